Context: an optimization exercise on an open-source flow, tuned for small area, a short achievable clock period and few clock cycles. The choices shown serve that exercise and are no tape-out recipe.
Where RTL was checked, it was by simulation tests only, not by an equivalence proof against the original.
The runs stand in the order in which they began. Some may have run side by side, so a run need not build on the results above it, and the first need not be the original design.
The series may have gaps, and a smaller design here may also do less where the tests do not look.
Only the layout flow was run in runs 5 to 7, 10, 14 and 16; the RTL was not checked for function there.
Power is estimated from default activity; no workload was simulated.

==> flow/design.v <==
module rfd_bin_decoder (
    input  wire        clk,
    input  wire        rst,         
    input  wire        in_valid,
    input  wire [7:0]  in_byte,
    output wire        in_ready,
    output wire        out_valid,
    input  wire        out_ready,
    output wire        out_ok,
    output wire [7:0]  out_len,
    output wire [15:0] out_pm1,
    output wire [15:0] out_pm2,
    output wire [15:0] out_n,
    output wire [15:0] out_m,
    output wire [15:0] out_g,
    output wire [31:0] out_x,
    output wire [31:0] out_y,
    output wire [31:0] out_z,
    output wire [31:0] out_e,
    output wire [31:0] out_f,
    output wire [7:0]  out_t,
    output wire [31:0] out_s,
    output wire [31:0] out_p,
    output wire [31:0] out_i,
    output wire [31:0] out_j,
    output wire [31:0] out_r,
    output wire [6:0]  out_tlen,
    input  wire [6:0]  text_addr,
    output wire [7:0]  text_byte
);
    localparam [4:0] F_BF1 = 5'd0,  F_BF2 = 5'd1,  F_TL  = 5'd2,  F_N   = 5'd3,
                     F_M   = 5'd4,  F_G   = 5'd5,  F_X   = 5'd6,  F_Y   = 5'd7,
                     F_Z   = 5'd8,  F_E   = 5'd9,  F_F   = 5'd10, F_T   = 5'd11,
                     F_S   = 5'd12, F_P   = 5'd13, F_I   = 5'd14, F_J   = 5'd15,
                     F_R   = 5'd16, F_TXT = 5'd17, F_CK  = 5'd18;
    reg        rec_valid;            
    reg [4:0]  fld;                  
    reg [6:0]  fbyte;                
    reg [7:0]  len;                  
    reg [15:0] bf1, bf2;
    reg [6:0]  tlen;
    reg [7:0]  sum1, sum2;
    reg        ck1_ok, ok;
    reg [15:0] n_r, m_r, g_r;
    reg [31:0] x_r, y_r, z_r, e_r, f_r, s_r, p_r, i_r, j_r, r_r;
    reg [7:0]  t_r;
    reg [7:0]  txt [0:78];
    assign in_ready = !rec_valid || out_ready;
    wire   fire     = in_valid && in_ready;
    wire [7:0]  hb1 = (fld == F_BF1) ? in_byte : bf1[15:8];
    wire [15:0] h1  = {hb1, bf1[7:0]};
    wire        hv2 = h1[12];
    wire        tnz = (fld == F_TL) ? (in_byte != 8'd0) : (tlen != 7'd0);
    wire        v2  = bf1[12];
    function field_present(input [4:0] f);
        case (f)
            F_BF2:   field_present = hv2;
            F_TL:    field_present = hv2 & h1[15];
            F_N:     field_present = h1[0];
            F_M:     field_present = h1[1];
            F_G:     field_present = h1[2];
            F_X:     field_present = h1[3];
            F_Y:     field_present = h1[4];
            F_Z:     field_present = h1[5];
            F_E:     field_present = h1[6];
            F_F:     field_present = h1[8];
            F_T:     field_present = h1[9];
            F_S:     field_present = h1[10];
            F_P:     field_present = h1[11];
            F_I:     field_present = hv2 & bf2[0];
            F_J:     field_present = hv2 & bf2[1];
            F_R:     field_present = hv2 & bf2[2];
            F_TXT:   field_present = h1[15] & (!hv2 | tnz);
            default: field_present = 1'b0;
        endcase
    endfunction
    reg [4:0] next_field;
    integer k, b;
    wire [3:0] bsel = 4'b0001 << fbyte[1:0];
    always @(*) begin
        next_field = F_CK;
        for (k = 17; k >= 1; k = k - 1)
            if (k > fld && field_present(k[4:0]))
                next_field = k[4:0];
    end
    reg last_fbyte;
    always @(*) begin
        case (fld)
            F_BF1, F_BF2, F_N, F_CK: last_fbyte = (fbyte[0] == 1'b1);
            F_TL, F_T:               last_fbyte = 1'b1;
            F_M, F_G:                last_fbyte = !v2 || fbyte[0];
            F_TXT:                   last_fbyte = (fbyte + 7'd1 == tlen);
            default:                 last_fbyte = (fbyte[1:0] == 2'd3);
        endcase
    end
    wire       start  = (fld == F_BF1) && (fbyte == 7'd0);
    wire [7:0] s1_b   = start ? 8'd0 : sum1;
    wire [7:0] s2_b   = start ? 8'd0 : sum2;
    wire [8:0] s1_add = {1'b0, s1_b} + {1'b0, in_byte};
    wire [7:0] s1_nxt = s1_add[7:0] + {7'd0, s1_add[8]};
    wire [8:0] s2_add = {1'b0, s2_b} + {1'b0, s1_nxt};
    wire [7:0] s2_nxt = s2_add[7:0] + {7'd0, s2_add[8]};
    wire [7:0] s1_n   = (&sum1) ? 8'd0 : sum1;
    wire [7:0] s2_n   = (&sum2) ? 8'd0 : sum2;
    always @(posedge clk) begin
        if (rst) begin
            rec_valid <= 1'b0;
            fld       <= F_BF1;
            fbyte     <= 7'd0;
        end else begin
            if (out_ready)
                rec_valid <= 1'b0;
            if (fire) begin
                if (fld == F_CK && fbyte[0]) begin
                    rec_valid <= 1'b1;
                    fld       <= F_BF1;
                    fbyte     <= 7'd0;
                end else if (last_fbyte) begin
                    fld   <= next_field;
                    fbyte <= 7'd0;
                end else begin
                    fbyte <= fbyte + 7'd1;
                end
            end
        end
    end
    always @(posedge clk) begin
        if (fire) begin
            len <= start ? 8'd1 : len + 8'd1;
            if (fld != F_CK) begin
                sum1 <= s1_nxt;
                sum2 <= s2_nxt;
            end
            case (fld)
                F_BF1: begin
                    if (fbyte[0]) begin
                        bf1[15:8] <= in_byte;
                        tlen      <= (in_byte[7] && !in_byte[4]) ? 7'd16 : 7'd0;
                        if (!in_byte[4]) bf2 <= 16'd0;
                    end else begin
                        bf1[7:0] <= in_byte;
                    end
                end
                F_BF2: bf2[fbyte[0]*8 +: 8] <= in_byte;
                F_TL:  tlen <= (in_byte > 8'd79) ? 7'd79 : in_byte[6:0];
                F_M: if (!fbyte[0]) m_r[7:0] <= in_byte;
                F_G: if (!fbyte[0]) g_r[7:0] <= in_byte;
                F_T: t_r <= in_byte;
                F_TXT: txt[fbyte] <= in_byte;
                F_CK: begin
                    if (fbyte[0]) ok <= ck1_ok && (in_byte == s2_n);
                    else          ck1_ok <= (in_byte == s1_n);
                end
                default: ;
            endcase
            for (b = 0; b < 4; b = b + 1) begin
                if (bsel[b]) begin
                    if (b < 2 && fld == F_N) n_r[b*8 +: 8] <= in_byte;
                    if (fld == F_X) x_r[b*8 +: 8] <= in_byte;
                    if (fld == F_Y) y_r[b*8 +: 8] <= in_byte;
                    if (fld == F_Z) z_r[b*8 +: 8] <= in_byte;
                    if (fld == F_E) e_r[b*8 +: 8] <= in_byte;
                    if (fld == F_F) f_r[b*8 +: 8] <= in_byte;
                    if (fld == F_S) s_r[b*8 +: 8] <= in_byte;
                    if (fld == F_P) p_r[b*8 +: 8] <= in_byte;
                    if (fld == F_I) i_r[b*8 +: 8] <= in_byte;
                    if (fld == F_J) j_r[b*8 +: 8] <= in_byte;
                    if (fld == F_R) r_r[b*8 +: 8] <= in_byte;
                end
            end
            if ((fld == F_M) && (fbyte[0] || !v2)) m_r[15:8] <= fbyte[0] ? in_byte : 8'd0;
            if ((fld == F_G) && (fbyte[0] || !v2)) g_r[15:8] <= fbyte[0] ? in_byte : 8'd0;
        end
    end
    assign out_valid = rec_valid;
    assign out_ok    = ok;
    assign out_len   = len;
    assign out_pm1   = bf1;
    assign out_pm2   = bf2;
    assign out_n     = n_r;
    assign out_m     = m_r;
    assign out_g     = g_r;
    assign out_x     = x_r;
    assign out_y     = y_r;
    assign out_z     = z_r;
    assign out_e     = e_r;
    assign out_f     = f_r;
    assign out_t     = t_r;
    assign out_s     = s_r;
    assign out_p     = p_r;
    assign out_i     = i_r;
    assign out_j     = j_r;
    assign out_r     = r_r;
    assign out_tlen  = tlen;
    assign text_byte = (text_addr < tlen) ? txt[text_addr] : 8'd0;
endmodule
==> flow/run.sh <==
#!/bin/bash
# synth_recipe.tcl (not shown) runs the flow's synth.tcl, then flattens the netlist and writes it again
# the make line also repeats each setting of config.mk as NAME=value (left out here)
make -C /OpenROAD-flow-scripts/flow DESIGN_CONFIG=/design/flow/config.mk WORK_HOME=/design/flow/orfs CLKGATE_MAP_FILE= SYNTH_SCRIPT=/design/flow/synth_recipe.tcl finish
==> flow/config.mk <==
export PLATFORM = sky130hd
export DESIGN_NAME = rfd_bin_decoder
export DESIGN_NICKNAME = rfd_bin_decoder
export VERILOG_FILES = /design/flow/design.v
export SDC_FILE = /design/flow/constraint.sdc
export NUM_CORES = 4
export LEC_CHECK = 0
export CAP_MARGIN = 20
export CORE_MARGIN = 2
export CORE_UTILIZATION = 40
export PLACE_DENSITY = 0.6
export SLEW_MARGIN = 20
==> flow/constraint.sdc <==
create_clock -name core_clock -period 14.0 [get_ports {clk}]
set_input_delay 2.8000 -clock core_clock [delete_from_list [all_inputs] [get_ports {clk}]]
set_output_delay 2.8000 -clock core_clock [all_outputs]
set_load 0.01 [all_outputs]
==> parameters.txt, run 1 <==
Parameter                              Value

Floorplanning
  Die Wd    327 µm
  Placeable core region    103,000 µm²
  Initial core utilization    40.3%
  Number of rows created at floorplan    118
  Number of top-level pins    453
  Die Span Y    327 µm
  Floorplan die area    107,000 µm²

Route
  DR WL/cell    27.5 µm
  Initial DRT Pass Iterations    5
  Routed wire length    115,000 µm
  Vias    23,100
  Residual antenna-violating net count after detailed routing    0
  Final routed DRC violation total    0
  Vias per inst    5.56
  Initial drt markers    2,066

Power and ir drop
  Worst ir drop on vdd    0.104 mV
  Power per standard cell area    138 nW/µm²
  Power, Total    7.11 mW
  Leakage component of the power    16.4 nW

Cells and area
  Layout area overhead    23.4%
  Most frequent cells in the layout    edfxtp_1 (1,073), clkdlybuf4s50_1 (442), nor2_1 (165), mux4_2 (160), clkbuf_16 (111)
  Fraction of layout instances using a drive strength above 1    14.4%
  Post-layout nets    2,745
  Commonest non-fill, non-tap cell in the layout    edfxtp_1
  Final Non-Filler Cells    4,162
  Layout Cell Area excl Fill    51,500 µm²
  Post-Route Utilization    49.7%
  Total of fill cells in the finished design    8,362

Clock network
  Maximum number of buffers from clock root to sink    3
  Source-to-sink clock delay at the later pin of the worst-skew pair    0.70 ns
  Root buffer cell    clkbuf_16
  TritonCTS Buffers    108
  Number of buffers added to fix hold violations after cts    0
  Resized Gates After CTS    0
  Post-CTS setup buffers    0
  Clock H-tree levels    3
  Clock Sinks    1,086
  TritonCTS clock tree    done
  Register clock-pin slew on the reported worst setup and hold paths    0.06 ns

Timing
  Fmax    101 MHz
  Post-layout minimum cycle time    9.92 ns
  Max Clock Skew    0.0356 ns
  Worst-case setup margin in the final layout    4.08 ns
  Post-Route Setup TNS    0 ns
  Tightest Pin Transition    1.15 ns
  Final cycle utilization of the critical path    70.9%
  Number of failing setup endpoints in the final timing report    0
  Final Hold Viols    0
  Worst hold margin    0.579 ns
  Max Transition Viols Final    0
  RSZ-0062 raised after global routing    no
  Normalized max-slew margin    23.0%

Yosys
  Netlist area before placement    41,700 µm²
  Primary flip-flop cell chosen by synthesis mapping    edfxtp_1
  Seq cells post-synth    1,086
  Post-synthesis async set-or-reset flop share    0%
  Post-Syn Area per Cell    19.0 µm²
  Top post-synthesis cells by area    edfxtp_1 (77%), mux4_2 (8.6%), nor2_1 (1.5%)
  Synth area leader    edfxtp_1
  Number of warning messages in the yosys log    5
  Count of distinct cell types in the synthesized netlist    77
  Area fraction of the dominant cell type after synthesis    77.3%
  Post-synthesis sequential area ratio    77.9%
  Post-Synthesis Cells    2,190
  Number of flops mapped to enable cells by yosys    1,073

Worst setup path
  Worst setup slack for register-to-register paths    5.90 ns
  Classification of the worst setup path    in -> out
  Ordered cell list for the critical path    buf_6, buf_4, mux4_2, a22oi_1, a21oi_1, nor4_1, o22ai_1, clkdlybuf4s50_1
  WP data arrival    7.12 ns
  Req. time, crit path    11.20 ns
  Type of destination of the critical path    primary output
  Largest driver fanout on the critical path    90
  Cell at the slowest stage of the critical path    buf_4
  Highest cell delay on the worst timing path    0.91 ns
  Critical path launch point type    input pin
  Reg-to-reg startpoint    fbyte[0]$_SDFFE_PP0P_
  Reg-to-Reg End    sum2[6]$_DFFE_PP_
  Worst r2r path cells    27

Global routing
  Maximum number of pins on one net before global-route repair    91
  Total global routing overflow    0
  Overall fraction of global-route tracks in use    21.1%
  First-pass GRT wire length    165,000 µm
  Number of antenna violations at the first check in global routing    2
  Number of global-route vias before repair    23,400

Placed design
  Count of buffers from port buffering    452
  Placement Cell Area    47,900 µm²
  Global placement routability congestion    0.876
  DPL Wire Length    73,600 µm
  Worst setup slack before clock tree synthesis    4.07 ns
  Post-Place Cells    3,963

Worst hold path
  Capture endpoint of the worst hold path    fbyte[6]$_SDFFE_PP0P_
  Hold/Removal Path Class    reg -> reg
  Source of the worst hold timing path    fbyte[6]$_SDFFE_PP0P_
  Number of instances on the worst hold path    2

Run
  Maximum capacitance violations    0

Status
  Outcome    complete, no violations
registers in the layout, indices dropped and copies added (netlist names), 32 cells and up:
register  count
p_r          32
f_r          32
z_r          32
j_r          32
x_r          32
r_r          32
s_r          32
txt         632
y_r          32
e_r          32
i_r          32
logic make-up after synthesis:
group / synth area share [%]
AOI/OAI and AO/OA: 4.54
xor gates and xnor gates: 0.861
adders and majority gates: 1.03
buffers and inverters: 1.24
DFF: 77.9
muxes: 9.08
and+or+nand+nor: 5.34
where the power goes:
part	internal [mW]	total [mW]	switching (mW)
combinational	0.209	0.548	0.339
sequential	3.62	3.66	0.0411
clock	1.65	2.90	1.25
worst max-delay path by stage:
stage,startpoint,endpoint
CTS,text_addr[0],text_byte[2]
global placement,text_addr[0],text_byte[2]
floorplan,text_addr[0],text_byte[2]
finish,text_addr[1],text_byte[2]
global route,text_addr[0],text_byte[2]
detailed placement,text_addr[0],text_byte[2]
synth_stat cells (3+ instances only):
master / count
nand3b_1: 4
or2_2: 7
or4_1: 5
inv_1: 27
o32ai_1: 3
a21o_1: 13
o21ai_0: 43
nor4b_1: 5
nand4b_1: 3
xor2_1: 17
nor2b_1: 15
a21oi_1: 67
nor3_1: 18
nor2_1: 166
dfxtp_1: 13
o21bai_1: 4
o22ai_1: 10
and3_1: 12
buf_1: 13
o21a_1: 10
nand2b_1: 11
nor4_1: 23
ha_1: 31
or3_1: 5
xnor2_1: 24
edfxtp_1: 1073
clkbuf_1: 69
a211o_1: 3
a22oi_1: 70
o2111ai_1: 3
o211ai_1: 7
mux2i_1: 18
o221ai_1: 3
nand4_1: 14
nor3b_1: 4
buf_2: 15
nand2_1: 66
a211oi_1: 10
a31oi_1: 4
and2_1: 45
nand3_1: 31
mux4_2: 160
o31a_1: 4
area by class of cell:
cell class / count / area [µm²] / share of cell area [%]
multi-input cells: 977 / 8780 / 17.1
inverters: 27 / 101 / 0.197
clock inverters: 70 / 703 / 1.37
repair buffers: 493 / 4820 / 9.37
flip-flops and latches: 1086 / 32500 / 63.1
clock buffers: 127 / 2840 / 5.52
diodes: 2 / 5.00 / 0.00973
well taps: 1380 / 1730 / 3.36
metal layers:
layer / GRT usage (%) / part of all wire (%)
met5: 0 / 0.0087
met4: 5.03 / 1.9
met3: 6.12 / 9.9
met2: 33.3 / 47
met1: 29.0 / 41
worst max-delay path: cells and delay by family:
family	cells	cell delay, ns
muxes	1	0.43
AOI/OAI and AO/OA	3	0.80
and+or+nand+nor	1	0.59
buffers and inverters	3	2.25
Testbench counts, summed over its fixed seeds: cycles 54,262.
==> run 2: changes to the inputs <==
--- a/flow/config.mk
+++ b/flow/config.mk
@@ -11,2 +11,3 @@
 export PLACE_DENSITY = 0.6
+export SETUP_SLACK_MARGIN = 5
 export SLEW_MARGIN = 20
==> parameters.txt, run 2 <==
Parameter                              Value

Timing
  Final Hold Viols    0 (unchanged)
  Post-Route Setup TNS    0 ns (unchanged)
  Normalized max-slew margin    24.1% (+1.1 points)
  Final cycle utilization of the critical path    63.9% (-7.0 points)
  RSZ-0062 raised after global routing    no
  Tightest Pin Transition    1.13 ns (-0.0166 ns)
  Max Transition Viols Final    0 (unchanged)
  Fmax    112 MHz (+11%)
  Number of failing setup endpoints in the final timing report    0 (unchanged)
  Max Clock Skew    0.0334 ns (-0.00223 ns)
  Worst-case setup margin in the final layout    5.06 ns (+0.976 ns)
  Post-layout minimum cycle time    8.94 ns (-0.976 ns)

Route
  Residual antenna-violating net count after detailed routing    0 (unchanged)
  Vias    23,100 (-0.0043%)
  Vias per inst    5.55 (-0.10%)
  DR WL/cell    27.6 µm (+0.33%)
  Initial drt markers    2,200 (+6.5%)
  Initial DRT Pass Iterations    6 (+1)
  Routed wire length    115,000 µm (+0.43%)
  Final routed DRC violation total    0 (unchanged)

Yosys
  Netlist area before placement    41,700 µm² (unchanged)
  Post-Synthesis Cells    2,190 (unchanged)
  Area fraction of the dominant cell type after synthesis    77.3% (unchanged)
  Seq cells post-synth    1,086 (unchanged)
  Number of warning messages in the yosys log    5 (unchanged)
  Post-synthesis async set-or-reset flop share    0% (unchanged)
  Count leader, synth    edfxtp_1
  Primary flip-flop cell chosen by synthesis mapping    edfxtp_1
  Post-Syn Area per Cell    19.0 µm² (unchanged)
  Number of flops mapped to enable cells by yosys    1,073 (unchanged)
  Count of distinct cell types in the synthesized netlist    77 (unchanged)
  Synth area leader    edfxtp_1
  Post-synthesis sequential area ratio    77.9% (unchanged)
  Top post-synthesis cells by area    edfxtp_1 (77%), mux4_2 (8.6%), nor2_1 (1.5%)
  Synth top cells by count    edfxtp_1 (1,073), nor2_1 (166), mux4_2 (160)

Worst setup path
  Req. time, crit path    11.20 ns (about the same)
  Largest driver fanout on the critical path    90 (unchanged)
  Classification of the worst setup path    in -> out
  Worst setup slack for register-to-register paths    5.92 ns (+0.02 ns)
  Type of destination of the critical path    primary output
  WP data arrival    6.14 ns (-0.98 ns)
  Critical path launch point type    input pin

Floorplanning
  Number of top-level pins    453 (unchanged)
  Initial core utilization    40.3% (unchanged)
  Number of rows created at floorplan    118 (unchanged)
  Die Wd    327 µm (unchanged)
  Die Span Y    327 µm (unchanged)
  Floorplan die area    107,000 µm² (unchanged)
  Placeable core region    103,000 µm² (unchanged)

Clock network
  TritonCTS clock tree    done
  Clock H-tree levels    3 (unchanged)
  Root buffer cell    clkbuf_16
  Number of buffers added to fix hold violations after cts    0 (unchanged)
  Maximum number of buffers from clock root to sink    3 (unchanged)
  TritonCTS Buffers    108 (unchanged)
  Source-to-sink clock delay at the later pin of the worst-skew pair    0.69 ns (about the same)
  Clock Sinks    1,086 (unchanged)
  Register clock-pin slew on the reported worst setup and hold paths    0.06 ns (about the same)

Global routing
  Met3 Use GR    6.27% (+0.15 points)
  Number of antenna violations at the first check in global routing    2 (unchanged)
  Number of global-route vias before repair    23,400 (+0.094%)
  Global Route met2 Usage    33.3% (about the same)
  First-pass GRT wire length    165,000 µm (about the same)
  Total global routing overflow    0 (unchanged)
  Overall fraction of global-route tracks in use    21.1% (about the same)
  Maximum number of pins on one net before global-route repair    91 (unchanged)
  GR Layer Usage met1    28.9% (-0.062 points)
  Global-route layer with the greatest usage    met2

Run
  Maximum capacitance violations    0 (unchanged)

Cells and area
  Post-Route Utilization    49.8% (+0.13 points)
  Number of flip-flops under the largest register name    632 (unchanged)
  Layout area overhead    23.7%
  Post-layout nets    2,748 (+0.11%)
  Fraction of layout instances using a drive strength above 1    14.8% (+0.34 points)
  Commonest non-fill, non-tap cell in the layout    edfxtp_1
  Most frequent cells in the layout    edfxtp_1 (1,073), clkdlybuf4s50_1 (441), nor2_1 (165), mux4_2 (160), clkbuf_16 (112)
  Reg with most FFs    txt
  Total of fill cells in the finished design    8,349 (-0.16%)

Placed design
  Count of buffers from port buffering    452 (unchanged)
  Worst setup slack before clock tree synthesis    4.07 ns (unchanged)
  DPL Wire Length    73,600 µm (unchanged)
  Global placement routability congestion    0.876 (unchanged)

Worst hold path
  Hold/Removal Path Class    reg -> reg

Power and ir drop
  Power per standard cell area    138 nW/µm² (-0.20%)
  Leakage component of the power    16.4 nW (+0.35%)
  Worst ir drop on vdd    0.104 mV (-0.56%)

Status
  Outcome    complete, no violations
-- run 2: final timing paths --
check	start	end	depth (start not counted)
max	text_addr[1]	text_byte[1]	8
min	fbyte[6]$_SDFFE_PP0P_	fbyte[6]$_SDFFE_PP0P_	2
max reg2reg	fbyte[0]$_SDFFE_PP0P_	sum2[6]$_DFFE_PP_	27
min reg2reg	fbyte[6]$_SDFFE_PP0P_	fbyte[6]$_SDFFE_PP0P_	2
-- run 2: metal layers --
| metal | part of all wire [%] | vias up |
|---|---|---|
| li1 | - | 9863 |
| met1 | 41 | 12100 |
| met2 | 47 | 1050 |
| met3 | 9.5 | 151 |
| met4 | 1.9 | 2 |
| met5 | 0.0087 | - |
-- run 2: repair_timing --
| action | in CTS | in global routing |
|---|---|---|
| gates resized for setup | 18 | 5 |
| cloned | 0 | 1 |
| setup endpoints to repair | 8 | 5 |
| setup buffers | 0 | 2 |
-- run 2: logic make-up after synthesis --
group / synth area share (%)
flip-flops: 77.9
AND/OR/NAND/NOR: 5.34
AO/OA/AOI/OAI: 4.54
multiplexers: 9.08
buffers and inverters: 1.24
XOR/XNOR: 0.861
adder cells (fa/ha/maj): 1.03
-- run 2: critical path, cell delays in order --
cell and delay [ns]:
buf_12 0.37, buf_12 0.43, mux4_2 0.37, a22oi_1 0.30, a21oi_1 0.19, nor4_1 0.62
o22ai_1 0.19, clkdlybuf4s50_1 0.62
-- run 2: through the flow --
step | instance area [µm²] | hold slack [ns] | cells | total power, mW
after floorplan | 41700 | 0.602 | 2190 | 4.05
after global routing | 51600 | 0.622 | 4163 | 7.33
after CTS | 51500 | 0.568 | 4160 | 7.15
final | 51600 | 0.585 | 4166 | 7.11
after detailed placement | 47900 | 0.558 | 3963 | 4.27
after global placement | 47900 | 0.548 | 3962 | 4.26
-- run 2: power by group --
group          leakage [nW]  switching, mW  total, mW  internal, mW
clock                  1.71           1.25       2.90          1.65
combinational          4.93          0.341      0.552         0.212
sequential             9.78         0.0414       3.66          3.62
total                  16.4           1.63       7.11          5.48
-- run 2: final cells by class --
class	instances	area [µm²]	share of cell area [%]
clock inverters	70	703	1.36
well taps	1380	1730	3.35
flip-flops and latches	1086	32500	63.0
diodes	3	7.51	0.0146
multi-input cells	977	8810	17.1
clock buffers	127	2840	5.50
inverters	27	101	0.196
repair buffers	496	4910	9.52
==> run 3: changes to the inputs <==
==> flow/flow/run.sh (new file) <==
#!/bin/bash
# Standard ORFS layout (standard.sh, unchanged synthesis) with three
# layout knobs: port buffers use the small buf_1 cell, CTS inserts no dummy
# loads, and repair_timing aims for a larger setup margin so the
# text_addr -> text_byte path is sized for speed.
set -euo pipefail
MARGIN=$(cat flow/margin.txt)
bash standard.sh \
  'BUFFER_PORTS_ARGS=-buffer_cell sky130_fd_sc_hd__buf_1' \
  "CTS_ARGS=-sink_clustering_enable -repair_clock_nets -dont_use_dummy_load -buf_list {$(cat flow/ctsbufs.txt)}" \
  "SETUP_SLACK_MARGIN=${MARGIN}" \
  finish > make_finish.log 2>&1
==> flow/flow/ctsbufs.txt (new file) <==
sky130_fd_sc_hd__clkbuf_4 sky130_fd_sc_hd__clkbuf_8
==> flow/flow/margin.txt (new file) <==
7
==> flow/standard.sh (new file) <==
#!/bin/bash
# synth_recipe.tcl (not shown) runs the flow's synth.tcl, then flattens the netlist and writes it again
# the make line also repeats each setting of config.mk as NAME=value (left out here)
make -C /OpenROAD-flow-scripts/flow DESIGN_CONFIG=/design/flow/config.mk WORK_HOME=/design/flow/orfs CLKGATE_MAP_FILE= SYNTH_SCRIPT=/design/flow/synth_recipe.tcl "${@:-finish}"
--- a/flow/config.mk
+++ b/flow/config.mk
@@ -11,3 +11,2 @@
 export PLACE_DENSITY = 0.6
-export SETUP_SLACK_MARGIN = 5
 export SLEW_MARGIN = 20
removed: flow/run.sh
==> parameters.txt, run 3 <==
Parameter                              Value

Route
  Vias    23,700 (+2.5%)
  DR WL/cell    27.7 µm (+0.18%)
  Initial drt markers    2,269 (+3.1%)
  Initial DRT Pass Iterations    5 (-1)
  Residual antenna-violating net count after detailed routing    0 (unchanged)
  Final routed DRC violation total    0 (unchanged)
  Vias per inst    5.66 (+2.1%)
  Routed wire length    116,000 µm (+0.57%)

Timing
  Final Hold Viols    0 (unchanged)
  Normalized max-slew margin    23.7% (-0.40 points)
  Number of failing setup endpoints in the final timing report    0 (unchanged)
  Post-Route Setup TNS    0 ns (unchanged)
  Final cycle utilization of the critical path    55.3% (-8.6 points)
  Max Clock Skew    0.130 ns (+0.0966 ns)
  Max Transition Viols Final    0 (unchanged)
  RSZ-0062 raised after global routing    yes
  Fmax    129 MHz (+16%)
  Tightest Pin Transition    1.15 ns (+0.0102 ns)
  Post-layout minimum cycle time    7.74 ns (-1.20 ns)

Global routing
  Maximum number of pins on one net before global-route repair    92 (+1.1%)
  First-pass GRT wire length    166,000 µm (+0.41%)
  Number of antenna violations at the first check in global routing    1 (-1)
  Number of global-route vias before repair    23,900 (+2.1%)
  Total global routing overflow    0 (unchanged)
  Overall fraction of global-route tracks in use    21.3% (+0.15 points)

Yosys
  Area fraction of the dominant cell type after synthesis    77.3% (unchanged)
  Number of warning messages in the yosys log    5 (unchanged)
  Post-Synthesis Cells    2,190 (unchanged)
  Netlist area before placement    41,700 µm² (unchanged)
  Synth area leader    edfxtp_1
  Number of flops mapped to enable cells by yosys    1,073 (unchanged)
  Synth top cells by count    edfxtp_1 (1,073), nor2_1 (166), mux4_2 (160)
  Count leader, synth    edfxtp_1
  Post-synthesis async set-or-reset flop share    0% (unchanged)
  Post-Syn Area per Cell    19.0 µm² (unchanged)
  Post-synthesis sequential area ratio    77.9% (unchanged)
  Top post-synthesis cells by area    edfxtp_1 (77%), mux4_2 (8.6%), nor2_1 (1.5%)
  Primary flip-flop cell chosen by synthesis mapping    edfxtp_1
  Count of distinct cell types in the synthesized netlist    77 (unchanged)
  Seq cells post-synth    1,086 (unchanged)

Worst setup path
  Largest driver fanout on the critical path    6 (-93%)
  WP data arrival    4.94 ns (-1.20 ns)
  Type of destination of the critical path    primary output
  Critical path launch point type    input pin
  Req. time, crit path    11.20 ns (about the same)
  Classification of the worst setup path    in -> out

Cells and area
  Layout Cell Area excl Fill    49,000 µm² (-5.0%)
  Total of fill cells in the finished design    8,629 (+3.4%)
  Commonest non-fill, non-tap cell in the layout    edfxtp_1
  Post-layout nets    2,856 (+3.9%)
  Layout area overhead    17.6%
  Most frequent cells in the layout    edfxtp_1 (1,073), buf_1 (431), clkbuf_8 (171), nor2_1 (164), mux4_2 (160)
  Antenna Diode Count    0 (-3)
  Reg with most FFs    txt
  Fraction of layout instances using a drive strength above 1    20.2% (+5.4 points)
  Number of flip-flops under the largest register name    632 (unchanged)

Floorplanning
  Die Span Y    327 µm (unchanged)
  Initial core utilization    40.3% (unchanged)
  Number of rows created at floorplan    118 (unchanged)
  Placeable core region    103,000 µm² (unchanged)
  Floorplan die area    107,000 µm² (unchanged)
  Die Wd    327 µm (unchanged)
  Number of top-level pins    453 (unchanged)

Clock network
  Register clock-pin slew on the reported worst setup and hold paths    0.06 ns (about the same)
  Maximum number of buffers from clock root to sink    3 (unchanged)
  Number of buffers added to fix hold violations after cts    0 (unchanged)
  Clock H-tree levels    4 (+1)
  TritonCTS clock tree    done
  Source-to-sink clock delay at the later pin of the worst-skew pair    0.85 ns (+0.16 ns)
  TritonCTS Buffers    166 (+54%)
  Root buffer cell    clkbuf_8
  Clock Sinks    1,086 (unchanged)

Placed design
  Placement Cell Area    45,100 µm² (-5.7%)
  DPL Wire Length    69,400 µm (-5.7%)
  Global placement routability congestion    0.871 (-0.53%)
  Count of buffers from port buffering    452 (unchanged)

Power and ir drop
  Leakage component of the power    15.3 nW (-7.0%)
  Power per standard cell area    130 nW/µm² (-5.6%)
  Worst ir drop on vdd    0.101 mV (-2.4%)

Run
  Maximum capacitance violations    0 (unchanged)

Status
  Outcome    complete, no violations

Worst hold path
  Hold/Removal Path Class    reg -> reg
[run 3: changes by cell type in the layout (fill, tap and decap cells not counted), sizes merged, moves of 7 or more]
cell and delta:
clkbuf +53, clkinv -47, clkdlybuf4s50 -441, buf +472, bufinv -11, clkinvlp -7
[run 3: metal layers]
| layer | part of all wire (%) | up-vias | global-route usage, % |
|---|---|---|---|
| met4 | 2.1 | 0 | 5.64 |
| met5 | 0 | - | 0 |
| met2 | 48 | 1217 | 34.3 |
| met3 | 8.9 | 158 | 5.28 |
| li1 | - | 9974 | - |
| met1 | 41 | 12300 | 28.9 |
[run 3: logic make-up (layout without fill, tap and decap cells)]
group / count (synthesis) / count (layout) / share of synthesized area (%)
simple gates: 446 / 447 / 5.34
compound gates: 279 / 279 / 4.54
flops: 1086 / 1086 / 77.9
xor+xnor: 41 / 41 / 0.861
mux: 178 / 178 / 9.08
buf+inv: 127 / 738 / 1.24
fa+ha+maj: 33 / 33 / 1.03
[run 3: worst paths after layout]
kind                          from                    end  slack, ns  cells past startpoint
max                   text_addr[0]           text_byte[6]       6.26                     10
min          fbyte[6]$_SDFFE_PP0P_  fbyte[6]$_SDFFE_PP0P_       0.57                      2
max reg2reg    fld[0]$_SDFFE_PP0P_      sum2[6]$_DFFE_PP_       7.34                     26
min reg2reg  fbyte[6]$_SDFFE_PP0P_  fbyte[6]$_SDFFE_PP0P_       0.57                      2
[run 3: what timing repair did]
item / in CTS / in global routing
endpoints found under the setup margin: 16 / 15
cloned: 19 / 2
setup buffers: 32 / 2
resized for setup: 125 / 33
pin swaps: 31 / 19
[run 3: through the flow]
stage / worst slack, ns / utilization (%) / hold slack (ns) / total power [mW] / cells
finish: 6.26 / 47.4 / 0.572 / 6.39 / 4182
CTS: 6.32 / 47.1 / 0.566 / 6.40 / 4178
global placement: 4.26 / 43.6 / 0.550 / 4.24 / 3960
floorplan: 6.85 / - / 0.602 / 4.06 / 2190
global route: 6.23 / 47.4 / 0.595 / 6.59 / 4182
detailed placement: 4.27 / 43.6 / 0.554 / 4.25 / 3961
[run 3: layout make-up]
cell class                      instances  area (µm²)  area share, %
Sequential cell                      1086       32500           66.3
Multi-Input combinational cell        978        9330           19.0
Timing Repair Buffer                  545        3090           6.30
Clock buffer                          166        2280           4.66
Tap cell                             1380        1730           3.52
Inverter                               27         105          0.214
[run 3: report_power, final]
| part | switching, mW | leakage, nW | internal [mW] |
|---|---|---|---|
| Combinational | 0.361 | 4.29 | 0.237 |
| Clock | 1.08 | 1.19 | 1.04 |
| Sequential | 0.0426 | 9.79 | 3.62 |
[run 3: critical path, stage by stage]
cell and delay [ns]:
clkbuf_16 0.17, clkbuf_16 0.18, buf_4 0.11, mux4_2 0.55, a22oi_1 0.20, a21oi_1 0.11
a211oi_2 0.27, a21o_1 0.23, o22ai_1 0.12, buf_2 0.18
==> run 4: changes to the inputs <==
--- a/flow/flow/run.sh
+++ b/flow/flow/run.sh
@@ -9,3 +9,3 @@
   'BUFFER_PORTS_ARGS=-buffer_cell sky130_fd_sc_hd__buf_1' \
-  "CTS_ARGS=-sink_clustering_enable -repair_clock_nets -dont_use_dummy_load -buf_list {$(cat flow/ctsbufs.txt)}" \
+  'CTS_ARGS=-sink_clustering_enable -repair_clock_nets -dont_use_dummy_load' \
   "SETUP_SLACK_MARGIN=${MARGIN}" \
removed: flow/flow/ctsbufs.txt
==> parameters.txt, run 4 <==
Parameter                              Value

Route
  Vias    23,500 (-0.96%)
  Vias per inst    5.69 (+0.46%)
  Residual antenna-violating net count after detailed routing    0 (unchanged)
  Final routed DRC violation total    0 (unchanged)
  Routed wire length    115,000 µm (-0.19%)
  DR WL/cell    28.0 µm (+1.2%)
  Initial DRT Pass Iterations    5 (unchanged)
  Initial drt markers    2,426 (+6.9%)

Power and ir drop
  Leakage component of the power    15.3 nW (+0.51%)
  Power per standard cell area    135 nW/µm² (+3.8%)
  Worst ir drop on vdd    0.108 mV (+7.4%)

Placed design
  Placement Cell Area    45,100 µm² (unchanged)
  DPL Wire Length    69,400 µm (unchanged)
  Count of buffers from port buffering    452 (unchanged)
  Global placement routability congestion    0.871 (unchanged)

Timing
  Normalized max-slew margin    23.8% (+0.16 points)
  Max Clock Skew    0.0855 ns (-0.0445 ns)
  RSZ-0062 raised after global routing    yes
  Fmax    130 MHz (+0.32%)
  Tightest Pin Transition    1.14 ns (-0.00587 ns)
  Worst hold margin    0.571 ns (-0.00114 ns)
  Post-layout minimum cycle time    7.72 ns (-0.0246 ns)
  Number of failing setup endpoints in the final timing report    0 (unchanged)
  Final Hold Viols    0 (unchanged)
  Max Transition Viols Final    0 (unchanged)
  Post-Route Setup TNS    0 ns (unchanged)
  Final cycle utilization of the critical path    55.1% (-0.18 points)

Yosys
  Seq cells post-synth    1,086 (unchanged)
  Area fraction of the dominant cell type after synthesis    77.3% (unchanged)
  Top post-synthesis cells by area    edfxtp_1 (77%), mux4_2 (8.6%), nor2_1 (1.5%)
  Post-synthesis async set-or-reset flop share    0% (unchanged)
  Number of flops mapped to enable cells by yosys    1,073 (unchanged)
  Count leader, synth    edfxtp_1
  Post-Synthesis Cells    2,190 (unchanged)
  Post-synthesis sequential area ratio    77.9% (unchanged)
  Synth area leader    edfxtp_1
  Netlist area before placement    41,700 µm² (unchanged)
  Count of distinct cell types in the synthesized netlist    77 (unchanged)
  Number of warning messages in the yosys log    5 (unchanged)
  Post-Syn Area per Cell    19.0 µm² (unchanged)
  Primary flip-flop cell chosen by synthesis mapping    edfxtp_1
  Synth top cells by count    edfxtp_1 (1,073), nor2_1 (166), mux4_2 (160)

Worst setup path
  Req. time, crit path    11.20 ns (about the same)
  Classification of the worst setup path    in -> out
  Critical path launch point type    input pin
  Type of destination of the critical path    primary output
  WP data arrival    4.92 ns (-0.02 ns)
  Largest driver fanout on the critical path    7 (+1)

Clock network
  Number of buffers added to fix hold violations after cts    0 (unchanged)
  Root buffer cell    clkbuf_16
  Register clock-pin slew on the reported worst setup and hold paths    0.06 ns (about the same)
  Clock H-tree levels    3 (-1)
  Clock Sinks    1,086 (unchanged)
  Maximum number of buffers from clock root to sink    3 (unchanged)
  TritonCTS Buffers    105 (-37%)
  Source-to-sink clock delay at the later pin of the worst-skew pair    0.70 ns (-0.15 ns)
  TritonCTS clock tree    done

Global routing
  Total global routing overflow    0 (unchanged)
  First-pass GRT wire length    165,000 µm (-0.51%)
  Number of global-route vias before repair    23,500 (-1.6%)
  Overall fraction of global-route tracks in use    21.1% (-0.13 points)
  Number of antenna violations at the first check in global routing    1 (unchanged)
  Maximum number of pins on one net before global-route repair    92 (unchanged)

Cells and area
  Fraction of layout instances using a drive strength above 1    18.0% (-2.2 points)
  Antenna Diode Count    0 (unchanged)
  Post-layout nets    2,797 (-2.1%)
  Layout Cell Area excl Fill    49,200 µm² (+0.46%)
  Total of fill cells in the finished design    8,580 (-0.57%)
  Post-Route Utilization    47.6% (+0.22 points)
  Reg with most FFs    txt
  Layout area overhead    18.1%
  Most frequent cells in the layout    edfxtp_1 (1,073), buf_1 (431), nor2_1 (164), mux4_2 (160), clkbuf_16 (109)
  Number of flip-flops under the largest register name    632 (unchanged)
  Commonest non-fill, non-tap cell in the layout    edfxtp_1

Floorplanning
  Number of rows created at floorplan    118 (unchanged)
  Number of top-level pins    453 (unchanged)
  Die Wd    327 µm (unchanged)
  Initial core utilization    40.3% (unchanged)
  Placeable core region    103,000 µm² (unchanged)
  Die Span Y    327 µm (unchanged)
  Floorplan die area    107,000 µm² (unchanged)

Worst hold path
  Hold/Removal Path Class    reg -> reg

Status
  Outcome    complete, no violations

Run
  Maximum capacitance violations    0 (unchanged)
==> run 4: cell count changes in the layout (fill, tap and decap cells not counted), sizes merged <==
| cell | previous run | this run |
|---|---|---|
| buf | 525 | 529 |
| clkbuf | 182 | 119 |
==> run 4: per-stage QoR <==
step | std cells | total power, mW | setup slack (ns)
after floorplan | 2190 | 4.06 | 6.85
after global placement | 3960 | 4.24 | 4.26
after detailed placement | 3961 | 4.25 | 4.27
after CTS | 4114 | 6.67 | 6.31
after global routing | 4123 | 6.84 | 6.23
final | 4123 | 6.66 | 6.28
==> run 4: cells by family after synthesis <==
kind of cell,after synthesis,share of synthesized area [%]
mux,178,9.08
compound gates,279,4.54
flops,1086,77.9
xor+xnor,41,0.861
fa+ha+maj,33,1.03
buf+inv,127,1.24
simple gates,446,5.34
==> run 4: layout make-up <==
type,instances,area [µm²],area share [%]
Clock buffer,105,2630,5.34
Inverter,27,105,0.213
Multi-Input combinational cell,978,9260,18.8
Sequential cell,1086,32500,66.0
Tap cell,1380,1730,3.51
Timing Repair Buffer,547,3050,6.19
==> run 4: critical path, stage by stage <==
cell	delay, ns
clkbuf_16	0.16
buf_6	0.12
buf_16	0.12
buf_6	0.11
mux4_2	0.49
a22oi_2	0.22
a21oi_4	0.12
nor4_4	0.41
o22ai_1	0.16
buf_4	0.19
==> run 4: power breakdown <==
group / internal (mW) / leakage (nW) / total, mW / switching, mW
Sequential: 3.62 / 9.78 / 3.66 / 0.0425
Combinational: 0.237 / 4.27 / 0.597 / 0.360
Clock: 1.31 / 1.29 / 2.40 / 1.09
Total: 5.16 / 15.3 / 6.66 / 1.49
==> run 4: timing repair <==
item / CTS / global route
pin swaps: 24 / 20
gates cloned: 18 / 1
setup endpoints to repair: 16 / 14
setup buffers: 30 / 8
resized for setup: 109 / 34
endpoints found under the hold margin: 0 / 0
==> run 4: worst paths after layout <==
kind / startpoint / end / slack, ns / cells after the start
max: text_addr[0] / text_byte[2] / 6.28 / 10
min: fbyte[6]$_SDFFE_PP0P_ / fbyte[6]$_SDFFE_PP0P_ / 0.57 / 2
max reg2reg: fbyte[0]$_SDFFE_PP0P_ / sum2[6]$_DFFE_PP_ / 7.34 / 27
min reg2reg: fbyte[6]$_SDFFE_PP0P_ / fbyte[6]$_SDFFE_PP0P_ / 0.57 / 2
==> run 4: per-layer routing <==
metal	track usage [%]	wire length (µm)	part of all wire, %	vias to the layer above
met5	0	0	0	-
met4	5.53	2620	2.3	0
met3	4.61	10600	9.2	163
met2	34.3	55600	48	1176
met1	29.0	46600	40	12200
li1	-	-	-	9892
==> run 5: changes to the inputs <==
--- a/flow/design.v
+++ b/flow/design.v
@@ -194,3 +194,44 @@
     assign out_tlen  = tlen;
-    assign text_byte = (text_addr < tlen) ? txt[text_addr] : 8'd0;
+    wire [7:0]  sel_lo = 8'b1 << text_addr[2:0];
+    wire [15:0] hi_dec = 16'b1 << text_addr[6:3];
+    wire        in_txt = (text_addr < tlen);
+    wire [9:0]  sel_hi = hi_dec[9:0] & {10{in_txt}};
+    wire [79:0] rows;
+    genvar gr;
+    generate
+        for (gr = 0; gr < 10; gr = gr + 1) begin : g_row
+            wire [63:0] d;
+            genvar gc;
+            for (gc = 0; gc < 8; gc = gc + 1) begin : g_col
+                if (gr * 8 + gc < 79) begin : g_on
+                    assign d[gc*8 +: 8] = txt[gr * 8 + gc];
+                end else begin : g_off
+                    assign d[gc*8 +: 8] = 8'd0;
+                end
+            end
+            rfd_sel8 u_row (.d(d), .sel(sel_lo), .q(rows[gr*8 +: 8]));
+        end
+    endgenerate
+    rfd_sel10 u_col (.d(rows), .sel(sel_hi), .q(text_byte));
 endmodule
+module rfd_sel8 (
+    input  wire [63:0] d,
+    input  wire [7:0]  sel,
+    output wire [7:0]  q
+);
+    assign q = (d[ 7: 0] & {8{sel[0]}}) | (d[15: 8] & {8{sel[1]}}) |
+               (d[23:16] & {8{sel[2]}}) | (d[31:24] & {8{sel[3]}}) |
+               (d[39:32] & {8{sel[4]}}) | (d[47:40] & {8{sel[5]}}) |
+               (d[55:48] & {8{sel[6]}}) | (d[63:56] & {8{sel[7]}});
+endmodule
+module rfd_sel10 (
+    input  wire [79:0] d,
+    input  wire [9:0]  sel,
+    output wire [7:0]  q
+);
+    assign q = (d[ 7: 0] & {8{sel[0]}}) | (d[15: 8] & {8{sel[1]}}) |
+               (d[23:16] & {8{sel[2]}}) | (d[31:24] & {8{sel[3]}}) |
+               (d[39:32] & {8{sel[4]}}) | (d[47:40] & {8{sel[5]}}) |
+               (d[55:48] & {8{sel[6]}}) | (d[63:56] & {8{sel[7]}}) |
+               (d[71:64] & {8{sel[8]}}) | (d[79:72] & {8{sel[9]}});
+endmodule
--- a/flow/flow/run.sh
+++ b/flow/flow/run.sh
@@ -9,3 +9,3 @@
   'BUFFER_PORTS_ARGS=-buffer_cell sky130_fd_sc_hd__buf_1' \
-  'CTS_ARGS=-sink_clustering_enable -repair_clock_nets -dont_use_dummy_load' \
+  "CTS_ARGS=-sink_clustering_enable -repair_clock_nets -dont_use_dummy_load -buf_list {$(cat flow/ctsbufs.txt)}" \
   "SETUP_SLACK_MARGIN=${MARGIN}" \
==> flow/flow/ctsbufs.txt (new file) <==
sky130_fd_sc_hd__clkbuf_4 sky130_fd_sc_hd__clkbuf_8
--- a/flow/config.mk
+++ b/flow/config.mk
@@ -12 +12,2 @@
 export SLEW_MARGIN = 20
+export SYNTH_HIERARCHICAL = 1
==> parameters.txt, run 5 <==
Parameter                              Value

Yosys
  Post-synthesis async set-or-reset flop share    0% (unchanged)
  Count leader, synth    edfxtp_1
  Area share of xor/xnor cells in the synthesized design    0.977% (+0.12 points)
  Post-synthesis sequential area ratio    80.3% (+2.4 points)
  Post-synthesis share of cell area spent on full adders, half adders and majority gates    1.09% (+0.062 points)
  Post-Synthesis Cells    2,350 (+7.3%)
  Netlist area before placement    40,500 µm² (-2.9%)
  Mux cell area share after synthesis    0.247% (-8.8 points)
  Post-Syn Area per Cell    17.2 µm² (-9.5%)
  Count of distinct cell types in the synthesized netlist    73 (-5.2%)
  Area fraction of the dominant cell type after synthesis    79.6% (+2.3 points)
  Number of flops mapped to enable cells by yosys    1,073 (unchanged)
  Synth top cells by count    edfxtp_1 (1,073), a22oi_1 (352), nor2_1 (168)
  Seq cells post-synth    1,086 (unchanged)
  Primary flip-flop cell chosen by synthesis mapping    edfxtp_1
  Share of synthesized cell area in and, or, nand and nor gates    6.68% (+1.3 points)
  Number of warning messages in the yosys log    11 (+6)
  Combinational family with the most area after synthesis    compound AO/OA/AOI/OAI gates
  Fraction of the mapped netlist area in compound gates    9.18% (+4.6 points)
  Synth area leader    edfxtp_1
  Top post-synthesis cells by area    edfxtp_1 (80%), a22oi_1 (6.5%), nor2_1 (1.6%)

Global routing
  Number of antenna violations at the first check in global routing    4 (+3)
  Maximum number of pins on one net before global-route repair    87 (-5.4%)
  Number of global-route vias before repair    24,700 (+5.3%)
  Overall fraction of global-route tracks in use    22.1% (+0.96 points)
  First-pass GRT wire length    167,000 µm (+0.98%)
  Total global routing overflow    0 (unchanged)

Worst setup path
  WP data arrival    5.11 ns (+0.19 ns)
  Req. time, crit path    11.20 ns (about the same)
  Reg-to-reg startpoint    fld[0]$_SDFFE_PP0P_
  Reg-to-Reg End    sum2[7]$_DFFE_PP_
  Critical path launch point type    input pin
  Classification of the worst setup path    in -> out
  Type of destination of the critical path    primary output
  Worst setup startpoint    text_addr[1]
  Critical Path End    text_byte[7]
  Worst r2r path cells    28 (+3.7%)
  Worst setup slack for register-to-register paths    7.45 ns (+0.11 ns)
  Largest driver fanout on the critical path    6 (-1)

Power and ir drop
  Portion of total power attributed to combinational logic    9.5% (+0.5 points)
  Power dissipated by switching net loads    1.53 mW (+2.6%)
  Share of total power consumed by net switching    23.6% (+1.2 points)
  Part of the power in the clock network    33.7% (-2.3 points)
  Leakage component of the power    14.4 nW (-5.9%)
  Power per standard cell area    139 nW/µm² (+2.5%)
  Design internal power    4.96 mW (-4.0%)
  Share of power burned in registers    56.8% (+1.8 points)
  Worst ir drop on vdd    0.0975 mV (-10%)
  Power, Total    6.49 mW (-2.6%)

Cells and area
  Post-Route Utilization    46.7% (-0.84 points)
  Final Non-Filler Cells    4,215 (+2.2%)
  Commonest non-fill, non-tap cell in the layout    edfxtp_1
  Reg with most FFs    txt
  Fraction of layout instances using a drive strength above 1    11.8% (-6.2 points)
  Area of the multi-input gates    7760 µm² (-16%)
  Sequential cell area    32,500 µm² (about the same)
  Most frequent cells in the layout    edfxtp_1 (1,073), buf_1 (433), a22oi_1 (343), clkbuf_8 (175), nor2_1 (165)
  Layout area overhead    15.7%
  Number of flip-flops under the largest register name    632 (unchanged)
  Total of fill cells in the finished design    8,586 (+0.070%)
  Post-layout nets    2,970 (+6.2%)

Status
  Outcome    complete, no violations

Clock network
  TritonCTS clock tree    done
  Register clock-pin slew on the reported worst setup and hold paths    0.05 ns (about the same)
  Number of buffers added to fix hold violations after cts    0 (unchanged)
  Maximum number of buffers from clock root to sink    3 (unchanged)
  Source-to-sink clock delay at the later pin of the worst-skew pair    0.87 ns (+0.17 ns)
  TritonCTS Buffers    175 (+67%)
  Clock H-tree levels    4 (+1)
  Root buffer cell    clkbuf_8
  Clock Sinks    1,086 (unchanged)

Floorplanning
  Placeable core region    100,000 µm² (-3.2%)
  Initial core utilization    40.4% (+0.13 points)
  Number of top-level pins    453 (unchanged)
  Die Span Y    322 µm (-1.5%)
  Floorplan die area    104,000 µm² (-2.9%)
  Die Wd    322 µm (-1.5%)
  Number of rows created at floorplan    116 (-1.7%)

Placed design
  Global placement routability congestion    0.854 (-1.9%)
  DPL Wire Length    71,500 µm (+3.0%)
  Post-Place Cells    4,010 (+1.2%)
  Count of buffers from port buffering    452 (unchanged)

Timing
  Tightest Pin Transition    1.07 ns (-0.0666 ns)
  Max Transition Viols Final    0 (unchanged)
  Final Hold Viols    0 (unchanged)
  Number of failing setup endpoints in the final timing report    0 (unchanged)
  Normalized max-slew margin    28.5% (+4.7 points)
  Post-Route Setup TNS    0 ns (unchanged)
  Final cycle utilization of the critical path    56.5% (+1.4 points)
  Fmax    126 MHz (-2.5%)
  RSZ-0062 raised after global routing    yes
  Post-layout minimum cycle time    7.91 ns (+0.195 ns)
  Max Clock Skew    0.0874 ns (+0.00186 ns)

Worst hold path
  Hold/Removal Path Class    reg -> reg
  Source of the worst hold timing path    fbyte[5]$_SDFFE_PP0P_

Route
  Vias    24,600 (+4.6%)
  DR WL/cell    27.9 µm (-0.34%)
  Routed wire length    118,000 µm (+1.9%)
  Initial DRT Pass Iterations    5 (unchanged)
  Final routed DRC violation total    0 (unchanged)
  Residual antenna-violating net count after detailed routing    0 (unchanged)
  Initial drt markers    2,501 (+3.1%)
  Vias per inst    5.83 (+2.4%)

Run
  Maximum capacitance violations    0 (unchanged)
[run 5: cell count changes in the layout (fill, tap and decap cells not counted), sizes merged, moves of 9 or more]
cell and delta:
mux4 -160, and2 -13, nor4 -12, nand4 +84
clkbuf +67, inv -11, a22o +9, buf -24
a21oi -31, a22oi +282, o21ai -16
[run 5: power groups by stage]
stage	Clock, mW	Sequential (mW)	Combinational [mW]
final	2.18	3.68	0.617
after global routing	2.36	3.69	0.667
after CTS	2.24	3.68	0.587
after detailed placement	0	3.75	0.562
after global placement	0	3.74	0.545
after floorplan	0	3.73	0.364
[run 5: per-layer routing]
| layer | global-route usage [%] | share of wire [%] |
|---|---|---|
| met3 | 6.14 | 9.5 |
| met5 | 0 | 0.029 |
| met1 | 28.6 | 39 |
| met4 | 8.07 | 3.4 |
| met2 | 35.6 | 48 |
[run 5: worst min path at each step]
stage | to | slack [ns] | cells after the start
after global placement | fbyte[5]$_SDFFE_PP0P_ | 0.56 | 2
after global routing | fbyte[5]$_SDFFE_PP0P_ | 0.60 | 2
after CTS | fbyte[5]$_SDFFE_PP0P_ | 0.58 | 2
final | fbyte[5]$_SDFFE_PP0P_ | 0.58 | 2
after floorplan | fbyte[5]$_SDFFE_PP0P_ | 0.50 | 2
after detailed placement | fbyte[5]$_SDFFE_PP0P_ | 0.57 | 2
[run 5: kinds of logic after synthesis]
kind of cell / count (synthesis)
AO/OA/AOI/OAI: 500
adder cells (fa/ha/maj): 34
XOR/XNOR: 42
AND/OR/NAND/NOR: 525
multiplexers: 10
buffers and inverters: 152
flip-flops: 1086
other: 1
[run 5: worst max-delay path, cell delays in order]
cell	delay, ns
buf_12	0.11
ha_4	0.22
a21o_1	0.15
a21o_1	0.17
a21o_1	0.17
a21o_1	0.18
a21o_4	0.26
a21oi_4	0.30
a22o_1	0.29
a221oi_2	0.05
nand4_1	0.21
buf_2	0.19
[run 5: stage by stage]
stage	hold slack, ns	setup WS [ns]	cell area, µm²
after global routing	0.598	6.04	46800
after global placement	0.564	5.08	43700
after floorplan	0.496	6.72	40600
final	0.578	6.09	46800
after detailed placement	0.570	5.03	43700
after CTS	0.578	6.09	46500
[run 5: layout make-up]
class / instances / area share [%]
Inverter: 17 / 0.144
Antenna cell: 2 / 0.0107
Sequential cell: 1086 / 69.4
Clock buffer: 175 / 5.14
Tap cell: 1298 / 3.47
Multi-Input combinational cell: 1121 / 16.6
Timing Repair Buffer: 516 / 5.27
[run 5: modules after synthesis (local to each module, per instance)]
module           cells  flip-flops and latches
rfd_sel10           58                       0
rfd_sel8            48                       0
rfd_bin_decoder   1812                    1086
[run 5: repair_timing]
| item | CTS | global route |
|---|---|---|
| setup buffers | 13 | 10 |
| hold endpoints to repair | 0 | 0 |
| gates resized for setup | 76 | 23 |
| endpoints found under the setup margin | 16 | 16 |
| pin swaps | 22 | 32 |
| gates cloned | 2 | 3 |
==> run 6: changes to the inputs <==
--- a/flow/config.mk
+++ b/flow/config.mk
@@ -9,4 +9,4 @@
 export CORE_MARGIN = 2
-export CORE_UTILIZATION = 40
-export PLACE_DENSITY = 0.6
+export CORE_UTILIZATION = 60
+export PLACE_DENSITY = 0.72
 export SLEW_MARGIN = 20
==> parameters.txt, run 6 <==
Parameter                              Value

Placed design
  Count of buffers from port buffering    452 (unchanged)
  Global placement routability congestion    0.893 (+4.6%)
  DPL Wire Length    69,700 µm (-2.5%)

Timing
  RSZ-0062 raised after global routing    yes
  Post-Route Setup TNS    0 ns (unchanged)
  Final cycle utilization of the critical path    56.5% (about the same)
  Max Transition Viols Final    0 (unchanged)
  Max Clock Skew    0.0754 ns (-0.0119 ns)
  Number of failing setup endpoints in the final timing report    0 (unchanged)
  Fmax    126 MHz (about the same)
  Normalized max-slew margin    22.7% (-5.8 points)
  Post-layout minimum cycle time    7.91 ns (-0.00294 ns)
  Final Hold Viols    0 (unchanged)
  Tightest Pin Transition    1.16 ns (+0.0874 ns)

Yosys
  Post-synthesis sequential area ratio    80.3% (unchanged)
  Share of synthesized cell area in and, or, nand and nor gates    6.68% (unchanged)
  Count leader, synth    edfxtp_1
  Synth top cells by count    edfxtp_1 (1,073), a22oi_1 (352), nor2_1 (168)
  Post-Syn Area per Cell    17.2 µm² (unchanged)
  Synth area leader    edfxtp_1
  Top post-synthesis cells by area    edfxtp_1 (80%), a22oi_1 (6.5%), nor2_1 (1.6%)
  Count of distinct cell types in the synthesized netlist    73 (unchanged)
  Post-synthesis async set-or-reset flop share    0% (unchanged)
  Mux cell area share after synthesis    0.247% (unchanged)
  Number of warning messages in the yosys log    11 (unchanged)
  Netlist area before placement    40,500 µm² (unchanged)
  Area share of xor/xnor cells in the synthesized design    0.977% (unchanged)
  Primary flip-flop cell chosen by synthesis mapping    edfxtp_1
  Area fraction of the dominant cell type after synthesis    79.6% (unchanged)
  Combinational family with the most area after synthesis    compound AO/OA/AOI/OAI gates
  Seq cells post-synth    1,086 (unchanged)
  Number of flops mapped to enable cells by yosys    1,073 (unchanged)
  Fraction of the mapped netlist area in compound gates    9.18% (unchanged)
  Post-synthesis share of cell area spent on full adders, half adders and majority gates    1.09% (unchanged)
  Post-Synthesis Cells    2,350 (unchanged)

Global routing
  Number of antenna violations at the first check in global routing    0 (-4)
  Total global routing overflow    0 (unchanged)
  Number of global-route vias before repair    24,600 (-0.34%)
  Overall fraction of global-route tracks in use    32.0% (+9.9 points)
  Maximum number of pins on one net before global-route repair    93 (+6.9%)
  First-pass GRT wire length    163,000 µm (-2.5%)

Floorplanning
  Initial core utilization    60.5% (+20 points)
  Number of top-level pins    453 (unchanged)
  Placeable core region    66,900 µm² (-33%)
  Floorplan die area    69,500 µm² (-33%)
  Number of rows created at floorplan    95 (-18%)
  Die Span Y    264 µm (-18%)
  Die Wd    264 µm (-18%)

Worst setup path
  Classification of the worst setup path    in -> out
  Largest driver fanout on the critical path    7 (+1)
  Reg-to-Reg End    sum2[7]$_DFFE_PP_
  Type of destination of the critical path    primary output
  Critical path launch point type    input pin
  Worst r2r path cells    31 (+11%)
  WP data arrival    5.11 ns (about the same)
  Reg-to-reg startpoint    fbyte[0]$_SDFFE_PP0P_
  Req. time, crit path    11.20 ns (about the same)
  Worst setup slack for register-to-register paths    7.33 ns (-0.12 ns)

Clock network
  TritonCTS Buffers    165 (-5.7%)
  Source-to-sink clock delay at the later pin of the worst-skew pair    0.81 ns (-0.06 ns)
  Number of buffers added to fix hold violations after cts    0 (unchanged)
  Register clock-pin slew on the reported worst setup and hold paths    0.05 ns (about the same)
  Root buffer cell    clkbuf_8
  Clock Sinks    1,086 (unchanged)
  Maximum number of buffers from clock root to sink    3 (unchanged)
  TritonCTS clock tree    done
  Clock H-tree levels    4 (unchanged)

Power and ir drop
  Leakage component of the power    14.4 nW (-0.57%)
  Power, Total    6.40 mW (-1.4%)
  Worst ir drop on vdd    0.102 mV (+4.4%)
  Power per standard cell area    139 nW/µm² (about the same)

Cells and area
  Layout area overhead    14.0%
  Commonest non-fill, non-tap cell in the layout    edfxtp_1
  Post-layout nets    2,953 (-0.57%)
  Most frequent cells in the layout    edfxtp_1 (1,073), buf_1 (433), a22oi_1 (346), nor2_1 (166), clkbuf_8 (165)
  Number of flip-flops under the largest register name    632 (unchanged)
  Antenna Diode Count    0 (-2)
  Reg with most FFs    txt
  Fraction of layout instances using a drive strength above 1    11.2% (-0.55 points)
  Total of fill cells in the finished design    4,393 (-49%)

Worst hold path
  Source of the worst hold timing path    fbyte[5]$_SDFFE_PP0P_
  Number of instances on the worst hold path    2 (unchanged)
  Capture endpoint of the worst hold path    fbyte[5]$_SDFFE_PP0P_
  Hold/Removal Path Class    reg -> reg

Run
  Maximum capacitance violations    0 (unchanged)

Route
  Residual antenna-violating net count after detailed routing    0 (unchanged)
  Final routed DRC violation total    0 (unchanged)
  Initial DRT Pass Iterations    8 (+3)
  Vias    24,900 (+1.3%)
  Initial drt markers    2,887 (+15%)
  Routed wire length    112,000 µm (-4.8%)
  DR WL/cell    29.7 µm (+6.4%)
  Vias per inst    6.60 (+13%)

Status
  Outcome    complete, no violations
==> run 6: cell types whose count changed in the layout (fill, tap and decap cells not counted), moves of 3 or more <==
| cell | previous run | this run |
|---|---|---|
| a22o_4 | 3 | 6 |
| clkbuf_8 | 175 | 165 |
| buf_6 | 13 | 10 |
| clkbuf_16 | 3 | 0 |
| a221oi_4 | 0 | 3 |
| a22o_1 | 7 | 4 |
| a22oi_2 | 9 | 6 |
| ha_4 | 1 | 4 |
| a221oi_2 | 9 | 6 |
| buf_12 | 5 | 8 |
| a22oi_1 | 343 | 346 |
==> run 6: report_power, final <==
part | internal, mW | switching (mW)
clock | 1.04 | 1.06
sequential | 3.63 | 0.0455
combinational | 0.227 | 0.400
total | 4.89 | 1.50
==> run 6: per-layer routing <==
layer | up-vias | part of all wire [%] | global-route usage (%)
li1 | 10400 | - | -
met1 | 12600 | 37 | 43.8
met2 | 1650 | 48 | 50.3
met3 | 236 | 12 | 8.50
met4 | 0 | 3.4 | 11.6
met5 | - | 0 | 0
==> run 6: repair_timing <==
item / 4_1_cts / 5_1_grt
endpoints found under the hold margin: 0 / 0
endpoints found under the setup margin: 15 / 15
setup buffers: 11 / 11
gates cloned: 2 / 0
gates resized for setup: 64 / 27
pin swaps: 23 / 30
==> run 6: cell type report <==
class                      count  area (µm²)  area share (%)
inverter                      17        63.8           0.138
multi-input combinational   1120        7850            17.0
timing repair buffer         510        2370            5.15
clock buffer                 165        2270            4.92
tap                          873        1090            2.37
sequential                  1086       32500            70.4
==> run 6: kinds of logic after synthesis <==
logic type | after synthesis
compound gates | 500
flops | 1086
xor+xnor | 42
other cells | 1
buf+inv | 152
mux | 10
fa+ha+maj | 34
simple gates | 525
==> run 6: how the worst max path moves through the flow <==
stage | startpoint | end | cells after the start
after detailed placement | text_addr[1] | text_byte[2] | 11
after global routing | text_addr[1] | text_byte[2] | 13
after CTS | text_addr[1] | text_byte[7] | 12
after global placement | text_addr[1] | text_byte[2] | 11
final | text_addr[1] | text_byte[1] | 12
after floorplan | text_addr[0] | text_byte[0] | 12
==> run 6: worst max-delay path: stages <==
cell	delay, ns
buf_12	0.11
ha_4	0.22
a21o_1	0.17
a21o_1	0.17
a21o_1	0.17
a21o_1	0.21
a21o_4	0.28
a211oi_4	0.30
buf_12	0.18
a22oi_1	0.11
nand4_1	0.20
buf_2	0.17
==> run 6: per-module statistics from Yosys, one instance, submodules excluded <==
module           times used  cells inside  area (µm²)
rfd_sel8                 10            48         320
rfd_sel10                 1            58         493
rfd_bin_decoder           1          1812       36800
==> run 6: metrics by stage <==
stage / area, µm² / cells / setup slack (ns) / hold slack [ns] / utilization (%)
after global routing: 46100 / 3771 / 6.06 / 0.591 / 68.9
after CTS: 45900 / 3759 / 6.17 / 0.566 / 68.5
after floorplan: 40600 / 2357 / 6.72 / 0.496 / -
after global placement: 43100 / 3581 / 5.18 / 0.537 / 64.4
final: 46100 / 3771 / 6.09 / 0.570 / 68.9
after detailed placement: 43100 / 3581 / 5.15 / 0.559 / 64.4
==> run 7: changes to the inputs <==
--- a/flow/design.v
+++ b/flow/design.v
@@ -196,4 +196,16 @@
     wire [15:0] hi_dec = 16'b1 << text_addr[6:3];
-    wire        in_txt = (text_addr < tlen);
-    wire [9:0]  sel_hi = hi_dec[9:0] & {10{in_txt}};
+    reg  [9:0]  row_full, row_part;
+    reg  [7:0]  lo_mask;
+    integer q;
+    always @(*) begin
+        for (q = 0; q < 10; q = q + 1) begin
+            row_full[q] = (q < tlen[6:3]);
+            row_part[q] = (q == tlen[6:3]);
+        end
+        for (q = 0; q < 8; q = q + 1)
+            lo_mask[q] = (q < tlen[2:0]);
+    end
+    wire [9:0]  sel_hi;
+    rfd_rowsel u_rowsel (.hi_dec(hi_dec[9:0]), .sel_lo(sel_lo), .row_full(row_full),
+                         .row_part(row_part), .lo_mask(lo_mask), .sel_hi(sel_hi));
     wire [79:0] rows;
@@ -237 +249,12 @@
 endmodule
+module rfd_rowsel (
+    input  wire [9:0] hi_dec,
+    input  wire [7:0] sel_lo,
+    input  wire [9:0] row_full,
+    input  wire [9:0] row_part,
+    input  wire [7:0] lo_mask,
+    output wire [9:0] sel_hi
+);
+    wire lo_ok = |(sel_lo & lo_mask);
+    assign sel_hi = hi_dec & (row_full | (row_part & {10{lo_ok}}));
+endmodule
--- a/flow/config.mk
+++ b/flow/config.mk
@@ -9,4 +9,4 @@
 export CORE_MARGIN = 2
-export CORE_UTILIZATION = 60
-export PLACE_DENSITY = 0.72
+export CORE_UTILIZATION = 40
+export PLACE_DENSITY = 0.6
 export SLEW_MARGIN = 20
==> parameters.txt, run 7 <==
Parameter                              Value

Power and ir drop
  Worst ir drop on vdd    0.0839 mV (-18%)
  Part of the power in the clock network    33.5% (+0.8 points)
  Share of total power consumed by net switching    23.8% (+0.33 points)
  Leakage component of the power    14.8 nW (+3.1%)
  Power per standard cell area    136 nW/µm² (-2.0%)
  Power dissipated by switching net loads    1.55 mW (+3.1%)
  Design internal power    4.96 mW (+1.3%)
  Portion of total power attributed to combinational logic    10.0% (+0.2 points)
  Share of power burned in registers    56.5% (-1.0 points)

Floorplanning
  Number of rows created at floorplan    116 (+22%)
  Die Span Y    323 µm (+22%)
  Die Wd    323 µm (+22%)
  Initial core utilization    40.5% (-20 points)
  Floorplan die area    104,000 µm² (+50%)
  Number of top-level pins    453 (unchanged)
  Placeable core region    100,000 µm² (+50%)

Route
  Vias    25,400 (+2.0%)
  Final routed DRC violation total    0 (unchanged)
  Routed wire length    126,000 µm (+13%)
  Initial DRT Pass Iterations    8 (unchanged)
  Residual antenna-violating net count after detailed routing    0 (unchanged)
  DR WL/cell    29.0 µm (-2.5%)
  Initial drt markers    2,942 (+1.9%)
  Vias per inst    5.82 (-12%)

Cells and area
  Fraction of layout instances using a drive strength above 1    12.6% (+1.3 points)
  Final Non-Filler Cells    4,359 (+16%)
  Layout area overhead    17.7%
  Most frequent cells in the layout    edfxtp_1 (1,073), buf_1 (433), a22oi_1 (327), nor2_1 (207), clkbuf_8 (174)
  Number of flip-flops under the largest register name    632 (unchanged)
  Reg with most FFs    txt
  Commonest non-fill, non-tap cell in the layout    edfxtp_1
  Post-layout nets    3,050 (+3.3%)

Clock network
  Clock H-tree levels    4 (unchanged)
  Source-to-sink clock delay at the later pin of the worst-skew pair    0.87 ns (+0.06 ns)
  Root buffer cell    clkbuf_8
  Maximum number of buffers from clock root to sink    3 (unchanged)
  Clock Sinks    1,086 (unchanged)
  TritonCTS Buffers    173 (+4.8%)
  Number of buffers added to fix hold violations after cts    0 (unchanged)
  Register clock-pin slew on the reported worst setup and hold paths    0.06 ns (about the same)
  TritonCTS clock tree    done

Global routing
  Number of antenna violations at the first check in global routing    3 (+3)
  First-pass GRT wire length    176,000 µm (+7.9%)
  Number of global-route vias before repair    25,400 (+3.0%)
  Maximum number of pins on one net before global-route repair    116 (+25%)
  Total global routing overflow    0 (unchanged)
  Overall fraction of global-route tracks in use    23.4% (-8.6 points)

Worst setup path
  Req. time, crit path    11.20 ns (about the same)
  Ordered cell list for the critical path    buf_12, and3b_4, buf_16, a22oi_2, buf_4, and4_4, buf_4, o21ai_4, a22oi_1, nand4_1, buf_2
  Critical path buffers and inverters    5 (+2)
  Type of destination of the critical path    primary output
  WP data arrival    4.91 ns (-0.20 ns)
  Largest driver fanout on the critical path    8 (+1)
  Cell family with the largest share of critical-path delay    simple AND/OR/NAND/NOR gates
  Critical path launch point type    input pin
  Classification of the worst setup path    in -> out
  Highest cell delay on the worst timing path    0.30 ns (about the same)
  Worst r2r path cells    32 (+3.2%)
  Cell at the slowest stage of the critical path    and4_4
  Most repeated library cell on the critical path    buf_4
  Depth of the critical timing path with buffers and inverters included    11 (-1)
  Worst setup slack for register-to-register paths    7.34 ns (about the same)

Yosys
  Count of distinct cell types in the synthesized netlist    75 (+2.7%)
  Primary flip-flop cell chosen by synthesis mapping    edfxtp_1
  Top post-synthesis cells by area    edfxtp_1 (79%), a22oi_1 (6.6%), nor2_1 (1.9%)
  Number of warning messages in the yosys log    11 (unchanged)
  Count leader, synth    edfxtp_1
  Synth area leader    edfxtp_1
  Post-Syn Area per Cell    16.8 µm² (-2.3%)
  Number of flops mapped to enable cells by yosys    1,073 (unchanged)
  Netlist area before placement    40,700 µm² (+0.51%)
  Post-synthesis async set-or-reset flop share    0% (unchanged)
  Post-synthesis sequential area ratio    79.9% (-0.41 points)
  Post-Synthesis Cells    2,418 (+2.9%)
  Area fraction of the dominant cell type after synthesis    79.2% (-0.41 points)
  Seq cells post-synth    1,086 (unchanged)
  Synth top cells by count    edfxtp_1 (1,073), a22oi_1 (355), nor2_1 (208)

Timing
  Tightest Pin Transition    1.13 ns (-0.0257 ns)
  Max Transition Viols Final    0 (unchanged)
  RSZ-0062 raised after global routing    yes
  Fmax    130 MHz (+2.6%)
  Final cycle utilization of the critical path    55.1% (-1.4 points)
  Final Hold Viols    0 (unchanged)
  Normalized max-slew margin    24.2% (+1.5 points)
  Post-layout minimum cycle time    7.71 ns (-0.200 ns)
  Post-Route Setup TNS    0 ns (unchanged)
  Number of failing setup endpoints in the final timing report    0 (unchanged)
  Max Clock Skew    0.0942 ns (+0.0188 ns)

Placed design
  Global placement routability congestion    0.924 (+3.4%)
  Count of buffers from port buffering    452 (unchanged)
  DPL Wire Length    74,200 µm (+6.5%)
  Post-Place Cells    4,124 (+15%)

Status
  Outcome    complete, no violations

Worst hold path
  Number of instances on the worst hold path    2 (unchanged)
  Hold/Removal Path Class    reg -> reg

Run
  Maximum capacitance violations    0 (unchanged)
run 7: changes by cell type after synthesis, sizes merged, moves of 9 or more:
cell and change:
nand2 +18, nor2b +10, and2 -23, inv +10, nor2 +39, o21a -9
run 7: worst register-to-register path: cells and delay by family, from the launching register on:
family	cells	cell delay, ns
and+or+nand+nor	14	2.44
AOI/OAI and AO/OA	9	1.35
adders and majority gates	5	1.32
DFF	1	0.56
buffers and inverters	2	0.39
xor gates and xnor gates	2	0.33
run 7: kinds of logic (layout without fill, tap and decap cells):
logic type,Yosys count,in the layout,synth area share [%]
flops,1086,1086,79.9
simple gates,557,560,6.75
compound gates,515,515,9.37
buf+inv,169,741,1.75
xor+xnor,52,52,1.12
fa+ha+maj,28,28,0.898
mux,10,10,0.246
other cells,1,10,0.00922
run 7: timing repair:
action                                  in CTS  in global routing
gates cloned                                17                  9
setup buffers                               18                 17
endpoints found under the setup margin       9                 10
pin swaps                                   43                 33
resized for setup                          122                 23
run 7: worst paths after layout:
path,to,startpoint
max,text_byte[7],text_addr[2]
max reg2reg,sum2[7]$_DFFE_PP_,fld[3]$_SDFFE_PP0P_
min reg2reg,rec_valid$_SDFF_PP0_,rec_valid$_SDFF_PP0_
min,rec_valid$_SDFF_PP0_,rec_valid$_SDFF_PP0_
run 7: layout make-up:
cell class                      count  area [µm²]
Timing Repair Buffer              542        3170
Sequential cell                  1086       32500
Inverter                           26         105
Antenna cell                        1        2.50
Fill cell                        8587       52600
Multi-Input combinational cell   1174        8040
Clock buffer                      173        2380
Tap cell                         1357        1700
run 7: modules after synthesis (local to each module, per instance):
module           flops+latches  copies in the design  cells inside
rfd_sel10                    0                     1            58
rfd_bin_decoder           1086                     1          1844
rfd_sel8                     0                    10            48
rfd_rowsel                   0                     1            36
run 7: per-layer routing:
layer	wire length [µm]	up-vias	part of all wire, %	global-route usage (%)
met1	48500	12900	38	30.4
met4	4170	2	3.3	8.13
met5	13	-	0.010	0
li1	-	10700	-	-
met2	60200	1468	48	37.7
met3	13400	248	11	6.61
run 7: per-stage QoR:
| stage | cell area, µm² | utilization [%] | hold slack [ns] | total power, mW | worst slack (ns) |
|---|---|---|---|---|---|
| after floorplan | 40800 | - | 0.573 | 4.10 | 6.96 |
| after global placement | 43900 | 43.7 | 0.553 | 4.30 | 4.64 |
| after detailed placement | 43900 | 43.7 | 0.571 | 4.32 | 4.43 |
| after CTS | 47500 | 47.3 | 0.579 | 6.51 | 6.37 |
| after global routing | 47900 | 47.7 | 0.626 | 6.72 | 6.27 |
| final | 47900 | 47.7 | 0.579 | 6.50 | 6.29 |
run 7: power by group through the flow:
stage | clock [mW] | combinational, mW | sequential [mW]
floorplan | 0 | 0.373 | 3.72
global placement | 0 | 0.559 | 3.74
detailed placement | 0 | 0.578 | 3.74
CTS | 2.22 | 0.619 | 3.67
global route | 2.34 | 0.702 | 3.68
finish | 2.18 | 0.653 | 3.67
==> run 8: changes to the inputs <==
--- a/flow/design.v
+++ b/flow/design.v
@@ -46,3 +46,3 @@
     reg [7:0]  t_r;
-    reg [7:0]  txt [0:78];
+    reg [631:0] txt;                
     assign in_ready = !rec_valid || out_ready;
@@ -148,3 +148,2 @@
                 F_T: t_r <= in_byte;
-                F_TXT: txt[fbyte] <= in_byte;
                 F_CK: begin
@@ -173,2 +172,16 @@
         end
+    end
+    wire       clr    = fire && start;
+    wire       txt_wr = fire && (fld == F_TXT);
+    wire [15:0] tw_hi_dec = 16'b1 << fbyte[6:3];
+    wire [7:0]  tw_lo_dec = 8'b1 << fbyte[2:0];
+    wire [9:0] tw_hi  = (tw_hi_dec[9:0] & {10{txt_wr}}) | {10{clr}};
+    wire [7:0] tw_lo  = tw_lo_dec | {8{clr}};
+    wire [7:0] tdata  = start ? 8'd0 : in_byte;
+    integer tr, tc;
+    always @(posedge clk) begin
+        for (tr = 0; tr < 10; tr = tr + 1)
+            for (tc = 0; tc < 8; tc = tc + 1)
+                if (tr * 8 + tc < 79 && tw_hi[tr] && tw_lo[tc])
+                    txt[(tr * 8 + tc) * 8 +: 8] <= tdata;
     end
@@ -196,16 +209,3 @@
     wire [15:0] hi_dec = 16'b1 << text_addr[6:3];
-    reg  [9:0]  row_full, row_part;
-    reg  [7:0]  lo_mask;
-    integer q;
-    always @(*) begin
-        for (q = 0; q < 10; q = q + 1) begin
-            row_full[q] = (q < tlen[6:3]);
-            row_part[q] = (q == tlen[6:3]);
-        end
-        for (q = 0; q < 8; q = q + 1)
-            lo_mask[q] = (q < tlen[2:0]);
-    end
-    wire [9:0]  sel_hi;
-    rfd_rowsel u_rowsel (.hi_dec(hi_dec[9:0]), .sel_lo(sel_lo), .row_full(row_full),
-                         .row_part(row_part), .lo_mask(lo_mask), .sel_hi(sel_hi));
+    wire [9:0]  sel_hi = hi_dec[9:0];
     wire [79:0] rows;
@@ -218,3 +218,3 @@
                 if (gr * 8 + gc < 79) begin : g_on
-                    assign d[gc*8 +: 8] = txt[gr * 8 + gc];
+                    assign d[gc*8 +: 8] = txt[(gr * 8 + gc)*8 +: 8];
                 end else begin : g_off
@@ -249,12 +249 @@
 endmodule
-module rfd_rowsel (
-    input  wire [9:0] hi_dec,
-    input  wire [7:0] sel_lo,
-    input  wire [9:0] row_full,
-    input  wire [9:0] row_part,
-    input  wire [7:0] lo_mask,
-    output wire [9:0] sel_hi
-);
-    wire lo_ok = |(sel_lo & lo_mask);
-    assign sel_hi = hi_dec & (row_full | (row_part & {10{lo_ok}}));
-endmodule
==> flow/flow/margin.txt (replaced) <==
6
==> parameters.txt, run 8 <==
Parameter                              Value

Status
  Outcome    complete, no violations

Worst setup path
  Worst setup startpoint    text_addr[2]
  Largest driver fanout on the critical path    80 (+72)
  Type of destination of the critical path    primary output
  Req. time, crit path    11.20 ns (about the same)
  Reg-to-reg startpoint    fbyte[0]$_SDFFE_PP0P_
  Classification of the worst setup path    in -> out
  Worst setup slack for register-to-register paths    6.73 ns (-0.61 ns)
  Critical path launch point type    input pin
  WP data arrival    5.22 ns (+0.31 ns)

Floorplanning
  Placeable core region    100,000 µm² (-0.43%)
  Number of rows created at floorplan    116 (unchanged)
  Initial core utilization    40.3% (-0.21 points)
  Die Wd    321 µm (-0.47%)
  Number of top-level pins    453 (unchanged)
  Floorplan die area    103,000 µm² (-0.93%)
  Die Span Y    321 µm (-0.47%)

Cells and area
  Commonest non-fill, non-tap cell in the layout    edfxtp_1
  Area of the multi-input gates    7400 µm² (-8.0%)
  Most frequent cells in the layout    edfxtp_1 (1,073), buf_1 (441), a22oi_1 (354), nor2_1 (179), clkbuf_8 (172)
  Layout area overhead    14.3%
  Total of fill cells in the finished design    8,561 (-0.30%)
  Layout Cell Area excl Fill    46,000 µm² (-3.8%)
  Number of flip-flops under the largest register name    632 (unchanged)
  Post-layout nets    2,934 (-3.8%)
  Fraction of layout instances using a drive strength above 1    9.64% (-3.0 points)
  Sequential cell area    32,500 µm² (about the same)
  Reg with most FFs    txt

Run
  Maximum capacitance violations    0 (unchanged)

Global routing
  Total global routing overflow    0 (unchanged)
  First-pass GRT wire length    166,000 µm (-5.4%)
  Number of global-route vias before repair    24,400 (-3.9%)
  Number of antenna violations at the first check in global routing    7 (+4)
  Overall fraction of global-route tracks in use    22.0% (-1.4 points)
  Maximum number of pins on one net before global-route repair    81 (-30%)

Clock network
  Source-to-sink clock delay at the later pin of the worst-skew pair    0.81 ns (-0.06 ns)
  Clock H-tree levels    4 (unchanged)
  Maximum number of buffers from clock root to sink    3 (unchanged)
  TritonCTS Buffers    171 (-1.2%)
  TritonCTS clock tree    done
  Root buffer cell    clkbuf_8
  Number of buffers added to fix hold violations after cts    0 (unchanged)
  Clock Sinks    1,086 (unchanged)
  Register clock-pin slew on the reported worst setup and hold paths    0.05 ns (about the same)

Timing
  Fmax    125 MHz (-3.8%)
  Final cycle utilization of the critical path    57.3% (+2.2 points)
  Max Transition Viols Final    0 (unchanged)
  Number of failing setup endpoints in the final timing report    0 (unchanged)
  Normalized max-slew margin    26.3% (+2.1 points)
  Post-layout minimum cycle time    8.02 ns (+0.307 ns)
  Max Clock Skew    0.0783 ns (-0.0160 ns)
  Tightest Pin Transition    1.10 ns (-0.0302 ns)
  RSZ-0062 raised after global routing    yes
  Final Hold Viols    0 (unchanged)
  Post-Route Setup TNS    0 ns (unchanged)

Route
  Initial drt markers    2,579 (-12%)
  Residual antenna-violating net count after detailed routing    0 (unchanged)
  Routed wire length    115,000 µm (-9.0%)
  Vias    24,400 (-3.6%)
  Initial DRT Pass Iterations    6 (-2)
  Vias per inst    5.84 (+0.31%)
  Final routed DRC violation total    0 (unchanged)
  DR WL/cell    27.5 µm (-5.2%)

Placed design
  DPL Wire Length    71,400 µm (-3.8%)
  Placement Cell Area    43,500 µm² (-0.86%)
  Global placement routability congestion    0.863 (-6.6%)
  Count of buffers from port buffering    452 (unchanged)

Yosys
  Netlist area before placement    40,300 µm² (-0.94%)
  Post-synthesis sequential area ratio    80.6% (+0.76 points)
  Count leader, synth    edfxtp_1
  Post-synthesis async set-or-reset flop share    0% (unchanged)
  Count of distinct cell types in the synthesized netlist    78 (+4.0%)
  Post-Synthesis Cells    2,337 (-3.3%)
  Number of flops mapped to enable cells by yosys    1,073 (unchanged)
  Post-Syn Area per Cell    17.2 µm² (+2.5%)
  Number of warning messages in the yosys log    13 (+2)
  Area fraction of the dominant cell type after synthesis    80.0% (+0.76 points)
  Synth top cells by count    edfxtp_1 (1,073), a22oi_1 (354), nor2_1 (186)
  Synth area leader    edfxtp_1
  Primary flip-flop cell chosen by synthesis mapping    edfxtp_1
  Top post-synthesis cells by area    edfxtp_1 (80%), a22oi_1 (6.6%), nor2_1 (1.7%)
  Seq cells post-synth    1,086 (unchanged)

Worst hold path
  Source of the worst hold timing path    rec_valid$_SDFF_PP0_
  Hold/Removal Path Class    reg -> reg

Power and ir drop
  Leakage component of the power    14.4 nW (-2.4%)
  Worst ir drop on vdd    0.0966 mV (+15%)
  Power per standard cell area    160 nW/µm² (+17%)
[run 8: modules after synthesis, one instance, submodules excluded]
| module | times used | flip-flops and latches |
|---|---|---|
| rfd_sel10 | 1 | 0 |
| rfd_bin_decoder | 1 | 1086 |
| rfd_sel8 | 10 | 0 |
[run 8: cell type report]
cell class              instances  share of cell area, %
flip-flops and latches       1086                   70.5
well taps                    1298                   3.53
diodes                          6                 0.0326
repair buffers                496                   4.54
clock buffers                 171                   5.11
inverters                      21                  0.179
multi-input cells            1109                   16.1
[run 8: layer usage]
layer | track usage (%) | wire [µm] | share of wire [%] | up-vias
li1 | - | - | - | 10400
met1 | 29.2 | 45700 | 40 | 12400
met2 | 33.3 | 53000 | 46 | 1346
met3 | 6.38 | 10900 | 9.5 | 276
met4 | 10.6 | 5260 | 4.6 | 8
met5 | 0.567 | 125 | 0.11 | -
[run 8: worst max-delay path: stages]
cell and delay, ns:
buf_2 0.17, nor3b_2 0.18, clkbuf_8 0.37, a22oi_1 0.47
nand4_1 0.33, a22oi_1 0.28, nand4_1 0.28, buf_1 0.23
[run 8: logic make-up after synthesis]
family / after synthesis / share of synthesized area (%)
AO/OA/AOI/OAI: 515 / 9.32
XOR/XNOR: 42 / 0.932
adder cells (fa/ha/maj): 30 / 0.969
buffers and inverters: 150 / 1.55
flip-flops: 1086 / 80.6
multiplexers: 11 / 0.273
other: 1 / 0.00931
AND/OR/NAND/NOR: 502 / 6.33
[run 8: worst paths after layout]
check	endpoint	cells past startpoint
worst max-delay path	text_byte[3]	8
worst min register to register	rec_valid$_SDFF_PP0_	2
worst max register to register	sum2[7]$_DFFE_PP_	29
worst min-delay path	rec_valid$_SDFF_PP0_	2
[run 8: through the flow]
step                      setup slack (ns)  cells  utilization, %  power [mW]  hold slack, ns
after global placement                5.52   4009            43.5        5.19           0.527
after floorplan                       6.94   2344               -        4.80           0.577
final                                 5.98   4187            46.0        7.35           0.553
after global routing                  5.99   4184            46.0        7.63           0.627
after CTS                             5.99   4181            46.0        7.39           0.546
after detailed placement              5.45   4009            43.5        5.24           0.536
[run 8: power breakdown]
part | leakage (nW) | internal (mW) | switching, mW
registers | 10.0 | 4.03 | 0.117
clock network | 1.23 | 1.07 | 1.09
logic | 3.19 | 0.278 | 0.762
total | 14.4 | 5.38 | 1.97
[run 8: repair_timing]
action,4_1_cts,5_1_grt
setup endpoints to repair,9,11
setup buffers,0,0
gates cloned,1,0
gates resized for setup,17,9
pin swaps,1,0
Testbench counts for the RTL of run 8, summed over its fixed seeds: cycles 54,262.
==> run 9: changes to the inputs <==
==> flow/flow/margin.txt (replaced) <==
8
==> parameters.txt, run 9 <==
Parameter                              Value

Status
  Outcome    complete, no violations

Worst hold path
  Number of instances on the worst hold path    2 (unchanged)
  Capture endpoint of the worst hold path    rec_valid$_SDFF_PP0_
  Hold/Removal Path Class    reg -> reg
  Source of the worst hold timing path    rec_valid$_SDFF_PP0_

Cells and area
  Sequential cell area    32,500 µm² (about the same)
  Reg with most FFs    txt
  Fraction of layout instances using a drive strength above 1    15.5% (+5.9 points)
  Number of flip-flops under the largest register name    632 (unchanged)
  Area of the multi-input gates    8060 µm² (+8.9%)
  Total of fill cells in the finished design    8,323 (-2.8%)
  Layout Cell Area excl Fill    48,100 µm² (+4.5%)
  Most frequent cells in the layout    edfxtp_1 (1,073), buf_1 (433), a22oi_1 (290), nor2_1 (177), clkbuf_8 (172)
  Post-layout nets    3,008 (+2.5%)
  Layout area overhead    19.5%
  Commonest non-fill, non-tap cell in the layout    edfxtp_1

Run
  Maximum capacitance violations    0 (unchanged)

Route
  Initial drt markers    3,113 (+21%)
  Initial DRT Pass Iterations    6 (unchanged)
  Vias per inst    6.05 (+3.7%)
  DR WL/cell    30.5 µm (+11%)
  Residual antenna-violating net count after detailed routing    0 (unchanged)
  Vias    25,800 (+5.5%)
  Final routed DRC violation total    0 (unchanged)
  Routed wire length    130,000 µm (+13%)

Worst setup path
  Reg-to-Reg End    sum2[7]$_DFFE_PP_
  Req. time, crit path    11.20 ns (about the same)
  WP data arrival    4.84 ns (-0.38 ns)
  Worst setup slack for register-to-register paths    7.91 ns (+1.18 ns)
  Reg-to-reg startpoint    fld[3]$_SDFFE_PP0P_
  Type of destination of the critical path    primary output
  Worst r2r path cells    27 (-6.9%)
  Largest driver fanout on the critical path    10 (-88%)
  Worst setup startpoint    text_addr[1]
  Classification of the worst setup path    in -> out
  Critical path launch point type    input pin

Yosys
  Post-synthesis sequential area ratio    80.6% (unchanged)
  Post-Synthesis Cells    2,337 (unchanged)
  Count of distinct cell types in the synthesized netlist    78 (unchanged)
  Post-Syn Area per Cell    17.2 µm² (unchanged)
  Share of synthesized cell area in and, or, nand and nor gates    6.33% (unchanged)
  Combinational family with the most area after synthesis    compound AO/OA/AOI/OAI gates
  Area share of xor/xnor cells in the synthesized design    0.932% (unchanged)
  Synth top cells by count    edfxtp_1 (1,073), a22oi_1 (354), nor2_1 (186)
  Post-synthesis async set-or-reset flop share    0% (unchanged)
  Count leader, synth    edfxtp_1
  Synth area leader    edfxtp_1
  Post-synthesis share of cell area spent on full adders, half adders and majority gates    0.969% (unchanged)
  Fraction of the mapped netlist area in compound gates    9.32% (unchanged)
  Mux cell area share after synthesis    0.273% (unchanged)
  Top post-synthesis cells by area    edfxtp_1 (80%), a22oi_1 (6.6%), nor2_1 (1.7%)
  Number of flops mapped to enable cells by yosys    1,073 (unchanged)
  Primary flip-flop cell chosen by synthesis mapping    edfxtp_1
  Netlist area before placement    40,300 µm² (unchanged)
  Area fraction of the dominant cell type after synthesis    80.0% (unchanged)
  Number of warning messages in the yosys log    13 (unchanged)
  Seq cells post-synth    1,086 (unchanged)

Placed design
  Placement Cell Area    43,700 µm² (+0.27%)
  Count of buffers from port buffering    452 (unchanged)
  Global placement routability congestion    0.885 (+2.6%)
  DPL Wire Length    71,800 µm (+0.45%)

Clock network
  TritonCTS clock tree    done
  Number of buffers added to fix hold violations after cts    0 (unchanged)
  Clock Sinks    1,086 (unchanged)
  Source-to-sink clock delay at the later pin of the worst-skew pair    0.86 ns (+0.05 ns)
  Clock H-tree levels    4 (unchanged)
  Register clock-pin slew on the reported worst setup and hold paths    0.05 ns (about the same)
  Maximum number of buffers from clock root to sink    3 (unchanged)
  Root buffer cell    clkbuf_8
  TritonCTS Buffers    172 (+0.58%)

Timing
  Final Hold Viols    0 (unchanged)
  Tightest Pin Transition    1.14 ns (+0.0358 ns)
  Normalized max-slew margin    23.9% (-2.4 points)
  RSZ-0062 raised after global routing    yes
  Number of failing setup endpoints in the final timing report    0 (unchanged)
  Max Clock Skew    0.0825 ns (+0.00426 ns)
  Post-Route Setup TNS    0 ns (unchanged)
  Final cycle utilization of the critical path    54.5% (-2.7 points)
  Max Transition Viols Final    0 (unchanged)
  Fmax    131 MHz (+5.0%)
  Post-layout minimum cycle time    7.64 ns (-0.382 ns)

Floorplanning
  Die Wd    321 µm (unchanged)
  Die Span Y    321 µm (unchanged)
  Floorplan die area    103,000 µm² (unchanged)
  Initial core utilization    40.3% (unchanged)
  Placeable core region    100,000 µm² (unchanged)
  Number of top-level pins    453 (unchanged)
  Number of rows created at floorplan    116 (unchanged)

Power and ir drop
  Worst ir drop on vdd    0.0943 mV (-2.3%)
  Power per standard cell area    158 nW/µm² (-1.2%)
  Leakage component of the power    15.2 nW (+5.3%)

Global routing
  Overall fraction of global-route tracks in use    23.7% (+1.7 points)
  Number of antenna violations at the first check in global routing    5 (-2)
  Number of global-route vias before repair    25,200 (+3.2%)
  Maximum number of pins on one net before global-route repair    81 (unchanged)
  Total global routing overflow    0 (unchanged)
  First-pass GRT wire length    177,000 µm (+6.4%)
[run 9: changes by cell type in the layout (fill, tap and decap cells not counted), sizes merged]
cell	delta
and3	+2
and3b	-1
buf	+57
bufbuf	+3
clkbuf	+13
[run 9: per-stage QoR]
stage,hold slack (ns),setup slack [ns],utilization (%),power (mW),instances
6_report,0.552,6.36,48.1,7.59,4261
2_1_floorplan,0.577,7.23,-,4.83,2344
3_5_place_dp,0.533,5.26,43.7,5.27,4009
4_1_cts,0.543,6.47,47.2,7.54,4216
5_1_grt,0.572,6.38,48.1,7.85,4260
3_3_place_gp,0.520,5.34,43.6,5.24,4009
[run 9: critical path, cell delays in order]
cell and delay [ns]:
buf_16 0.13, and3b_4 0.27, buf_6 0.17, clkbuf_16 0.19, a22oi_1 0.21, nand4_1 0.38
a22oi_1 0.32, nand4_1 0.16, buf_2 0.18
[run 9: how the worst max path moves through the flow]
stage,endpoint,depth (start not counted),slack [ns]
6_report,text_byte[1],9,6.36
5_1_grt,text_byte[1],9,6.38
4_1_cts,text_byte[7],9,6.47
3_5_place_dp,text_byte[6],9,5.26
3_3_place_gp,text_byte[5],9,5.34
2_1_floorplan,text_byte[5],7,7.23
[run 9: logic make-up (layout without fill, tap and decap cells)]
kind of cell | after synthesis | in the layout
adders and majority gates | 30 | 30
DFF | 1086 | 1086
muxes | 11 | 11
buffers and inverters | 150 | 761
other | 1 | 14
xor gates and xnor gates | 42 | 42
AOI/OAI and AO/OA | 515 | 515
and+or+nand+nor | 502 | 504
[run 9: final cells by class]
type,instances,share of cell area [%]
well taps,1298,3.37
diodes,6,0.0312
inverters,21,0.172
multi-input cells,1110,16.7
repair buffers,568,7.28
clock buffers,172,4.92
flip-flops and latches,1086,67.5
[run 9: where the power goes]
| part | internal [mW] | switching (mW) | total [mW] |
|---|---|---|---|
| Sequential | 4.03 | 0.124 | 4.16 |
| Clock | 1.08 | 1.10 | 2.18 |
| Combinational | 0.392 | 0.862 | 1.25 |
[run 9: routing by layer]
metal	up-vias	part of all wire, %	global-route usage [%]
li1	10600	-	-
met5	-	0	0
met2	1745	46	37.3
met3	307	12	6.45
met4	0	3.8	9.07
met1	13200	38	31.4
[run 9: Yosys stat by module, one instance, submodules excluded]
module / flip-flops and latches / cell area [µm²] / times used / cells inside
rfd_sel8: 0 / 320 / 10 / 48
rfd_bin_decoder: 1086 / 36600 / 1 / 1799
rfd_sel10: 0 / 493 / 1 / 58
[run 9: repair_timing]
item,CTS,global route
pin swaps,32,47
gates cloned,15,19
setup buffers,20,20
resized for setup,119,78
endpoints found under the setup margin,16,14
==> run 10: changes to the inputs <==
--- a/flow/design.v
+++ b/flow/design.v
@@ -207,6 +207,5 @@
     assign out_tlen  = tlen;
-    wire [7:0]  sel_lo = 8'b1 << text_addr[2:0];
-    wire [15:0] hi_dec = 16'b1 << text_addr[6:3];
-    wire [9:0]  sel_hi = hi_dec[9:0];
+    wire [79:0] sel;
     wire [79:0] rows;
+    rfd_dec80 u_dec (.a(text_addr), .sel(sel));
     genvar gr;
@@ -223,6 +222,6 @@
             end
-            rfd_sel8 u_row (.d(d), .sel(sel_lo), .q(rows[gr*8 +: 8]));
+            rfd_sel8 u_row (.d(d), .sel(sel[gr*8 +: 8]), .q(rows[gr*8 +: 8]));
         end
     endgenerate
-    rfd_sel10 u_col (.d(rows), .sel(sel_hi), .q(text_byte));
+    rfd_or10 u_col (.d(rows), .q(text_byte));
 endmodule
@@ -238,12 +237,21 @@
 endmodule
-module rfd_sel10 (
+module rfd_or10 (
     input  wire [79:0] d,
-    input  wire [9:0]  sel,
     output wire [7:0]  q
 );
-    assign q = (d[ 7: 0] & {8{sel[0]}}) | (d[15: 8] & {8{sel[1]}}) |
-               (d[23:16] & {8{sel[2]}}) | (d[31:24] & {8{sel[3]}}) |
-               (d[39:32] & {8{sel[4]}}) | (d[47:40] & {8{sel[5]}}) |
-               (d[55:48] & {8{sel[6]}}) | (d[63:56] & {8{sel[7]}}) |
-               (d[71:64] & {8{sel[8]}}) | (d[79:72] & {8{sel[9]}});
-endmodule
+    assign q = d[ 7: 0] | d[15: 8] | d[23:16] | d[31:24] | d[39:32] |
+               d[47:40] | d[55:48] | d[63:56] | d[71:64] | d[79:72];
+endmodule
+module rfd_dec80 (
+    input  wire [6:0]  a,
+    output wire [79:0] sel
+);
+    wire [7:0]  lo = 8'b1 << a[2:0];
+    wire [15:0] hi = 16'b1 << a[6:3];
+    genvar g;
+    generate
+        for (g = 0; g < 80; g = g + 1) begin : g_sel
+            assign sel[g] = hi[g / 8] & lo[g % 8];
+        end
+    endgenerate
+endmodule
==> flow/flow/margin.txt (replaced) <==
7
==> parameters.txt, run 10 <==
Parameter                              Value

Yosys
  Top post-synthesis cells by area    edfxtp_1 (79%), a22oi_1 (6.0%), nor2_1 (2.2%)
  Seq cells post-synth    1,086 (unchanged)
  Number of warning messages in the yosys log    13 (unchanged)
  Area share of xor/xnor cells in the synthesized design    1.07% (+0.14 points)
  Primary flip-flop cell chosen by synthesis mapping    edfxtp_1
  Netlist area before placement    40,600 µm² (+0.80%)
  Post-synthesis share of cell area spent on full adders, half adders and majority gates    0.961% (-0.0077 points)
  Combinational family with the most area after synthesis    compound AO/OA/AOI/OAI gates
  Share of synthesized cell area in and, or, nand and nor gates    7.77% (+1.4 points)
  Count of distinct cell types in the synthesized netlist    78 (unchanged)
  Post-synthesis async set-or-reset flop share    0% (unchanged)
  Fraction of the mapped netlist area in compound gates    8.04% (-1.3 points)
  Synth area leader    edfxtp_1
  Post-synthesis sequential area ratio    80.0% (-0.64 points)
  Mux cell area share after synthesis    0.274% (+0.00091 points)
  Post-Synthesis Cells    2,399 (+2.7%)
  Count leader, synth    edfxtp_1
  Post-Syn Area per Cell    16.9 µm² (-1.8%)
  Number of flops mapped to enable cells by yosys    1,073 (unchanged)
  Synth top cells by count    edfxtp_1 (1,073), a22oi_1 (326), nor2_1 (236)
  Area fraction of the dominant cell type after synthesis    79.3% (-0.64 points)

Clock network
  Root buffer cell    clkbuf_8
  Register clock-pin slew on the reported worst setup and hold paths    0.05 ns (about the same)
  Source-to-sink clock delay at the later pin of the worst-skew pair    0.85 ns (about the same)
  Clock Sinks    1,086 (unchanged)
  Maximum number of buffers from clock root to sink    3 (unchanged)
  Clock H-tree levels    4 (unchanged)
  TritonCTS Buffers    170 (-1.2%)
  TritonCTS clock tree    done

Timing
  Max Clock Skew    0.0819 ns (-0.000658 ns)
  Normalized max-slew margin    22.2% (-1.7 points)
  Post-layout minimum cycle time    7.61 ns (-0.0256 ns)
  Worst hold margin    0.531 ns (-0.0213 ns)
  Tightest Pin Transition    1.17 ns (+0.0256 ns)
  Final cycle utilization of the critical path    54.4% (-0.18 points)
  Post-Route Setup TNS    0 ns (unchanged)
  RSZ-0062 raised after global routing    yes
  Worst-case setup margin in the final layout    6.39 ns (+0.0256 ns)
  Max Transition Viols Final    0 (unchanged)
  Fmax    131 MHz (+0.34%)
  Final Hold Viols    0 (unchanged)
  Number of failing setup endpoints in the final timing report    0 (unchanged)

Worst setup path
  Type of destination of the critical path    primary output
  Classification of the worst setup path    in -> out
  Req. time, crit path    11.20 ns (about the same)
  Largest driver fanout on the critical path    6 (-4)
  Reg-to-reg startpoint    fld[3]$_SDFFE_PP0P_
  Worst r2r path cells    27 (unchanged)
  Highest cell delay on the worst timing path    0.44 ns (+0.06 ns)
  Worst setup startpoint    text_addr[2]
  Critical path launch point type    input pin
  Ordered cell list for the critical path    buf_12, or3b_4, buf_12, nor2_4, buf_6, a22oi_2, nand4_1, nor4_2, nand3_1, buf_2
  Cell at the slowest stage of the critical path    nor4_2
  WP data arrival    4.81 ns (-0.03 ns)
  Most repeated library cell on the critical path    buf_12

Global routing
  First-pass GRT wire length    172,000 µm (-2.6%)
  Overall fraction of global-route tracks in use    22.8% (-0.89 points)
  Number of antenna violations at the first check in global routing    2 (-3)
  Maximum number of pins on one net before global-route repair    80 (-1.2%)
  Number of global-route vias before repair    25,000 (-0.66%)
  Total global routing overflow    0 (unchanged)

Route
  DR WL/cell    27.8 µm (-8.9%)
  Initial DRT Pass Iterations    5 (-1)
  Vias    25,000 (-2.9%)
  Final routed DRC violation total    0 (unchanged)
  Vias per inst    5.77 (-4.7%)
  Routed wire length    120,000 µm (-7.2%)
  Residual antenna-violating net count after detailed routing    0 (unchanged)
  Initial drt markers    2,823 (-9.3%)

Placed design
  Global placement routability congestion    0.928 (+4.8%)
  DPL Wire Length    75,200 µm (+4.8%)
  Count of buffers from port buffering    452 (unchanged)
  Worst setup slack before clock tree synthesis    5.47 ns (+0.214 ns)

Worst hold path
  Hold/Removal Path Class    reg -> reg
  Number of instances on the worst hold path    2 (unchanged)
  Source of the worst hold timing path    rec_valid$_SDFF_PP0_

Cells and area
  Fraction of layout instances using a drive strength above 1    16.5% (+0.99 points)
  Total of fill cells in the finished design    8,583 (+3.1%)
  Most frequent cells in the layout    edfxtp_1 (1,073), buf_1 (429), a22oi_1 (275), nor2_1 (199), clkbuf_8 (170)
  Layout area overhead    18.0%
  Reg with most FFs    txt
  Post-layout nets    3,031 (+0.76%)
  Post-Route Utilization    47.7% (-0.42 points)
  Commonest non-fill, non-tap cell in the layout    edfxtp_1
  Number of flip-flops under the largest register name    632 (unchanged)

Floorplanning
  Placeable core region    100,000 µm² (+0.43%)
  Die Wd    323 µm (+0.40%)
  Number of top-level pins    453 (unchanged)
  Floorplan die area    104,000 µm² (+0.79%)
  Initial core utilization    40.4% (+0.15 points)
  Number of rows created at floorplan    116 (unchanged)
  Die Span Y    323 µm (+0.40%)

Power and ir drop
  Leakage component of the power    15.1 nW (-0.99%)
  Power, Total    7.03 mW (-7.4%)
  Part of the power in the clock network    30.8% (+2.1 points)
  Share of total power consumed by net switching    25.4% (-2.1 points)
  Worst ir drop on vdd    0.0938 mV (-0.56%)
  Design internal power    5.24 mW (-4.8%)
  Share of power burned in registers    57.7% (+2.9 points)
  Power per standard cell area    147 nW/µm² (-7.0%)
  Power dissipated by switching net loads    1.79 mW (-14%)
  Portion of total power attributed to combinational logic    11.5% (-5.0 points)

Run
  Maximum capacitance violations    0 (unchanged)

Status
  Outcome    complete, no violations
## run 10: cell types whose count changed in the layout (fill, tap and decap cells not counted), moves of 9 or more
cell       previous run  this run
nor4_4                0        15
a22oi_1             290       275
nor2_1              177       199
clkbuf_16            14         3
o21ai_0              36        21
xnor2_1              16        29
ha_4                 10         1
nand3_1              28        46
buf_16               16         2
nor2_2                5        19
nor2_4                6        59
a22oi_2              64        51
## run 10: what timing repair did
action                                 4_1_cts  5_1_grt
resized for setup                          217       45
cloned                                       6        4
hold buffers                                 0        0
setup buffers                               35       12
pin swaps                                   63       32
endpoints found under the hold margin        0        0
setup endpoints to repair                   16       11
## run 10: final timing paths
path	end	slack (ns)
setup reg to reg	sum2[7]$_DFFE_PP_	7.41
hold reg to reg	rec_valid$_SDFF_PP0_	0.53
hold / removal	rec_valid$_SDFF_PP0_	0.53
setup / recovery	text_byte[2]	6.39
## run 10: modules after synthesis (local to each module, per instance)
module	cell area [µm²]	cells inside
rfd_bin_decoder	36500	1770
rfd_or10	170	32
rfd_sel8	320	48
rfd_dec80	703	117
## run 10: power by group through the flow
stage	combinational (mW)	clock (mW)	sequential [mW]
after floorplan	0.453	0	4.07
after global routing	0.876	2.33	4.07
final	0.810	2.16	4.06
after CTS	0.792	2.21	4.05
after detailed placement	0.753	0	4.11
after global placement	0.729	0	4.11
## run 10: logic make-up after synthesis
family / Yosys count
simple gates: 609
xor+xnor: 48
mux: 11
other cells: 1
fa+ha+maj: 30
flops: 1086
buf+inv: 162
compound gates: 452
## run 10: area by class of cell
cell class	instances	area [µm²]	share of cell area, %
Timing Repair Buffer	541	2800	5.84
Antenna cell	1	2.50	0.00522
Clock buffer	170	2340	4.88
Tap cell	1357	1700	3.54
Sequential cell	1086	32500	67.8
Inverter	20	78.8	0.165
Multi-Input combinational cell	1163	8520	17.8
## run 10: per-stage QoR
| step | area [µm²] | cells |
|---|---|---|
| 3_3_place_gp | 43700 | 4109 |
| 3_5_place_dp | 43700 | 4109 |
| 6_report | 47900 | 4338 |
| 2_1_floorplan | 40700 | 2406 |
| 5_1_grt | 47900 | 4338 |
| 4_1_cts | 47500 | 4320 |
## run 10: metal layers
metal | wire length [µm] | up-vias | global-route usage (%)
met4 | 4670 | 0 | 8.80
met5 | 0 | - | 0
li1 | - | 10600 | -
met3 | 9480 | 275 | 4.68
met1 | 47400 | 12800 | 29.8
met2 | 58900 | 1364 | 37.6
## run 10: worst max-delay path: cells and delay by family
kind / cells / cell delay (ns)
AOI/OAI and AO/OA: 1 / 0.20
buffers and inverters: 4 / 0.55
and+or+nand+nor: 5 / 1.23
==> run 11: changes to the inputs <==
--- a/flow/design.v
+++ b/flow/design.v
@@ -207,5 +207,6 @@
     assign out_tlen  = tlen;
-    wire [79:0] sel;
+    wire [7:0]  sel_lo = 8'b1 << text_addr[2:0];
+    wire [15:0] hi_dec = 16'b1 << text_addr[6:3];
+    wire [9:0]  sel_hi = hi_dec[9:0];
     wire [79:0] rows;
-    rfd_dec80 u_dec (.a(text_addr), .sel(sel));
     genvar gr;
@@ -222,6 +223,6 @@
             end
-            rfd_sel8 u_row (.d(d), .sel(sel[gr*8 +: 8]), .q(rows[gr*8 +: 8]));
+            rfd_sel8 u_row (.d(d), .sel(sel_lo), .q(rows[gr*8 +: 8]));
         end
     endgenerate
-    rfd_or10 u_col (.d(rows), .q(text_byte));
+    rfd_sel10 u_col (.d(rows), .sel(sel_hi), .q(text_byte));
 endmodule
@@ -237,21 +238,12 @@
 endmodule
-module rfd_or10 (
+module rfd_sel10 (
     input  wire [79:0] d,
+    input  wire [9:0]  sel,
     output wire [7:0]  q
 );
-    assign q = d[ 7: 0] | d[15: 8] | d[23:16] | d[31:24] | d[39:32] |
-               d[47:40] | d[55:48] | d[63:56] | d[71:64] | d[79:72];
+    assign q = (d[ 7: 0] & {8{sel[0]}}) | (d[15: 8] & {8{sel[1]}}) |
+               (d[23:16] & {8{sel[2]}}) | (d[31:24] & {8{sel[3]}}) |
+               (d[39:32] & {8{sel[4]}}) | (d[47:40] & {8{sel[5]}}) |
+               (d[55:48] & {8{sel[6]}}) | (d[63:56] & {8{sel[7]}}) |
+               (d[71:64] & {8{sel[8]}}) | (d[79:72] & {8{sel[9]}});
 endmodule
-module rfd_dec80 (
-    input  wire [6:0]  a,
-    output wire [79:0] sel
-);
-    wire [7:0]  lo = 8'b1 << a[2:0];
-    wire [15:0] hi = 16'b1 << a[6:3];
-    genvar g;
-    generate
-        for (g = 0; g < 80; g = g + 1) begin : g_sel
-            assign sel[g] = hi[g / 8] & lo[g % 8];
-        end
-    endgenerate
-endmodule
==> parameters.txt, run 11 <==
Parameter                              Value

Cells and area
  Number of flip-flops under the largest register name    632 (unchanged)
  Layout Cell Area excl Fill    47,600 µm² (-0.76%)
  Reg with most FFs    txt
  Most frequent cells in the layout    edfxtp_1 (1,073), buf_1 (433), a22oi_1 (300), nor2_1 (176), clkbuf_8 (172)
  Fraction of layout instances using a drive strength above 1    13.7% (-2.8 points)
  Layout area overhead    18.0% (about the same)
  Commonest non-fill, non-tap cell in the layout    edfxtp_1
  Post-layout nets    2,979 (-1.7%)

Timing
  Fmax    133 MHz (+1.1%)
  Final cycle utilization of the critical path    53.7% (-0.61 points)
  Final Hold Viols    0 (unchanged)
  Max Transition Viols Final    0 (unchanged)
  Post-Route Setup TNS    0 ns (unchanged)
  Number of failing setup endpoints in the final timing report    0 (unchanged)
  RSZ-0062 raised after global routing    yes
  Tightest Pin Transition    1.20 ns (+0.0324 ns)
  Post-layout minimum cycle time    7.52 ns (-0.0848 ns)
  Max Clock Skew    0.107 ns (+0.0254 ns)
  Normalized max-slew margin    19.8% (-2.4 points)

Yosys
  Number of flops mapped to enable cells by yosys    1,073 (unchanged)
  Share of synthesized cell area in and, or, nand and nor gates    6.33% (-1.4 points)
  Mux cell area share after synthesis    0.273% (-0.00091 points)
  Count leader, synth    edfxtp_1
  Post-synthesis async set-or-reset flop share    0% (unchanged)
  Synth area leader    edfxtp_1
  Area share of xor/xnor cells in the synthesized design    0.932% (-0.14 points)
  Number of warning messages in the yosys log    13 (unchanged)
  Top post-synthesis cells by area    edfxtp_1 (80%), a22oi_1 (6.6%), nor2_1 (1.7%)
  Area fraction of the dominant cell type after synthesis    80.0% (+0.64 points)
  Netlist area before placement    40,300 µm² (-0.79%)
  Seq cells post-synth    1,086 (unchanged)
  Synth top cells by count    edfxtp_1 (1,073), a22oi_1 (354), nor2_1 (186)
  Fraction of the mapped netlist area in compound gates    9.32% (+1.3 points)
  Post-Syn Area per Cell    17.2 µm² (+1.8%)
  Post-Synthesis Cells    2,337 (-2.6%)
  Post-synthesis sequential area ratio    80.6% (+0.64 points)
  Count of distinct cell types in the synthesized netlist    78 (unchanged)
  Combinational family with the most area after synthesis    compound AO/OA/AOI/OAI gates
  Post-synthesis share of cell area spent on full adders, half adders and majority gates    0.969% (+0.0077 points)
  Primary flip-flop cell chosen by synthesis mapping    edfxtp_1

Clock network
  Maximum number of buffers from clock root to sink    3 (unchanged)
  TritonCTS clock tree    done
  Register clock-pin slew on the reported worst setup and hold paths    0.06 ns (about the same)
  Source-to-sink clock delay at the later pin of the worst-skew pair    0.88 ns (+0.03 ns)
  Clock H-tree levels    4 (unchanged)
  Number of buffers added to fix hold violations after cts    0 (unchanged)
  Clock Sinks    1,086 (unchanged)
  TritonCTS Buffers    172 (+1.2%)
  Root buffer cell    clkbuf_8

Floorplanning
  Die Wd    321 µm (-0.39%)
  Floorplan die area    103,000 µm² (-0.79%)
  Number of rows created at floorplan    116 (unchanged)
  Placeable core region    100,000 µm² (-0.43%)
  Initial core utilization    40.3% (-0.15 points)
  Number of top-level pins    453 (unchanged)
  Die Span Y    321 µm (-0.39%)

Worst hold path
  Source of the worst hold timing path    rec_valid$_SDFF_PP0_
  Number of instances on the worst hold path    2 (unchanged)
  Hold/Removal Path Class    reg -> reg

Run
  Maximum capacitance violations    0 (unchanged)

Power and ir drop
  Share of power burned in registers    56.0% (-1.7 points)
  Part of the power in the clock network    29.2% (-1.6 points)
  Portion of total power attributed to combinational logic    14.9% (+3.4 points)
  Power dissipated by switching net loads    2.00 mW (+12%)
  Worst ir drop on vdd    0.116 mV (+24%)
  Leakage component of the power    15.0 nW (-0.11%)
  Design internal power    5.43 mW (+3.6%)
  Share of total power consumed by net switching    26.9% (+1.5 points)
  Power, Total    7.43 mW (+5.7%)
  Power per standard cell area    156 nW/µm² (+6.5%)

Worst setup path
  WP data arrival    4.72 ns (-0.09 ns)
  Critical path launch point type    input pin
  Req. time, crit path    11.20 ns (about the same)
  Worst setup startpoint    text_addr[1]
  Type of destination of the critical path    primary output
  Reg-to-reg startpoint    fld[2]$_SDFFE_PP0P_
  Classification of the worst setup path    in -> out
  Worst r2r path cells    27 (unchanged)
  Largest driver fanout on the critical path    5 (-1)

Placed design
  Global placement routability congestion    0.851 (-8.3%)
  DPL Wire Length    71,400 µm (-5.1%)
  Count of buffers from port buffering    452 (unchanged)
  Placement Cell Area    43,600 µm² (-0.25%)

Route
  Initial DRT Pass Iterations    6 (+1)
  Vias    24,900 (-0.44%)
  Routed wire length    121,000 µm (+0.18%)
  Vias per inst    5.89 (+2.2%)
  Final routed DRC violation total    0 (unchanged)
  DR WL/cell    28.5 µm (+2.8%)
  Residual antenna-violating net count after detailed routing    0 (unchanged)
  Initial drt markers    3,020 (+7.0%)

Global routing
  Overall fraction of global-route tracks in use    23.1% (+0.28 points)
  Total global routing overflow    0 (unchanged)
  Maximum number of pins on one net before global-route repair    80 (unchanged)
  Number of global-route vias before repair    24,900 (-0.57%)
  First-pass GRT wire length    173,000 µm (+0.56%)
  Number of antenna violations at the first check in global routing    4 (+2)

Status
  Outcome    complete, no violations
-- run 11: cell count changes in the layout (fill, tap and decap cells not counted), sizes merged, moves of 10 or more --
cell,change
a22oi,+28
buf,-13
bufbuf,+12
nand3,-18
nor2,-89
nor4,-12
o21ai,+17
xnor2,-10
-- run 11: final cells by class --
cell class / instances / area, µm²
antenna: 2 / 5.00
clock buffer: 172 / 2370
fill: 8380 / 52400
inverter: 21 / 82.6
multi-input combinational: 1109 / 7810
sequential: 1086 / 32500
tap: 1298 / 1620
timing repair buffer: 540 / 3180
-- run 11: kinds of logic after synthesis --
family,after synthesis
AND/OR/NAND/NOR,502
buffers and inverters,150
flip-flops,1086
adder cells (fa/ha/maj),30
multiplexers,11
other,1
XOR/XNOR,42
AO/OA/AOI/OAI,515
-- run 11: modules after synthesis, one instance, submodules excluded --
module,cell area (µm²),times used,flip-flops and latches,cells
rfd_bin_decoder,36600,1,1086,1799
rfd_sel10,493,1,0,58
rfd_sel8,320,10,0,48
-- run 11: path summary, 6_finish.rpt --
| kind | slack (ns) | end |
|---|---|---|
| max | 6.48 | text_byte[4] |
| min | 0.53 | rec_valid$_SDFF_PP0_ |
| max reg2reg | 7.42 | sum2[7]$_DFFE_PP_ |
| min reg2reg | 0.53 | rec_valid$_SDFF_PP0_ |
-- run 11: power by group through the flow --
stage          Sequential, mW  Clock, mW  Combinational, mW
3_5_place_dp             4.21          0               1.03
5_1_grt                  4.18       2.33               1.19
2_1_floorplan            4.17          0              0.625
6_report                 4.16       2.16               1.10
4_1_cts                  4.15       2.21               1.08
3_3_place_gp             4.20          0              0.996
-- run 11: layer usage --
metal | vias up | share of wire, % | GRT usage (%)
li1 | 10500 | - | -
met1 | 12700 | 38 | 30.3
met2 | 1437 | 48 | 37.3
met3 | 248 | 10 | 5.70
met4 | 2 | 3.6 | 8.72
met5 | - | 0.013 | 0
-- run 11: what timing repair did --
item / CTS / global route
cloned: 21 / 2
pin swaps: 32 / 22
gates resized for setup: 133 / 27
endpoints found under the setup margin: 16 / 13
setup buffers: 10 / 11
-- run 11: per-stage QoR --
step	setup WS, ns	instances	hold slack [ns]	util (%)
2_1_floorplan	7.01	2344	0.577	-
3_3_place_gp	5.62	4008	0.517	43.5
3_5_place_dp	5.61	4010	0.515	43.6
4_1_cts	6.50	4213	0.533	47.2
5_1_grt	6.46	4228	0.586	47.6
6_report	6.48	4228	0.534	47.6
-- run 11: worst max-delay path, stage by stage --
cell,delay (ns)
buf_12,0.11
nor3b_4,0.15
buf_6,0.15
buf_12,0.15
a22oi_2,0.21
nand4_1,0.32
a221oi_4,0.44
nand4_1,0.19
buf_2,0.19
Testbench counts for the RTL of run 11, summed over its fixed seeds: cycles 54,262.
==> run 12: changes to the inputs <==
--- a/flow/flow/run.sh
+++ b/flow/flow/run.sh
@@ -9,3 +9,3 @@
   'BUFFER_PORTS_ARGS=-buffer_cell sky130_fd_sc_hd__buf_1' \
-  "CTS_ARGS=-sink_clustering_enable -repair_clock_nets -dont_use_dummy_load -buf_list {$(cat flow/ctsbufs.txt)}" \
+  "CTS_ARGS=-sink_clustering_enable -repair_clock_nets -dont_use_dummy_load -buf_list {$(cat flow/ctsbufs.txt)} $(cat flow/ctsextra.txt)" \
   "SETUP_SLACK_MARGIN=${MARGIN}" \
==> flow/flow/ctsextra.txt (new file) <==
-sink_clustering_size 16 -sink_clustering_max_diameter 50
==> parameters.txt, run 12 <==
Parameter                              Value

Status
  Outcome    complete, no violations

Worst setup path
  Critical path launch point type    input pin
  Most repeated library cell on the critical path    nand4_1
  Req. time, crit path    11.20 ns (about the same)
  Cell at the slowest stage of the critical path    a22oi_1
  Classification of the worst setup path    in -> out
  WP data arrival    4.79 ns (+0.07 ns)
  Ordered cell list for the critical path    buf_12, nand2_1, nor2_4, buf_16, a22oi_1, nand4_1, a22o_1, a221oi_2, nand4_1, buf_2
  Type of destination of the critical path    primary output
  Highest cell delay on the worst timing path    0.29 ns (-0.15 ns)
  Largest driver fanout on the critical path    40 (+35)

Placed design
  Count of buffers from port buffering    452 (unchanged)
  DPL Wire Length    71,400 µm (unchanged)
  Global placement routability congestion    0.851 (unchanged)

Timing
  Max Transition Viols Final    0 (unchanged)
  Final Hold Viols    0 (unchanged)
  Final cycle utilization of the critical path    54.2% (+0.44 points)
  Max Clock Skew    0.0805 ns (-0.0267 ns)
  Normalized max-slew margin    24.1% (+4.4 points)
  Tightest Pin Transition    1.13 ns (-0.0651 ns)
  Fmax    132 MHz (-0.80%)
  RSZ-0062 raised after global routing    yes
  Number of failing setup endpoints in the final timing report    0 (unchanged)
  Post-layout minimum cycle time    7.59 ns (+0.0609 ns)
  Post-Route Setup TNS    0 ns (unchanged)

Clock network
  TritonCTS clock tree    done
  Clock Sinks    1,086 (unchanged)
  Clock H-tree levels    3 (-1)
  Root buffer cell    clkbuf_8
  Maximum number of buffers from clock root to sink    3 (unchanged)
  Register clock-pin slew on the reported worst setup and hold paths    0.10 ns (+0.04 ns)
  Source-to-sink clock delay at the later pin of the worst-skew pair    0.76 ns (-0.12 ns)
  TritonCTS Buffers    98 (-43%)

Yosys
  Primary flip-flop cell chosen by synthesis mapping    edfxtp_1
  Post-Synthesis Cells    2,337 (unchanged)
  Netlist area before placement    40,300 µm² (unchanged)
  Synth area leader    edfxtp_1
  Number of warning messages in the yosys log    13 (unchanged)
  Count of distinct cell types in the synthesized netlist    78 (unchanged)
  Post-Syn Area per Cell    17.2 µm² (unchanged)
  Post-synthesis async set-or-reset flop share    0% (unchanged)
  Number of flops mapped to enable cells by yosys    1,073 (unchanged)
  Post-synthesis sequential area ratio    80.6% (unchanged)
  Count leader, synth    edfxtp_1
  Area fraction of the dominant cell type after synthesis    80.0% (unchanged)
  Top post-synthesis cells by area    edfxtp_1 (80%), a22oi_1 (6.6%), nor2_1 (1.7%)
  Synth top cells by count    edfxtp_1 (1,073), a22oi_1 (354), nor2_1 (186)
  Seq cells post-synth    1,086 (unchanged)

Global routing
  Number of global-route vias before repair    24,300 (-2.6%)
  Global-route layer with the greatest usage    met2
  Total global routing overflow    0 (unchanged)
  Met3 Use GR    4.54% (-1.2 points)
  GR Layer Usage met1    30.4% (+0.13 points)
  Overall fraction of global-route tracks in use    22.8% (-0.33 points)
  Number of antenna violations at the first check in global routing    4 (unchanged)
  Maximum number of pins on one net before global-route repair    80 (unchanged)
  First-pass GRT wire length    171,000 µm (-1.2%)
  Global Route met2 Usage    37.7% (+0.39 points)

Floorplanning
  Number of top-level pins    453 (unchanged)
  Number of rows created at floorplan    116 (unchanged)
  Placeable core region    100,000 µm² (unchanged)
  Initial core utilization    40.3% (unchanged)
  Die Wd    321 µm (unchanged)
  Die Span Y    321 µm (unchanged)
  Floorplan die area    103,000 µm² (unchanged)

Power and ir drop
  Power, Total    6.85 mW (-7.8%)
  Part of the power in the clock network    23.3% (-5.9 points)
  Design internal power    4.96 mW (-8.6%)
  Worst ir drop on vdd    0.0958 mV (-18%)
  Power dissipated by switching net loads    1.89 mW (-5.6%)
  Leakage component of the power    14.5 nW (-3.9%)
  Portion of total power attributed to combinational logic    16.1% (+1.2 points)
  Share of power burned in registers    60.6% (+4.6 points)
  Power per standard cell area    148 nW/µm² (-5.5%)
  Share of total power consumed by net switching    27.6% (+0.65 points)

Cells and area
  Fraction of layout instances using a drive strength above 1    11.1% (-2.6 points)
  Commonest non-fill, non-tap cell in the layout    edfxtp_1
  Number of flip-flops under the largest register name    632 (unchanged)
  Most frequent cells in the layout    edfxtp_1 (1,073), buf_1 (433), a22oi_1 (302), nor2_1 (177), clkbuf_8 (98)
  Area of the multi-input gates    7780 µm² (-0.42%)
  Layout area overhead    15.2%
  Post-layout nets    2,897 (-2.8%)
  Total of fill cells in the finished design    8,459 (+0.94%)
  Reg with most FFs    txt
  Sequential cell area    32,500 µm² (unchanged)

Route
  Vias per inst    5.92 (+0.47%)
  Vias    24,600 (-1.5%)
  Routed wire length    120,000 µm (-0.90%)
  DR WL/cell    28.9 µm (+1.1%)
  Final routed DRC violation total    0 (unchanged)
  Initial drt markers    3,022 (+0.066%)
  Initial DRT Pass Iterations    6 (unchanged)
  Residual antenna-violating net count after detailed routing    0 (unchanged)

Run
  Maximum capacitance violations    0 (unchanged)

Worst hold path
  Hold/Removal Path Class    reg -> reg
-- run 12: cell counts after synthesis --
Identical to the previous run, type by type.
-- run 12: cell type report --
class	instances	share of cell area, %
sequential	1086	70.0
antenna	2	0.0108
multi-input combinational	1109	16.8
inverter	21	0.178
timing repair buffer	532	6.68
clock buffer	98	2.91
tap	1298	3.50
-- run 12: worst paths after layout --
path / from / endpoint / slack (ns) / cells after the start
worst max-delay path: text_addr[2] / text_byte[5] / 6.41 / 10
worst min-delay path: rec_valid$_SDFF_PP0_ / rec_valid$_SDFF_PP0_ / 0.54 / 2
worst max register to register: fld[4]$_SDFFE_PP0P_ / sum2[7]$_DFFE_PP_ / 7.39 / 27
worst min register to register: rec_valid$_SDFF_PP0_ / rec_valid$_SDFF_PP0_ / 0.54 / 2
-- run 12: worst max-delay path: cells and delay by family --
| family | cells | cell delay (ns) |
|---|---|---|
| AND/OR/NAND/NOR | 4 | 0.59 |
| buffers and inverters | 3 | 0.52 |
| AO/OA/AOI/OAI | 3 | 0.79 |
-- run 12: cells by family (layout without fill, tap and decap cells) --
group / after synthesis / count (layout) / share of synthesized area, %
fa+ha+maj: 30 / 30 / 0.969
other cells: 1 / 10 / 0.00931
flops: 1086 / 1086 / 80.6
compound gates: 515 / 515 / 9.32
xor+xnor: 42 / 42 / 0.932
buf+inv: 150 / 651 / 1.55
simple gates: 502 / 503 / 6.33
mux: 11 / 11 / 0.273
-- run 12: metrics by stage --
stage	cell area, µm²	std cells	hold slack [ns]	util, %	setup slack (ns)
after floorplan	40300	2344	0.577	-	7.01
after global placement	43500	4008	0.517	43.5	5.62
after detailed placement	43600	4010	0.515	43.6	5.61
after CTS	46200	4139	0.539	46.2	6.50
after global routing	46400	4146	0.592	46.4	6.44
final	46400	4146	0.543	46.4	6.41
-- run 12: metal layers --
| metal | vias up | part of all wire [%] |
|---|---|---|
| met2 | 1283 | 49 |
| met1 | 12700 | 39 |
| met5 | - | 0.011 |
| li1 | 10300 | - |
| met3 | 200 | 8.9 |
| met4 | 2 | 2.9 |
-- run 12: repair_timing --
action                     4_1_cts  5_1_grt
pin swaps                       32       18
hold buffers                     0        0
setup endpoints to repair       16       12
resized for setup              132       21
gates cloned                    21        1
setup buffers                   10        3
-- run 12: power groups by stage --
stage	logic, mW	registers (mW)	clock network, mW
final	1.10	4.15	1.60
after global routing	1.19	4.17	1.73
after CTS	1.09	4.14	1.63
after detailed placement	1.03	4.21	0
after global placement	0.996	4.20	0
after floorplan	0.625	4.17	0
-- run 12: Yosys stat by module (local to each module, per instance) --
| module | cell area (µm²) | cells inside | copies in the design |
|---|---|---|---|
| rfd_bin_decoder | 36600 | 1799 | 1 |
| rfd_sel10 | 493 | 58 | 1 |
| rfd_sel8 | 320 | 48 | 10 |
==> run 13: changes to the inputs <==
==> flow/flow/margin.txt (replaced) <==
7.5
==> parameters.txt, run 13 <==
Parameter                              Value

Clock network
  Clock H-tree levels    3 (unchanged)
  Maximum number of buffers from clock root to sink    3 (unchanged)
  Number of buffers added to fix hold violations after cts    0 (unchanged)
  Register clock-pin slew on the reported worst setup and hold paths    0.09 ns (about the same)
  TritonCTS clock tree    done
  Root buffer cell    clkbuf_8
  Source-to-sink clock delay at the later pin of the worst-skew pair    0.78 ns (+0.02 ns)
  TritonCTS Buffers    103 (+5.1%)
  Clock Sinks    1,086 (unchanged)

Power and ir drop
  Power, Total    6.97 mW (+1.9%)
  Share of power burned in registers    59.4% (-1.2 points)
  Design internal power    5.03 mW (+1.4%)
  Worst ir drop on vdd    0.0993 mV (+3.7%)
  Portion of total power attributed to combinational logic    17.1% (+1.0 points)
  Power per standard cell area    149 nW/µm² (+1.2%)
  Leakage component of the power    14.5 nW (+0.42%)
  Power dissipated by switching net loads    1.94 mW (+3.0%)
  Share of total power consumed by net switching    27.9% (+0.30 points)
  Part of the power in the clock network    23.5% (+0.2 points)

Yosys
  Netlist area before placement    40,300 µm² (unchanged)
  Synth top cells by count    edfxtp_1 (1,073), a22oi_1 (354), nor2_1 (186)
  Post-Synthesis Cells    2,337 (unchanged)
  Count of distinct cell types in the synthesized netlist    78 (unchanged)
  Number of flops mapped to enable cells by yosys    1,073 (unchanged)
  Post-synthesis async set-or-reset flop share    0% (unchanged)
  Count leader, synth    edfxtp_1
  Area fraction of the dominant cell type after synthesis    80.0% (unchanged)
  Post-synthesis sequential area ratio    80.6% (unchanged)
  Number of warning messages in the yosys log    13 (unchanged)
  Synth area leader    edfxtp_1
  Seq cells post-synth    1,086 (unchanged)
  Primary flip-flop cell chosen by synthesis mapping    edfxtp_1
  Top post-synthesis cells by area    edfxtp_1 (80%), a22oi_1 (6.6%), nor2_1 (1.7%)
  Post-Syn Area per Cell    17.2 µm² (unchanged)

Cells and area
  Commonest non-fill, non-tap cell in the layout    edfxtp_1
  Most frequent cells in the layout    edfxtp_1 (1,073), buf_1 (433), a22oi_1 (299), nor2_1 (177), clkbuf_8 (104)
  Number of flip-flops under the largest register name    632 (unchanged)
  Total of fill cells in the finished design    8,433 (-0.31%)
  Reg with most FFs    txt
  Area of the multi-input gates    7980 µm² (+2.6%)
  Sequential cell area    32,500 µm² (about the same)
  Fraction of layout instances using a drive strength above 1    12.3% (+1.2 points)
  Layout area overhead    15.9%
  Post-layout nets    2,914 (+0.59%)

Worst setup path
  Worst r2r path cells    27 (unchanged)
  Largest driver fanout on the critical path    10 (-75%)
  Depth of the critical timing path with buffers and inverters included    10 (unchanged)
  Ordered cell list for the critical path    buf_12, nor3b_4, buf_12, clkbuf_16, a22oi_1, nand4_1, a22o_1, a221oi_4, nand4_1, buf_2
  Highest cell delay on the worst timing path    0.30 ns (about the same)
  Reg-to-Reg End    sum2[7]$_DFFE_PP_
  Worst setup slack for register-to-register paths    7.76 ns (+0.37 ns)
  Critical path launch point type    input pin
  Reg-to-reg startpoint    fld[4]$_SDFFE_PP0P_
  Type of destination of the critical path    primary output
  Critical path buffers and inverters    4 (+1)
  Cell at the slowest stage of the critical path    a221oi_4
  Classification of the worst setup path    in -> out
  Req. time, crit path    11.20 ns (about the same)
  Cell family with the largest share of critical-path delay    compound AO/OA/AOI/OAI gates
  WP data arrival    4.80 ns (about the same)

Worst hold path
  Number of instances on the worst hold path    2 (unchanged)
  Hold/Removal Path Class    reg -> reg
  Source of the worst hold timing path    rec_valid$_SDFF_PP0_
  Capture endpoint of the worst hold path    rec_valid$_SDFF_PP0_

Route
  Final routed DRC violation total    0 (unchanged)
  Initial drt markers    2,798 (-7.4%)
  DR WL/cell    30.2 µm (+4.8%)
  Routed wire length    126,000 µm (+5.3%)
  Vias per inst    6.00 (+1.4%)
  Initial DRT Pass Iterations    6 (unchanged)
  Vias    25,000 (+1.9%)
  Residual antenna-violating net count after detailed routing    0 (unchanged)

Placed design
  DPL Wire Length    71,800 µm (+0.54%)
  Count of buffers from port buffering    452 (unchanged)
  Global placement routability congestion    0.885 (+4.0%)

Floorplanning
  Initial core utilization    40.3% (unchanged)
  Die Wd    321 µm (unchanged)
  Floorplan die area    103,000 µm² (unchanged)
  Number of top-level pins    453 (unchanged)
  Die Span Y    321 µm (unchanged)
  Placeable core region    100,000 µm² (unchanged)
  Number of rows created at floorplan    116 (unchanged)

Status
  Outcome    complete, no violations

Global routing
  Number of global-route vias before repair    24,500 (+1.0%)
  Overall fraction of global-route tracks in use    23.6% (+0.84 points)
  Number of antenna violations at the first check in global routing    4 (unchanged)
  Maximum number of pins on one net before global-route repair    80 (unchanged)
  First-pass GRT wire length    176,000 µm (+2.7%)
  Total global routing overflow    0 (unchanged)

Timing
  Max Clock Skew    0.118 ns (+0.0373 ns)
  Number of failing setup endpoints in the final timing report    0 (unchanged)
  Final Hold Viols    0 (unchanged)
  RSZ-0062 raised after global routing    yes
  Final cycle utilization of the critical path    54.3% (+0.089 points)
  Fmax    132 MHz (-0.16%)
  Max Transition Viols Final    0 (unchanged)
  Post-Route Setup TNS    0 ns (unchanged)
  Normalized max-slew margin    24.7% (+0.54 points)
  Tightest Pin Transition    1.13 ns (-0.00275 ns)
  Post-layout minimum cycle time    7.60 ns (+0.0125 ns)

Run
  Maximum capacitance violations    0 (unchanged)
==> run 13: power groups by stage <==
stage | combinational, mW | clock (mW) | sequential [mW]
global placement | 1.03 | 0 | 4.20
floorplan | 0.653 | 0 | 4.17
finish | 1.19 | 1.64 | 4.15
global route | 1.27 | 1.77 | 4.17
CTS | 1.12 | 1.67 | 4.14
detailed placement | 1.06 | 0 | 4.21
==> run 13: metrics by stage <==
step	instance area, µm²	worst slack [ns]	utilization, %	std cells	hold slack (ns)
after detailed placement	43700	5.26	43.7	4009	0.533
after global placement	43600	5.34	43.6	4009	0.520
after floorplan	40500	7.23	-	2344	0.577
after CTS	46200	6.47	46.2	4141	0.548
final	46700	6.40	46.7	4166	0.554
after global routing	46700	6.40	46.7	4163	0.577
==> run 13: how the worst max path moves through the flow <==
| stage | startpoint | endpoint | slack, ns |
|---|---|---|---|
| after detailed placement | text_addr[1] | text_byte[6] | 5.26 |
| final | text_addr[1] | text_byte[7] | 6.40 |
| after CTS | text_addr[2] | text_byte[7] | 6.47 |
| after floorplan | text_addr[0] | text_byte[5] | 7.23 |
| after global placement | text_addr[0] | text_byte[5] | 5.34 |
| after global routing | text_addr[1] | text_byte[7] | 6.40 |
==> run 13: cells by family (layout without fill, tap and decap cells) <==
group / after synthesis / after routing / synth area share (%)
flops: 1086 / 1086 / 80.6
compound gates: 515 / 515 / 9.32
simple gates: 502 / 504 / 6.33
buf+inv: 150 / 667 / 1.55
xor+xnor: 42 / 42 / 0.932
fa+ha+maj: 30 / 30 / 0.969
mux: 11 / 11 / 0.273
other cells: 1 / 13 / 0.00931
==> run 13: per-layer routing <==
layer	up-vias	share of wire, %	track usage [%]
met1	12900	39	32.0
met2	1540	47	37.1
met5	-	0	0
li1	10400	-	-
met4	0	3.6	8.16
met3	254	11	6.03
==> run 13: modules after synthesis (local to each module, per instance) <==
module           flops+latches  cells inside
rfd_sel10                    0            58
rfd_bin_decoder           1086          1799
rfd_sel8                     0            48
==> run 13: repair_timing <==
action                                  4_1_cts  5_1_grt
setup buffers                                 9       13
pin swaps                                    37       30
resized for setup                           129       42
cloned                                       20        7
endpoints found under the hold margin         0        0
endpoints found under the setup margin       16       12
==> run 13: cell type report <==
| type | count | share of cell area [%] |
|---|---|---|
| Sequential cell | 1086 | 69.5 |
| Multi-Input combinational cell | 1110 | 17.1 |
| Timing Repair Buffer | 543 | 6.65 |
| Tap cell | 1298 | 3.48 |
| Clock buffer | 103 | 3.04 |
| Inverter | 21 | 0.177 |
| Antenna cell | 5 | 0.0268 |
==> run 13: tightest hold or removal path, cell delays in order (launching register included) <==
cell	delay, ns
dfxtp_1	0.33
nand2b_1	0.11
a21oi_1	0.07
==> run 14: changes to the inputs <==
--- a/flow/design.v
+++ b/flow/design.v
@@ -210,19 +210,18 @@
     wire [9:0]  sel_hi = hi_dec[9:0];
-    wire [79:0] rows;
-    genvar gr;
+    wire [63:0] cols;
+    genvar gr, gc;
     generate
-        for (gr = 0; gr < 10; gr = gr + 1) begin : g_row
-            wire [63:0] d;
-            genvar gc;
-            for (gc = 0; gc < 8; gc = gc + 1) begin : g_col
+        for (gc = 0; gc < 8; gc = gc + 1) begin : g_col
+            wire [79:0] d;
+            for (gr = 0; gr < 10; gr = gr + 1) begin : g_row
                 if (gr * 8 + gc < 79) begin : g_on
-                    assign d[gc*8 +: 8] = txt[(gr * 8 + gc)*8 +: 8];
+                    assign d[gr*8 +: 8] = txt[(gr * 8 + gc)*8 +: 8];
                 end else begin : g_off
-                    assign d[gc*8 +: 8] = 8'd0;
-                end
-            end
-            rfd_sel8 u_row (.d(d), .sel(sel_lo), .q(rows[gr*8 +: 8]));
+                    assign d[gr*8 +: 8] = 8'd0;
+                end
+            end
+            rfd_sel10 u_col (.d(d), .sel(sel_hi), .q(cols[gc*8 +: 8]));
         end
     endgenerate
-    rfd_sel10 u_col (.d(rows), .sel(sel_hi), .q(text_byte));
+    rfd_sel8 u_out (.d(cols), .sel(sel_lo), .q(text_byte));
 endmodule
==> flow/flow/margin.txt (replaced) <==
7
==> parameters.txt, run 14 <==
Parameter                              Value

Status
  Outcome    complete, no violations

Route
  Initial DRT Pass Iterations    5 (-1)
  Routed wire length    126,000 µm (-0.24%)
  Initial drt markers    2,875 (+2.8%)
  Vias    24,600 (-1.8%)
  Residual antenna-violating net count after detailed routing    0 (unchanged)
  Vias per inst    5.84 (-2.8%)
  Final routed DRC violation total    0 (unchanged)
  DR WL/cell    29.9 µm (-1.2%)

Timing
  Max Clock Skew    0.0900 ns (-0.0279 ns)
  Post-Route Setup TNS    0 ns (unchanged)
  RSZ-0062 raised after global routing    yes
  Fmax    132 MHz (+0.34%)
  Number of failing setup endpoints in the final timing report    0 (unchanged)
  Worst-case setup margin in the final layout    6.43 ns (+0.0255 ns)
  Tightest Pin Transition    1.17 ns (+0.0449 ns)
  Final cycle utilization of the critical path    54.1% (-0.18 points)
  Max Transition Viols Final    0 (unchanged)
  Normalized max-slew margin    21.7% (-3.0 points)
  Post-layout minimum cycle time    7.57 ns (-0.0255 ns)
  Final Hold Viols    0 (unchanged)

Worst setup path
  Critical path launch point type    input pin
  Classification of the worst setup path    in -> out
  Cell at the slowest stage of the critical path    nor2_4
  Critical path buffers and inverters    5 (+1)
  WP data arrival    4.77 ns (-0.03 ns)
  Req. time, crit path    11.20 ns (about the same)
  Ordered cell list for the critical path    buf_12, nand2b_4, nor2_4, buf_6, buf_16, buf_12, a22oi_2, nand4_1, a22oi_2, nand4_1, buf_2
  Largest driver fanout on the critical path    7 (-3)
  Cell family with the largest share of critical-path delay    simple AND/OR/NAND/NOR gates
  Type of destination of the critical path    primary output
  Highest cell delay on the worst timing path    0.39 ns (+0.09 ns)

Cells and area
  Layout area overhead    14.6%
  Total of fill cells in the finished design    8,833 (+4.7%)
  Fraction of layout instances using a drive strength above 1    14.3% (+2.1 points)
  Commonest non-fill, non-tap cell in the layout    edfxtp_1
  Reg with most FFs    txt
  Number of flip-flops under the largest register name    632 (unchanged)
  Post-Route Utilization    46.1% (-0.61 points)
  Post-layout nets    2,887 (-0.93%)
  Most frequent cells in the layout    edfxtp_1 (1,073), buf_1 (432), nor2_1 (177), a22oi_1 (176), clkbuf_8 (99)

Yosys
  Top post-synthesis cells by area    edfxtp_1 (79%), a22oi_1 (4.3%), a221oi_2 (2.4%)
  Number of flops mapped to enable cells by yosys    1,073 (unchanged)
  Area fraction of the dominant cell type after synthesis    78.9% (-1.1 points)
  Number of warning messages in the yosys log    13 (unchanged)
  Synth area leader    edfxtp_1
  Synth top cells by count    edfxtp_1 (1,073), a22oi_1 (234), nor2_1 (186)
  Post-Syn Area per Cell    17.7 µm² (+2.6%)
  Post-synthesis sequential area ratio    79.5% (-1.1 points)
  Seq cells post-synth    1,086 (unchanged)
  Post-synthesis async set-or-reset flop share    0% (unchanged)
  Primary flip-flop cell chosen by synthesis mapping    edfxtp_1
  Count leader, synth    edfxtp_1
  Post-Synthesis Cells    2,311 (-1.1%)
  Netlist area before placement    40,900 µm² (+1.4%)
  Count of distinct cell types in the synthesized netlist    78 (unchanged)

Floorplanning
  Number of top-level pins    453 (unchanged)
  Initial core utilization    40.2% (-0.073 points)
  Floorplan die area    105,000 µm² (+1.4%)
  Die Wd    324 µm (+0.69%)
  Die Span Y    324 µm (+0.69%)
  Number of rows created at floorplan    117 (+0.86%)
  Placeable core region    102,000 µm² (+1.6%)

Power and ir drop
  Power per standard cell area    146 nW/µm² (-2.3%)
  Leakage component of the power    14.6 nW (+0.89%)
  Worst ir drop on vdd    0.100 mV (+0.95%)

Clock network
  Maximum number of buffers from clock root to sink    3 (unchanged)
  Clock H-tree levels    3 (unchanged)
  Register clock-pin slew on the reported worst setup and hold paths    0.09 ns (about the same)
  Root buffer cell    clkbuf_8
  Source-to-sink clock delay at the later pin of the worst-skew pair    0.78 ns (about the same)
  TritonCTS clock tree    done
  Clock Sinks    1,086 (unchanged)
  TritonCTS Buffers    99 (-3.9%)
  Number of buffers added to fix hold violations after cts    0 (unchanged)

Run
  Maximum capacitance violations    0 (unchanged)

Global routing
  Maximum number of pins on one net before global-route repair    80 (unchanged)
  First-pass GRT wire length    176,000 µm (-0.16%)
  Number of global-route vias before repair    24,100 (-1.7%)
  Number of antenna violations at the first check in global routing    2 (-2)
  Overall fraction of global-route tracks in use    23.3% (-0.32 points)
  Total global routing overflow    0 (unchanged)

Placed design
  Worst setup slack before clock tree synthesis    5.21 ns (-0.0525 ns)
  Global placement routability congestion    0.911 (+2.9%)
  DPL Wire Length    74,700 µm (+4.1%)
  Count of buffers from port buffering    452 (unchanged)

Worst hold path
  Hold/Removal Path Class    reg -> reg
[run 14: path summary, 6_finish.rpt]
kind	startpoint	to	slack, ns	cells after the start
max reg2reg	fbyte[0]$_SDFFE_PP0P_	sum2[7]$_DFFE_PP_	7.54	29
min reg2reg	rec_valid$_SDFF_PP0_	rec_valid$_SDFF_PP0_	0.57	2
max	text_addr[4]	text_byte[5]	6.43	11
min	rec_valid$_SDFF_PP0_	rec_valid$_SDFF_PP0_	0.57	2
[run 14: stage by stage]
step                power [mW]  area [µm²]  hold WS [ns]  std cells
finish                    6.83       46800         0.571       4207
CTS                       6.82       46400         0.559       4180
global placement          5.17       44000         0.536       4051
floorplan                 4.80       40900         0.577       2318
global route              7.08       46800         0.617       4206
detailed placement        5.22       44000         0.543       4052
[run 14: layout make-up]
class | instances | area [µm²] | area share (%)
sequential | 1086 | 32500 | 69.4
multi-input combinational | 1084 | 8150 | 17.4
timing repair buffer | 546 | 3030 | 6.46
tap | 1368 | 1710 | 3.66
clock buffer | 99 | 1360 | 2.91
inverter | 21 | 82.6 | 0.176
antenna | 3 | 7.51 | 0.0160
[run 14: tightest hold or removal path: cells and delay by family, from the launching register on]
family / cells / cell delay (ns)
AO/OA/AOI/OAI: 1 / 0.07
AND/OR/NAND/NOR: 1 / 0.12
flip-flops: 1 / 0.33
[run 14: cell families (layout without fill, tap and decap cells)]
kind of cell / Yosys count / in the layout / share of synthesized area [%]
DFF: 1086 / 1086 / 79.5
buffers and inverters: 148 / 666 / 2.11
muxes: 11 / 11 / 0.269
xor gates and xnor gates: 42 / 42 / 0.919
AOI/OAI and AO/OA: 507 / 507 / 10.2
adders and majority gates: 30 / 30 / 0.955
and+or+nand+nor: 486 / 486 / 6.00
other: 1 / 11 / 0.00918
[run 14: per-module statistics from Yosys, one instance, submodules excluded]
module,cells inside,cell area [µm²]
rfd_sel8,48,320
rfd_bin_decoder,1799,36600
rfd_sel10,58,493
[run 14: power breakdown]
group / total [mW] / switching, mW / leakage [nW] / internal [mW]
Clock: 1.61 / 0.986 / 0.712 / 0.628
Sequential: 4.15 / 0.127 / 10.0 / 4.02
Combinational: 1.07 / 0.766 / 3.91 / 0.303
Total: 6.83 / 1.88 / 14.6 / 4.95
[run 14: routing by layer]
metal	wire length [µm]	global-route usage [%]
met5	0	0
met4	3900	7.42
met3	12500	6.02
met2	60700	38.5
met1	48500	30.1
[run 14: repair_timing]
action / in CTS / in global routing
gates resized for setup: 138 / 31
pin swaps: 37 / 28
endpoints found under the setup margin: 16 / 14
hold endpoints to repair: 0 / 0
cloned: 12 / 3
setup buffers: 17 / 21
==> run 15: changes to the inputs <==
--- a/flow/design.v
+++ b/flow/design.v
@@ -210,18 +210,19 @@
     wire [9:0]  sel_hi = hi_dec[9:0];
-    wire [63:0] cols;
-    genvar gr, gc;
+    wire [79:0] rows;
+    genvar gr;
     generate
-        for (gc = 0; gc < 8; gc = gc + 1) begin : g_col
-            wire [79:0] d;
-            for (gr = 0; gr < 10; gr = gr + 1) begin : g_row
+        for (gr = 0; gr < 10; gr = gr + 1) begin : g_row
+            wire [63:0] d;
+            genvar gc;
+            for (gc = 0; gc < 8; gc = gc + 1) begin : g_col
                 if (gr * 8 + gc < 79) begin : g_on
-                    assign d[gr*8 +: 8] = txt[(gr * 8 + gc)*8 +: 8];
+                    assign d[gc*8 +: 8] = txt[(gr * 8 + gc)*8 +: 8];
                 end else begin : g_off
-                    assign d[gr*8 +: 8] = 8'd0;
-                end
-            end
-            rfd_sel10 u_col (.d(d), .sel(sel_hi), .q(cols[gc*8 +: 8]));
+                    assign d[gc*8 +: 8] = 8'd0;
+                end
+            end
+            rfd_sel8 u_row (.d(d), .sel(sel_lo), .q(rows[gr*8 +: 8]));
         end
     endgenerate
-    rfd_sel8 u_out (.d(cols), .sel(sel_lo), .q(text_byte));
+    rfd_sel10 u_col (.d(rows), .sel(sel_hi), .q(text_byte));
 endmodule
--- a/flow/config.mk
+++ b/flow/config.mk
@@ -9,4 +9,4 @@
 export CORE_MARGIN = 2
-export CORE_UTILIZATION = 40
-export PLACE_DENSITY = 0.6
+export CORE_UTILIZATION = 50
+export PLACE_DENSITY = 0.65
 export SLEW_MARGIN = 20
==> parameters.txt, run 15 <==
Parameter                              Value

Status
  Outcome    complete, no violations

Floorplanning
  Die Span Y    288 µm (-11%)
  Number of top-level pins    453 (unchanged)
  Number of rows created at floorplan    104 (-11%)
  Die Wd    288 µm (-11%)
  Floorplan die area    82,900 µm² (-21%)
  Initial core utilization    50.3% (+10 points)
  Placeable core region    80,200 µm² (-21%)

Clock network
  Register clock-pin slew on the reported worst setup and hold paths    0.08 ns (about the same)
  Root buffer cell    clkbuf_8
  TritonCTS Buffers    97 (-2.0%)
  Maximum number of buffers from clock root to sink    3 (unchanged)
  Clock H-tree levels    3 (unchanged)
  TritonCTS clock tree    done
  Clock Sinks    1,086 (unchanged)
  Source-to-sink clock delay at the later pin of the worst-skew pair    0.71 ns (-0.07 ns)

Worst setup path
  Classification of the worst setup path    in -> out
  Ordered cell list for the critical path    buf_8, nor3b_4, buf_12, buf_16, a22oi_1, nand4_1, a221oi_4, nand4_1, buf_2
  Cell at the slowest stage of the critical path    a221oi_4
  Req. time, crit path    11.20 ns (about the same)
  Type of destination of the critical path    primary output
  Most repeated library cell on the critical path    nand4_1
  WP data arrival    4.85 ns (+0.08 ns)
  Critical path buffers and inverters    4 (-1)
  Largest driver fanout on the critical path    11 (+4)
  Highest cell delay on the worst timing path    0.42 ns (+0.03 ns)
  Critical path launch point type    input pin
  Cell family with the largest share of critical-path delay    simple AND/OR/NAND/NOR gates

Global routing
  Number of global-route vias before repair    24,300 (+0.73%)
  First-pass GRT wire length    170,000 µm (-3.3%)
  Maximum number of pins on one net before global-route repair    80 (unchanged)
  Global-route layer with the greatest usage    met2
  Overall fraction of global-route tracks in use    28.5% (+5.2 points)
  Global Route met2 Usage    45.0% (+6.5 points)
  GR Layer Usage met1    39.4% (+9.3 points)
  Number of antenna violations at the first check in global routing    2 (unchanged)
  Total global routing overflow    0 (unchanged)
  Met3 Use GR    6.33% (+0.31 points)

Route
  Residual antenna-violating net count after detailed routing    0 (unchanged)
  Initial DRT Pass Iterations    7 (+2)
  Routed wire length    120,000 µm (-4.8%)
  Final routed DRC violation total    0 (unchanged)
  Vias    25,200 (+2.5%)
  Initial drt markers    3,512 (+22%)
  DR WL/cell    30.6 µm (+2.4%)
  Vias per inst    6.44 (+10%)

Yosys
  Count of distinct cell types in the synthesized netlist    78 (unchanged)
  Netlist area before placement    40,300 µm² (-1.4%)
  Synth top cells by count    edfxtp_1 (1,073), a22oi_1 (354), nor2_1 (186)
  Primary flip-flop cell chosen by synthesis mapping    edfxtp_1
  Post-synthesis async set-or-reset flop share    0% (unchanged)
  Seq cells post-synth    1,086 (unchanged)
  Area fraction of the dominant cell type after synthesis    80.0% (+1.1 points)
  Post-Syn Area per Cell    17.2 µm² (-2.5%)
  Number of flops mapped to enable cells by yosys    1,073 (unchanged)
  Count leader, synth    edfxtp_1
  Post-Synthesis Cells    2,337 (+1.1%)
  Number of warning messages in the yosys log    13 (unchanged)
  Post-synthesis sequential area ratio    80.6% (+1.1 points)
  Top post-synthesis cells by area    edfxtp_1 (80%), a22oi_1 (6.6%), nor2_1 (1.7%)
  Synth area leader    edfxtp_1

Timing
  Normalized max-slew margin    18.1% (-3.6 points)
  Post-Route Setup TNS    0 ns (unchanged)
  Final Hold Viols    0 (unchanged)
  Max Clock Skew    0.112 ns (+0.0220 ns)
  Post-layout minimum cycle time    7.65 ns (+0.0764 ns)
  Fmax    131 MHz (-1.0%)
  RSZ-0062 raised after global routing    yes
  Worst hold margin    0.537 ns (-0.0338 ns)
  Max Transition Viols Final    0 (unchanged)
  Tightest Pin Transition    1.23 ns (+0.0527 ns)
  Worst-case setup margin in the final layout    6.35 ns (-0.0764 ns)
  Number of failing setup endpoints in the final timing report    0 (unchanged)
  Final cycle utilization of the critical path    54.6% (+0.55 points)

Cells and area
  Post-layout nets    2,899 (+0.42%)
  Number of flip-flops under the largest register name    632 (unchanged)
  Fraction of layout instances using a drive strength above 1    11.4% (-2.9 points)
  Most frequent cells in the layout    edfxtp_1 (1,073), buf_1 (433), a22oi_1 (289), nor2_1 (179), clkbuf_8 (97)
  Layout area overhead    14.8%
  Commonest non-fill, non-tap cell in the layout    edfxtp_1
  Reg with most FFs    txt

Power and ir drop
  Power per standard cell area    148 nW/µm² (+1.2%)
  Worst ir drop on vdd    0.0820 mV (-18%)
  Leakage component of the power    14.5 nW (-1.1%)

Placed design
  DPL Wire Length    69,900 µm (-6.4%)
  Global placement routability congestion    0.888 (-2.5%)
  Count of buffers from port buffering    452 (unchanged)
  Worst setup slack before clock tree synthesis    5.70 ns (+0.489 ns)

Run
  Maximum capacitance violations    0 (unchanged)

Worst hold path
  Hold/Removal Path Class    reg -> reg
run 15: what timing repair did:
item	CTS	global route
gates resized for setup	120	46
endpoints found under the setup margin	14	12
setup buffers	10	3
hold buffers	0	0
cloned	24	1
pin swaps	39	30
run 15: cell type report:
class	count	area (µm²)
clock buffer	97	1340
inverter	21	78.8
fill	6136	33900
sequential	1086	32500
timing repair buffer	536	3190
antenna	1	2.50
multi-input combinational	1108	7830
tap	1060	1330
run 15: modules after synthesis, one instance, submodules excluded:
| module | times used | area (µm²) |
|---|---|---|
| rfd_sel10 | 1 | 493 |
| rfd_bin_decoder | 1 | 36600 |
| rfd_sel8 | 10 | 320 |
run 15: power by group:
group          internal (mW)  total [mW]  switching [mW]  leakage (nW)
Combinational          0.317        1.10           0.781          3.77
Clock                  0.615        1.57           0.960         0.697
Sequential              4.02        4.16           0.133          10.0
Total                   4.96        6.83            1.87          14.5
run 15: worst register-to-register path: cells and delay by family (launching register included):
kind / cells / cell delay, ns
fa+ha+maj: 7 / 1.90
flops: 1 / 0.39
xor+xnor: 3 / 0.52
buf+inv: 1 / 0.11
simple gates: 11 / 2.22
compound gates: 6 / 1.13
run 15: kinds of logic (layout without fill, tap and decap cells):
logic type | count (synthesis) | after routing | share of synthesized area (%)
other | 1 | 9 | 0.00931
adder cells (fa/ha/maj) | 30 | 30 | 0.969
buffers and inverters | 150 | 654 | 1.55
AO/OA/AOI/OAI | 515 | 515 | 9.32
XOR/XNOR | 42 | 42 | 0.932
flip-flops | 1086 | 1086 | 80.6
AND/OR/NAND/NOR | 502 | 502 | 6.33
multiplexers | 11 | 11 | 0.273
run 15: path summary, 6_finish.rpt:
kind	startpoint	endpoint	slack, ns	depth (start not counted)
setup / recovery	text_addr[0]	text_byte[2]	6.35	9
hold reg to reg	rec_valid$_SDFF_PP0_	rec_valid$_SDFF_PP0_	0.54	2
hold / removal	rec_valid$_SDFF_PP0_	rec_valid$_SDFF_PP0_	0.54	2
setup reg to reg	fbyte[1]$_SDFFE_PP0P_	sum2[7]$_DFFE_PP_	7.46	28
run 15: per-stage QoR:
stage / std cells / util (%) / total power, mW / cell area, µm²
after floorplan: 2344 / - / 4.80 / 40300
after global placement: 3771 / 53.9 / 5.19 / 43200
after detailed placement: 3772 / 53.9 / 5.22 / 43200
after CTS: 3903 / 57.3 / 6.79 / 46000
after global routing: 3909 / 57.7 / 7.06 / 46200
final: 3909 / 57.7 / 6.83 / 46200
run 15: layer usage:
layer  share of wire (%)  up-vias
met5               0.011        -
met4                 3.5        2
met3                  11      261
met2                  47     1697
met1                  38    12900
li1                    -    10300
Testbench counts for the RTL of run 15, summed over its fixed seeds: cycles 54,262.
==> run 16: changes to the inputs <==
--- a/flow/design.v
+++ b/flow/design.v
@@ -243,7 +243,22 @@
 );
+    wire [7:0] qa, qb, qc;
+    rfd_sel4 u_a (.d(d[31: 0]), .sel(sel[3:0]), .q(qa));
+    rfd_sel4 u_b (.d(d[63:32]), .sel(sel[7:4]), .q(qb));
+    rfd_sel2 u_c (.d(d[79:64]), .sel(sel[9:8]), .q(qc));
+    assign q = qa | qb | qc;
+endmodule
+module rfd_sel4 (
+    input  wire [31:0] d,
+    input  wire [3:0]  sel,
+    output wire [7:0]  q
+);
     assign q = (d[ 7: 0] & {8{sel[0]}}) | (d[15: 8] & {8{sel[1]}}) |
-               (d[23:16] & {8{sel[2]}}) | (d[31:24] & {8{sel[3]}}) |
-               (d[39:32] & {8{sel[4]}}) | (d[47:40] & {8{sel[5]}}) |
-               (d[55:48] & {8{sel[6]}}) | (d[63:56] & {8{sel[7]}}) |
-               (d[71:64] & {8{sel[8]}}) | (d[79:72] & {8{sel[9]}});
-endmodule
+               (d[23:16] & {8{sel[2]}}) | (d[31:24] & {8{sel[3]}});
+endmodule
+module rfd_sel2 (
+    input  wire [15:0] d,
+    input  wire [1:0]  sel,
+    output wire [7:0]  q
+);
+    assign q = (d[ 7: 0] & {8{sel[0]}}) | (d[15: 8] & {8{sel[1]}});
+endmodule
--- a/flow/config.mk
+++ b/flow/config.mk
@@ -9,4 +9,4 @@
 export CORE_MARGIN = 2
-export CORE_UTILIZATION = 50
-export PLACE_DENSITY = 0.65
+export CORE_UTILIZATION = 40
+export PLACE_DENSITY = 0.6
 export SLEW_MARGIN = 20
==> parameters.txt, run 16 <==
Parameter                              Value

Status
  Outcome    complete, no violations

Power and ir drop
  Power dissipated by switching net loads    1.90 mW (+1.5%)
  Part of the power in the clock network    23.3% (+0.2 points)
  Portion of total power attributed to combinational logic    16.3% (+0.2 points)
  Share of total power consumed by net switching    27.6% (+0.20 points)
  Share of power burned in registers    60.4% (-0.5 points)
  Design internal power    4.98 mW (+0.43%)
  Power per standard cell area    146 nW/µm² (-1.3%)
  Worst ir drop on vdd    0.0899 mV (+9.7%)
  Leakage component of the power    14.7 nW (+1.4%)

Timing
  Fmax    131 MHz (+0.58%)
  Post-Route Setup TNS    0 ns (unchanged)
  Max Transition Viols Final    0 (unchanged)
  Tightest Pin Transition    1.20 ns (-0.0324 ns)
  Max Clock Skew    0.131 ns (+0.0192 ns)
  Final cycle utilization of the critical path    54.3% (-0.31 points)
  Post-layout minimum cycle time    7.61 ns (-0.0440 ns)
  RSZ-0062 raised after global routing    yes
  Final Hold Viols    0 (unchanged)
  Normalized max-slew margin    20.3% (+2.2 points)
  Number of failing setup endpoints in the final timing report    0 (unchanged)

Placed design
  Global placement routability congestion    0.863 (-2.8%)
  Count of buffers from port buffering    452 (unchanged)
  DPL Wire Length    72,900 µm (+4.2%)
  Placement Cell Area    43,600 µm² (+0.76%)

Cells and area
  Layout Cell Area excl Fill    47,200 µm² (+2.0%)
  Reg with most FFs    txt
  Most frequent cells in the layout    edfxtp_1 (1,073), buf_1 (433), a22oi_1 (221), nor2_1 (181), a22oi_2 (141)
  Commonest non-fill, non-tap cell in the layout    edfxtp_1
  Fraction of layout instances using a drive strength above 1    14.6% (+3.2 points)
  Post-layout nets    2,934 (+1.2%)
  Layout area overhead    17.1%
  Number of flip-flops under the largest register name    632 (unchanged)
  Total of fill cells in the finished design    8,435 (+37%)

Yosys
  Area fraction of the dominant cell type after synthesis    80.0% (about the same)
  Primary flip-flop cell chosen by synthesis mapping    edfxtp_1
  Post-Synthesis Cells    2,353 (+0.68%)
  Post-synthesis async set-or-reset flop share    0% (unchanged)
  Synth area leader    edfxtp_1
  Number of flops mapped to enable cells by yosys    1,073 (unchanged)
  Count of distinct cell types in the synthesized netlist    76 (-2.6%)
  Seq cells post-synth    1,086 (unchanged)
  Synth top cells by count    edfxtp_1 (1,073), a22oi_1 (362), nor2_1 (186)
  Netlist area before placement    40,300 µm² (about the same)
  Top post-synthesis cells by area    edfxtp_1 (80%), a22oi_1 (6.7%), nor2_1 (1.7%)
  Post-synthesis sequential area ratio    80.6% (about the same)
  Count leader, synth    edfxtp_1
  Number of warning messages in the yosys log    13 (unchanged)
  Post-Syn Area per Cell    17.1 µm² (-0.70%)

Route
  Initial drt markers    2,812 (-20%)
  DR WL/cell    29.6 µm (-3.2%)
  Initial DRT Pass Iterations    5 (-2)
  Vias    24,700 (-1.7%)
  Vias per inst    5.91 (-8.2%)
  Final routed DRC violation total    0 (unchanged)
  Routed wire length    124,000 µm (+3.7%)
  Residual antenna-violating net count after detailed routing    0 (unchanged)

Clock network
  Number of buffers added to fix hold violations after cts    0 (unchanged)
  TritonCTS Buffers    98 (+1.0%)
  Maximum number of buffers from clock root to sink    3 (unchanged)
  TritonCTS clock tree    done
  Source-to-sink clock delay at the later pin of the worst-skew pair    0.84 ns (+0.13 ns)
  Clock H-tree levels    3 (unchanged)
  Root buffer cell    clkbuf_8
  Clock Sinks    1,086 (unchanged)
  Register clock-pin slew on the reported worst setup and hold paths    0.08 ns (about the same)

Worst setup path
  Type of destination of the critical path    primary output
  Req. time, crit path    11.20 ns (about the same)
  Critical path launch point type    input pin
  Largest driver fanout on the critical path    8 (-3)
  WP data arrival    4.81 ns (-0.04 ns)
  Classification of the worst setup path    in -> out

Floorplanning
  Initial core utilization    40.3% (-10 points)
  Die Span Y    321 µm (+12%)
  Number of rows created at floorplan    116 (+12%)
  Number of top-level pins    453 (unchanged)
  Floorplan die area    103,000 µm² (+25%)
  Die Wd    321 µm (+12%)
  Placeable core region    100,000 µm² (+25%)

Worst hold path
  Hold/Removal Path Class    reg -> reg

Run
  Maximum capacitance violations    0 (unchanged)

Global routing
  Total global routing overflow    0 (unchanged)
  Overall fraction of global-route tracks in use    23.7% (-4.7 points)
  Maximum number of pins on one net before global-route repair    81 (+1.3%)
  First-pass GRT wire length    176,000 µm (+4.0%)
  Number of global-route vias before repair    24,500 (+0.82%)
  Number of antenna violations at the first check in global routing    7 (+5)
-- run 16: changes by cell type after synthesis, sizes merged --
cell	change
buf	+2
a22oi	+8
a221oi	-8
or3	+8
nand4	-8
nand2	+16
clkbuf	-2
-- run 16: per-layer routing --
| metal | track usage, % | up-vias | part of all wire, % |
|---|---|---|---|
| met5 | 0 | - | 0 |
| met4 | 7.91 | 0 | 3.4 |
| met3 | 6.81 | 236 | 10 |
| met2 | 38.5 | 1430 | 48 |
| met1 | 30.6 | 12700 | 38 |
| li1 | - | 10400 | - |
-- run 16: what timing repair did --
action | in CTS | in global routing
pin swaps | 93 | 36
setup buffers | 17 | 6
endpoints found under the setup margin | 9 | 13
gates resized for setup | 236 | 42
cloned | 29 | 1
-- run 16: kinds of logic after synthesis --
group / share of synthesized area [%]
AO/OA/AOI/OAI: 9.17
XOR/XNOR: 0.932
adder cells (fa/ha/maj): 0.969
buffers and inverters: 1.53
flip-flops: 80.6
multiplexers: 0.273
other: 0.00931
AND/OR/NAND/NOR: 6.48
-- run 16: final cells by class --
cell class                 count  area (µm²)  area share (%)
timing repair buffer         552        3450            7.32
sequential                  1086       32500            68.8
clock buffer                  98        1350            2.86
tap                         1298        1620            3.44
antenna                        6        15.0          0.0318
inverter                      21        78.8           0.167
multi-input combinational   1126        8180            17.3
-- run 16: final timing paths --
check	start	endpoint	slack [ns]	cells past startpoint
setup / recovery	text_addr[0]	text_byte[2]	6.39	10
hold / removal	rec_valid$_SDFF_PP0_	rec_valid$_SDFF_PP0_	0.56	2
setup reg to reg	fbyte[1]$_SDFFE_PP0P_	sum2[7]$_DFFE_PP_	7.32	29
hold reg to reg	rec_valid$_SDFF_PP0_	rec_valid$_SDFF_PP0_	0.56	2
-- run 16: per-stage QoR --
step	util (%)	std cells	total power, mW	hold slack [ns]	setup WS, ns
2_1_floorplan	-	2360	4.80	0.577	7.01
3_3_place_gp	43.6	4030	5.20	0.528	5.49
3_5_place_dp	43.6	4030	5.24	0.540	5.39
4_1_cts	46.9	4174	6.88	0.553	6.45
5_1_grt	47.2	4184	7.13	0.591	6.38
6_report	47.2	4187	6.88	0.565	6.39
-- run 16: critical path: stages --
cell     delay (ns)
buf_16         0.13
nor3b_4        0.19
buf_12         0.18
buf_16         0.19
a22oi_2        0.16
nand4_1        0.15
a22oi_2        0.34
nand2_1        0.10
or3_4          0.40
buf_6          0.13
-- run 16: power groups by stage --
stage	registers [mW]	clock network (mW)	logic, mW
floorplan	4.17	0	0.623
global placement	4.20	0	0.993
detailed placement	4.21	0	1.02
CTS	4.15	1.62	1.10
global route	4.18	1.74	1.21
finish	4.16	1.60	1.12
-- run 16: Yosys stat by module, one instance, submodules excluded --
module | copies in the design | flip-flops and latches
rfd_bin_decoder | 1 | 1086
rfd_sel10 | 1 | 0
rfd_sel2 | 1 | 0
rfd_sel4 | 2 | 0
rfd_sel8 | 10 | 0
==> run 17: changes to the inputs <==
--- a/flow/design.v
+++ b/flow/design.v
@@ -243,22 +243,7 @@
 );
-    wire [7:0] qa, qb, qc;
-    rfd_sel4 u_a (.d(d[31: 0]), .sel(sel[3:0]), .q(qa));
-    rfd_sel4 u_b (.d(d[63:32]), .sel(sel[7:4]), .q(qb));
-    rfd_sel2 u_c (.d(d[79:64]), .sel(sel[9:8]), .q(qc));
-    assign q = qa | qb | qc;
+    assign q = (d[ 7: 0] & {8{sel[0]}}) | (d[15: 8] & {8{sel[1]}}) |
+               (d[23:16] & {8{sel[2]}}) | (d[31:24] & {8{sel[3]}}) |
+               (d[39:32] & {8{sel[4]}}) | (d[47:40] & {8{sel[5]}}) |
+               (d[55:48] & {8{sel[6]}}) | (d[63:56] & {8{sel[7]}}) |
+               (d[71:64] & {8{sel[8]}}) | (d[79:72] & {8{sel[9]}});
 endmodule
-module rfd_sel4 (
-    input  wire [31:0] d,
-    input  wire [3:0]  sel,
-    output wire [7:0]  q
-);
-    assign q = (d[ 7: 0] & {8{sel[0]}}) | (d[15: 8] & {8{sel[1]}}) |
-               (d[23:16] & {8{sel[2]}}) | (d[31:24] & {8{sel[3]}});
-endmodule
-module rfd_sel2 (
-    input  wire [15:0] d,
-    input  wire [1:0]  sel,
-    output wire [7:0]  q
-);
-    assign q = (d[ 7: 0] & {8{sel[0]}}) | (d[15: 8] & {8{sel[1]}});
-endmodule
==> flow/flow/margin.txt (replaced) <==
6.5
==> parameters.txt, run 17 <==
Parameter                              Value

Timing
  Worst-case setup margin in the final layout    6.37 ns (-0.0287 ns)
  Post-layout minimum cycle time    7.63 ns (+0.0287 ns)
  Tightest Pin Transition    1.09 ns (-0.109 ns)
  Normalized max-slew margin    27.5% (+7.2 points)
  Max Clock Skew    0.0750 ns (-0.0562 ns)
  Final cycle utilization of the critical path    54.5% (+0.21 points)
  Final Hold Viols    0 (unchanged)
  RSZ-0062 raised after global routing    yes
  Post-Route Setup TNS    0 ns (unchanged)
  Fmax    131 MHz (-0.38%)
  Number of failing setup endpoints in the final timing report    0 (unchanged)
  Max Transition Viols Final    0 (unchanged)

Clock network
  TritonCTS Buffers    99 (+1.0%)
  Maximum number of buffers from clock root to sink    3 (unchanged)
  Clock Sinks    1,086 (unchanged)
  Register clock-pin slew on the reported worst setup and hold paths    0.09 ns (about the same)
  Source-to-sink clock delay at the later pin of the worst-skew pair    0.77 ns (-0.07 ns)
  Clock H-tree levels    3 (unchanged)
  TritonCTS clock tree    done
  Root buffer cell    clkbuf_8
  Number of buffers added to fix hold violations after cts    0 (unchanged)

Yosys
  Top post-synthesis cells by area    edfxtp_1 (80%), a22oi_1 (6.6%), nor2_1 (1.7%)
  Number of warning messages in the yosys log    13 (unchanged)
  Post-Syn Area per Cell    17.2 µm² (+0.71%)
  Post-synthesis sequential area ratio    80.6% (about the same)
  Mux cell area share after synthesis    0.273% (about the same)
  Post-synthesis share of cell area spent on full adders, half adders and majority gates    0.969% (about the same)
  Post-Synthesis Cells    2,337 (-0.68%)
  Synth area leader    edfxtp_1
  Share of synthesized cell area in and, or, nand and nor gates    6.33% (-0.15 points)
  Combinational family with the most area after synthesis    compound AO/OA/AOI/OAI gates
  Netlist area before placement    40,300 µm² (about the same)
  Count of distinct cell types in the synthesized netlist    78 (+2.6%)
  Fraction of the mapped netlist area in compound gates    9.32% (+0.15 points)
  Seq cells post-synth    1,086 (unchanged)
  Number of flops mapped to enable cells by yosys    1,073 (unchanged)
  Area share of xor/xnor cells in the synthesized design    0.932% (about the same)
  Post-synthesis async set-or-reset flop share    0% (unchanged)
  Count leader, synth    edfxtp_1
  Area fraction of the dominant cell type after synthesis    80.0% (about the same)
  Primary flip-flop cell chosen by synthesis mapping    edfxtp_1
  Synth top cells by count    edfxtp_1 (1,073), a22oi_1 (354), nor2_1 (186)

Cells and area
  Commonest non-fill, non-tap cell in the layout    edfxtp_1
  Final Non-Filler Cells    4,160 (-0.64%)
  Layout area overhead    15.5%
  Layout Cell Area excl Fill    46,500 µm² (-1.4%)
  Fraction of layout instances using a drive strength above 1    11.4% (-3.3 points)
  Total of fill cells in the finished design    8,530 (+1.1%)
  Most frequent cells in the layout    edfxtp_1 (1,073), buf_1 (433), a22oi_1 (296), nor2_1 (178), clkbuf_8 (99)
  Sequential cell area    32,500 µm² (about the same)
  Number of flip-flops under the largest register name    632 (unchanged)
  Reg with most FFs    txt
  Post-layout nets    2,910 (-0.82%)
  Area of the multi-input gates    7740 µm² (-5.4%)

Worst setup path
  WP data arrival    4.83 ns (+0.02 ns)
  Cell at the slowest stage of the critical path    a22oi_1
  Req. time, crit path    11.20 ns (about the same)
  Critical path launch point type    input pin
  Largest driver fanout on the critical path    8 (unchanged)
  Highest cell delay on the worst timing path    0.54 ns (+0.14 ns)
  Type of destination of the critical path    primary output
  Ordered cell list for the critical path    buf_12, and3b_4, buf_12, buf_4, a22oi_1, nand4_1, a22oi_1, nand4_1, buf_2
  Classification of the worst setup path    in -> out

Power and ir drop
  Power, Total    6.85 mW (-0.42%)
  Worst ir drop on vdd    0.0851 mV (-5.3%)
  Power per standard cell area    147 nW/µm² (+0.98%)
  Leakage component of the power    14.5 nW (-1.3%)

Route
  DR WL/cell    29.1 µm (-1.8%)
  Initial drt markers    2,841 (+1.0%)
  Met2 Wirelength    57,600 µm (-2.6%)
  Residual antenna-violating net count after detailed routing    0 (unchanged)
  Top metal layer carrying routed signals    met5
  Met3 routed wirelength    10,900 µm (-16%)
  M1 wire length    48,100 µm (+0.78%)
  Vias    24,700 (-0.18%)
  Vias per inst    5.94 (+0.47%)
  Final routed DRC violation total    0 (unchanged)
  Initial DRT Pass Iterations    5 (unchanged)
  Routed wire length    121,000 µm (-2.5%)

Worst hold path
  Hold/Removal Path Class    reg -> reg

Floorplanning
  Number of top-level pins    453 (unchanged)
  Initial core utilization    40.3% (about the same)
  Die Wd    321 µm (about the same)
  Number of rows created at floorplan    116 (unchanged)
  Die Span Y    321 µm (about the same)
  Placeable core region    100,000 µm² (unchanged)
  Floorplan die area    103,000 µm² (about the same)

Placed design
  Worst setup slack before clock tree synthesis    5.45 ns (+0.0635 ns)
  Global placement routability congestion    0.863 (about the same)
  Post-Place Cells    4,009 (-0.52%)
  Count of buffers from port buffering    452 (unchanged)
  Placement Cell Area    43,500 µm² (about the same)
  DPL Wire Length    71,400 µm (-2.0%)

Global routing
  Overall fraction of global-route tracks in use    23.0% (-0.73 points)
  Maximum number of pins on one net before global-route repair    80 (-1.2%)
  First-pass GRT wire length    172,000 µm (-2.3%)
  Number of global-route vias before repair    24,300 (-0.61%)
  Total global routing overflow    0 (unchanged)
  Number of antenna violations at the first check in global routing    3 (-4)

Run
  Maximum capacitance violations    0 (unchanged)

Status
  Outcome    complete, no violations
## run 17: through the flow
step                      utilization [%]  hold WS [ns]
after detailed placement             43.5         0.536
after global routing                 46.5         0.635
after floorplan                         -         0.577
final                                46.5         0.555
after global placement               43.5         0.527
after CTS                            46.2         0.552
## run 17: area by class of cell
class	instances	area share, %
sequential	1086	69.8
multi-input combinational	1109	16.6
timing repair buffer	544	6.94
tap	1298	3.49
clock buffer	99	2.93
inverter	21	0.177
antenna	3	0.0161
## run 17: path summary, 6_finish.rpt
| check | cells past startpoint | slack [ns] | endpoint | start |
|---|---|---|---|---|
| worst min register to register | 2 | 0.55 | rec_valid$_SDFF_PP0_ | rec_valid$_SDFF_PP0_ |
| worst max register to register | 29 | 7.02 | sum2[7]$_DFFE_PP_ | fbyte[0]$_SDFFE_PP0P_ |
| worst min-delay path | 2 | 0.55 | rec_valid$_SDFF_PP0_ | rec_valid$_SDFF_PP0_ |
| worst max-delay path | 9 | 6.37 | text_byte[2] | text_addr[0] |
## run 17: Yosys stat by module (local to each module, per instance)
module | flip-flops and latches | copies in the design
rfd_sel8 | 0 | 10
rfd_sel10 | 0 | 1
rfd_bin_decoder | 1086 | 1
## run 17: timing repair
item,CTS,global route
gates cloned,21,4
setup endpoints to repair,15,15
pin swaps,32,41
setup buffers,17,7
resized for setup,117,46
## run 17: power breakdown
| group | switching [mW] | internal (mW) | total (mW) | leakage [nW] |
|---|---|---|---|---|
| logic | 0.785 | 0.310 | 1.10 | 3.78 |
| clock network | 0.981 | 0.627 | 1.61 | 0.712 |
| registers | 0.123 | 4.02 | 4.15 | 10.0 |
| total | 1.89 | 4.96 | 6.85 | 14.5 |
## run 17: metal layers
| layer | vias up | GRT usage (%) |
|---|---|---|
| li1 | 10300 | - |
| met1 | 12800 | 31.5 |
| met2 | 1322 | 36.3 |
| met3 | 227 | 4.90 |
| met4 | 2 | 8.21 |
| met5 | - | 0 |
## run 17: cells by family (layout without fill, tap and decap cells)
group / Yosys count / count (layout)
xor gates and xnor gates: 42 / 42
and+or+nand+nor: 502 / 503
adders and majority gates: 30 / 30
DFF: 1086 / 1086
muxes: 11 / 11
other: 1 / 11
buffers and inverters: 150 / 664
AOI/OAI and AO/OA: 515 / 515
## run 17: critical path: cells and delay by family
family | cells | cell delay, ns
compound gates | 2 | 0.70
simple gates | 3 | 0.68
buf+inv | 4 | 0.65
Testbench counts for the RTL of run 17, summed over its fixed seeds: cycles 54,262.
==> run 18: changes to the inputs <==
==> flow/flow/ctsextra.txt (replaced) <==
-sink_clustering_size 18 -sink_clustering_max_diameter 55
==> flow/flow/margin.txt (replaced) <==
7
==> parameters.txt, run 18 <==
Parameter                              Value

Clock network
  TritonCTS Buffers    89 (-10%)
  Register clock-pin slew on the reported worst setup and hold paths    0.08 ns (about the same)
  Maximum number of buffers from clock root to sink    3 (unchanged)
  Clock Sinks    1,086 (unchanged)
  Number of buffers added to fix hold violations after cts    0 (unchanged)
  Root buffer cell    clkbuf_8
  Clock H-tree levels    3 (unchanged)
  TritonCTS clock tree    done
  Source-to-sink clock delay at the later pin of the worst-skew pair    0.79 ns (+0.02 ns)

Status
  Outcome    complete, no violations

Run
  Maximum capacitance violations    0 (unchanged)

Yosys
  Post-Syn Area per Cell    17.2 µm² (unchanged)
  Count of distinct cell types in the synthesized netlist    78 (unchanged)
  Primary flip-flop cell chosen by synthesis mapping    edfxtp_1
  Synth area leader    edfxtp_1
  Netlist area before placement    40,300 µm² (unchanged)
  Post-Synthesis Cells    2,337 (unchanged)
  Count leader, synth    edfxtp_1
  Number of flops mapped to enable cells by yosys    1,073 (unchanged)
  Synth top cells by count    edfxtp_1 (1,073), a22oi_1 (354), nor2_1 (186)
  Top post-synthesis cells by area    edfxtp_1 (80%), a22oi_1 (6.6%), nor2_1 (1.7%)
  Number of warning messages in the yosys log    13 (unchanged)
  Area fraction of the dominant cell type after synthesis    80.0% (unchanged)
  Seq cells post-synth    1,086 (unchanged)
  Post-synthesis async set-or-reset flop share    0% (unchanged)
  Post-synthesis sequential area ratio    80.6% (unchanged)

Worst setup path
  Req. time, crit path    11.20 ns (about the same)
  Type of destination of the critical path    primary output
  Classification of the worst setup path    in -> out
  Reg-to-Reg End    sum2[7]$_DFFE_PP_
  WP data arrival    4.75 ns (-0.08 ns)
  Largest driver fanout on the critical path    5 (-3)
  Critical path launch point type    input pin
  Ordered cell list for the critical path    buf_12, nor3b_4, buf_6, buf_12, a22oi_2, nand4_1, a221oi_4, nand4_1, buf_2
  Critical path buffers and inverters    4 (unchanged)
  Worst r2r path cells    28 (-3.4%)
  Worst setup slack for register-to-register paths    7.35 ns (+0.33 ns)
  Reg-to-reg startpoint    fbyte[0]$_SDFFE_PP0P_
  Cell family with the largest share of critical-path delay    compound AO/OA/AOI/OAI gates
  Cell at the slowest stage of the critical path    a221oi_4
  Highest cell delay on the worst timing path    0.46 ns (-0.08 ns)

Floorplanning
  Die Wd    321 µm (unchanged)
  Floorplan die area    103,000 µm² (unchanged)
  Number of rows created at floorplan    116 (unchanged)
  Placeable core region    100,000 µm² (unchanged)
  Number of top-level pins    453 (unchanged)
  Initial core utilization    40.3% (unchanged)
  Die Span Y    321 µm (unchanged)

Worst hold path
  Source of the worst hold timing path    rec_valid$_SDFF_PP0_
  Hold/Removal Path Class    reg -> reg
  Number of instances on the worst hold path    2 (unchanged)
  Capture endpoint of the worst hold path    rec_valid$_SDFF_PP0_

Cells and area
  Post-layout nets    2,892 (-0.62%)
  Reg with most FFs    txt
  Layout area overhead    15.1%
  Total of fill cells in the finished design    8,458 (-0.84%)
  Commonest non-fill, non-tap cell in the layout    edfxtp_1
  Number of flip-flops under the largest register name    632 (unchanged)
  Most frequent cells in the layout    edfxtp_1 (1,073), buf_1 (433), a22oi_1 (301), nor2_1 (176), nand4_1 (92)
  Fraction of layout instances using a drive strength above 1    11.0% (-0.39 points)
  Layout Cell Area excl Fill    46,400 µm² (-0.33%)

Power and ir drop
  Worst ir drop on vdd    0.108 mV (+27%)
  Power per standard cell area    146 nW/µm² (-0.74%)
  Leakage component of the power    14.4 nW (-0.59%)

Route
  Initial DRT Pass Iterations    6 (+1)
  DR WL/cell    28.9 µm (-0.60%)
  Routed wire length    120,000 µm (-0.99%)
  Residual antenna-violating net count after detailed routing    0 (unchanged)
  Vias    24,400 (-1.1%)
  Vias per inst    5.89 (-0.70%)
  Final routed DRC violation total    0 (unchanged)
  Initial drt markers    2,908 (+2.4%)

Timing
  Fmax    132 MHz (+1.1%)
  Post-layout minimum cycle time    7.55 ns (-0.0840 ns)
  Tightest Pin Transition    1.16 ns (+0.0718 ns)
  Normalized max-slew margin    22.4% (-5.1 points)
  Worst hold margin    0.539 ns (-0.0156 ns)
  Number of failing setup endpoints in the final timing report    0 (unchanged)
  Final cycle utilization of the critical path    53.9% (-0.60 points)
  Max Clock Skew    0.0882 ns (+0.0131 ns)
  Max Transition Viols Final    0 (unchanged)
  Final Hold Viols    0 (unchanged)
  RSZ-0062 raised after global routing    yes
  Post-Route Setup TNS    0 ns (unchanged)

Global routing
  Number of antenna violations at the first check in global routing    5 (+2)
  First-pass GRT wire length    171,000 µm (-0.62%)
  Total global routing overflow    0 (unchanged)
  Maximum number of pins on one net before global-route repair    80 (unchanged)
  Overall fraction of global-route tracks in use    22.8% (-0.21 points)
  Number of global-route vias before repair    24,200 (-0.33%)

Placed design
  Global placement routability congestion    0.851 (-1.4%)
  DPL Wire Length    71,400 µm (about the same)
  Placement Cell Area    43,600 µm² (about the same)
  Count of buffers from port buffering    452 (unchanged)
run 18: cell counts after synthesis:
Identical to the previous run, type by type.
run 18: area by class of cell:
class | instances | area, µm² | area share (%)
flip-flops and latches | 1086 | 32500 | 70.0
multi-input cells | 1109 | 7780 | 16.8
clock buffers | 89 | 1220 | 2.64
repair buffers | 536 | 3170 | 6.84
diodes | 5 | 12.5 | 0.0270
inverters | 21 | 82.6 | 0.178
well taps | 1298 | 1620 | 3.50
run 18: per-stage QoR:
step,util [%],setup WS (ns),cells,power (mW)
2_1_floorplan,-,7.01,2344,4.80
3_3_place_gp,43.5,5.62,4008,5.20
3_5_place_dp,43.6,5.61,4010,5.24
4_1_cts,46.1,6.50,4131,6.79
5_1_grt,46.4,6.48,4143,7.03
6_report,46.4,6.45,4144,6.78
run 18: worst register-to-register path, delay by kind of cell, from the launching register on:
family	cells	cell delay [ns]
XOR/XNOR	3	0.47
flip-flops	1	0.35
AND/OR/NAND/NOR	11	2.07
AO/OA/AOI/OAI	6	1.16
adder cells (fa/ha/maj)	6	1.78
buffers and inverters	2	0.55
run 18: modules after synthesis, one instance, submodules excluded:
module / cell area [µm²] / cells / flip-flops and latches
rfd_sel10: 493 / 58 / 0
rfd_sel8: 320 / 48 / 0
rfd_bin_decoder: 36600 / 1799 / 1086
run 18: how the worst max path moves through the flow:
| stage | startpoint | endpoint | cells past startpoint |
|---|---|---|---|
| CTS | text_addr[1] | text_byte[4] | 9 |
| finish | text_addr[1] | text_byte[4] | 9 |
| floorplan | text_addr[0] | text_byte[6] | 7 |
| global placement | text_addr[1] | text_byte[7] | 9 |
| detailed placement | text_addr[0] | text_byte[7] | 9 |
| global route | text_addr[2] | text_byte[6] | 10 |
run 18: per-layer routing:
metal	vias up	GRT usage [%]	wire length, µm
li1	10300	-	-
met1	12600	30.4	47000
met2	1304	37.5	58300
met3	205	4.84	10900
met4	0	7.06	3490
met5	-	0	0
run 18: cells by family (layout without fill, tap and decap cells):
family                   count (synthesis)  after routing  synth area share, %
AND/OR/NAND/NOR                        502            503                 6.33
multiplexers                            11             11                0.273
other                                    1             13              0.00931
flip-flops                            1086           1086                 80.6
adder cells (fa/ha/maj)                 30             30                0.969
XOR/XNOR                                42             42                0.932
AO/OA/AOI/OAI                          515            515                 9.32
buffers and inverters                  150            646                 1.55
run 18: power breakdown:
| group | internal, mW | switching (mW) | leakage, nW |
|---|---|---|---|
| combinational | 0.312 | 0.783 | 3.76 |
| clock | 0.567 | 0.969 | 0.640 |
| sequential | 4.02 | 0.123 | 10.0 |
| total | 4.90 | 1.88 | 14.4 |
run 18: timing repair:
| action | CTS | global route |
|---|---|---|
| endpoints found under the hold margin | 0 | 0 |
| gates resized for setup | 132 | 24 |
| setup buffers | 11 | 5 |
| endpoints found under the setup margin | 16 | 12 |
| cloned | 21 | 3 |
| pin swaps | 32 | 20 |

==> re-timing with driven ports <==
The flow's constraints put no driver on any port. The routed layouts listed below were extracted and timed again, unchanged, in two steps. Step 1 (the two cells are an assumption about what drives the block):
set clk [get_ports {clk}]
set_driving_cell -lib_cell sky130_fd_sc_hd__clkbuf_16 $clk
set_driving_cell -lib_cell sky130_fd_sc_hd__buf_2 [delete_from_list [all_inputs] $clk]
Step 2, shift: input delay + t, output delay - t, t = (earliest + latest rising clock arrival at the registers) / 2. This alone moves slack from input paths to output paths. Three values: ideal, step 1, step 2; two values: the first two.
run	t (ns)	slack for setup (ns)	worst register clock-pin slew, ns
run 1	0.750	4.080 / 4.028 / 4.028	0.07 / 0.07
run 2	0.750	5.056 / 4.980 / 4.980	0.07 / 0.07
run 3	0.846	6.257 / 5.915 / 5.915	0.07 / 0.07
run 4	0.723	6.282 / 5.938 / 5.938	0.07 / 0.07
run 5	0.873	6.087 / 6.035 / 6.035	0.06 / 0.06
run 6	0.832	6.090 / 6.008 / 6.008	0.07 / 0.07
run 7	0.871	6.289 / 6.155 / 6.155	0.07 / 0.07
run 8	0.869	5.982 / 5.960 / 5.960	0.07 / 0.07
run 9	0.863	6.365 / 6.172 / 6.172	0.07 / 0.07
run 10	0.860	6.390 / 6.258 / 6.258	0.06 / 0.06
run 11	0.867	6.475 / 6.400 / 6.349	0.06 / 0.06
run 12	0.791	6.414 / 6.360 / 6.360	0.10 / 0.10
run 13	0.793	6.402 / 6.260 / 6.260	0.10 / 0.10
run 14	0.806	6.427 / 6.364 / 6.364	0.10 / 0.10
run 15	0.746	6.351 / 6.304 / 6.304	0.10 / 0.10
run 16	0.809	6.395 / 6.292 / 6.292	0.10 / 0.10
run 17	0.812	6.366 / 6.288 / 6.106	0.10 / 0.10
run 18	0.789	6.450 / 6.374 / 6.374	0.11 / 0.11
After both steps every run listed still meets setup and hold. For run 4, which loses most, drivers alone change the setup slack by -0.344 ns; drivers and shift together by -0.344 ns.
